Source: an optimization exercise on an open RTL-to-GDS flow (aim: small area and few clock cycles). Production flows keep margins and buffers that such runs may drop. Where RTL was checked, it was by simulation tests only, not by an equivalence proof against the original. Order is by start time. A run may have started before the one above it ended, and the first run may already hold edits. Not every run is shown, and edits may drop behaviour that the tests do not exercise. For runs 11 and 12, only the layout was checked, not whether the RTL still works. Power and IR drop assume default switching activity.

<file path="flow/design.v">
module sf_reasm (
    input  wire         clk,
    input  wire         rst,
    input  wire         in_valid,
    input  wire [7:0]   in_data,
    input  wire         in_last,
    output wire         in_ready,
    output wire         out_valid,
    input  wire         out_ready,
    output wire [7:0]   out_data,
    output wire         out_last,
    output wire         resp_valid,
    output wire         resp_avail,
    output wire [2:0]   resp_disp,
    output wire         resp_meta_upd,
    output wire         meta_valid,
    output wire [159:0] cur_meta
);
    localparam R      = 2;           
    localparam RB     = 1;           
    localparam K      = 4;           
    localparam M      = 1;           
    localparam S      = 32;          
    localparam P      = S - 4;       
    localparam NB     = K + M;       
    localparam META_B = 20;          
    localparam [159:0] META_NONE = {64'd0, 8'hFF, 88'd0};
    localparam [2:0] D_ACCEPTED  = 3'd0;
    localparam [2:0] D_EMITTED   = 3'd1;
    localparam [2:0] D_DUPLICATE = 3'd2;
    localparam [2:0] D_STALE     = 3'd3;
    localparam [2:0] D_OOR       = 3'd4;
    localparam [2:0] D_MALFORMED = 3'd5;
    localparam [2:0] D_LATE      = 3'd7;
    localparam [2:0] ST_RX   = 3'd0;
    localparam [2:0] ST_PROC = 3'd1;
    localparam [2:0] ST_DEC  = 3'd2;
    localparam [2:0] ST_EMIT = 3'd3;
    localparam [2:0] ST_RESP = 3'd4;
    reg  [2:0]      state;
    reg  [8*S-1:0]  cap;             
    reg  [6:0]      rx_cnt;          
    reg  [R-1:0]    bound;
    reg  [16*R-1:0] frame_id;
    reg  [K*R-1:0]  dpres;           
    reg  [M*R-1:0]  fpres;           
    reg  [3*R-1:0]  bcnt;            
    reg  [R-1:0]    decoded;
    reg  [R-1:0]    meta_seen;
    reg  [96*R-1:0] smeta;           
    reg             meta_valid_q;
    reg  [159:0]    cur_meta_q;
    reg             r_avail;
    reg  [2:0]      r_disp;
    reg             r_upd;
    reg  [RB-1:0]   cs;
    reg  [2:0]      e_blk;
    reg  [4:0]      e_off;
    wire [8*P-1:0]  st_q [0:R*NB-1];
    reg             st_we;
    reg  [4:0]      st_widx;
    reg  [8*P-1:0]  st_wdata;
    genvar g;
    generate
        for (g = 0; g < R*NB; g = g + 1) begin : g_blk
            reg [8*P-1:0] q;
            always @(posedge clk)
                if (st_we && st_widx == g)
                    q <= st_wdata;
            assign st_q[g] = q;
        end
    endgenerate
    wire [15:0]     f  = cap[15:0];
    wire [7:0]      b  = cap[23:16];
    wire [8*P-1:0]  pl = cap[8*S-1:32];
    wire [RB-1:0]   s  = f[RB-1:0];
    wire [159:0]    rec = pl[159:0];
    wire            len_ok  = (rx_cnt == S);
    wire            is_meta = (b == 8'd0);
    wire            is_fec  = (b >= K) && (b < K + M);
    wire            is_oor  = (b >= K + M);
    wire            bound_s  = bound[s];
    wire [15:0]     fid_s    = frame_id[16*s +: 16];
    wire [15:0]     fdist     = f - fid_s;
    wire            stale    = bound_s && fdist[15];
    wire            claim    = !bound_s || (fdist != 16'd0 && !fdist[15]);
    wire [K-1:0]    dp_e   = claim ? {K{1'b0}} : dpres[K*s +: K];
    wire [M-1:0]    fp_e   = claim ? {M{1'b0}} : fpres[M*s +: M];
    wire [2:0]      bc_e   = claim ? 3'd0      : bcnt[3*s +: 3];
    wire            dec_e  = claim ? 1'b0      : decoded[s];
    wire            seen_e = claim ? 1'b0      : meta_seen[s];
    wire [95:0]     meta_s = smeta[96*s +: 96];
    wire            meta_chg = is_meta && (!seen_e || (rec[95:0] != meta_s));
    wire            filled = is_fec ? fp_e[b - K] : dp_e[b[1:0]];
    wire            dup    = filled;
    wire            late   = !filled && dec_e;
    wire            stored = !dup && !late;
    wire [K-1:0]    dp_n = (stored && !is_fec) ? (dp_e | ({{(K-1){1'b0}}, 1'b1} << b[1:0])) : dp_e;
    wire [M-1:0]    fp_n = (stored && is_fec)  ? (fp_e | ({{(M-1){1'b0}}, 1'b1} << (b - K))) : fp_e;
    wire [2:0]      bc_n = bc_e + {2'd0, stored};
    wire            complete = stored && (bc_n == K);
    wire            direct   = complete && (&dp_n);
    wire            need_dec = complete && !(&dp_n);
    wire [K-1:0]    dp_c = dpres[K*cs +: K];
    reg  [8*P-1:0]  rebuilt;
    reg  [1:0]      miss;
    integer i;
    always @(*) begin
        rebuilt = st_q[cs*NB + K];
        miss    = 2'd0;
        for (i = 0; i < K; i = i + 1) begin
            if (dp_c[i])
                rebuilt = rebuilt ^ st_q[cs*NB + i];
            else
                miss = i[1:0];
        end
    end
    always @(*) begin
        st_we    = 1'b0;
        st_widx  = {cs, 3'd0};
        st_wdata = pl;
        if (state == ST_PROC) begin
            st_we    = len_ok && !is_oor && !stale && stored;
            st_widx  = s * NB + b[2:0];
            st_wdata = pl;
        end else if (state == ST_DEC) begin
            st_we    = 1'b1;
            st_widx  = cs * NB + {1'b0, miss};
            st_wdata = rebuilt;
        end
    end
    wire            in_hs  = (state == ST_RX) && in_valid;
    wire            out_hs = (state == ST_EMIT) && out_ready;
    wire            e_last = (e_blk == K - 1) && (e_off == P - 1);
    always @(posedge clk) begin
        if (rst) begin
            state        <= ST_RX;
            rx_cnt       <= 7'd0;
            bound        <= {R{1'b0}};
            dpres        <= {K*R{1'b0}};
            fpres        <= {M*R{1'b0}};
            bcnt         <= {3*R{1'b0}};
            decoded      <= {R{1'b0}};
            meta_seen    <= {R{1'b0}};
            meta_valid_q <= 1'b0;
            cur_meta_q   <= META_NONE;
            r_avail      <= 1'b0;
            r_disp       <= D_ACCEPTED;
            r_upd        <= 1'b0;
        end else begin
            case (state)
            ST_RX: begin
                if (in_hs) begin
                    if (rx_cnt < S)
                        cap[8*rx_cnt[4:0] +: 8] <= in_data;
                    if (rx_cnt != 7'd127)
                        rx_cnt <= rx_cnt + 7'd1;
                    if (in_last)
                        state <= ST_PROC;
                end
            end
            ST_PROC: begin
                cs      <= s;
                r_avail <= 1'b0;
                r_upd   <= 1'b0;
                state   <= ST_RESP;
                if (!len_ok) begin
                    r_disp <= D_MALFORMED;
                end else if (is_oor) begin
                    r_disp <= D_OOR;
                end else if (stale) begin
                    r_disp <= D_STALE;
                end else begin
                    bound[s]              <= 1'b1;
                    frame_id[16*s +: 16]  <= f;
                    dpres[K*s +: K]       <= dp_n;
                    fpres[M*s +: M]       <= fp_n;
                    bcnt[3*s +: 3]        <= bc_n;
                    decoded[s]            <= dec_e | direct;
                    meta_seen[s]          <= seen_e | is_meta;
                    if (meta_chg) begin
                        smeta[96*s +: 96]   <= rec[95:0];
                        cur_meta_q          <= rec;
                        meta_valid_q        <= 1'b1;
                        r_upd               <= 1'b1;
                    end
                    if (dup)
                        r_disp <= D_DUPLICATE;
                    else if (late)
                        r_disp <= D_LATE;
                    else if (direct) begin
                        r_disp  <= D_EMITTED;
                        r_avail <= 1'b1;
                        e_blk   <= 3'd0;
                        e_off   <= META_B;
                        state   <= ST_EMIT;
                    end else if (need_dec) begin
                        state   <= ST_DEC;
                    end else
                        r_disp <= D_ACCEPTED;
                end
            end
            ST_DEC: begin
                dpres[K*cs +: K] <= {K{1'b1}};
                decoded[cs]      <= 1'b1;
                if (miss == 2'd0) begin
                    smeta[96*cs +: 96]   <= rebuilt[95:0];
                    meta_seen[cs]        <= 1'b1;
                    cur_meta_q           <= rebuilt[159:0];
                    meta_valid_q         <= 1'b1;
                    r_upd                <= 1'b1;
                end
                r_disp  <= D_EMITTED;
                r_avail <= 1'b1;
                e_blk   <= 3'd0;
                e_off   <= META_B;
                state   <= ST_EMIT;
            end
            ST_EMIT: begin
                if (out_hs) begin
                    if (e_last)
                        state <= ST_RESP;
                    else if (e_off == P - 1) begin
                        e_off <= 5'd0;
                        e_blk <= e_blk + 3'd1;
                    end else
                        e_off <= e_off + 5'd1;
                end
            end
            ST_RESP: begin
                rx_cnt <= 7'd0;
                state  <= ST_RX;
            end
            default: state <= ST_RX;
            endcase
        end
    end
    wire [8*P-1:0]  e_word = st_q[cs*NB + e_blk];
    assign in_ready      = (state == ST_RX);
    assign out_valid     = (state == ST_EMIT);
    assign out_data      = e_word[8*e_off +: 8];
    assign out_last      = (state == ST_EMIT) && e_last;
    assign resp_valid    = (state == ST_RESP);
    assign resp_avail    = r_avail;
    assign resp_disp     = r_disp;
    assign resp_meta_upd = r_upd;
    assign meta_valid    = meta_valid_q;
    assign cur_meta      = cur_meta_q;
endmodule
</file>
<file path="flow/run.sh">
#!/bin/bash
# synth_recipe.tcl (not shown) runs the flow's synth.tcl, then flattens the netlist and writes it again
# the make line also repeats each setting of config.mk as NAME=value (left out here)
make -C /OpenROAD-flow-scripts/flow DESIGN_CONFIG=/design/flow/config.mk WORK_HOME=/design/flow/orfs CLKGATE_MAP_FILE= SYNTH_SCRIPT=/design/flow/synth_recipe.tcl finish
</file>
<file path="flow/config.mk">
export PLATFORM = sky130hd
export DESIGN_NAME = sf_reasm
export DESIGN_NICKNAME = sf_reasm
export VERILOG_FILES = /design/flow/design.v
export SDC_FILE = /design/flow/constraint.sdc
export NUM_CORES = 4
export LEC_CHECK = 0
export CAP_MARGIN = 20
export CELL_PAD_IN_SITES_DETAIL_PLACEMENT = 1
export CELL_PAD_IN_SITES_GLOBAL_PLACEMENT = 2
export CORE_MARGIN = 2
export CORE_UTILIZATION = 25
export PLACE_DENSITY = 0.45
export SLEW_MARGIN = 20
</file>
<file path="flow/constraint.sdc">
create_clock -name core_clock -period 15.0 [get_ports {clk}]
set_input_delay 3.0000 -clock core_clock [delete_from_list [all_inputs] [get_ports {clk}]]
set_output_delay 3.0000 -clock core_clock [all_outputs]
set_load 0.01 [all_outputs]
</file>
==> results of run 1 <==
-- final cells by class --
| cell class | count | area [um2] | share of cell area |
|---|---|---|---|
| Clock buffer | 491 | 10300 | 0.0615 |
| Clock inverter | 206 | 2120 | 0.0126 |
| Sequential cell | 2919 | 85700 | 0.512 |
| Tap cell | 7533 | 9430 | 0.0563 |
| Inverter | 36 | 145 | 0.000867 |
| Timing Repair Buffer | 611 | 5530 | 0.0330 |
| Multi-Input combinational cell | 7940 | 54200 | 0.324 |
| Antenna cell | 27 | 67.6 | 0.000403 |
-- worst max-delay path: cells and delay by family, from the launching register on --
family / cells / cell delay (ns)
adder cells (fa/ha/maj): 1 / 0.50
AND/OR/NAND/NOR: 4 / 1.94
buffers and inverters: 5 / 2.45
AO/OA/AOI/OAI: 6 / 1.70
flip-flops: 1 / 0.46
-- layout by cell type (no fill, tap or decap), types with 53 or more instances in the layout --
| master | Yosys | layout |
|---|---|---|
| clkdlybuf4s50_1 | 0 | 181 |
| a21oi_1 | 698 | 698 |
| mux4_2 | 78 | 78 |
| a222oi_1 | 67 | 67 |
| mux2_2 | 320 | 320 |
| o221ai_1 | 65 | 64 |
| nand2_1 | 1293 | 1280 |
| o22ai_1 | 67 | 67 |
| o21ai_1 | 29 | 127 |
| a211oi_1 | 53 | 53 |
| clkinv_2 | 0 | 65 |
| mux2i_1 | 1248 | 1244 |
| xnor2_1 | 966 | 959 |
| a221oi_1 | 67 | 67 |
| nor2_1 | 1127 | 1111 |
| o21ai_0 | 818 | 684 |
| nand3_1 | 201 | 201 |
| edfxtp_1 | 2721 | 2721 |
| clkinv_1 | 1 | 72 |
| dfxtp_1 | 198 | 192 |
| clkbuf_16 | 0 | 388 |
| xor2_1 | 260 | 258 |
| buf_4 | 11 | 372 |
| clkbuf_1 | 551 | 83 |
| a22oi_1 | 118 | 118 |
-- logic make-up after synthesis --
logic type      share of synthesized area
flops                               0.601
fa+ha+maj                         0.00304
xor+xnor                           0.0753
simple gates                       0.0790
compound gates                     0.0931
buf+inv                            0.0230
mux                                 0.125
-- per-stage QoR --
step / std cells / util / hold slack (ns) / power (uW)
after floorplan: 11692 / - / 0.431 / 9710
after global placement: 19028 / 0.272 / 0.441 / 10200
after detailed placement: 19031 / 0.273 / 0.448 / 10300
after CTS: 19728 / 0.294 / 0.456 / 19700
after global routing: 19742 / 0.295 / 0.482 / 20000
final: 19763 / 0.295 / 0.453 / 19400
-- sequential cells by signal, summed over array words and instances (netlist names), named ones only --
| name | flops |
|---|---|
| bound | 2 |
| cap | 248 |
| cs | 1 |
| cur_meta_q | 160 |
| e_blk | 3 |
| e_off | 5 |
| frame_id | 2 |
| g_blk.q | 2240 |
| meta_valid_q | 1 |
| r_avail | 1 |
| r_disp | 3 |
| r_upd | 1 |
| rx_cnt | 7 |
| state | 3 |
-- power by group through the flow --
stage / clock, uW / combinational (uW) / sequential, uW
2_1_floorplan: 0 / 583 / 9130
3_3_place_gp: 0 / 1120 / 9130
3_5_place_dp: 0 / 1130 / 9130
4_1_cts: 9560 / 1130 / 8960
5_1_grt: 9820 / 1190 / 8960
6_report: 9330 / 1120 / 8960
-- path summary, 6_finish.rpt --
| path | startpoint | slack (ns) | to |
|---|---|---|---|
| setup reg to reg | cap[0]$_DFFE_PP_ | 6.69 | g_blk[0].q[148]$_DFFE_PP_ |
| setup / recovery | cs$_DFFE_PP_ | 3.71 | out_data[5] |
| hold reg to reg | flip-flop | 0.45 | flip-flop |
| hold / removal | flip-flop | 0.45 | flip-flop |
-- per-layer routing --
| layer | part of all wire | GRT usage | up-vias |
|---|---|---|---|
| met4 | 0.026 | 0.0538 | 0 |
| met5 | 0 | 0 | - |
| met3 | 0.046 | 0.0263 | 722 |
| li1 | - | - | 43576 |
| met2 | 0.46 | 0.377 | 2694 |
| met1 | 0.46 | 0.323 | 53961 |
==> results.cfg, run 1 <==
[floorplan]
die_y_um = 759
fp-row-count = 277
dieArea_mm2 = 0.576
core-area_mm2 = 0.568
dieWidth_um = 759
ioPinCount = 191
start_util = 0.251

[timing]
setup_tns_ns = 0
final-setup-viol-count = 0
clock_skew_ns = 0.0503
min_period_ns = 11.29
fin_ws_ns = 3.71
final_hold_viol_count = 0
tightest_slew_ns = 1.34
maxSlewViolCount = 0
max_slew_margin = 0.107
period_share = 0.753
rsz0062_at_grt = no
max_freq_mhz = 88.6

[routing]
totalWireLength_um = 685000
ant_nets = 0
dr_total_vias = 100953
firstDrtPassIters = 7
drc = 0
first_iter_violations = 8596
wl_per_cell_um = 34.6
via_per_inst = 5.11

[synth]
synth_top_area_cell = edfxtp_1
ys_types = 85
syn_nets = 11739
synthTopCellsByArea = edfxtp_1, mux2i_1, xnor2_1, nand2_1, nor2_1
synth_top_area_share = 0.573
synth-async-reset-ratio = 0
ys_ff_latch = 2919
synth_common_cells = edfxtp_1, nand2_1, mux2i_1
syn_inst = 11692
seq_area_frac_synth = 0.601
syn_avg_cell_area_um2 = 12.2
ys.flop_type = edfxtp_1
yosysMostFrequentCell = edfxtp_1
ys_warn_count = 1
syn-cell-area_mm2 = 0.143
synth_edf_count = 2721

[place]
dp_hpwl_um = 414000
port_buffers = 190
pre_cts_slack_ns = 4.88
gp_congestion = 0.787
place_area_mm2 = 0.155

[setup_path]
critical_path.startpoint_type = flip-flop
path_cells = inv_1 -> ha_4 -> buf_12 -> and3_4 -> buf_12 -> nand2_1 -> nand2_1 -> a221oi_1 -> o221ai_1 -> o22ai_1 -> o221a_2 -> nor3_1 -> a2111oi_0 -> buf_4 -> a221oi_1 -> clkdlybuf4s50_1
crit_type = flip-flop to primary output
max_stage_delay_ns = 0.88
critPathSlowestCell = nor3_1
critPathCaptureType = primary output
worstPathRequired_ns = 12.00
rr_worst_depth = 16
arrival_ns = 8.29
cp_max_fo = 69

[clock_tree]
htreeDepth = 5
clk_pin_slew_ns = 0.06
cts_buffer_depth = 4
cts_root_buf = clkbuf_16
holdBufCountCts = 0
post_cts_resized = 0
clock_latency_ns = 1.02
tritoncts = built
numCtsBuffers = 375
clkSinkCount = 2919
cts_setup_buffers = 0

[global_route]
grt_max_degree = 120
first_global_vias = 105714
grt_overflow_total = 0
grt_pass1_wl_um = 927000
antenna_found_initial = 77
grt.total_usage = 0.229

[power_and_ir_drop]
switchingPower_uw = 4720
p_int_uw = 14700
p_comb_frac = 0.058
p_seq_frac = 0.462
swShare = 0.243
power_frac_clock = 0.480
p_leak_uw = 0.0550
vdd_drop_max_uv = 88.3
powerDensity_mw_per_mm2 = 116

[finish]
nets = 11930
area_growth_pct = 17.5
layout-drive-gt1-share = 0.124
nFillCells = 61254
fin_area_mm2 = 0.167

[job]
drv_cap = 0

[worst_hold_path]
hold_path_depth = 2
hp-class = flip-flop to flip-flop

[status]
status = no timing/DRC/antenna violations
Testbench counts, summed over its fixed seeds: cycles 123,366.
==> run 2, diff against run 1 <==
==> flow/design.v (replaced) <==
module sf_reasm (
    input  wire         clk,
    input  wire         rst,
    input  wire         in_valid,
    input  wire [7:0]   in_data,
    input  wire         in_last,
    output wire         in_ready,
    output wire         out_valid,
    input  wire         out_ready,
    output wire [7:0]   out_data,
    output wire         out_last,
    output wire         resp_valid,
    output wire         resp_avail,
    output wire [2:0]   resp_disp,
    output wire         resp_meta_upd,
    output wire         meta_valid,
    output wire [159:0] cur_meta
);
    localparam P = 28;
    localparam W = 8 * P;
    localparam [159:0] META_NONE = {64'd0, 8'hFF, 88'd0};
    localparam [2:0] D_ACCEPTED  = 3'd0;
    localparam [2:0] D_EMITTED   = 3'd1;
    localparam [2:0] D_DUPLICATE = 3'd2;
    localparam [2:0] D_STALE     = 3'd3;
    localparam [2:0] D_OOR       = 3'd4;
    localparam [2:0] D_MALFORMED = 3'd5;
    localparam [2:0] D_LATE      = 3'd7;
    localparam [1:0] ST_RX   = 2'd0;
    localparam [1:0] ST_RESP = 2'd1;
    localparam [1:0] ST_EMIT = 2'd2;
    localparam [1:0] ST_FIX  = 2'd3;
    reg  [1:0]      state;
    reg  [5:0]      rx_cnt;
    reg  [15:0]     hf;
    reg  [7:0]      hb;
    reg  [W-1:0]    cbuf;
    reg  [W-1:0]    sb0, sb1, sb2, sb3, sb4, sb5;    
    reg  [1:0]      bound;
    reg  [31:0]     frame_id;
    reg  [7:0]      dpres;
    reg  [1:0]      fpres;
    reg  [1:0]      decoded;
    reg  [1:0]      meta_seen;
    reg  [17:0]     tags;            
    reg             meta_valid_q;
    reg  [159:0]    cur_meta_q;
    reg  [95:0]     orec;
    reg             owner;
    reg             r_avail;
    reg  [2:0]      r_disp;
    reg             r_upd;
    reg  [4:0]      pend_rem;
    reg  [2:0]      pend_tgt;
    reg             cs;
    reg  [6:0]      ep;
    reg  [1:0]      eblk;
    reg  [2:0]      cblk;
    reg             d0miss;
    wire [15:0]     f  = hf;
    wire [7:0]      b  = hb;
    wire            s  = f[0];
    wire [159:0]    rec = cbuf[167:8];       
    wire            len_ok  = (rx_cnt == 6'd31);
    wire            is_meta = (b == 8'd0);
    wire            is_fec  = (b == 8'd4);
    wire            is_oor  = (b >= 8'd5);
    wire            bound_s = bound[s];
    wire [15:0]     fid_s   = s ? frame_id[31:16] : frame_id[15:0];
    wire [15:0]     fdist   = f - fid_s;
    wire            stale   = bound_s && fdist[15];
    wire            claim   = !bound_s || (fdist != 16'd0 && !fdist[15]);
    wire [3:0]      dp_e   = claim ? 4'd0 : (s ? dpres[7:4] : dpres[3:0]);
    wire            fp_e   = claim ? 1'b0 : fpres[s];
    wire            dec_e  = claim ? 1'b0 : decoded[s];
    wire            seen_e = claim ? 1'b0 : meta_seen[s];
    wire [2:0]      cnt_e  = {2'd0, dp_e[0]} + {2'd0, dp_e[1]} + {2'd0, dp_e[2]} + {2'd0, dp_e[3]} + {2'd0, fp_e};
    wire [95:0]     srec   = (owner == s) ? cur_meta_q[95:0] : orec;
    wire            meta_chg = is_meta && (!seen_e || (rec[95:0] != srec));
    wire            filled = is_fec ? fp_e : dp_e[b[1:0]];
    wire            late   = !filled && dec_e;
    wire            stored = !filled && !dec_e;
    wire [3:0]      dp_n = (stored && !is_fec) ? (dp_e | (4'b0001 << b[1:0])) : dp_e;
    wire            fp_n = fp_e | (stored && is_fec);
    wire            complete = stored && (cnt_e == 3'd3);
    wire            keep     = stored && !complete;
    wire            in_hs   = (state == ST_RX) && in_valid;
    wire            commit  = in_hs && in_last;
    wire            accept  = len_ok && !is_oor && !stale;
    wire            pl_shift = in_hs && (rx_cnt >= 6'd4) && (rx_cnt < 6'd32);
    wire [W-1:0]    e0 = cs ? sb3 : sb0;
    wire [W-1:0]    e1 = cs ? sb4 : sb1;
    wire [W-1:0]    e2 = cs ? sb5 : sb2;
    wire [2:0]      t0 = cs ? tags[11:9]  : tags[2:0];
    wire [2:0]      t1 = cs ? tags[14:12] : tags[5:3];
    wire [2:0]      t2 = cs ? tags[17:15] : tags[8:6];
    wire [2:0]      et = {1'b0, eblk};
    wire            h0 = (t0 == et);
    wire            h1 = (t1 == et);
    wire            h2 = (t2 == et);
    wire            hc = (cblk == et);
    wire            miss = !(h0 || h1 || h2 || hc) || (hc && d0miss);
    wire [7:0]      odata = ((h0 || miss) ? e0[167:160] : 8'd0)
                          ^ ((h1 || miss) ? e1[167:160] : 8'd0)
                          ^ ((h2 || miss) ? e2[167:160] : 8'd0)
                          ^ ((hc || miss) ? cbuf[167:160] : 8'd0);
    wire [7:0]      xheads = e0[7:0] ^ e1[7:0] ^ e2[7:0];
    wire [6:0]      climit = (cblk == 3'd4) ? 7'd27 :
                             (cblk == 3'd1) ? 7'd55 :
                             (cblk == 3'd2) ? 7'd83 : 7'd111;
    wire            out_hs  = (state == ST_EMIT) && out_ready;
    wire            e_last  = (ep == 7'd91);
    wire            c_rot   = (out_hs || state == ST_FIX) && (!d0miss || ep < climit);
    wire            s_rot   = out_hs;
    wire            fix_ld  = d0miss && (state == ST_EMIT || state == ST_FIX) && (ep == climit);
    wire            long_fix = d0miss && (cblk == 3'd3);
    wire            mv = pl_shift && (pend_rem != 5'd0);
    always @(posedge clk) begin
        if (pl_shift)
            cbuf <= {in_data, cbuf[W-1:8]};
        else if (c_rot)
            cbuf <= {cbuf[7:0] ^ ((d0miss && ep < 7'd28) ? xheads : 8'd0), cbuf[W-1:8]};
    end
    always @(posedge clk) begin
        if (mv && pend_tgt == 3'd0) sb0 <= {cbuf[7:0], sb0[W-1:8]};
        else if (s_rot && !cs)     sb0 <= {sb0[7:0], sb0[W-1:8]};
        if (mv && pend_tgt == 3'd1) sb1 <= {cbuf[7:0], sb1[W-1:8]};
        else if (s_rot && !cs)     sb1 <= {sb1[7:0], sb1[W-1:8]};
        if (mv && pend_tgt == 3'd2) sb2 <= {cbuf[7:0], sb2[W-1:8]};
        else if (s_rot && !cs)     sb2 <= {sb2[7:0], sb2[W-1:8]};
        if (mv && pend_tgt == 3'd3) sb3 <= {cbuf[7:0], sb3[W-1:8]};
        else if (s_rot && cs)      sb3 <= {sb3[7:0], sb3[W-1:8]};
        if (mv && pend_tgt == 3'd4) sb4 <= {cbuf[7:0], sb4[W-1:8]};
        else if (s_rot && cs)      sb4 <= {sb4[7:0], sb4[W-1:8]};
        if (mv && pend_tgt == 3'd5) sb5 <= {cbuf[7:0], sb5[W-1:8]};
        else if (s_rot && cs)      sb5 <= {sb5[7:0], sb5[W-1:8]};
    end
    always @(posedge clk) begin
        if (in_hs) begin
            if (rx_cnt == 6'd0) hf[7:0]  <= in_data;
            if (rx_cnt == 6'd1) hf[15:8] <= in_data;
            if (rx_cnt == 6'd2) hb       <= in_data;
        end
        if (commit && accept && keep) begin
            if (s) begin
                if (cnt_e[1:0] == 2'd0) tags[11:9]  <= b[2:0];
                if (cnt_e[1:0] == 2'd1) tags[14:12] <= b[2:0];
                if (cnt_e[1:0] == 2'd2) tags[17:15] <= b[2:0];
            end else begin
                if (cnt_e[1:0] == 2'd0) tags[2:0]   <= b[2:0];
                if (cnt_e[1:0] == 2'd1) tags[5:3]   <= b[2:0];
                if (cnt_e[1:0] == 2'd2) tags[8:6]   <= b[2:0];
            end
            pend_tgt <= {1'b0, s, 1'b0} + {1'b0, s} + {1'b0, cnt_e[1:0]};
        end
        if (commit && accept && complete) begin
            cs     <= s;
            cblk   <= b[2:0];
            d0miss <= !dp_n[0];
        end
        if (commit) begin
            ep   <= 7'd0;
            eblk <= 2'd0;
        end else if (out_hs || state == ST_FIX) begin
            ep <= ep + 7'd1;
            if (ep == 7'd7 || ep == 7'd35 || ep == 7'd63)
                eblk <= eblk + 2'd1;
        end
    end
    always @(posedge clk) begin
        if (rst) begin
            state        <= ST_RX;
            rx_cnt       <= 6'd0;
            bound        <= 2'b00;
            dpres        <= 8'd0;
            fpres        <= 2'b00;
            decoded      <= 2'b00;
            meta_seen    <= 2'b00;
            meta_valid_q <= 1'b0;
            cur_meta_q   <= META_NONE;
            pend_rem     <= 5'd0;
            r_avail      <= 1'b0;
            r_disp       <= D_ACCEPTED;
            r_upd        <= 1'b0;
        end else begin
            if (mv)
                pend_rem <= pend_rem - 5'd1;
            case (state)
            ST_RX: begin
                if (in_hs && rx_cnt != 6'd63)
                    rx_cnt <= rx_cnt + 6'd1;
                if (commit) begin
                    rx_cnt  <= 6'd0;
                    r_avail <= 1'b0;
                    r_upd   <= 1'b0;
                    state   <= ST_RESP;
                    if (!len_ok)
                        r_disp <= D_MALFORMED;
                    else if (is_oor)
                        r_disp <= D_OOR;
                    else if (stale)
                        r_disp <= D_STALE;
                    else begin
                        bound[s]     <= 1'b1;
                        if (s) frame_id[31:16] <= f; else frame_id[15:0] <= f;
                        if (s) dpres[7:4] <= complete ? 4'hF : dp_n; else dpres[3:0] <= complete ? 4'hF : dp_n;
                        fpres[s]     <= fp_n;
                        decoded[s]   <= dec_e | complete;
                        meta_seen[s] <= seen_e | is_meta;
                        if (meta_chg) begin
                            cur_meta_q   <= rec;
                            meta_valid_q <= 1'b1;
                            r_upd        <= 1'b1;
                            if (owner != s)
                                orec <= cur_meta_q[95:0];
                            owner <= s;
                        end
                        if (keep)
                            pend_rem <= 5'd28;
                        if (filled)
                            r_disp <= D_DUPLICATE;
                        else if (late)
                            r_disp <= D_LATE;
                        else if (complete) begin
                            r_disp  <= D_EMITTED;
                            r_avail <= 1'b1;
                            state   <= ST_EMIT;
                        end else
                            r_disp <= D_ACCEPTED;
                    end
                end
            end
            ST_EMIT: begin
                if (out_hs && e_last)
                    state <= long_fix ? ST_FIX : ST_RX;
            end
            ST_FIX: begin
                if (ep == climit)
                    state <= ST_RESP;
            end
            ST_RESP: begin
                state <= ST_RX;
            end
            endcase
            if (fix_ld) begin
                cur_meta_q   <= rec;
                meta_valid_q <= 1'b1;
                r_upd        <= 1'b1;
                meta_seen[cs] <= 1'b1;
                if (owner != cs)
                    orec <= cur_meta_q[95:0];
                owner <= cs;
            end
        end
    end
    assign in_ready      = (state == ST_RX);
    assign out_valid     = (state == ST_EMIT);
    assign out_data      = odata;
    assign out_last      = (state == ST_EMIT) && e_last;
    assign resp_valid    = (state == ST_RESP) || (out_hs && e_last && !long_fix);
    assign resp_avail    = r_avail;
    assign resp_disp     = r_disp;
    assign resp_meta_upd = r_upd;
    assign meta_valid    = meta_valid_q;
    assign cur_meta      = cur_meta_q;
endmodule
==> run 2 against run 1 <==
Register-to-register slack improved by 0.96 ns. Clock power fell by 45%. Count of clock-buffer cells in the layout fell by 223. Sequential cell count fell by 970. Area after synthesis fell by 52%. Via count fell by 67%. Sequential power fell by 35%. Non-clock buffer count fell by 382. Hold slack got worse by 0.058 ns.
==> results.cfg, run 2 <==
[setup_path]
path_cells = buf_4 -> mux2i_1 -> xor2_1 -> o311ai_2 -> a31o_2 -> o41ai_2 -> buf_4 -> and2_1 -> nor2_1 -> xnor2_1 -> xnor2_1 -> clkdlybuf4s50_1
critical_path.startpoint_type = flip-flop
max_stage_delay_ns = 0.70
arrival_ns = 5.68
crit_type = flip-flop to primary output
critPathSlowestCell = buf_4
worstPathRequired_ns = 12.00
critPathCaptureType = primary output
cp_max_fo = 43

[timing]
rsz0062_at_grt = no
final-setup-viol-count = 0
max_slew_margin = 0.288
maxSlewViolCount = 0
min_period_ns = 8.68
tightest_slew_ns = 1.07
fin_ws_ns = 6.32
setup_tns_ns = 0
final_hold_viol_count = 0
whs_ns = 0.395
max_freq_mhz = 115
period_share = 0.579
clock_skew_ns = 0.0430

[place]
port_buffers = 190
dp_hpwl_um = 113000
pre_cts_slack_ns = 7.07
gp_congestion = 0.763

[global_route]
grt.total_usage = 0.124
first_global_vias = 33534
grt_max_degree = 167
antenna_found_initial = 15
grt_pass1_wl_um = 251000
grt_overflow_total = 0

[clock_tree]
clkSinkCount = 1949
post_cts_resized = 0
clk_pin_slew_ns = 0.06
htreeDepth = 4
cts_root_buf = clkbuf_16
numCtsBuffers = 214
tritoncts = built
cts_buffer_depth = 3
cts_setup_buffers = 0
holdBufCountCts = 0
clock_latency_ns = 0.85

[floorplan]
ioPinCount = 191
die_y_um = 527
core-area_mm2 = 0.273
fp-row-count = 192
dieArea_mm2 = 0.278
start_util = 0.251
dieWidth_um = 527

[power_and_ir_drop]
powerDensity_mw_per_mm2 = 136
vdd_drop_max_uv = 115
p_leak_uw = 0.0226

[synth]
synth_common_cells = edfxtp_1, nand2_1, mux2i_1
synth_top_area_share = 0.765
syn-cell-area_mm2 = 0.0685
yosysMostFrequentCell = edfxtp_1
syn_inst = 3732
synth-async-reset-ratio = 0
ys.flop_type = edfxtp_1
ys_ff_latch = 1949
ys_types = 71
syn_nets = 3776
syn_avg_cell_area_um2 = 18.3
seq_area_frac_synth = 0.825
synth_edf_count = 1745
ys_warn_count = 1
synth_top_area_cell = edfxtp_1
synthTopCellsByArea = edfxtp_1, dfxtp_1, mux2i_1, mux2_2, nand2_1

[routing]
ant_nets = 0
dr_total_vias = 32869
wl_per_cell_um = 22.3
drc = 0
via_per_inst = 4.19
firstDrtPassIters = 5
first_iter_violations = 2524
totalWireLength_um = 174000

[finish]
nets = 4105
layout-drive-gt1-share = 0.121
nFillCells = 27899
layout_common_cells = edfxtp_1, nand2_1, mux2i_1
area_growth_pct = 19.4
layout_commonest_cell = edfxtp_1

[status]
status = no timing/DRC/antenna violations

[job]
drv_cap = 0

[worst_hold_path]
hp-class = flip-flop to flip-flop
[run 2: cell types whose count changed after synthesis, sizes merged, moves of 200 or more]
cell	before	now
a21oi	698	71
buf	241	37
clkbuf	556	79
edfxtp	2721	1745
mux2i	1248	250
nand2	1293	413
nor2	1127	98
o21ai	847	37
xnor2	966	106
xor2	260	60
[run 2: final cells by class]
class | count | area, um2 | area share
Sequential cell | 1949 | 56500 | 0.691
Antenna cell | 3 | 7.51 | 0.0000919
Clock buffer | 268 | 5620 | 0.0688
Inverter | 89 | 342 | 0.00418
Timing Repair Buffer | 229 | 2250 | 0.0276
Tap cell | 3589 | 4490 | 0.0549
Clock inverter | 135 | 1270 | 0.0156
Multi-Input combinational cell | 1578 | 11300 | 0.138
[run 2: kinds of logic after synthesis]
kind of cell,share of synthesized area
AND/OR/NAND/NOR,0.0464
buffers and inverters,0.0127
adder cells (fa/ha/maj),0.00599
flip-flops,0.825
AO/OA/AOI/OAI,0.0272
multiplexers,0.0612
XOR/XNOR,0.0215
[run 2: path summary, 6_finish.rpt]
| kind | cells after the start | endpoint | slack (ns) | start |
|---|---|---|---|---|
| worst min register to register | 0 | sb1[49]$_DFFE_PP_ | 0.40 | sb1[57]$_DFFE_PP_ |
| worst min-delay path | 0 | sb1[49]$_DFFE_PP_ | 0.40 | sb1[57]$_DFFE_PP_ |
| worst max register to register | 19 | tags[17]$_DFFE_PP_ | 7.65 | hf[0]$_DFFE_PP_ |
| worst max-delay path | 12 | out_data[4] | 6.32 | cs$_DFFE_PP_ |
[run 2: per-layer routing]
metal	share of wire	wire, um	vias to the layer above	track usage
met4	0.020	3490	2	0.0300
met2	0.47	81800	629	0.198
li1	-	-	14883	-
met3	0.041	7130	225	0.0246
met1	0.47	82000	17130	0.173
met5	0.000040	7	-	0
[run 2: critical path: cells and delay by family (launching register included)]
family,cells,cell delay [ns]
flops,1,0.64
xor+xnor,3,0.97
mux,1,0.31
buf+inv,3,1.64
compound gates,3,0.78
simple gates,2,0.44
[run 2: through the flow]
step	cells	area [um2]	utilization	total power, uW
final	7840	81700	0.299	11100
after detailed placement	7433	74800	0.274	6120
after floorplan	3732	68500	-	6060
after global placement	7433	74800	0.274	6120
after CTS	7836	81700	0.299	11400
after global routing	7838	81700	0.299	11600
[run 2: report_power, final]
part           total, uW  internal [uW]  switching [uW]
Clock               5150           2940            2210
Sequential          5860           5850            12.0
Combinational        139           45.2            93.8
Testbench counts for the RTL of run 2, summed over its fixed seeds: cycles 120,558.
==> run 3, diff against run 2 <==
==> flow/design.v (replaced) <==
module sf_reasm (
    input  wire         clk,
    input  wire         rst,
    input  wire         in_valid,
    input  wire [7:0]   in_data,
    input  wire         in_last,
    output wire         in_ready,
    output wire         out_valid,
    input  wire         out_ready,
    output wire [7:0]   out_data,
    output wire         out_last,
    output wire         resp_valid,
    output wire         resp_avail,
    output wire [2:0]   resp_disp,
    output wire         resp_meta_upd,
    output wire         meta_valid,
    output wire [159:0] cur_meta
);
    localparam L = 32;               
    localparam W = 8 * L;
    localparam [159:0] META_NONE = {64'd0, 8'hFF, 88'd0};
    localparam [2:0] D_ACCEPTED  = 3'd0;
    localparam [2:0] D_EMITTED   = 3'd1;
    localparam [2:0] D_DUPLICATE = 3'd2;
    localparam [2:0] D_STALE     = 3'd3;
    localparam [2:0] D_OOR       = 3'd4;
    localparam [2:0] D_MALFORMED = 3'd5;
    localparam [2:0] D_LATE      = 3'd7;
    reg             emit;            
    reg  [4:0]      g;               
    reg  [5:0]      rx_cnt;
    reg  [15:0]     hf;
    reg  [7:0]      hb;
    reg  [W-1:0]    cbuf;
    reg  [W-1:0]    sb0, sb1, sb2, sb3, sb4, sb5;    
    reg  [1:0]      bound;
    reg  [31:0]     frame_id;
    reg  [7:0]      dpres;
    reg  [1:0]      fpres;
    reg  [1:0]      decoded;
    reg  [1:0]      meta_seen;
    reg  [17:0]     tags;            
    reg             meta_valid_q;
    reg  [159:0]    cur_meta_q;
    reg  [95:0]     orec;
    reg             owner;
    reg  [2:0]      r_disp;
    reg             r_upd;
    reg             pend;
    reg  [2:0]      pend_tgt;
    reg             cs;
    reg  [6:0]      ep;              
    reg  [6:0]      op;              
    reg  [1:0]      eblk;
    reg  [2:0]      cblk;
    reg             d0miss;
    reg             frev;            
    reg  [7:0]      fq0, fq1, fq2, fq3;
    reg  [1:0]      fwp, frp;
    reg  [2:0]      fcnt;
    wire [15:0]     f  = hf;
    wire [7:0]      b  = hb;
    wire            s  = f[0];
    wire [159:0]    rec;
    genvar gi;
    generate
        for (gi = 0; gi < 20; gi = gi + 1) begin : g_rec
            assign rec[8*gi +: 8] = cbuf[8*(26-gi) +: 8];
        end
    endgenerate
    wire            len_ok  = (rx_cnt == 6'd31);
    wire            is_meta = (b == 8'd0);
    wire            is_fec  = (b == 8'd4);
    wire            is_oor  = (b >= 8'd5);
    wire            bound_s = bound[s];
    wire [15:0]     fid_s   = s ? frame_id[31:16] : frame_id[15:0];
    wire [15:0]     fdist   = f - fid_s;
    wire            stale   = bound_s && fdist[15];
    wire            claim   = !bound_s || (fdist != 16'd0 && !fdist[15]);
    wire [3:0]      dp_e   = claim ? 4'd0 : (s ? dpres[7:4] : dpres[3:0]);
    wire            fp_e   = claim ? 1'b0 : fpres[s];
    wire            dec_e  = claim ? 1'b0 : decoded[s];
    wire            seen_e = claim ? 1'b0 : meta_seen[s];
    wire [2:0]      cnt_e  = {2'd0, dp_e[0]} + {2'd0, dp_e[1]} + {2'd0, dp_e[2]} + {2'd0, dp_e[3]} + {2'd0, fp_e};
    wire [95:0]     srec   = (owner == s) ? cur_meta_q[95:0] : orec;
    wire            meta_chg = is_meta && (!seen_e || (rec[95:0] != srec));
    wire            filled = is_fec ? fp_e : dp_e[b[1:0]];
    wire            late   = !filled && dec_e;
    wire            stored = !filled && !dec_e;
    wire [3:0]      dp_n = (stored && !is_fec) ? (dp_e | (4'b0001 << b[1:0])) : dp_e;
    wire            fp_n = fp_e | (stored && is_fec);
    wire            complete = stored && (cnt_e == 3'd3);
    wire            keep     = stored && !complete;
    wire            rx_ok   = rx_cnt[5] || (g == rx_cnt[4:0]);
    wire            in_hs   = !emit && rx_ok && in_valid;
    wire            commit  = in_hs && in_last;
    wire            accept  = len_ok && !is_oor && !stale;
    wire            pl_wr   = in_hs && !rx_cnt[5] && (rx_cnt[4:2] != 3'd0);
    wire            c_emit  = commit && accept && complete;
    wire            c_upd   = commit && accept && meta_chg;
    wire [2:0]      c_disp  = !len_ok ? D_MALFORMED :
                              is_oor  ? D_OOR :
                              stale   ? D_STALE :
                              filled  ? D_DUPLICATE :
                              late    ? D_LATE :
                              complete ? D_EMITTED : D_ACCEPTED;
    wire [W-1:0]    e0 = cs ? sb3 : sb0;
    wire [W-1:0]    e1 = cs ? sb4 : sb1;
    wire [W-1:0]    e2 = cs ? sb5 : sb2;
    wire [2:0]      t0 = cs ? tags[11:9]  : tags[2:0];
    wire [2:0]      t1 = cs ? tags[14:12] : tags[5:3];
    wire [2:0]      t2 = cs ? tags[17:15] : tags[8:6];
    wire [2:0]      et = {1'b0, eblk};
    wire            h0 = (t0 == et);
    wire            h1 = (t1 == et);
    wire            h2 = (t2 == et);
    wire            hc = (cblk == et);
    wire            klt20 = (eblk == 2'd1) ? (ep < 7'd28) :
                            (eblk == 2'd2) ? (ep < 7'd56) : (ep < 7'd84);
    wire            allx = !(h0 || h1 || h2 || hc) || (hc && d0miss && klt20);
    function [7:0] tap;
        input [W-1:0] r;
        input [1:0]   t;
        begin
            case (t)
            2'd0: tap = r[8*7  +: 8];
            2'd1: tap = r[8*3  +: 8];
            2'd2: tap = r[8*31 +: 8];
            default: tap = r[8*27 +: 8];
            endcase
        end
    endfunction
    wire [7:0]      fdata = ((h0 || allx) ? tap(e0, eblk) : 8'd0)
                          ^ ((h1 || allx) ? tap(e1, eblk) : 8'd0)
                          ^ ((h2 || allx) ? tap(e2, eblk) : 8'd0)
                          ^ ((hc || allx) ? tap(cbuf, eblk) : 8'd0);
    wire            pop     = emit && (fcnt != 3'd0) && out_ready;
    wire            room    = (fcnt != 3'd4) || pop;
    wire            push    = emit && (ep != 7'd92) && (g == ep[4:0]) && room;
    wire            o_last  = (op == 7'd91);
    wire            e_done  = pop && o_last;
    wire            modify  = emit && frev && d0miss && (g >= 5'd4) && (g <= 5'd23);
    wire            fix_ld  = emit && frev && d0miss && (g == 5'd31);
    wire [7:0]      xs      = e0[8*31 +: 8] ^ e1[8*31 +: 8] ^ e2[8*31 +: 8];
    wire [7:0]      c_out = cbuf[8*31 +: 8];
    wire [7:0]      c_in  = pl_wr  ? in_data :
                            modify ? (c_out ^ xs) : c_out;
    always @(posedge clk) begin
        cbuf <= {cbuf[W-9:0], c_in};
        sb0  <= {sb0[W-9:0], (pend && pend_tgt == 3'd0) ? c_out : sb0[W-1 -: 8]};
        sb1  <= {sb1[W-9:0], (pend && pend_tgt == 3'd1) ? c_out : sb1[W-1 -: 8]};
        sb2  <= {sb2[W-9:0], (pend && pend_tgt == 3'd2) ? c_out : sb2[W-1 -: 8]};
        sb3  <= {sb3[W-9:0], (pend && pend_tgt == 3'd3) ? c_out : sb3[W-1 -: 8]};
        sb4  <= {sb4[W-9:0], (pend && pend_tgt == 3'd4) ? c_out : sb4[W-1 -: 8]};
        sb5  <= {sb5[W-9:0], (pend && pend_tgt == 3'd5) ? c_out : sb5[W-1 -: 8]};
    end
    always @(posedge clk) begin
        if (in_hs) begin
            if (rx_cnt == 6'd0) hf[7:0]  <= in_data;
            if (rx_cnt == 6'd1) hf[15:8] <= in_data;
            if (rx_cnt == 6'd2) hb       <= in_data;
        end
        if (commit && accept && keep) begin
            if (s) begin
                if (cnt_e[1:0] == 2'd0) tags[11:9]  <= b[2:0];
                if (cnt_e[1:0] == 2'd1) tags[14:12] <= b[2:0];
                if (cnt_e[1:0] == 2'd2) tags[17:15] <= b[2:0];
            end else begin
                if (cnt_e[1:0] == 2'd0) tags[2:0]   <= b[2:0];
                if (cnt_e[1:0] == 2'd1) tags[5:3]   <= b[2:0];
                if (cnt_e[1:0] == 2'd2) tags[8:6]   <= b[2:0];
            end
            pend_tgt <= {1'b0, s, 1'b0} + {1'b0, s} + {1'b0, cnt_e[1:0]};
        end
        if (c_emit) begin
            cs     <= s;
            cblk   <= b[2:0];
            d0miss <= !dp_n[0];
            r_disp <= D_EMITTED;
        end
        if (commit) begin
            ep   <= 7'd0;
            op   <= 7'd0;
            eblk <= 2'd0;
            frev <= 1'b1;
        end else begin
            if (push) begin
                ep <= ep + 7'd1;
                if (ep == 7'd7 || ep == 7'd35 || ep == 7'd63)
                    eblk <= eblk + 2'd1;
            end
            if (pop)
                op <= op + 7'd1;
            if (g == 5'd31)
                frev <= 1'b0;
        end
        if (push) begin
            case (fwp)
            2'd0: fq0 <= fdata;
            2'd1: fq1 <= fdata;
            2'd2: fq2 <= fdata;
            default: fq3 <= fdata;
            endcase
        end
    end
    always @(posedge clk) begin
        if (rst) begin
            emit         <= 1'b0;
            g            <= 5'd0;
            rx_cnt       <= 6'd0;
            bound        <= 2'b00;
            dpres        <= 8'd0;
            fpres        <= 2'b00;
            decoded      <= 2'b00;
            meta_seen    <= 2'b00;
            meta_valid_q <= 1'b0;
            cur_meta_q   <= META_NONE;
            pend         <= 1'b0;
            fwp          <= 2'd0;
            frp          <= 2'd0;
            fcnt         <= 3'd0;
            r_upd        <= 1'b0;
        end else begin
            g <= g + 5'd1;
            if (g == 5'd31)
                pend <= 1'b0;
            if (push) fwp <= fwp + 2'd1;
            if (pop)  frp <= frp + 2'd1;
            fcnt <= fcnt + {2'd0, push} - {2'd0, pop};
            if (in_hs && rx_cnt != 6'd63)
                rx_cnt <= rx_cnt + 6'd1;
            if (commit) begin
                rx_cnt <= 6'd0;
                r_upd  <= meta_chg;
                if (accept) begin
                    bound[s]     <= 1'b1;
                    if (s) frame_id[31:16] <= f; else frame_id[15:0] <= f;
                    if (s) dpres[7:4] <= complete ? 4'hF : dp_n; else dpres[3:0] <= complete ? 4'hF : dp_n;
                    fpres[s]     <= fp_n;
                    decoded[s]   <= dec_e | complete;
                    meta_seen[s] <= seen_e | is_meta;
                    if (meta_chg) begin
                        cur_meta_q   <= rec;
                        meta_valid_q <= 1'b1;
                        if (owner != s)
                            orec <= cur_meta_q[95:0];
                        owner <= s;
                    end
                    if (keep)
                        pend <= 1'b1;
                    if (complete)
                        emit <= 1'b1;
                end
            end
            if (e_done)
                emit <= 1'b0;
            if (fix_ld) begin
                cur_meta_q    <= rec;
                meta_valid_q  <= 1'b1;
                r_upd         <= 1'b1;
                meta_seen[cs] <= 1'b1;
                if (owner != cs)
                    orec <= cur_meta_q[95:0];
                owner <= cs;
            end
        end
    end
    reg [7:0] fhead;
    always @(*) begin
        case (frp)
        2'd0: fhead = fq0;
        2'd1: fhead = fq1;
        2'd2: fhead = fq2;
        default: fhead = fq3;
        endcase
    end
    assign in_ready      = !emit && rx_ok;
    assign out_valid     = emit && (fcnt != 3'd0);
    assign out_data      = fhead;
    assign out_last      = o_last;
    assign resp_valid    = (commit && !c_emit) || e_done;
    assign resp_avail    = !commit;
    assign resp_disp     = commit ? c_disp : r_disp;
    assign resp_meta_upd = commit ? c_upd : r_upd;
    assign meta_valid    = meta_valid_q || c_upd;
    assign cur_meta      = c_upd ? rec : cur_meta_q;
endmodule
==> run 3 against run 2 <==
Area after synthesis shrank 10%. Count of clock-buffer cells in the layout grew 63. Sequential cell count grew 267. First-iteration DRC count shrank 36%. Maximum frequency shrank 23%. Register-to-register slack gained 0.51 ns. Clock skew shrank 0.0046 ns. Clock power grew 14%. Synthesized cell count grew 19%. Critical path type unchanged. Critical endpoint is now resp_valid. Largest power group unchanged.
==> results.cfg, run 3 <==
[floorplan]
dieArea_mm2 = 0.249
core-area_mm2 = 0.243
start_util = 0.252
ioPinCount = 191
dieWidth_um = 499
fp-row-count = 181
die_y_um = 499

[global_route]
first_global_vias = 34430
antenna_found_initial = 13
grt_overflow_total = 0
grt.total_usage = 0.134
grt_pass1_wl_um = 245000
grt_max_degree = 109

[status]
status = no timing/DRC/antenna violations

[routing]
ant_nets = 0
totalWireLength_um = 168000
via_per_inst = 4.05
dr_total_vias = 33014
routed.top_layer = met4
wl_met2_um = 75400
first_iter_violations = 1615
wl_met1_um = 83500
drc = 0
route.met3.wl_um = 5490
wl_per_cell_um = 20.6
firstDrtPassIters = 5

[place]
port_buffers = 190
gp_congestion = 0.757
dp_hpwl_um = 112000
place_area_mm2 = 0.0670
placed_cells = 7710

[worst_hold_path]
hold_path_depth = 0
hold_end = sb4[217]$_DFF_P_
hp-class = flip-flop to flip-flop
min_from = sb4[209]$_DFF_P_

[finish]
layout-drive-gt1-share = 0.136
fin_util = 0.308
fin_cells = 8154
nets = 4801
layout_commonest_cell = dfxtp_1
nFillCells = 25620
area_growth_pct = 22.3
layout_common_cells = dfxtp_1, nand2_1, clkbuf_16
fin_area_mm2 = 0.0750

[clock_tree]
numCtsBuffers = 233
cts_root_buf = clkbuf_16
post_cts_resized = 0
clk_pin_slew_ns = 0.06
tritoncts = built
htreeDepth = 4
cts_setup_buffers = 0
holdBufCountCts = 0
cts_buffer_depth = 3
clkSinkCount = 2216
clock_latency_ns = 0.85

[synth]
syn_inst = 4428
syn_avg_cell_area_um2 = 13.8
ys.flop_type = dfxtp_1
synth-async-reset-ratio = 0
ys_warn_count = 1
synth_top_area_share = 0.655
synth_common_cells = dfxtp_1, nand2_1, mux2_2
synth_edf_count = 209
syn_nets = 4486
syn-cell-area_mm2 = 0.0613
synthTopCellsByArea = dfxtp_1, edfxtp_1, mux2_2, nand2_1, mux2i_1
seq_area_frac_synth = 0.758
ys_types = 78
yosysMostFrequentCell = dfxtp_1
ys_ff_latch = 2216
synth_top_area_cell = dfxtp_1

[timing]
final_hold_viol_count = 0
min_period_ns = 11.33
setup_tns_ns = 0
clock_skew_ns = 0.0383
period_share = 0.756
maxSlewViolCount = 0
max_slew_margin = 0.228
rsz0062_at_grt = no
max_freq_mhz = 88.2
final-setup-viol-count = 0
tightest_slew_ns = 1.14

[setup_path]
critPathCaptureType = primary output
arrival_ns = 8.33
reg2reg_from = hf[0]$_DFFE_PP_
max_stage_delay_ns = 0.76
crit_type = flip-flop to primary output
critical_path.startpoint_type = flip-flop
reg2reg_to = cblk[0]$_DFFE_PP_
worstPathRequired_ns = 12.00
rr_worst_depth = 19
critPathSlowestCell = nor3_1
path_cells = buf_4 -> mux2i_1 -> inv_1 -> ha_1 -> nand2b_1 -> a211oi_1 -> o21ai_0 -> a211o_1 -> nor4bb_1 -> nand4b_1 -> nand2_1 -> nand2_1 -> fa_1 -> fa_1 -> inv_1 -> ha_1 -> inv_1 -> or3_1 -> nor3_1 -> o21ai_0 -> clkdlybuf4s50_1
crit_top_cell = inv_1
cp_max_fo = 37
critPathTopFamily = simple AND/OR/NAND/NOR gates
reg2reg_setup_slack_ns = 8.16
path_buf_inv = 5

[job]
drv_cap = 0

[power_and_ir_drop]
finalPower_uw = 12100
p_leak_uw = 0.0283
powerDensity_mw_per_mm2 = 161
vdd_drop_max_uv = 105
[run 3: per-stage QoR]
stage / worst slack [ns] / hold WS, ns
final: 3.67 / 0.290
after CTS: 3.43 / 0.287
after global routing: 2.89 / 0.295
after floorplan: 5.44 / 0.310
after global placement: 4.55 / 0.309
after detailed placement: 4.33 / 0.313
[run 3: routing by layer]
layer | GRT usage | up-vias
li1 | - | 15701
met1 | 0.189 | 16594
met2 | 0.208 | 483
met3 | 0.0236 | 236
met4 | 0.0377 | 0
met5 | 0 | -
[run 3: kinds of logic after synthesis]
| group | Yosys count | synth area share |
|---|---|---|
| buffers and inverters | 271 | 0.0191 |
| adder cells (fa/ha/maj) | 45 | 0.00967 |
| AND/OR/NAND/NOR | 786 | 0.0573 |
| AO/OA/AOI/OAI | 488 | 0.0510 |
| multiplexers | 454 | 0.0809 |
| flip-flops | 2216 | 0.758 |
| XOR/XNOR | 168 | 0.0243 |
[run 3: worst max-delay path by stage]
stage	startpoint	to	slack, ns	cells past startpoint
after detailed placement	hf[0]$_DFFE_PP_	resp_valid	4.33	21
after CTS	hf[0]$_DFFE_PP_	resp_valid	3.43	21
after floorplan	hf[0]$_DFFE_PP_	resp_valid	5.44	22
final	hf[0]$_DFFE_PP_	resp_valid	3.67	21
after global placement	hf[0]$_DFFE_PP_	resp_valid	4.55	21
after global routing	hf[0]$_DFFE_PP_	resp_valid	2.89	21
[run 3: final cells by class]
cell class | instances | area (um2) | share of cell area
diodes | 6 | 15.0 | 0.000200
clock buffers | 331 | 6760 | 0.0901
clock inverters | 107 | 1280 | 0.0170
inverters | 115 | 434 | 0.00579
multi-input cells | 1941 | 13800 | 0.184
flip-flops and latches | 2216 | 46500 | 0.619
well taps | 3202 | 4010 | 0.0534
repair buffers | 236 | 2280 | 0.0304
[run 3: where the power goes]
| group | internal (uW) | leakage (uW) | switching [uW] |
|---|---|---|---|
| Combinational | 67.5 | 0.00616 | 132 |
| Sequential | 5990 | 0.0182 | 16.4 |
| Clock | 3480 | 0.00396 | 2400 |
Testbench counts for the RTL of run 3, summed over its fixed seeds: cycles 120,183.
==> run 4, diff against run 3 <==
--- a/flow/config.mk
+++ b/flow/config.mk
@@ -9,6 +9,8 @@
 export CELL_PAD_IN_SITES_DETAIL_PLACEMENT = 1
 export CELL_PAD_IN_SITES_GLOBAL_PLACEMENT = 2
 export CORE_MARGIN = 2
-export CORE_UTILIZATION = 25
-export PLACE_DENSITY = 0.45
+export CORE_UTILIZATION = 50
+export CTS_BUF_LIST = sky130_fd_sc_hd__clkbuf_4 sky130_fd_sc_hd__clkbuf_8
+export CTS_CLUSTER_SIZE = 20
+export PLACE_DENSITY = 0.6
 export SLEW_MARGIN = 20
==> run 4 against run 3 <==
Total power decreased by 6.0%. Sequential share of layout area increased by 2.5 points. Global-route usage increased by 9.7 points. First-iteration DRC count increased by 19%. Combinational power decreased by 3%. Hold slack got worse by 0.018 ns. Sequential cell count unchanged. Setup slack got worse by 0.15 ns. Maximum frequency decreased by 1.3%. Clock power decreased by 12%. Largest power group unchanged.
==> results.cfg, run 4 <==
[timing]
min_period_ns = 11.48
rsz0062_at_grt = no
max_slew_margin = 0.265
maxSlewViolCount = 0
final_hold_viol_count = 0
final-setup-viol-count = 0
clock_skew_ns = 0.0885
tightest_slew_ns = 1.10
max_freq_mhz = 87.1
setup_tns_ns = 0
period_share = 0.766

[finish]
nFillCells = 11660
area_growth_pct = 17.6
layout_commonest_cell = dfxtp_1
nets = 4895
fin_area_mm2 = 0.0721
layout_common_cells = dfxtp_1, nand2_1, clkbuf_8
layout-drive-gt1-share = 0.170

[routing]
dr_total_vias = 33552
firstDrtPassIters = 5
wl_per_cell_um = 21.6
via_per_inst = 5.00
first_iter_violations = 1928
totalWireLength_um = 145000
drc = 0
ant_nets = 0

[job]
drv_cap = 0

[setup_path]
max_stage_delay_ns = 0.70
rr_worst_depth = 18
arrival_ns = 8.48
crit_type = flip-flop to primary output
critPathSlowestCell = nor3_1
crit_path_end = resp_valid
reg2reg_from = hf[0]$_DFFE_PP_
critPathCaptureType = primary output
crit_start = hf[0]$_DFFE_PP_
reg2reg_setup_slack_ns = 7.99
worst-path-stages = 20
critical_path.startpoint_type = flip-flop
path_buf_inv = 4
cp_max_fo = 30
path_cells = buf_4 -> mux2i_1 -> ha_1 -> nor2_1 -> a211oi_1 -> o21ai_0 -> a211o_1 -> nor4bb_1 -> nand4b_1 -> nand2_1 -> nand2_1 -> fa_1 -> fa_1 -> inv_1 -> ha_1 -> inv_1 -> or3_1 -> nor3_1 -> o21ai_0 -> clkdlybuf4s50_1
worstPathRequired_ns = 12.00
reg2reg_to = cblk[0]$_DFFE_PP_
critPathTopFamily = simple AND/OR/NAND/NOR gates

[place]
gp_congestion = 0.899
port_buffers = 190
dp_hpwl_um = 92200
place_area_mm2 = 0.0649

[floorplan]
die_y_um = 354
start_util = 0.504
dieWidth_um = 354
dieArea_mm2 = 0.125
core-area_mm2 = 0.122
fp-row-count = 128
ioPinCount = 191

[global_route]
first_global_vias = 34996
grt_pass1_wl_um = 219000
grt_overflow_total = 0
grt_max_degree = 163
grt.total_usage = 0.230
antenna_found_initial = 5

[synth]
seq_area_frac_synth = 0.758
ys_ff_latch = 2216
synth_common_cells = dfxtp_1, nand2_1, mux2_2
synth_edf_count = 209
synth_top_area_cell = dfxtp_1
syn-cell-area_mm2 = 0.0613
synth-async-reset-ratio = 0
synthTopCellsByArea = dfxtp_1, edfxtp_1, mux2_2, nand2_1, mux2i_1
ys.flop_type = dfxtp_1
synth_top_area_share = 0.655
ys_types = 78
yosysMostFrequentCell = dfxtp_1
ys_warn_count = 1
syn_avg_cell_area_um2 = 13.8
syn_inst = 4428
syn_nets = 4486

[clock_tree]
cts_root_buf = clkbuf_8
clkSinkCount = 2216
post_cts_resized = 0
numCtsBuffers = 344
clock_latency_ns = 0.97
clk_pin_slew_ns = 0.07
tritoncts = built
htreeDepth = 5
cts_setup_buffers = 0
cts_buffer_depth = 4
holdBufCountCts = 0

[power_and_ir_drop]
powerDensity_mw_per_mm2 = 158
vdd_drop_max_uv = 140
p_leak_uw = 0.0281

[worst_hold_path]
hp-class = flip-flop to flip-flop

[status]
status = no timing/DRC/antenna violations
run 4: cell type report:
class	count	area, um2	share of cell area
Antenna cell	2	5.00	0.0000694
Clock buffer	546	6860	0.0951
Clock inverter	51	350	0.00486
Inverter	115	434	0.00602
Multi-Input combinational cell	1941	13800	0.191
Sequential cell	2216	46500	0.645
Tap cell	1625	2030	0.0282
Timing Repair Buffer	219	2160	0.0299
run 4: worst reg2reg max path, stage by stage (launching register included):
cell      delay [ns]
edfxtp_1        0.63
buf_4           0.56
mux2i_1         0.15
ha_1            0.42
nor2_1          0.10
a211oi_1        0.62
o21ai_0         0.25
a211o_1         0.30
nor4bb_1        0.33
nand4b_1        0.37
nand2_1         0.37
nand2_1         0.17
fa_1            0.51
fa_1            0.42
inv_1           0.07
ha_1            0.16
inv_1           0.10
or3_1           0.38
nor3_1          0.70
run 4: kinds of logic after synthesis:
| family | synth area share |
|---|---|
| compound gates | 0.0510 |
| xor+xnor | 0.0243 |
| fa+ha+maj | 0.00967 |
| buf+inv | 0.0191 |
| flops | 0.758 |
| mux | 0.0809 |
| simple gates | 0.0573 |
run 4: stage by stage:
step                power [uW]  hold slack, ns  utilization  setup slack [ns]  cells
floorplan                 6260           0.310            -              5.44   4428
global placement          6330           0.310        0.533              4.56   6116
detailed placement        6330           0.313        0.533              4.42   6116
CTS                      11500           0.255        0.592              3.33   6713
global route             11800           0.272        0.592              2.76   6714
finish                   11400           0.272        0.592              3.52   6715
run 4: routing by layer:
metal	vias up	GRT usage	part of all wire
met3	257	0.0426	0.043
met2	727	0.357	0.45
met4	0	0.0788	0.026
li1	15900	-	-
met1	16668	0.326	0.48
met5	-	0	0
run 4: how the worst min path moves through the flow:
stage	start	depth (start not counted)	endpoint
6_report	sb0[14]$_DFF_P_	0	sb0[22]$_DFF_P_
5_1_grt	sb0[14]$_DFF_P_	0	sb0[22]$_DFF_P_
4_1_cts	sb4[193]$_DFF_P_	0	sb4[201]$_DFF_P_
3_5_place_dp	cbuf[237]$_DFF_P_	0	cbuf[245]$_DFF_P_
3_3_place_gp	sb1[156]$_DFF_P_	0	sb1[164]$_DFF_P_
2_1_floorplan	cbuf[2]$_DFF_P_	0	cbuf[10]$_DFF_P_
run 4: power by group:
part	internal [uW]	switching, uW	total, uW
Combinational	66.8	127	194
Sequential	5990	17.5	6010
Clock	2940	2210	5150
Total	9000	2360	11400
==> run 5, diff against run 4 <==
--- a/flow/config.mk
+++ b/flow/config.mk
@@ -10,7 +10,7 @@
 export CELL_PAD_IN_SITES_GLOBAL_PLACEMENT = 2
 export CORE_MARGIN = 2
 export CORE_UTILIZATION = 50
-export CTS_BUF_LIST = sky130_fd_sc_hd__clkbuf_4 sky130_fd_sc_hd__clkbuf_8
-export CTS_CLUSTER_SIZE = 20
+export CTS_CLUSTER_DIAMETER = 100
+export CTS_CLUSTER_SIZE = 24
 export PLACE_DENSITY = 0.6
 export SLEW_MARGIN = 20
==> run 5 against run 4 <==
Clock power down 41%. Non-clock buffer count stayed put. Critical endpoint unchanged. Highest routed layer unchanged. Register-to-register slack worse by 0.03 ns. Synthesized cell count unchanged.
==> results.cfg, run 5 <==
[status]
status = no timing/DRC/antenna violations

[synth]
synth_top_area_share = 0.655
syn_inst = 4428
ys_ff_latch = 2216
syn-cell-area_mm2 = 0.0613
syn_avg_cell_area_um2 = 13.8
synth_edf_count = 209
syn_nets = 4486
yosysMostFrequentCell = dfxtp_1
synth-async-reset-ratio = 0
seq_area_frac_synth = 0.758
ys_warn_count = 1
synth_common_cells = dfxtp_1, nand2_1, mux2_2
ys.flop_type = dfxtp_1
synthTopCellsByArea = dfxtp_1, edfxtp_1, mux2_2, nand2_1, mux2i_1
ys_types = 78
synth_top_area_cell = dfxtp_1

[timing]
final-setup-viol-count = 0
fin_ws_ns = 3.70
rsz0062_at_grt = no
tightest_slew_ns = 1.29
period_share = 0.753
max_freq_mhz = 88.5
final_hold_viol_count = 0
maxSlewViolCount = 0
min_period_ns = 11.30
max_slew_margin = 0.142
clock_skew_ns = 0.0611
setup_tns_ns = 0

[setup_path]
cp_max_fo = 30
critPathCaptureType = primary output
max_stage_delay_ns = 0.72
path_cells = buf_4 -> mux2i_1 -> ha_1 -> nor2_1 -> a211oi_1 -> o21ai_0 -> a211o_1 -> nor4bb_1 -> nand4b_1 -> nand2_1 -> nand2_1 -> fa_1 -> fa_1 -> inv_1 -> ha_1 -> inv_1 -> or3_1 -> nor3_1 -> o21ai_0 -> clkdlybuf4s50_1
critical_path.startpoint_type = flip-flop
arrival_ns = 8.30
critPathSlowestCell = nor3_1
worstPathRequired_ns = 12.00
crit_type = flip-flop to primary output

[place]
port_buffers = 190
gp_congestion = 0.899
dp_hpwl_um = 92200
pre_cts_slack_ns = 4.42

[routing]
wl_met1_um = 68400
route.met3.wl_um = 4770
routed.top_layer = met4
wl_met2_um = 63700
via_per_inst = 5.09
wl_per_cell_um = 22.3
totalWireLength_um = 140000
first_iter_violations = 2243
drc = 0
dr_total_vias = 31827
ant_nets = 0
firstDrtPassIters = 5

[floorplan]
core-area_mm2 = 0.122
ioPinCount = 191
die_y_um = 354
dieArea_mm2 = 0.125
dieWidth_um = 354
start_util = 0.504
fp-row-count = 128

[global_route]
antenna_found_initial = 3
grt_pass1_wl_um = 209000
grt.total_usage = 0.220
grt_overflow_total = 0
grt_max_degree = 163
first_global_vias = 32495

[worst_hold_path]
hp-class = flip-flop to flip-flop

[clock_tree]
tritoncts = built
cts_root_buf = clkbuf_16
clk_pin_slew_ns = 0.09
cts_buffer_depth = 3
holdBufCountCts = 0
cts_setup_buffers = 0
numCtsBuffers = 102
htreeDepth = 3
clkSinkCount = 2216
clock_latency_ns = 0.74
post_cts_resized = 0

[finish]
area_growth_pct = 10.4
nets = 4653
layout_common_cells = dfxtp_1, nand2_1, mux2_2
layout_commonest_cell = dfxtp_1
layout-drive-gt1-share = 0.0834

[power_and_ir_drop]
vdd_drop_max_uv = 122
powerDensity_mw_per_mm2 = 136
finalPower_uw = 9230
p_leak_uw = 0.0256

[job]
drv_cap = 0
-- run 5: cell types whose count changed in the layout (fill, tap and decap cells not counted), sizes merged --
cell / previous run / this run
bufinv: 3 / 1
inv: 116 / 118
clkbuf: 546 / 125
clkinv: 39 / 6
clkinvlp: 8 / 0
diode: 2 / 4
-- run 5: cell type report --
class | instances | area, um2
Fill cell | 11655 | 54000
Sequential cell | 2216 | 46500
Clock inverter | 10 | 198
Timing Repair Buffer | 219 | 2160
Multi-Input combinational cell | 1941 | 13800
Inverter | 115 | 434
Tap cell | 1625 | 2030
Clock buffer | 125 | 2640
Antenna cell | 4 | 10.0
-- run 5: stage by stage --
step / utilization / cells / hold WS [ns] / cell area, um2
6_report: 0.556 / 6255 / 0.292 / 67700
5_1_grt: 0.556 / 6251 / 0.298 / 67700
4_1_cts: 0.556 / 6251 / 0.292 / 67700
3_5_place_dp: 0.533 / 6116 / 0.313 / 64900
3_3_place_gp: 0.533 / 6116 / 0.310 / 64900
2_1_floorplan: - / 4428 / 0.310 / 61300
-- run 5: metal layers --
metal / GRT usage / up-vias
li1: - / 15206
met1: 0.324 / 16005
met2: 0.349 / 475
met3: 0.0275 / 141
met4: 0.0492 / 0
met5: 0 / -
-- run 5: kinds of logic (layout without fill, tap and decap cells) --
kind of cell / after synthesis / after routing / share of synthesized area
buffers and inverters: 271 / 469 / 0.0191
other: 0 / 4 / 0
muxes: 454 / 454 / 0.0809
DFF: 2216 / 2216 / 0.758
adders and majority gates: 45 / 45 / 0.00967
and+or+nand+nor: 786 / 786 / 0.0573
xor gates and xnor gates: 168 / 168 / 0.0243
AOI/OAI and AO/OA: 488 / 488 / 0.0510
-- run 5: worst max-delay path, delay by kind of cell (launching register included) --
kind | cells | cell delay (ns)
DFF | 1 | 0.64
muxes | 1 | 0.15
and+or+nand+nor | 7 | 2.43
buffers and inverters | 4 | 1.30
adders and majority gates | 4 | 1.51
AOI/OAI and AO/OA | 4 | 1.54
-- run 5: worst paths after layout --
check                  startpoint           endpoint  slack [ns]  cells after the start
hold / removal    sb5[38]$_DFF_P_    sb5[46]$_DFF_P_        0.29                      0
setup / recovery  hf[0]$_DFFE_PP_         resp_valid        3.70                     20
hold reg to reg   sb5[38]$_DFF_P_    sb5[46]$_DFF_P_        0.29                      0
setup reg to reg  hf[0]$_DFFE_PP_  cblk[2]$_DFFE_PP_        7.96                     18
-- run 5: power breakdown --
| group | leakage, uW | total, uW | internal [uW] | switching [uW] |
|---|---|---|---|---|
| clock | 0.00138 | 3040 | 1270 | 1760 |
| sequential | 0.0182 | 6000 | 5990 | 17.6 |
| combinational | 0.00608 | 193 | 66.8 | 127 |
| total | 0.0256 | 9230 | 7320 | 1910 |
==> run 6, diff against run 5 <==
--- a/flow/config.mk
+++ b/flow/config.mk
@@ -10,7 +10,7 @@
 export CELL_PAD_IN_SITES_GLOBAL_PLACEMENT = 2
 export CORE_MARGIN = 2
 export CORE_UTILIZATION = 50
-export CTS_CLUSTER_DIAMETER = 100
-export CTS_CLUSTER_SIZE = 24
+export CTS_CLUSTER_DIAMETER = 80
+export CTS_CLUSTER_SIZE = 18
 export PLACE_DENSITY = 0.6
 export SLEW_MARGIN = 20
==> run 6 against run 5 <==
Still clean. Sequential power about the same. Routed wire length up 1.1%. Area after synthesis unchanged. Non-clock buffer count stayed put. Critical path type unchanged. Critical endpoint unchanged.
==> results.cfg, run 6 <==
[floorplan]
core-area_mm2 = 0.122
dieArea_mm2 = 0.125
fp-row-count = 128
ioPinCount = 191
dieWidth_um = 354
die_y_um = 354
start_util = 0.504

[place]
gp_congestion = 0.899
pre_cts_slack_ns = 4.42
port_buffers = 190
place_area_mm2 = 0.0649
dp_hpwl_um = 92200

[finish]
fin_util = 0.566
nets = 4694
fin_area_mm2 = 0.0689
layout_common_cells = dfxtp_1, nand2_1, mux2_2
final-seq-area_mm2 = 0.0465
nFillCells = 11621
layout-drive-gt1-share = 0.0931
area_growth_pct = 12.4
layout_commonest_cell = dfxtp_1
multi_input_area_mm2 = 0.0138

[setup_path]
max_stage_delay_ns = 0.71
reg2reg_to = cblk[0]$_DFFE_PP_
worstPathRequired_ns = 12.00
critPathTopFamily = simple AND/OR/NAND/NOR gates
path_cells = buf_4 -> mux2i_1 -> ha_1 -> nor2_1 -> a211oi_1 -> o21ai_0 -> a211o_1 -> nor4bb_1 -> nand4b_1 -> nand2_1 -> nand2_1 -> fa_1 -> fa_1 -> inv_1 -> ha_1 -> inv_1 -> or3_1 -> nor3_1 -> o21ai_0 -> clkdlybuf4s50_1
critical_path.startpoint_type = flip-flop
arrival_ns = 8.38
path_buf_inv = 4
crit_type = flip-flop to primary output
reg2reg_from = hf[0]$_DFFE_PP_
reg2reg_setup_slack_ns = 7.96
critPathCaptureType = primary output
cp_max_fo = 30
critPathSlowestCell = nor3_1
rr_worst_depth = 18

[status]
status = no timing/DRC/antenna violations

[global_route]
grt_max_degree = 163
grt.total_usage = 0.225
grt_pass1_wl_um = 212000
antenna_found_initial = 6
first_global_vias = 33087
grt_overflow_total = 0

[job]
drv_cap = 0

[clock_tree]
clock_latency_ns = 0.79
tritoncts = built
htreeDepth = 4
cts_buffer_depth = 3
cts_root_buf = clkbuf_16
clkSinkCount = 2216
clk_pin_slew_ns = 0.08
holdBufCountCts = 0
numCtsBuffers = 143
cts_setup_buffers = 0
post_cts_resized = 0

[timing]
tightest_slew_ns = 1.10
max_freq_mhz = 87.9
final_hold_viol_count = 0
setup_tns_ns = 0
maxSlewViolCount = 0
final-setup-viol-count = 0
fin_ws_ns = 3.62
rsz0062_at_grt = no
max_slew_margin = 0.265
period_share = 0.759
clock_skew_ns = 0.0324
min_period_ns = 11.38

[synth]
seq_area_frac_synth = 0.758
syn_nets = 4486
syn_inst = 4428
synthTopCellsByArea = dfxtp_1, edfxtp_1, mux2_2, nand2_1, mux2i_1
ys_types = 78
syn_avg_cell_area_um2 = 13.8
yosysMostFrequentCell = dfxtp_1
synth_top_area_cell = dfxtp_1
synth_common_cells = dfxtp_1, nand2_1, mux2_2
synth_edf_count = 209
ys.flop_type = dfxtp_1
ys_ff_latch = 2216
synth_top_area_share = 0.655
syn-cell-area_mm2 = 0.0613
ys_warn_count = 1
synth-async-reset-ratio = 0

[power_and_ir_drop]
p_comb_frac = 0.020
switchingPower_uw = 2070
p_int_uw = 7840
p_leak_uw = 0.0262
power_frac_clock = 0.374
p_seq_frac = 0.606
swShare = 0.209
powerDensity_mw_per_mm2 = 144
vdd_drop_max_uv = 121
finalPower_uw = 9910

[routing]
dr_total_vias = 32185
totalWireLength_um = 141000
wl_per_cell_um = 22.4
drc = 0
ant_nets = 0
via_per_inst = 5.10
firstDrtPassIters = 6
first_iter_violations = 2078

[worst_hold_path]
min_from = sb2[145]$_DFF_P_
hold_path_depth = 0
hold_end = sb2[153]$_DFF_P_
hp-class = flip-flop to flip-flop
## run 6: cell type report
| cell class | instances | share of cell area |
|---|---|---|
| diodes | 3 | 0.000109 |
| well taps | 1625 | 0.0295 |
| inverters | 115 | 0.00630 |
| repair buffers | 219 | 0.0313 |
| flip-flops and latches | 2216 | 0.674 |
| clock buffers | 174 | 0.0542 |
| multi-input cells | 1941 | 0.200 |
| clock inverters | 17 | 0.00459 |
## run 6: power groups by stage
stage               Combinational [uW]  Clock [uW]  Sequential, uW
floorplan                          128           0            6130
global placement                   192           0            6140
detailed placement                 193           0            6140
CTS                                194        3820            6000
global route                       212        4050            6000
finish                             194        3710            6000
## run 6: cells by family (layout without fill, tap and decap cells)
logic type | after synthesis | in the layout | share of synthesized area
flip-flops | 2216 | 2216 | 0.758
adder cells (fa/ha/maj) | 45 | 45 | 0.00967
multiplexers | 454 | 454 | 0.0809
other | 0 | 3 | 0
buffers and inverters | 271 | 525 | 0.0191
XOR/XNOR | 168 | 168 | 0.0243
AND/OR/NAND/NOR | 786 | 786 | 0.0573
AO/OA/AOI/OAI | 488 | 488 | 0.0510
## run 6: layer usage
layer | wire (um) | global-route usage | vias to the layer above
met1 | 67400 | 0.322 | 16039
met5 | 13 | 0 | -
met3 | 6340 | 0.0375 | 190
met4 | 3370 | 0.0656 | 2
met2 | 64000 | 0.352 | 621
li1 | - | - | 15333
## run 6: stage by stage
step	cells	hold slack, ns
4_1_cts	6307	0.311
2_1_floorplan	4428	0.310
3_3_place_gp	6116	0.310
3_5_place_dp	6116	0.313
5_1_grt	6307	0.321
6_report	6310	0.310
## run 6: how the worst max path moves through the flow
stage / from / end / slack, ns / depth (start not counted)
after floorplan: hf[0]$_DFFE_PP_ / resp_valid / 5.44 / 22
after global placement: hf[0]$_DFFE_PP_ / resp_valid / 4.56 / 20
after detailed placement: hf[0]$_DFFE_PP_ / resp_valid / 4.42 / 20
after CTS: hf[0]$_DFFE_PP_ / resp_valid / 3.54 / 20
after global routing: hf[0]$_DFFE_PP_ / resp_valid / 2.96 / 20
final: hf[0]$_DFFE_PP_ / resp_valid / 3.62 / 20
==> run 7, diff against run 6 <==
--- a/flow/config.mk
+++ b/flow/config.mk
@@ -10,7 +10,7 @@
 export CELL_PAD_IN_SITES_GLOBAL_PLACEMENT = 2
 export CORE_MARGIN = 2
 export CORE_UTILIZATION = 50
-export CTS_CLUSTER_DIAMETER = 80
-export CTS_CLUSTER_SIZE = 18
+export CTS_CLUSTER_DIAMETER = 100
+export CTS_CLUSTER_SIZE = 28
 export PLACE_DENSITY = 0.6
 export SLEW_MARGIN = 20
==> run 7 against run 6 <==
Still clean. Core utilization is 1.2 points lower. Design area is 2.1% lower. Routed wire length is 1.7% lower. Via count is 1.6% lower. Hold slack worse by 0.00098 ns. Sequential power hardly changed. Critical endpoint unchanged.
==> results.cfg, run 7 <==
[synth]
synth_top_area_share = 0.655
synth_common_cells = dfxtp_1, nand2_1, mux2_2
ys_types = 78
syn_avg_cell_area_um2 = 13.8
synth_top_area_cell = dfxtp_1
syn_inst = 4428
ys_ff_latch = 2216
synth_edf_count = 209
yosysMostFrequentCell = dfxtp_1
synthTopCellsByArea = dfxtp_1, edfxtp_1, mux2_2, nand2_1, mux2i_1
ys_warn_count = 1
syn-cell-area_mm2 = 0.0613
seq_area_frac_synth = 0.758
syn_nets = 4486
synth-async-reset-ratio = 0
ys.flop_type = dfxtp_1

[finish]
area_growth_pct = 10.0
multi_input_area_mm2 = 0.0138
layout_commonest_cell = dfxtp_1
final-seq-area_mm2 = 0.0465
fin_area_mm2 = 0.0674
layout_common_cells = dfxtp_1, nand2_1, mux2_2
nets = 4641
nFillCells = 11699
layout-drive-gt1-share = 0.0817

[floorplan]
core-area_mm2 = 0.122
start_util = 0.504
dieArea_mm2 = 0.125
die_y_um = 354
dieWidth_um = 354
ioPinCount = 191
fp-row-count = 128

[clock_tree]
post_cts_resized = 0
numCtsBuffers = 90
tritoncts = built
cts_root_buf = clkbuf_16
cts_setup_buffers = 0
clock_latency_ns = 0.73
holdBufCountCts = 0
cts_buffer_depth = 3
htreeDepth = 3
clk_pin_slew_ns = 0.11
clkSinkCount = 2216

[setup_path]
reg2reg_setup_slack_ns = 7.95
cp_max_fo = 30
critPathCaptureType = primary output
crit_type = flip-flop to primary output
reg2reg_to = cs$_DFFE_PP_
worstPathRequired_ns = 12.00
reg2reg_from = hf[0]$_DFFE_PP_
rr_worst_depth = 18
arrival_ns = 8.33
critical_path.startpoint_type = flip-flop

[global_route]
grt_max_degree = 163
first_global_vias = 32091
grt_overflow_total = 0
grt_pass1_wl_um = 207000
grt.total_usage = 0.219
antenna_found_initial = 5

[routing]
firstDrtPassIters = 6
dr_total_vias = 31670
ant_nets = 0
wl_per_cell_um = 22.2
via_per_inst = 5.07
totalWireLength_um = 139000
drc = 0
first_iter_violations = 2079

[worst_hold_path]
hold_path_depth = 0
hold_end = cbuf[62]$_DFF_P_
hp-class = flip-flop to flip-flop
min_from = cbuf[54]$_DFF_P_

[place]
gp_congestion = 0.899
port_buffers = 190
dp_hpwl_um = 92200
place_area_mm2 = 0.0649

[timing]
rsz0062_at_grt = no
period_share = 0.756
min_period_ns = 11.33
maxSlewViolCount = 0
setup_tns_ns = 0
final-setup-viol-count = 0
clock_skew_ns = 0.0394
tightest_slew_ns = 1.11
max_slew_margin = 0.257
final_hold_viol_count = 0
max_freq_mhz = 88.2

[power_and_ir_drop]
finalPower_uw = 9090
powerDensity_mw_per_mm2 = 135
p_leak_uw = 0.0255
vdd_drop_max_uv = 134

[status]
status = no timing/DRC/antenna violations

[job]
drv_cap = 0
## run 7: cell count changes in the layout (fill, tap and decap cells not counted), moves of 2 or more
cell	delta
clkbuf_1	-9
clkbuf_16	-53
clkbuf_8	-2
clkinv_16	-2
clkinv_4	-2
inv_12	-2
## run 7: worst max-delay path by stage
| stage | startpoint | to | cells past startpoint |
|---|---|---|---|
| global placement | hf[0]$_DFFE_PP_ | resp_valid | 20 |
| global route | hf[0]$_DFFE_PP_ | resp_valid | 20 |
| floorplan | hf[0]$_DFFE_PP_ | resp_valid | 22 |
| finish | hf[0]$_DFFE_PP_ | resp_valid | 20 |
| detailed placement | hf[0]$_DFFE_PP_ | resp_valid | 20 |
| CTS | hf[0]$_DFFE_PP_ | resp_valid | 20 |
## run 7: layout make-up
cell class / count / share of cell area
flip-flops and latches: 2216 / 0.689
multi-input cells: 1941 / 0.204
clock buffers: 110 / 0.0348
repair buffers: 219 / 0.0320
well taps: 1625 / 0.0301
inverters: 115 / 0.00644
clock inverters: 13 / 0.00327
diodes: 4 / 0.000148
## run 7: worst max-delay path, stage by stage, from the launching register on
cell and delay, ns:
edfxtp_1 0.65, buf_4 0.56, mux2i_1 0.15, ha_1 0.42, nor2_1 0.10, a211oi_1 0.62
o21ai_0 0.25, a211o_1 0.30, nor4bb_1 0.34, nand4b_1 0.37, nand2_1 0.38, nand2_1 0.17
fa_1 0.51, fa_1 0.42, inv_1 0.07, ha_1 0.16, inv_1 0.11, or3_1 0.38
nor3_1 0.73, o21ai_0 0.36, clkdlybuf4s50_1 0.57
## run 7: layer usage
layer  track usage  wire [um]  vias up
met5             0          0        -
met4        0.0450       2690        0
met3        0.0261       5470      136
met2         0.347      63000      516
met1         0.324      67500    15838
li1              -          -    15180
## run 7: power by group
part           internal (uW)  switching [uW]
combinational           66.8             127
sequential              5990            17.6
clock                   1140            1750
total                   7200            1890
## run 7: logic make-up (layout without fill, tap and decap cells)
family                     count (synthesis)  count (layout)  share of synthesized area
AOI/OAI and AO/OA                        488             488                     0.0510
xor gates and xnor gates                 168             168                     0.0243
adders and majority gates                 45              45                    0.00967
buffers and inverters                    271             457                     0.0191
DFF                                     2216            2216                      0.758
muxes                                    454             454                     0.0809
other                                      0               4                          0
and+or+nand+nor                          786             786                     0.0573
## run 7: stage by stage
stage               cells  hold WS, ns  utilization  setup WS, ns
finish               6243        0.309        0.554          3.67
global route         6239        0.320        0.554          3.00
global placement     6116        0.310        0.533          4.56
detailed placement   6116        0.313        0.533          4.42
floorplan            4428        0.310            -          5.44
CTS                  6239        0.310        0.554          3.58
==> run 8, diff against run 7 <==
--- a/flow/design.v
+++ b/flow/design.v
@@ -29,8 +29,6 @@
     reg             emit;            
     reg  [4:0]      g;               
     reg  [5:0]      rx_cnt;
-    reg  [15:0]     hf;
-    reg  [7:0]      hb;
     reg  [W-1:0]    cbuf;
     reg  [W-1:0]    sb0, sb1, sb2, sb3, sb4, sb5;    
     reg  [1:0]      bound;
@@ -42,8 +40,8 @@
     reg  [17:0]     tags;            
     reg             meta_valid_q;
     reg  [159:0]    cur_meta_q;
-    reg  [95:0]     orec;
     reg             owner;
+    reg             ocopy;           
     reg  [2:0]      r_disp;
     reg             r_upd;
     reg             pend;
@@ -58,8 +56,8 @@
     reg  [7:0]      fq0, fq1, fq2, fq3;
     reg  [1:0]      fwp, frp;
     reg  [2:0]      fcnt;
-    wire [15:0]     f  = hf;
-    wire [7:0]      b  = hb;
+    wire [15:0]     f  = {cbuf[8*29 +: 8], cbuf[8*30 +: 8]};
+    wire [7:0]      b  = cbuf[8*28 +: 8];
     wire            s  = f[0];
     wire [159:0]    rec;
     genvar gi;
@@ -82,8 +80,16 @@
     wire            dec_e  = claim ? 1'b0 : decoded[s];
     wire            seen_e = claim ? 1'b0 : meta_seen[s];
     wire [2:0]      cnt_e  = {2'd0, dp_e[0]} + {2'd0, dp_e[1]} + {2'd0, dp_e[2]} + {2'd0, dp_e[3]} + {2'd0, fp_e};
-    wire [95:0]     srec   = (owner == s) ? cur_meta_q[95:0] : orec;
-    wire            meta_chg = is_meta && (!seen_e || (rec[95:0] != srec));
+    wire [95:0]     orec;
+    generate
+        for (gi = 0; gi < 4; gi = gi + 1) begin : g_orec
+            assign orec[8*gi      +: 8] = sb3[8*(30-gi) +: 8];
+            assign orec[8*(gi+4)  +: 8] = sb4[8*(30-gi) +: 8];
+            assign orec[8*(gi+8)  +: 8] = sb5[8*(30-gi) +: 8];
+        end
+    endgenerate
+    wire            same_s = (owner == s) ? (rec[95:0] == cur_meta_q[95:0]) : (rec[95:0] == orec);
+    wire            meta_chg = is_meta && (!seen_e || !same_s);
     wire            filled = is_fec ? fp_e : dp_e[b[1:0]];
     wire            late   = !filled && dec_e;
     wire            stored = !filled && !dec_e;
@@ -95,7 +101,7 @@
     wire            in_hs   = !emit && rx_ok && in_valid;
     wire            commit  = in_hs && in_last;
     wire            accept  = len_ok && !is_oor && !stale;
-    wire            pl_wr   = in_hs && !rx_cnt[5] && (rx_cnt[4:2] != 3'd0);
+    wire            pl_wr   = in_hs && !rx_cnt[5];
     wire            c_emit  = commit && accept && complete;
     wire            c_upd   = commit && accept && meta_chg;
     wire [2:0]      c_disp  = !len_ok ? D_MALFORMED :
@@ -145,21 +151,28 @@
     wire [7:0]      c_out = cbuf[8*31 +: 8];
     wire [7:0]      c_in  = pl_wr  ? in_data :
                             modify ? (c_out ^ xs) : c_out;
+    wire            spare = (g[4:2] == 3'd0);
+    wire            mvp   = pend && !spare;
+    wire [1:0]      gs    = g[1:0];
+    wire [7:0]      sh0   = cur_meta_q[8*gs      +: 8];
+    wire [7:0]      sh1   = cur_meta_q[8*(gs+4)  +: 8];
+    wire [7:0]      sh2   = cur_meta_q[8*(gs+8)  +: 8];
+    wire [7:0]      x0    = sb0[W-1 -: 8];
+    wire [7:0]      x1    = sb1[W-1 -: 8];
+    wire [7:0]      x2    = sb2[W-1 -: 8];
+    wire [7:0]      x3    = sb3[W-1 -: 8];
+    wire [7:0]      x4    = sb4[W-1 -: 8];
+    wire [7:0]      x5    = sb5[W-1 -: 8];
     always @(posedge clk) begin
         cbuf <= {cbuf[W-9:0], c_in};
-        sb0  <= {sb0[W-9:0], (pend && pend_tgt == 3'd0) ? c_out : sb0[W-1 -: 8]};
-        sb1  <= {sb1[W-9:0], (pend && pend_tgt == 3'd1) ? c_out : sb1[W-1 -: 8]};
-        sb2  <= {sb2[W-9:0], (pend && pend_tgt == 3'd2) ? c_out : sb2[W-1 -: 8]};
-        sb3  <= {sb3[W-9:0], (pend && pend_tgt == 3'd3) ? c_out : sb3[W-1 -: 8]};
-        sb4  <= {sb4[W-9:0], (pend && pend_tgt == 3'd4) ? c_out : sb4[W-1 -: 8]};
-        sb5  <= {sb5[W-9:0], (pend && pend_tgt == 3'd5) ? c_out : sb5[W-1 -: 8]};
+        sb0  <= {sb0[W-9:0], spare ? sh0 : (mvp && pend_tgt == 3'd0) ? c_out : x0};
+        sb1  <= {sb1[W-9:0], spare ? sh1 : (mvp && pend_tgt == 3'd1) ? c_out : x1};
+        sb2  <= {sb2[W-9:0], spare ? sh2 : (mvp && pend_tgt == 3'd2) ? c_out : x2};
+        sb3  <= {sb3[W-9:0], (spare && ocopy) ? x0 : (mvp && pend_tgt == 3'd3) ? c_out : x3};
+        sb4  <= {sb4[W-9:0], (spare && ocopy) ? x1 : (mvp && pend_tgt == 3'd4) ? c_out : x4};
+        sb5  <= {sb5[W-9:0], (spare && ocopy) ? x2 : (mvp && pend_tgt == 3'd5) ? c_out : x5};
     end
     always @(posedge clk) begin
-        if (in_hs) begin
-            if (rx_cnt == 6'd0) hf[7:0]  <= in_data;
-            if (rx_cnt == 6'd1) hf[15:8] <= in_data;
-            if (rx_cnt == 6'd2) hb       <= in_data;
-        end
         if (commit && accept && keep) begin
             if (s) begin
                 if (cnt_e[1:0] == 2'd0) tags[11:9]  <= b[2:0];
@@ -216,14 +229,17 @@
             meta_valid_q <= 1'b0;
             cur_meta_q   <= META_NONE;
             pend         <= 1'b0;
+            ocopy        <= 1'b0;
             fwp          <= 2'd0;
             frp          <= 2'd0;
             fcnt         <= 3'd0;
             r_upd        <= 1'b0;
         end else begin
             g <= g + 5'd1;
-            if (g == 5'd31)
-                pend <= 1'b0;
+            if (g == 5'd31) begin
+                pend  <= 1'b0;
+                ocopy <= 1'b0;
+            end
             if (push) fwp <= fwp + 2'd1;
             if (pop)  frp <= frp + 2'd1;
             fcnt <= fcnt + {2'd0, push} - {2'd0, pop};
@@ -243,7 +259,7 @@
                         cur_meta_q   <= rec;
                         meta_valid_q <= 1'b1;
                         if (owner != s)
-                            orec <= cur_meta_q[95:0];
+                            ocopy <= 1'b1;
                         owner <= s;
                     end
                     if (keep)
@@ -260,7 +276,7 @@
                 r_upd         <= 1'b1;
                 meta_seen[cs] <= 1'b1;
                 if (owner != cs)
-                    orec <= cur_meta_q[95:0];
+                    ocopy <= 1'b1;
                 owner <= cs;
             end
         end
==> run 8 against run 7 <==
Still clean. Synthesized cell count shrank 2.0%. Total power is 1.0% lower. Critical path depth rose by 1. Sequential cell count fell by 119. Die area is 4.4% lower. Design area is 4.6% lower. Via count is 1.1% higher. First-iteration DRC count grew 20%. Routed wire length grew 9.0%. Largest cell class unchanged. Largest power group unchanged. Highest routed layer is now met5.
==> results.cfg, run 8 <==
[status]
status = no timing/DRC/antenna violations

[power_and_ir_drop]
p_comb_frac = 0.035
swShare = 0.226
p_leak_uw = 0.0240
powerDensity_mw_per_mm2 = 140
finalPower_uw = 9000
power_frac_clock = 0.308
p_seq_frac = 0.657
switchingPower_uw = 2030
p_int_uw = 6960
vdd_drop_max_uv = 98.5

[global_route]
grt.total_usage = 0.249
grt_max_degree = 230
first_global_vias = 32557
grt_pass1_wl_um = 221000
grt_overflow_total = 0
antenna_found_initial = 12

[floorplan]
fp-row-count = 125
dieWidth_um = 346
dieArea_mm2 = 0.120
core-area_mm2 = 0.116
start_util = 0.504
ioPinCount = 191
die_y_um = 346

[clock_tree]
holdBufCountCts = 0
numCtsBuffers = 87
cts_root_buf = clkbuf_16
cts_buffer_depth = 3
post_cts_resized = 0
clock_latency_ns = 0.72
cts_setup_buffers = 0
tritoncts = built
clk_pin_slew_ns = 0.11
clkSinkCount = 2097
htreeDepth = 3

[synth]
ys_warn_count = 1
synth-simple-area-share = 0.0606
synth_top_area_share = 0.686
seq_area_frac_synth = 0.732
ys_ff_latch = 2097
synth-async-reset-ratio = 0
syn-cell-area_mm2 = 0.0586
synth_edf_count = 89
synth_common_cells = dfxtp_1, o21ai_0, nand2_1
synth.mux.area_fraction = 0.0840
syn_avg_cell_area_um2 = 13.5
ys.flop_type = dfxtp_1
synth_fa_ha_area_frac = 0.00927
yosysMostFrequentCell = dfxtp_1
synth_comb_area_leader = multiplexers
synth_top_area_cell = dfxtp_1
synth_compound_area_frac = 0.0670
ys_types = 72
syn_inst = 4338
synth_xor_area_frac = 0.0247
syn_nets = 4392
synthTopCellsByArea = dfxtp_1, edfxtp_1, mux2i_1, o21ai_0, mux2_4

[routing]
dr_total_vias = 32017
first_iter_violations = 2493
drc = 0
via_per_inst = 5.33
totalWireLength_um = 151000
firstDrtPassIters = 8
wl_per_cell_um = 25.2
ant_nets = 0

[finish]
layout_commonest_cell = dfxtp_1
layout-drive-gt1-share = 0.0822
area_growth_pct = 9.84
multi_input_area_mm2 = 0.0144
nFillCells = 11219
layout_common_cells = dfxtp_1, o21ai_0, nand2_1
final-seq-area_mm2 = 0.0429
nets = 4509

[worst_hold_path]
hold_end = cbuf[61]$_DFF_P_
min_from = cbuf[53]$_DFF_P_
hold_path_depth = 0
hp-class = flip-flop to flip-flop

[timing]
rsz0062_at_grt = no
final-setup-viol-count = 0
setup_tns_ns = 0
tightest_slew_ns = 1.23
min_period_ns = 11.04
max_freq_mhz = 90.6
clock_skew_ns = 0.0411
maxSlewViolCount = 0
final_hold_viol_count = 0
period_share = 0.736
max_slew_margin = 0.160

[setup_path]
max_stage_delay_ns = 0.58
path_buf_inv = 5
crit_top_cell = inv_1
critPathTopFamily = simple AND/OR/NAND/NOR gates
arrival_ns = 8.04
rr_worst_depth = 19
reg2reg_setup_slack_ns = 7.96
path_cells = buf_4 -> mux2i_1 -> inv_1 -> ha_1 -> nor3_1 -> nor3_1 -> a2111oi_0 -> o2111ai_1 -> or4_1 -> nor4_2 -> or2_0 -> nand2_1 -> fa_1 -> fa_1 -> inv_1 -> ha_1 -> inv_1 -> or3_1 -> nor2_1 -> o21ai_0 -> clkdlybuf4s50_1
critical_path.startpoint_type = flip-flop
critPathCaptureType = primary output
cp_max_fo = 28
crit_type = flip-flop to primary output
reg2reg_from = cbuf[240]$_DFF_P_
reg2reg_to = cs$_DFFE_PP_
critPathSlowestCell = or4_1
worstPathRequired_ns = 12.00

[place]
port_buffers = 190
dp_hpwl_um = 106000
gp_congestion = 0.929

[job]
drv_cap = 0
-- run 8: changes by cell type in the layout (fill, tap and decap cells not counted), moves of 12 or more --
cell,change
or3_1,+12
nor2b_1,-16
mux4_2,+25
nand2_1,-260
mux2i_1,+67
nand3b_1,+151
a22o_1,-22
edfxtp_1,-120
mux2_4,+87
o21ai_0,+187
mux2_2,-127
mux2_1,-102
-- run 8: logic make-up after synthesis --
family / Yosys count
compound gates: 662
xor+xnor: 163
fa+ha+maj: 41
buf+inv: 310
flops: 2097
mux: 404
simple gates: 661
-- run 8: power by group through the flow --
stage | Sequential, uW | Clock, uW | Combinational (uW)
final | 5910 | 2770 | 312
after global placement | 6040 | 0 | 308
after global routing | 5930 | 3060 | 331
after floorplan | 5940 | 0 | 202
after CTS | 5910 | 2860 | 309
after detailed placement | 6040 | 0 | 307
-- run 8: worst max-delay path by stage --
stage                      start      endpoint  slack [ns]  cells after the start
2_1_floorplan  cbuf[240]$_DFF_P_    resp_valid        5.50                     24
3_3_place_gp            in_valid  cur_meta[64]        4.60                     10
3_5_place_dp            in_valid  cur_meta[65]        4.52                     10
4_1_cts        cbuf[240]$_DFF_P_    resp_valid        3.84                     21
5_1_grt        cbuf[240]$_DFF_P_    resp_valid        3.29                     21
6_report       cbuf[240]$_DFF_P_    resp_valid        3.96                     21
-- run 8: final cells by class --
cell class / instances / area share
inverters: 111 / 0.00648
diodes: 4 / 0.000156
repair buffers: 227 / 0.0346
clock buffers: 97 / 0.0346
well taps: 1524 / 0.0296
flip-flops and latches: 2097 / 0.666
clock inverters: 13 / 0.00371
multi-input cells: 1931 / 0.224
-- run 8: routing by layer --
layer | vias to the layer above | GRT usage | routed length (um) | share of wire
li1 | 14953 | - | - | -
met3 | 177 | 0.0313 | 6550 | 0.043
met1 | 16145 | 0.362 | 72600 | 0.48
met4 | 2 | 0.0670 | 3610 | 0.024
met5 | - | 0 | 14 | 0.000093
met2 | 740 | 0.393 | 68400 | 0.45
-- run 8: stage by stage --
stage	setup WS [ns]	hold WS [ns]	area (um2)	std cells	util
floorplan	5.50	0.310	58600	4338	-
global route	3.29	0.319	64300	6000	0.554
detailed placement	4.52	0.313	61900	5890	0.532
finish	3.96	0.310	64300	6004	0.554
CTS	3.84	0.312	64300	6000	0.553
global placement	4.60	0.310	61900	5890	0.532
Testbench counts for the RTL of run 8, summed over its fixed seeds: cycles 120,183.
==> run 9, diff against run 8 <==
--- a/flow/design.v
+++ b/flow/design.v
@@ -40,8 +40,10 @@
     reg  [17:0]     tags;            
     reg             meta_valid_q;
     reg  [159:0]    cur_meta_q;
-    reg             owner;
-    reg             ocopy;           
+    reg             sv;              
+    reg             mdiff;           
+    reg             recw;            
+    reg             recw_s;
     reg  [2:0]      r_disp;
     reg             r_upd;
     reg             pend;
@@ -80,16 +82,7 @@
     wire            dec_e  = claim ? 1'b0 : decoded[s];
     wire            seen_e = claim ? 1'b0 : meta_seen[s];
     wire [2:0]      cnt_e  = {2'd0, dp_e[0]} + {2'd0, dp_e[1]} + {2'd0, dp_e[2]} + {2'd0, dp_e[3]} + {2'd0, fp_e};
-    wire [95:0]     orec;
-    generate
-        for (gi = 0; gi < 4; gi = gi + 1) begin : g_orec
-            assign orec[8*gi      +: 8] = sb3[8*(30-gi) +: 8];
-            assign orec[8*(gi+4)  +: 8] = sb4[8*(30-gi) +: 8];
-            assign orec[8*(gi+8)  +: 8] = sb5[8*(30-gi) +: 8];
-        end
-    endgenerate
-    wire            same_s = (owner == s) ? (rec[95:0] == cur_meta_q[95:0]) : (rec[95:0] == orec);
-    wire            meta_chg = is_meta && (!seen_e || !same_s);
+    wire            meta_chg = is_meta && (!seen_e || mdiff);
     wire            filled = is_fec ? fp_e : dp_e[b[1:0]];
     wire            late   = !filled && dec_e;
     wire            stored = !filled && !dec_e;
@@ -153,10 +146,8 @@
                             modify ? (c_out ^ xs) : c_out;
     wire            spare = (g[4:2] == 3'd0);
     wire            mvp   = pend && !spare;
-    wire [1:0]      gs    = g[1:0];
-    wire [7:0]      sh0   = cur_meta_q[8*gs      +: 8];
-    wire [7:0]      sh1   = cur_meta_q[8*(gs+4)  +: 8];
-    wire [7:0]      sh2   = cur_meta_q[8*(gs+8)  +: 8];
+    wire            rw0   = spare && recw && !recw_s;
+    wire            rw1   = spare && recw && recw_s;
     wire [7:0]      x0    = sb0[W-1 -: 8];
     wire [7:0]      x1    = sb1[W-1 -: 8];
     wire [7:0]      x2    = sb2[W-1 -: 8];
@@ -165,14 +156,22 @@
     wire [7:0]      x5    = sb5[W-1 -: 8];
     always @(posedge clk) begin
         cbuf <= {cbuf[W-9:0], c_in};
-        sb0  <= {sb0[W-9:0], spare ? sh0 : (mvp && pend_tgt == 3'd0) ? c_out : x0};
-        sb1  <= {sb1[W-9:0], spare ? sh1 : (mvp && pend_tgt == 3'd1) ? c_out : x1};
-        sb2  <= {sb2[W-9:0], spare ? sh2 : (mvp && pend_tgt == 3'd2) ? c_out : x2};
-        sb3  <= {sb3[W-9:0], (spare && ocopy) ? x0 : (mvp && pend_tgt == 3'd3) ? c_out : x3};
-        sb4  <= {sb4[W-9:0], (spare && ocopy) ? x1 : (mvp && pend_tgt == 3'd4) ? c_out : x4};
-        sb5  <= {sb5[W-9:0], (spare && ocopy) ? x2 : (mvp && pend_tgt == 3'd5) ? c_out : x5};
+        sb0  <= {sb0[W-9:0], rw0 ? cbuf[8*27 +: 8] : (mvp && pend_tgt == 3'd0) ? c_out : x0};
+        sb1  <= {sb1[W-9:0], rw0 ? cbuf[8*23 +: 8] : (mvp && pend_tgt == 3'd1) ? c_out : x1};
+        sb2  <= {sb2[W-9:0], rw0 ? cbuf[8*19 +: 8] : (mvp && pend_tgt == 3'd2) ? c_out : x2};
+        sb3  <= {sb3[W-9:0], rw1 ? cbuf[8*27 +: 8] : (mvp && pend_tgt == 3'd3) ? c_out : x3};
+        sb4  <= {sb4[W-9:0], rw1 ? cbuf[8*23 +: 8] : (mvp && pend_tgt == 3'd4) ? c_out : x4};
+        sb5  <= {sb5[W-9:0], rw1 ? cbuf[8*19 +: 8] : (mvp && pend_tgt == 3'd5) ? c_out : x5};
     end
+    wire [7:0]      mref = (g[3:2] == 2'd1) ? (sv ? sb3[8*3  +: 8] : sb0[8*3  +: 8]) :
+                           (g[3:2] == 2'd2) ? (sv ? sb4[8*7  +: 8] : sb1[8*7  +: 8]) :
+                                              (sv ? sb5[8*11 +: 8] : sb2[8*11 +: 8]);
     always @(posedge clk) begin
+        if (in_hs && rx_cnt == 6'd0) begin
+            sv    <= in_data[0];
+            mdiff <= 1'b0;
+        end else if (in_hs && !rx_cnt[5] && rx_cnt >= 6'd4 && rx_cnt < 6'd16 && in_data != mref)
+            mdiff <= 1'b1;
         if (commit && accept && keep) begin
             if (s) begin
                 if (cnt_e[1:0] == 2'd0) tags[11:9]  <= b[2:0];
@@ -229,7 +228,7 @@
             meta_valid_q <= 1'b0;
             cur_meta_q   <= META_NONE;
             pend         <= 1'b0;
-            ocopy        <= 1'b0;
+            recw         <= 1'b0;
             fwp          <= 2'd0;
             frp          <= 2'd0;
             fcnt         <= 3'd0;
@@ -237,8 +236,8 @@
         end else begin
             g <= g + 5'd1;
             if (g == 5'd31) begin
-                pend  <= 1'b0;
-                ocopy <= 1'b0;
+                pend <= 1'b0;
+                recw <= 1'b0;
             end
             if (push) fwp <= fwp + 2'd1;
             if (pop)  frp <= frp + 2'd1;
@@ -258,9 +257,8 @@
                     if (meta_chg) begin
                         cur_meta_q   <= rec;
                         meta_valid_q <= 1'b1;
-                        if (owner != s)
-                            ocopy <= 1'b1;
-                        owner <= s;
+                        recw   <= 1'b1;
+                        recw_s <= s;
                     end
                     if (keep)
                         pend <= 1'b1;
@@ -275,9 +273,8 @@
                 meta_valid_q  <= 1'b1;
                 r_upd         <= 1'b1;
                 meta_seen[cs] <= 1'b1;
-                if (owner != cs)
-                    ocopy <= 1'b1;
-                owner <= cs;
+                recw   <= 1'b1;
+                recw_s <= cs;
             end
         end
     end
==> run 9 against run 8 <==
Setup slack improved by 0.80 ns. Register-to-register slack improved by 0.62 ns. Critical path type unchanged. Synthesized cell count fell by 9.9%. Clock skew fell by 0.0068 ns. Highest routed layer is now met4. Sequential share of layout area rose by 3.1 points. Clock power fell by 1%. Cell count fell by 7.3%. Die area fell by 4.5%. Maximum frequency rose by 7.8%. Largest cell class unchanged. First-iteration DRC count fell by 43%.
==> results.cfg, run 9 <==
[place]
dp_hpwl_um = 80300
pre_cts_slack_ns = 5.51
gp_congestion = 0.807
port_buffers = 190

[synth]
syn_nets = 3966
synth_top_area_share = 0.720
synth_top_area_cell = dfxtp_1
syn_avg_cell_area_um2 = 14.3
yosysMostFrequentCell = dfxtp_1
syn-cell-area_mm2 = 0.0559
synth_common_cells = dfxtp_1, nand2_1, mux2i_1
synth_edf_count = 90
synthTopCellsByArea = dfxtp_1, mux2i_1, edfxtp_1, mux2_2, nand2_1
seq_area_frac_synth = 0.768
ys_warn_count = 1
ys_types = 76
syn_inst = 3910
ys.flop_type = dfxtp_1
synth-async-reset-ratio = 0
ys_ff_latch = 2099

[global_route]
gr-usage-met1 = 0.272
antenna_found_initial = 6
gr-usage-met2 = 0.357
use_met3 = 0.0296
grt.total_usage = 0.209
first_global_vias = 29480
grt_overflow_total = 0
grt_pass1_wl_um = 182000
grt_max_degree = 128
grt.busiest_layer = met2

[timing]
clock_skew_ns = 0.0342
fin_ws_ns = 4.77
final_hold_viol_count = 0
final-setup-viol-count = 0
min_period_ns = 10.23
maxSlewViolCount = 0
rsz0062_at_grt = no
tightest_slew_ns = 1.06
max_slew_margin = 0.287
max_freq_mhz = 97.7
setup_tns_ns = 0
period_share = 0.682

[clock_tree]
clock_latency_ns = 0.71
cts_root_buf = clkbuf_16
clkSinkCount = 2099
holdBufCountCts = 0
numCtsBuffers = 86
clk_pin_slew_ns = 0.11
cts_setup_buffers = 0
tritoncts = built
post_cts_resized = 0
htreeDepth = 3
cts_buffer_depth = 3

[finish]
area_growth_pct = 10.1
nets = 4114
layout-drive-gt1-share = 0.0763
layout_commonest_cell = dfxtp_1
layout_common_cells = dfxtp_1, nand2_1, mux2i_1

[routing]
totalWireLength_um = 120000
wl_per_cell_um = 21.5
drc = 0
via_per_inst = 4.91
ant_nets = 0
dr_total_vias = 27345
first_iter_violations = 1420
firstDrtPassIters = 5

[floorplan]
dieArea_mm2 = 0.114
ioPinCount = 191
start_util = 0.504
dieWidth_um = 338
die_y_um = 338
fp-row-count = 122
core-area_mm2 = 0.111

[setup_path]
crit_type = flip-flop to primary output
cp_max_fo = 29
critical_path.startpoint_type = flip-flop
arrival_ns = 7.23
worstPathRequired_ns = 12.00
critPathCaptureType = primary output

[power_and_ir_drop]
powerDensity_mw_per_mm2 = 142
vdd_drop_max_uv = 123
p_leak_uw = 0.0246
finalPower_uw = 8760

[worst_hold_path]
hp-class = flip-flop to flip-flop

[job]
drv_cap = 0

[status]
status = no timing/DRC/antenna violations
-- run 9: stage by stage --
stage / util / instance area (um2) / instances / hold slack [ns]
6_report: 0.555 / 61500 / 5568 / 0.319
5_1_grt: 0.555 / 61500 / 5566 / 0.323
4_1_cts: 0.555 / 61500 / 5566 / 0.319
3_5_place_dp: 0.533 / 59100 / 5458 / 0.313
3_3_place_gp: 0.533 / 59000 / 5456 / 0.310
2_1_floorplan: - / 55900 / 3910 / 0.310
-- run 9: path summary, 6_finish.rpt --
path	startpoint	end	slack (ns)	cells past startpoint
max reg2reg	cbuf[240]$_DFF_P_	flip-flop	8.58	20
min	sb1[108]$_DFF_P_	sb1[116]$_DFF_P_	0.32	0
max	cbuf[240]$_DFF_P_	resp_disp[0]	4.77	21
min reg2reg	sb1[108]$_DFF_P_	sb1[116]$_DFF_P_	0.32	0
-- run 9: power by group --
group / switching [uW] / total (uW) / leakage (uW) / internal, uW
registers: 128 / 5840 / 0.0171 / 5720
clock network: 1630 / 2730 / 0.00119 / 1090
logic: 116 / 185 / 0.00633 / 68.8
-- run 9: critical path: stages (launching register included) --
cell and delay [ns]:
dfxtp_1 0.55, buf_4 0.49, mux2i_1 0.25, ha_1 0.32
a21oi_1 0.34, o22ai_1 0.14, nand2b_1 0.17, or3_1 0.35
a221oi_2 0.34, nand3_2 0.17, o21ai_0 0.20, buf_4 0.23
nand2_1 0.16, fa_1 0.49, fa_1 0.37, inv_1 0.06
ha_1 0.21, inv_1 0.13, or3_1 0.49, a211o_1 0.31
o2111ai_1 0.08, clkdlybuf4s50_1 0.65
-- run 9: cells by family after synthesis --
family          count (synthesis)  synth area share
flops                        2099             0.768
simple gates                  680            0.0525
mux                           533             0.104
compound gates                255            0.0314
buf+inv                       201            0.0187
xor+xnor                       99            0.0155
fa+ha+maj                      43            0.0102
-- run 9: final cells by class --
| class | instances | area (um2) |
|---|---|---|
| Clock inverter | 12 | 191 |
| Timing Repair Buffer | 214 | 2120 |
| Fill cell | 10548 | 49300 |
| Sequential cell | 2099 | 42900 |
| Multi-Input combinational cell | 1610 | 12000 |
| Inverter | 47 | 184 |
| Clock buffer | 96 | 2240 |
| Antenna cell | 2 | 5.00 |
| Tap cell | 1488 | 1860 |
-- run 9: routing by layer --
| metal | vias to the layer above | part of all wire |
|---|---|---|
| met5 | - | 0 |
| met4 | 0 | 0.033 |
| met3 | 178 | 0.028 |
| met2 | 339 | 0.49 |
| met1 | 13624 | 0.45 |
| li1 | 13204 | - |
Testbench counts for the RTL of run 9, summed over its fixed seeds: cycles 120,183.
==> run 10, diff against run 9 <==
--- a/flow/config.mk
+++ b/flow/config.mk
@@ -5,6 +5,7 @@
 export SDC_FILE = /design/flow/constraint.sdc
 export NUM_CORES = 4
 export LEC_CHECK = 0
+export ABC_AREA = 1
 export CAP_MARGIN = 20
 export CELL_PAD_IN_SITES_DETAIL_PLACEMENT = 1
 export CELL_PAD_IN_SITES_GLOBAL_PLACEMENT = 2
==> run 10 against run 9 <==
Cell count increased by 9.6%. Count of clock-buffer cells in the layout fell by 2. Global-route usage is 1.2 points higher. Total power is 0.40% higher. Combinational power is 31% higher. Core utilization grew 0.19 points. Critical path type unchanged. Critical endpoint is now resp_valid. Largest cell class unchanged.
==> results.cfg, run 10 <==
[status]
status = no timing/DRC/antenna violations

[synth]
ys_types = 54
synth_common_cells = dfxtp_1, nand2_1, o21ai_0
synth_edf_count = 90
synth-async-reset-ratio = 0
syn-cell-area_mm2 = 0.0549
syn_inst = 4524
seq_area_frac_synth = 0.782
synth_top_area_cell = dfxtp_1
yosysMostFrequentCell = dfxtp_1
ys.flop_type = dfxtp_1
synthTopCellsByArea = dfxtp_1, o21ai_0, edfxtp_1, nand2_1, inv_1
ys_ff_latch = 2099
ys_warn_count = 1
synth_top_area_share = 0.733
syn_avg_cell_area_um2 = 12.1
syn_nets = 4580

[setup_path]
max_stage_delay_ns = 0.81
arrival_ns = 7.02
worstPathRequired_ns = 12.00
reg2reg_from = cbuf[240]$_DFF_P_
critPathCaptureType = primary output
critical_path.startpoint_type = flip-flop
crit_type = flip-flop to primary output
critPathSlowestCell = dfxtp_1
crit_start = cbuf[240]$_DFF_P_
crit_top_cell = nand2_1
cp_max_fo = 17

[finish]
layout_common_cells = dfxtp_1, nand2_1, o21ai_0
area_growth_pct = 10.5
nets = 4724
layout-drive-gt1-share = 0.0399
layout_commonest_cell = dfxtp_1
nFillCells = 10894

[timing]
setup_tns_ns = 0
min_period_ns = 10.02
period_share = 0.668
tightest_slew_ns = 1.10
rsz0062_at_grt = no
max_freq_mhz = 99.8
maxSlewViolCount = 0
whs_ns = 0.309
clock_skew_ns = 0.0419
max_slew_margin = 0.263
final_hold_viol_count = 0
final-setup-viol-count = 0

[clock_tree]
clkSinkCount = 2099
cts_buffer_depth = 3
clock_latency_ns = 0.72
numCtsBuffers = 86
cts_setup_buffers = 0
htreeDepth = 3
clk_pin_slew_ns = 0.10
post_cts_resized = 0
cts_root_buf = clkbuf_16
tritoncts = built
holdBufCountCts = 0

[routing]
wl_per_cell_um = 20.4
totalWireLength_um = 124000
firstDrtPassIters = 7
dr_total_vias = 30010
drc = 0
first_iter_violations = 1773
via_per_inst = 4.92
ant_nets = 0

[power_and_ir_drop]
p_comb_frac = 0.028
p_leak_uw = 0.0239
p_int_uw = 6880
power_frac_clock = 0.309
p_seq_frac = 0.663
powerDensity_mw_per_mm2 = 145
switchingPower_uw = 1910
vdd_drop_max_uv = 117
swShare = 0.217

[global_route]
grt.total_usage = 0.220
grt_max_degree = 127
antenna_found_initial = 6
grt_pass1_wl_um = 186000
first_global_vias = 30521
grt_overflow_total = 0

[place]
gp_congestion = 0.816
dp_hpwl_um = 84100
port_buffers = 190

[floorplan]
fp-row-count = 121
die_y_um = 335
core-area_mm2 = 0.109
dieWidth_um = 335
ioPinCount = 191
dieArea_mm2 = 0.112
start_util = 0.504

[worst_hold_path]
hp-class = flip-flop to flip-flop
min_from = sb2[225]$_DFF_P_

[job]
drv_cap = 0
## run 10: cell types whose count changed after synthesis, moves of 60 or more
cell      before  now
nand2_1      422  552
o211ai_1       0   60
mux2_1        78    0
inv_1         45  370
a21oi_1       45  228
mux2_2       143    0
o21ai_0       81  549
mux2i_1      298   25
## run 10: kinds of logic after synthesis
kind of cell    count (synthesis)  synth area share
compound gates                916            0.0909
mux                            25           0.00456
buf+inv                       544            0.0394
simple gates                  832            0.0624
flops                        2099             0.782
fa+ha+maj                      43            0.0103
xor+xnor                       65            0.0104
## run 10: critical path: cells and delay by family (launching register included)
kind / cells / cell delay, ns
AO/OA/AOI/OAI: 2 / 0.26
adder cells (fa/ha/maj): 4 / 1.33
buffers and inverters: 6 / 1.35
flip-flops: 1 / 0.81
AND/OR/NAND/NOR: 16 / 2.54
## run 10: area by class of cell
cell class	instances	area (um2)	area share
Clock buffer	94	2180	0.0360
Antenna cell	1	2.50	0.0000413
Clock inverter	13	256	0.00423
Timing Repair Buffer	225	2210	0.0365
Sequential cell	2099	42900	0.708
Multi-Input combinational cell	1881	9870	0.163
Tap cell	1414	1770	0.0292
Inverter	375	1410	0.0233
## run 10: routing by layer
| layer | wire (um) | global-route usage |
|---|---|---|
| met3 | 5590 | 0.0424 |
| met2 | 56900 | 0.356 |
| met5 | 0 | 0 |
| met1 | 58100 | 0.303 |
| met4 | 3740 | 0.0634 |
## run 10: per-stage QoR
step	total power, uW	util	instance area (um2)	worst slack [ns]	std cells
5_1_grt	9140	0.557	60600	4.37	6101
4_1_cts	8890	0.557	60600	4.52	6100
3_5_place_dp	6210	0.534	58200	5.20	5993
2_1_floorplan	6060	-	54900	7.63	4524
6_report	8790	0.557	60600	4.98	6102
3_3_place_gp	6210	0.534	58100	5.23	5991
## run 10: final timing paths
path | to | slack [ns] | cells past startpoint
max | resp_valid | 4.98 | 28
min | sb2[233]$_DFF_P_ | 0.31 | 0
max reg2reg | cur_meta_q[24]$_SDFFE_PP0P_ | 8.68 | 24
min reg2reg | sb2[233]$_DFF_P_ | 0.31 | 0
## run 10: power by group through the flow
stage	Clock (uW)	Sequential [uW]	Combinational [uW]
2_1_floorplan	0	5910	149
3_3_place_gp	0	5960	244
3_5_place_dp	0	5960	245
4_1_cts	2810	5840	246
5_1_grt	3020	5850	272
6_report	2720	5830	243
==> run 11, diff against run 10 <==
--- a/flow/design.v
+++ b/flow/design.v
@@ -50,7 +50,6 @@
     reg  [2:0]      pend_tgt;
     reg             cs;
     reg  [6:0]      ep;              
-    reg  [6:0]      op;              
     reg  [1:0]      eblk;
     reg  [2:0]      cblk;
     reg             d0miss;
@@ -136,7 +135,7 @@
     wire            pop     = emit && (fcnt != 3'd0) && out_ready;
     wire            room    = (fcnt != 3'd4) || pop;
     wire            push    = emit && (ep != 7'd92) && (g == ep[4:0]) && room;
-    wire            o_last  = (op == 7'd91);
+    wire            o_last  = (ep == 7'd92) && (fcnt == 3'd1);    
     wire            e_done  = pop && o_last;
     wire            modify  = emit && frev && d0miss && (g >= 5'd4) && (g <= 5'd23);
     wire            fix_ld  = emit && frev && d0miss && (g == 5'd31);
@@ -192,7 +191,6 @@
         end
         if (commit) begin
             ep   <= 7'd0;
-            op   <= 7'd0;
             eblk <= 2'd0;
             frev <= 1'b1;
         end else begin
@@ -201,8 +199,6 @@
                 if (ep == 7'd7 || ep == 7'd35 || ep == 7'd63)
                     eblk <= eblk + 2'd1;
             end
-            if (pop)
-                op <= op + 7'd1;
             if (g == 5'd31)
                 frev <= 1'b0;
         end
--- a/flow/config.mk
+++ b/flow/config.mk
@@ -6,7 +6,7 @@
 export NUM_CORES = 4
 export LEC_CHECK = 0
 export ABC_AREA = 1
-export CAP_MARGIN = 20
+export CAP_MARGIN = 10
 export CELL_PAD_IN_SITES_DETAIL_PLACEMENT = 1
 export CELL_PAD_IN_SITES_GLOBAL_PLACEMENT = 2
 export CORE_MARGIN = 2
@@ -14,4 +14,4 @@
 export CTS_CLUSTER_DIAMETER = 100
 export CTS_CLUSTER_SIZE = 28
 export PLACE_DENSITY = 0.6
-export SLEW_MARGIN = 20
+export SLEW_MARGIN = 10
==> run 11 against run 10 <==
Sequential cell count is 7 lower. Via count is 0.90% lower. Count of clock-buffer cells in the layout is 2 higher. Maximum frequency is 4.5% higher. Synthesized cell count is 0.77% lower. Global-route usage is 0.11 points higher. First-iteration DRC count is 11% higher. Design area is 0.66% lower. Setup slack better by 0.43 ns. Die area is 0.50% lower. Sequential share of layout area is 0.24 points higher.
==> results.cfg, run 11 <==
[status]
status = no timing/DRC/antenna violations

[power_and_ir_drop]
finalPower_uw = 8750
vdd_drop_max_uv = 123
p_leak_uw = 0.0237
powerDensity_mw_per_mm2 = 145

[routing]
wl_met1_um = 61300
ant_nets = 0
drc = 0
dr_total_vias = 29739
route.met3.wl_um = 4300
firstDrtPassIters = 5
totalWireLength_um = 124000
first_iter_violations = 1970
via_per_inst = 4.91
wl_per_cell_um = 20.5
routed.top_layer = met4
wl_met2_um = 56400

[setup_path]
critPathTopFamily = simple AND/OR/NAND/NOR gates
critPathSlowestCell = dfxtp_1
rr_worst_depth = 22
max_stage_delay_ns = 0.59
crit_type = flip-flop to primary output
critical_path.startpoint_type = flip-flop
path_buf_inv = 6
reg2reg_setup_slack_ns = 8.79
worst-path-stages = 25
reg2reg_from = cbuf[240]$_DFF_P_
reg2reg_to = cur_meta_q[29]$_SDFFE_PP0P_
crit_path_end = resp_valid
cp_max_fo = 20
arrival_ns = 6.58
critPathCaptureType = primary output
crit_top_cell = nand2_1
crit_start = cbuf[240]$_DFF_P_
worstPathRequired_ns = 12.00

[clock_tree]
tritoncts = built
clock_latency_ns = 0.71
clk_pin_slew_ns = 0.11
post_cts_resized = 0
htreeDepth = 3
numCtsBuffers = 85
cts_root_buf = clkbuf_16
holdBufCountCts = 0
cts_buffer_depth = 3
clkSinkCount = 2092
cts_setup_buffers = 0

[global_route]
antenna_found_initial = 6
grt_overflow_total = 0
grt.total_usage = 0.222
grt_max_degree = 234
first_global_vias = 30277
grt_pass1_wl_um = 187000

[floorplan]
start_util = 0.503
fp-row-count = 121
dieWidth_um = 334
die_y_um = 334
core-area_mm2 = 0.109
ioPinCount = 191
dieArea_mm2 = 0.112

[synth]
synth_fa_ha_area_frac = 0.00994
syn_inst = 4489
ys_warn_count = 1
synth_top_area_share = 0.734
syn_avg_cell_area_um2 = 12.2
synth_common_cells = dfxtp_1, nand2_1, o21ai_0
seq_area_frac_synth = 0.783
ys_ff_latch = 2092
synth_top_area_cell = dfxtp_1
syn_nets = 4543
synth_comb_area_leader = compound AO/OA/AOI/OAI gates
yosysMostFrequentCell = dfxtp_1
ys.flop_type = dfxtp_1
ys_types = 54
synth.mux.area_fraction = 0.00626
synth-async-reset-ratio = 0
synth-simple-area-share = 0.0614
synth_compound_area_frac = 0.0895
syn-cell-area_mm2 = 0.0546
synth_edf_count = 90
synth_xor_area_frac = 0.0107
synthTopCellsByArea = dfxtp_1, edfxtp_1, o21ai_0, nand2_1, inv_1

[finish]
fin_util = 0.555
antenna_cells = 0
layout-drive-gt1-share = 0.0370
final-seq-area_mm2 = 0.0428
layout_commonest_cell = dfxtp_1
layout_common_cells = dfxtp_1, nand2_1, o21ai_0
nets = 4682
multi_input_area_mm2 = 0.00979
nFillCells = 10937
area_growth_pct = 10.3

[timing]
final_hold_viol_count = 0
final-setup-viol-count = 0
clock_skew_ns = 0.0260
maxSlewViolCount = 0
whs_ns = 0.321
setup_tns_ns = 0
min_period_ns = 9.58
tightest_slew_ns = 1.29
max_freq_mhz = 104
period_share = 0.639
max_slew_margin = 0.133
rsz0062_at_grt = no

[place]
gp_congestion = 0.795
port_buffers = 190
dp_hpwl_um = 83900

[job]
drv_cap = 0

[worst_hold_path]
hp-class = flip-flop to flip-flop
[run 11: report_power, final]
group	internal, uW	switching (uW)	total [uW]
Clock	1070	1630	2700
Sequential	5720	89.5	5810
Combinational	64.1	173	237
Total	6860	1890	8750
[run 11: layout make-up]
class | count | share of cell area
Inverter | 371 | 0.0232
Timing Repair Buffer | 214 | 0.0350
Tap cell | 1414 | 0.0294
Sequential cell | 2092 | 0.710
Clock buffer | 96 | 0.0364
Clock inverter | 11 | 0.00318
Multi-Input combinational cell | 1864 | 0.163
[run 11: worst min-delay path by stage]
stage	to	start	depth (start not counted)
final	sb4[99]$_DFF_P_	sb4[91]$_DFF_P_	0
after global routing	sb4[99]$_DFF_P_	sb4[91]$_DFF_P_	0
after CTS	sb4[99]$_DFF_P_	sb4[91]$_DFF_P_	0
after detailed placement	sb0[91]$_DFF_P_	sb0[83]$_DFF_P_	0
after global placement	sb5[157]$_DFF_P_	sb5[149]$_DFF_P_	0
after floorplan	cbuf[10]$_DFF_P_	cbuf[2]$_DFF_P_	0
[run 11: logic make-up (layout without fill, tap and decap cells)]
group | Yosys count | count (layout)
compound gates | 899 | 899
buf+inv | 533 | 692
simple gates | 823 | 823
mux | 34 | 34
flops | 2092 | 2092
xor+xnor | 67 | 67
fa+ha+maj | 41 | 41
[run 11: routing by layer]
layer  vias to the layer above  global-route usage
li1                      14641                   -
met1                     14563               0.319
met2                       408               0.357
met3                       127              0.0298
met4                         0              0.0481
met5                         -                   0
[run 11: metrics by stage]
step | instance area [um2] | worst slack, ns | cells
final | 60200 | 5.42 | 6062
after global routing | 60200 | 4.82 | 6062
after CTS | 60200 | 5.35 | 6062
after detailed placement | 57800 | 5.87 | 5955
after global placement | 57800 | 5.87 | 5955
after floorplan | 54600 | 7.01 | 4489
==> run 12, diff against run 11 <==
--- a/flow/config.mk
+++ b/flow/config.mk
@@ -6,7 +6,7 @@
 export NUM_CORES = 4
 export LEC_CHECK = 0
 export ABC_AREA = 1
-export CAP_MARGIN = 10
+export CAP_MARGIN = 20
 export CELL_PAD_IN_SITES_DETAIL_PLACEMENT = 1
 export CELL_PAD_IN_SITES_GLOBAL_PLACEMENT = 2
 export CORE_MARGIN = 2
@@ -14,4 +14,4 @@
 export CTS_CLUSTER_DIAMETER = 100
 export CTS_CLUSTER_SIZE = 28
 export PLACE_DENSITY = 0.6
-export SLEW_MARGIN = 10
+export SLEW_MARGIN = 20
==> run 12 against run 11 <==
Die area is the same. Count of clock-buffer cells in the layout is the same. Critical endpoint unchanged. Setup slack lost 0.0030 ns. Clock power is essentially flat. Design area is essentially flat. Sequential cell count is the same. Combinational power is essentially flat. Clock skew grew 0.0021 ns. Total power is essentially flat. Still clean. First-iteration DRC count grew 4.5%. Via count is essentially flat.
==> results.cfg, run 12 <==
[finish]
layout_commonest_cell = dfxtp_1
nets = 4682
layout-drive-gt1-share = 0.0370
nFillCells = 10937
area_growth_pct = 10.3
antenna_cells = 0
layout_common_cells = dfxtp_1, nand2_1, o21ai_0
fin_area_mm2 = 0.0602

[global_route]
antenna_found_initial = 6
grt_overflow_total = 0
grt_max_degree = 234
grt.total_usage = 0.222
first_global_vias = 30277
grt_pass1_wl_um = 187000

[power_and_ir_drop]
vdd_drop_max_uv = 123
p_comb_frac = 0.027
p_seq_frac = 0.664
swShare = 0.217
p_int_uw = 6860
switchingPower_uw = 1890
powerDensity_mw_per_mm2 = 145
p_leak_uw = 0.0237
finalPower_uw = 8750
power_frac_clock = 0.309

[setup_path]
crit_top_cell = nand2_1
reg2reg_setup_slack_ns = 8.79
worstPathRequired_ns = 12.00
reg2reg_from = cbuf[240]$_DFF_P_
cp_max_fo = 20
rr_worst_depth = 20
reg2reg_to = cur_meta_q[29]$_SDFFE_PP0P_
max_stage_delay_ns = 0.59
critPathSlowestCell = dfxtp_1
path_buf_inv = 6
arrival_ns = 6.59
critPathTopFamily = simple AND/OR/NAND/NOR gates
critical_path.startpoint_type = flip-flop
crit_type = flip-flop to primary output
critPathCaptureType = primary output

[floorplan]
fp-row-count = 121
start_util = 0.503
core-area_mm2 = 0.109
dieArea_mm2 = 0.112
ioPinCount = 191
dieWidth_um = 334
die_y_um = 334

[routing]
wl_per_cell_um = 20.5
via_per_inst = 4.90
drc = 0
first_iter_violations = 2058
ant_nets = 0
dr_total_vias = 29730
firstDrtPassIters = 5
totalWireLength_um = 124000

[synth]
ys_types = 54
ys.flop_type = dfxtp_1
seq_area_frac_synth = 0.783
synthTopCellsByArea = dfxtp_1, edfxtp_1, o21ai_0, nand2_1, inv_1
synth-async-reset-ratio = 0
ys_ff_latch = 2092
syn-cell-area_mm2 = 0.0546
synth_common_cells = dfxtp_1, nand2_1, o21ai_0
ys_warn_count = 1
syn_inst = 4489
synth_top_area_share = 0.734
synth_edf_count = 90
yosysMostFrequentCell = dfxtp_1
syn_avg_cell_area_um2 = 12.2
synth_top_area_cell = dfxtp_1
syn_nets = 4543

[clock_tree]
post_cts_resized = 0
cts_root_buf = clkbuf_16
htreeDepth = 3
cts_buffer_depth = 3
clk_pin_slew_ns = 0.11
numCtsBuffers = 85
holdBufCountCts = 0
clkSinkCount = 2092
tritoncts = built
clock_latency_ns = 0.72
cts_setup_buffers = 0

[worst_hold_path]
hold_path_depth = 0
hold_end = sb4[99]$_DFF_P_
hp-class = flip-flop to flip-flop
min_from = sb4[91]$_DFF_P_

[timing]
min_period_ns = 9.59
max_slew_margin = 0.145
final-setup-viol-count = 0
period_share = 0.639
setup_tns_ns = 0
max_freq_mhz = 104
final_hold_viol_count = 0
rsz0062_at_grt = no
tightest_slew_ns = 1.27
maxSlewViolCount = 0
clock_skew_ns = 0.0281

[job]
drv_cap = 0

[place]
dp_hpwl_um = 83900
gp_congestion = 0.795
place_area_mm2 = 0.0578
port_buffers = 190

[status]
status = no timing/DRC/antenna violations
[run 12: cell counts after synthesis]
Identical to the previous run, type by type.
[run 12: worst max path at each step]
stage | cells after the start | slack, ns | end | from
after global placement | 9 | 5.87 | cur_meta[5] | in_valid
final | 25 | 5.41 | resp_valid | cbuf[240]$_DFF_P_
after global routing | 25 | 4.82 | resp_valid | cbuf[240]$_DFF_P_
after CTS | 25 | 5.35 | resp_valid | cbuf[240]$_DFF_P_
after detailed placement | 9 | 5.87 | cur_meta[5] | in_valid
after floorplan | 27 | 7.01 | resp_valid | cbuf[240]$_DFF_P_
[run 12: cell type report]
type | count | area, um2 | share of cell area
repair buffers | 214 | 2110 | 0.0350
flip-flops and latches | 2092 | 42800 | 0.710
multi-input cells | 1864 | 9790 | 0.163
inverters | 371 | 1400 | 0.0232
clock buffers | 96 | 2190 | 0.0364
well taps | 1414 | 1770 | 0.0294
clock inverters | 11 | 191 | 0.00318
[run 12: stage by stage]
step           setup WS, ns  instances  hold slack [ns]  utilization
6_report               5.41       6062            0.321        0.555
5_1_grt                4.82       6062            0.323        0.555
3_3_place_gp           5.87       5955            0.310        0.533
3_5_place_dp           5.87       5955            0.313        0.533
4_1_cts                5.35       6062            0.321        0.555
2_1_floorplan          7.01       4489            0.310            -
[run 12: power by group through the flow]
stage / clock network [uW] / registers (uW) / logic, uW
2_1_floorplan: 0 / 5890 / 149
3_3_place_gp: 0 / 5940 / 235
3_5_place_dp: 0 / 5940 / 237
4_1_cts: 2790 / 5820 / 239
5_1_grt: 3000 / 5830 / 267
6_report: 2700 / 5810 / 237
[run 12: worst reg2reg max path, stage by stage, from the launching register on]
cell and delay [ns]:
dfxtp_1 0.59, buf_4 0.42, mux2i_1 0.26, ha_1 0.31, nand2_1 0.15, inv_1 0.07
a21oi_1 0.23, nand2_2 0.11, nand3_2 0.08, nand3_1 0.06, nand2_1 0.08, nor2_1 0.06
o21bai_4 0.23, nand3_1 0.14, nand4_1 0.10, buf_4 0.35, nand2_8 0.59, buf_4 0.92
buf_4 0.89, o21ai_0 0.26, a21oi_1 0.22
[run 12: metal layers]
layer / GRT usage / wire (um) / vias to the layer above
met1: 0.319 / 61200 / 14554
met5: 0 / 0 / -
li1: - / - / 14634
met4: 0.0481 / 2210 / 0
met2: 0.357 / 56500 / 417
met3: 0.0298 / 4280 / 125
[run 12: kinds of logic after synthesis]
logic type               count (synthesis)  synth area share
multiplexers                            34           0.00626
XOR/XNOR                                67            0.0107
adder cells (fa/ha/maj)                 41           0.00994
AO/OA/AOI/OAI                          899            0.0895
buffers and inverters                  533            0.0388
flip-flops                            2092             0.783
AND/OR/NAND/NOR                        823            0.0614
==> run 13, diff against run 12 <==
--- a/flow/design.v
+++ b/flow/design.v
@@ -44,7 +44,6 @@
     reg             mdiff;           
     reg             recw;            
     reg             recw_s;
-    reg  [2:0]      r_disp;
     reg             r_upd;
     reg             pend;
     reg  [2:0]      pend_tgt;
@@ -187,7 +186,6 @@
             cs     <= s;
             cblk   <= b[2:0];
             d0miss <= !dp_n[0];
-            r_disp <= D_EMITTED;
         end
         if (commit) begin
             ep   <= 7'd0;
@@ -289,7 +287,7 @@
     assign out_last      = o_last;
     assign resp_valid    = (commit && !c_emit) || e_done;
     assign resp_avail    = !commit;
-    assign resp_disp     = commit ? c_disp : r_disp;
+    assign resp_disp     = commit ? c_disp : D_EMITTED;
     assign resp_meta_upd = commit ? c_upd : r_upd;
     assign meta_valid    = meta_valid_q || c_upd;
     assign cur_meta      = c_upd ? rec : cur_meta_q;
==> run 13 against run 12 <==
Clock power hardly changed. Largest cell class unchanged. Still clean. Synthesized cell count hardly changed. Sequential power hardly changed. Global-route usage is 0.53 points lower. Area after synthesis hardly changed. Sequential share of layout area hardly changed. Total power hardly changed. Critical endpoint unchanged. Cell count stayed put. Setup slack worse by 0.35 ns. Register-to-register slack better by 0.17 ns.
==> results.cfg, run 13 <==
[floorplan]
core-area_mm2 = 0.109
ioPinCount = 191
dieArea_mm2 = 0.112
fp-row-count = 121
dieWidth_um = 334
start_util = 0.503
die_y_um = 334

[timing]
period_share = 0.662
rsz0062_at_grt = no
final_hold_viol_count = 0
tightest_slew_ns = 1.01
setup_tns_ns = 0
min_period_ns = 9.94
maxSlewViolCount = 0
final-setup-viol-count = 0
max_freq_mhz = 101
max_slew_margin = 0.326
clock_skew_ns = 0.0271

[power_and_ir_drop]
swShare = 0.213
switchingPower_uw = 1860
p_leak_uw = 0.0237
power_frac_clock = 0.312
p_int_uw = 6880
powerDensity_mw_per_mm2 = 145
vdd_drop_max_uv = 82.3
p_seq_frac = 0.663
p_comb_frac = 0.025

[synth]
synth_top_area_cell = dfxtp_1
synthTopCellsByArea = dfxtp_1, o21ai_0, edfxtp_1, nand2_1, inv_1
ys_warn_count = 1
synth_top_area_share = 0.734
yosysMostFrequentCell = dfxtp_1
syn_nets = 4540
synth_common_cells = dfxtp_1, o21ai_0, nand2_1
syn_avg_cell_area_um2 = 12.2
ys.flop_type = dfxtp_1
synth_edf_count = 90
syn-cell-area_mm2 = 0.0546
seq_area_frac_synth = 0.784
ys_ff_latch = 2092
synth-async-reset-ratio = 0
syn_inst = 4486
ys_types = 54

[global_route]
grt_max_degree = 239
antenna_found_initial = 3
grt.total_usage = 0.216
grt_overflow_total = 0
grt_pass1_wl_um = 183000
first_global_vias = 30364

[routing]
via_per_inst = 4.89
wl_per_cell_um = 19.9
drc = 0
ant_nets = 0
dr_total_vias = 29650
first_iter_violations = 1793
totalWireLength_um = 121000
firstDrtPassIters = 5

[setup_path]
crit_top_cell = inv_1
critPathCaptureType = primary output
arrival_ns = 6.94
worstPathRequired_ns = 12.00
critPathSlowestCell = fa_1
cp_max_fo = 31
reg2reg_setup_slack_ns = 8.96
rr_worst_depth = 24
crit_start = cbuf[240]$_DFF_P_
reg2reg_to = cur_meta_q[33]$_SDFFE_PP0P_
crit_type = flip-flop to primary output
critical_path.startpoint_type = flip-flop
reg2reg_from = cbuf[240]$_DFF_P_
max_stage_delay_ns = 0.51

[finish]
layout_commonest_cell = dfxtp_1
layout-drive-gt1-share = 0.0398
layout_common_cells = dfxtp_1, o21ai_0, nand2_1
area_growth_pct = 10.4
fin_area_mm2 = 0.0603
fin_cells = 6062
nets = 4678

[status]
status = no timing/DRC/antenna violations

[clock_tree]
cts_buffer_depth = 3
clk_pin_slew_ns = 0.11
cts_root_buf = clkbuf_16
holdBufCountCts = 0
cts_setup_buffers = 0
post_cts_resized = 0
numCtsBuffers = 85
clock_latency_ns = 0.71
tritoncts = built
htreeDepth = 3
clkSinkCount = 2092

[place]
placed_cells = 5951
port_buffers = 190
place_area_mm2 = 0.0578
dp_hpwl_um = 80600
gp_congestion = 0.811

[worst_hold_path]
min_from = sb0[234]$_DFF_P_
hold_path_depth = 0
hold_end = sb0[242]$_DFF_P_
hp-class = flip-flop to flip-flop

[job]
drv_cap = 0
-- run 13: cell count changes in the layout (fill, tap and decap cells not counted), moves of 6 or more --
cell      change
o21a_1       +15
inv_1         -6
or2_2         +8
nand2_1      -23
o21ai_0      +35
mux2i_1       -9
nand2_2       +8
nor2_1        -9
a21oi_1       -8
o21ai_1      -17
a21boi_0      -6
o22ai_1       -6
nand3_1      +10
-- run 13: kinds of logic (layout without fill, tap and decap cells) --
kind of cell | Yosys count | in the layout | synth area share
compound gates | 913 | 913 | 0.0907
other cells | 0 | 3 | 0
fa+ha+maj | 41 | 41 | 0.00995
xor+xnor | 65 | 65 | 0.0104
flops | 2092 | 2092 | 0.784
buf+inv | 527 | 686 | 0.0376
mux | 25 | 25 | 0.00461
simple gates | 823 | 823 | 0.0627
-- run 13: power groups by stage --
stage          clock network, uW  logic, uW  registers, uW
3_5_place_dp                   0        220           5930
2_1_floorplan                  0        134           5880
3_3_place_gp                   0        219           5930
5_1_grt                     3030        247           5810
6_report                    2730        218           5800
4_1_cts                     2820        222           5800
-- run 13: per-stage QoR --
step	hold slack, ns	setup slack (ns)	util	total power [uW]
after floorplan	0.310	7.01	-	6010
after global placement	0.310	5.85	0.533	6140
after detailed placement	0.313	5.72	0.533	6150
after CTS	0.313	4.93	0.555	8850
after global routing	0.335	4.34	0.555	9090
final	0.320	5.06	0.555	8750
-- run 13: critical path: cells and delay by family, from the launching register on --
| kind | cells | cell delay [ns] |
|---|---|---|
| buffers and inverters | 7 | 1.56 |
| adders and majority gates | 4 | 1.32 |
| AOI/OAI and AO/OA | 2 | 0.25 |
| DFF | 1 | 0.32 |
| and+or+nand+nor | 15 | 2.75 |
-- run 13: worst max path at each step --
stage / endpoint / slack, ns / cells past startpoint
global route: resp_valid / 4.34 / 28
finish: resp_valid / 5.06 / 28
CTS: resp_valid / 4.93 / 28
floorplan: resp_valid / 7.01 / 27
detailed placement: resp_valid / 5.72 / 28
global placement: resp_valid / 5.85 / 28
-- run 13: layout make-up --
| class | instances | area, um2 |
|---|---|---|
| flip-flops and latches | 2092 | 42800 |
| clock buffers | 98 | 2230 |
| clock inverters | 10 | 189 |
| multi-input cells | 1867 | 9780 |
| well taps | 1414 | 1770 |
| repair buffers | 217 | 2140 |
| diodes | 3 | 7.51 |
| fillers | 10985 | 48300 |
| inverters | 361 | 1360 |
-- run 13: metal layers --
layer  wire, um  GRT usage
met1      56900      0.294
met2      55100      0.349
met3       5480     0.0462
met4       3350     0.0616
met5         13          0
Testbench counts for the RTL of run 13, summed over its fixed seeds: cycles 120,183.
==> run 14, diff against run 13 <==
--- a/flow/config.mk
+++ b/flow/config.mk
@@ -11,7 +11,7 @@
 export CELL_PAD_IN_SITES_GLOBAL_PLACEMENT = 2
 export CORE_MARGIN = 2
 export CORE_UTILIZATION = 50
-export CTS_CLUSTER_DIAMETER = 100
-export CTS_CLUSTER_SIZE = 28
+export CTS_CLUSTER_DIAMETER = 60
+export CTS_CLUSTER_SIZE = 40
 export PLACE_DENSITY = 0.6
 export SLEW_MARGIN = 20
==> run 14 against run 13 <==
Still clean. Sequential cell count unchanged. Cell count increased by 2.0%. Via count grew 1.4%. Hold slack got worse by 0.027 ns. Total power is 13% higher. Non-clock buffer count did not move. Design area rose by 3.8%. Setup slack worse by 0.0040 ns. Clock skew up 0.029 ns. Critical path depth is the same. Critical path type unchanged.
==> results.cfg, run 14 <==
[global_route]
grt_overflow_total = 0
antenna_found_initial = 2
grt_max_degree = 239
grt.total_usage = 0.220
first_global_vias = 30909
grt_pass1_wl_um = 187000

[timing]
period_share = 0.663
maxSlewViolCount = 0
final-setup-viol-count = 0
max_freq_mhz = 101
min_period_ns = 9.94
tightest_slew_ns = 1.06
rsz0062_at_grt = no
max_slew_margin = 0.291
clock_skew_ns = 0.0563
setup_tns_ns = 0
final_hold_viol_count = 0

[setup_path]
critical_path.startpoint_type = flip-flop
critPathCaptureType = primary output
max_stage_delay_ns = 0.51
worstPathRequired_ns = 12.00
crit_top_cell = inv_1
arrival_ns = 6.94
critPathSlowestCell = fa_1
cp_max_fo = 31
crit_type = flip-flop to primary output

[synth]
seq_area_frac_synth = 0.784
synth_top_area_share = 0.734
yosysMostFrequentCell = dfxtp_1
synth-async-reset-ratio = 0
ys_types = 54
syn_avg_cell_area_um2 = 12.2
syn-cell-area_mm2 = 0.0546
synthTopCellsByArea = dfxtp_1, o21ai_0, edfxtp_1, nand2_1, inv_1
syn_nets = 4540
synth_common_cells = dfxtp_1, o21ai_0, nand2_1
synth_top_area_cell = dfxtp_1
ys.flop_type = dfxtp_1
ys_ff_latch = 2092
ys_warn_count = 1
syn_inst = 4486
synth_edf_count = 90

[floorplan]
dieWidth_um = 334
ioPinCount = 191
die_y_um = 334
fp-row-count = 121
core-area_mm2 = 0.109
start_util = 0.503
dieArea_mm2 = 0.112

[finish]
area_growth_pct = 14.6
layout-drive-gt1-share = 0.0644
nets = 4713
layout_commonest_cell = dfxtp_1
fin_util = 0.576
layout_common_cells = dfxtp_1, o21ai_0, nand2_1

[routing]
wl_met2_um = 56400
first_iter_violations = 1778
via_per_inst = 4.86
ant_nets = 0
routed.top_layer = met5
dr_total_vias = 30063
drc = 0
wl_met1_um = 57000
totalWireLength_um = 123000
firstDrtPassIters = 5
route.met3.wl_um = 6200
wl_per_cell_um = 19.9

[power_and_ir_drop]
vdd_drop_max_uv = 92.9
powerDensity_mw_per_mm2 = 158
p_leak_uw = 0.0247

[clock_tree]
tritoncts = built
cts_setup_buffers = 0
numCtsBuffers = 120
htreeDepth = 3
clock_latency_ns = 0.76
clk_pin_slew_ns = 0.10
holdBufCountCts = 0
post_cts_resized = 0
cts_buffer_depth = 3
cts_root_buf = clkbuf_16
clkSinkCount = 2092

[place]
dp_hpwl_um = 80600
gp_congestion = 0.811
port_buffers = 190

[worst_hold_path]
hp-class = flip-flop to flip-flop

[status]
status = no timing/DRC/antenna violations

[job]
drv_cap = 0
-- run 14: cell counts after synthesis --
Identical to the previous run, type by type.
-- run 14: kinds of logic (layout without fill, tap and decap cells) --
kind of cell               Yosys count  in the layout  share of synthesized area
and+or+nand+nor                    823            823                     0.0627
other                                0              8                          0
muxes                               25             25                    0.00461
AOI/OAI and AO/OA                  913            913                     0.0907
DFF                               2092           2092                      0.784
xor gates and xnor gates            65             65                     0.0104
buffers and inverters              527            805                     0.0376
adders and majority gates           41             41                    0.00995
-- run 14: power breakdown --
group	total, uW	internal (uW)	switching (uW)
clock	3890	1750	2140
combinational	219	59.0	160
sequential	5800	5710	84.4
total	9910	7520	2390
-- run 14: per-stage QoR --
stage	instances	hold WS, ns	worst slack [ns]	total power [uW]	cell area [um2]
after global placement	5951	0.310	5.85	6140	57800
after detailed placement	5951	0.313	5.72	6150	57800
final	6186	0.293	5.06	9910	62500
after global routing	6178	0.292	4.33	10300	62500
after floorplan	4486	0.310	7.01	6010	54600
after CTS	6178	0.295	4.89	10000	62500
-- run 14: final timing paths --
path | startpoint | to | slack [ns] | cells past startpoint
setup / recovery | cbuf[240]$_DFF_P_ | resp_valid | 5.06 | 28
hold reg to reg | sb5[127]$_DFF_P_ | sb5[135]$_DFF_P_ | 0.29 | 0
hold / removal | sb5[127]$_DFF_P_ | sb5[135]$_DFF_P_ | 0.29 | 0
setup reg to reg | cbuf[240]$_DFF_P_ | cur_meta_q[33]$_SDFFE_PP0P_ | 8.98 | 24
-- run 14: layout make-up --
cell class | instances | area, um2
fill | 10860 | 46000
sequential | 2092 | 42800
timing repair buffer | 217 | 2140
clock buffer | 130 | 3100
tap | 1414 | 1770
clock inverter | 97 | 1590
inverter | 361 | 1360
multi-input combinational | 1867 | 9780
antenna | 8 | 20.0
-- run 14: metal layers --
metal / track usage / vias up
li1: - / 14832
met1: 0.296 / 14574
met2: 0.357 / 463
met3: 0.0499 / 192
met4: 0.0649 / 2
met5: 0 / -
-- run 14: worst max-delay path, delay by kind of cell, from the launching register on --
family	cells	cell delay, ns
simple gates	15	2.73
buf+inv	7	1.55
fa+ha+maj	4	1.32
flops	1	0.32
compound gates	2	0.25
==> run 15, diff against run 14 <==
--- a/flow/config.mk
+++ b/flow/config.mk
@@ -11,7 +11,7 @@
 export CELL_PAD_IN_SITES_GLOBAL_PLACEMENT = 2
 export CORE_MARGIN = 2
 export CORE_UTILIZATION = 50
-export CTS_CLUSTER_DIAMETER = 60
-export CTS_CLUSTER_SIZE = 40
+export CTS_CLUSTER_DIAMETER = 80
+export CTS_CLUSTER_SIZE = 34
 export PLACE_DENSITY = 0.6
 export SLEW_MARGIN = 20
==> run 15 against run 14 <==
Still clean on timing, DRC and antenna. Sequential cell count did not move. Register-to-register slack improved by 0.02 ns. Critical path depth did not move. Critical path type unchanged.
==> results.cfg, run 15 <==
[timing]
final_hold_viol_count = 0
max_slew_margin = 0.319
maxSlewViolCount = 0
max_freq_mhz = 101
final-setup-viol-count = 0
tightest_slew_ns = 1.02
min_period_ns = 9.94
clock_skew_ns = 0.0388
setup_tns_ns = 0
rsz0062_at_grt = no
period_share = 0.663

[floorplan]
core-area_mm2 = 0.109
fp-row-count = 121
dieWidth_um = 334
start_util = 0.503
die_y_um = 334
dieArea_mm2 = 0.112
ioPinCount = 191

[clock_tree]
clk_pin_slew_ns = 0.12
cts_setup_buffers = 0
holdBufCountCts = 0
clock_latency_ns = 0.72
numCtsBuffers = 77
cts_root_buf = clkbuf_16
htreeDepth = 3
tritoncts = built
clkSinkCount = 2092
cts_buffer_depth = 3
post_cts_resized = 0

[power_and_ir_drop]
power_frac_clock = 0.308
p_seq_frac = 0.667
powerDensity_mw_per_mm2 = 145
p_comb_frac = 0.025
p_leak_uw = 0.0236
switchingPower_uw = 1920
vdd_drop_max_uv = 96.7
p_int_uw = 6780
swShare = 0.220

[global_route]
grt.total_usage = 0.215
antenna_found_initial = 3
grt_pass1_wl_um = 182000
grt_max_degree = 239
first_global_vias = 30143
grt_overflow_total = 0

[routing]
drc = 0
first_iter_violations = 1774
ant_nets = 0
totalWireLength_um = 121000
wl_per_cell_um = 19.9
via_per_inst = 4.90
dr_total_vias = 29690
firstDrtPassIters = 5

[synth]
ys_types = 54
synth_top_area_cell = dfxtp_1
ys.flop_type = dfxtp_1
synth_edf_count = 90
ys_ff_latch = 2092
ys_warn_count = 1
synthTopCellsByArea = dfxtp_1, o21ai_0, edfxtp_1, nand2_1, inv_1
syn_inst = 4486
synth-async-reset-ratio = 0
synth_common_cells = dfxtp_1, o21ai_0, nand2_1
seq_area_frac_synth = 0.784
syn_avg_cell_area_um2 = 12.2
yosysMostFrequentCell = dfxtp_1
syn-cell-area_mm2 = 0.0546
syn_nets = 4540
synth_top_area_share = 0.734

[setup_path]
path_buf_inv = 7
arrival_ns = 6.94
critical_path.startpoint_type = flip-flop
crit_top_cell = inv_1
critPathCaptureType = primary output
crit_type = flip-flop to primary output
critPathTopFamily = simple AND/OR/NAND/NOR gates
worstPathRequired_ns = 12.00
max_stage_delay_ns = 0.51
cp_max_fo = 31
critPathSlowestCell = fa_1

[finish]
nets = 4670
fin_util = 0.554
area_growth_pct = 10.3
layout_common_cells = dfxtp_1, o21ai_0, nand2_1
layout_commonest_cell = dfxtp_1
layout-drive-gt1-share = 0.0409

[place]
gp_congestion = 0.811
dp_hpwl_um = 80600
port_buffers = 190

[worst_hold_path]
hp-class = flip-flop to flip-flop

[job]
drv_cap = 0

[status]
status = no timing/DRC/antenna violations
==> run 15: cell count changes in the layout (fill, tap and decap cells not counted), moves of 4 or more <==
cell,delta
clkbuf_16,-44
clkinv_16,-15
inv_8,-15
clkinv_8,-11
inv_16,-7
diode_2,-6
inv_12,-6
inv_6,-6
clkinv_2,-4
==> run 15: path summary, 6_finish.rpt <==
kind | from | slack (ns) | cells past startpoint | endpoint
max | cbuf[240]$_DFF_P_ | 5.06 | 28 | resp_valid
min reg2reg | cbuf[12]$_DFF_P_ | 0.32 | 0 | cbuf[20]$_DFF_P_
max reg2reg | cbuf[240]$_DFF_P_ | 9.00 | 26 | d0miss$_DFFE_PP_
min | cbuf[12]$_DFF_P_ | 0.32 | 0 | cbuf[20]$_DFF_P_
==> run 15: cell type report <==
cell class                 count  area [um2]
antenna                        2        5.00
sequential                  2092       42800
fill                       10948       48400
inverter                     361        1360
clock buffer                  85        1980
tap                         1414        1770
timing repair buffer         217        2140
multi-input combinational   1867        9780
clock inverter                25         353
==> run 15: power by group through the flow <==
| stage | sequential, uW | clock [uW] | combinational [uW] |
|---|---|---|---|
| detailed placement | 5930 | 0 | 220 |
| finish | 5800 | 2680 | 219 |
| CTS | 5800 | 2770 | 222 |
| global route | 5820 | 2960 | 247 |
| floorplan | 5880 | 0 | 134 |
| global placement | 5930 | 0 | 219 |
==> run 15: stage by stage <==
| stage | instance area [um2] | cells | total power [uW] | worst slack [ns] | hold WS, ns |
|---|---|---|---|---|---|
| detailed placement | 57800 | 5951 | 6150 | 5.72 | 0.313 |
| finish | 60200 | 6063 | 8700 | 5.06 | 0.325 |
| floorplan | 54600 | 4486 | 6010 | 7.01 | 0.310 |
| global placement | 57800 | 5951 | 6140 | 5.85 | 0.310 |
| CTS | 60200 | 6061 | 8800 | 4.92 | 0.322 |
| global route | 60200 | 6061 | 9020 | 4.35 | 0.326 |
==> run 15: cells by family after synthesis <==
kind of cell | synth area share
and+or+nand+nor | 0.0627
buffers and inverters | 0.0376
AOI/OAI and AO/OA | 0.0907
DFF | 0.784
adders and majority gates | 0.00995
xor gates and xnor gates | 0.0104
muxes | 0.00461
==> run 15: worst reg2reg max path, delay by kind of cell, from the launching register on <==
kind | cells | cell delay [ns]
simple gates | 15 | 2.77
fa+ha+maj | 4 | 1.32
buf+inv | 6 | 1.07
flops | 1 | 0.32
compound gates | 1 | 0.15
==> run 15: layer usage <==
metal / vias up / routed length (um) / GRT usage
met5: - / 11 / 0
met4: 2 / 3150 / 0.0590
met3: 156 / 5570 / 0.0452
met2: 392 / 55100 / 0.349
met1: 14490 / 56800 / 0.292
li1: 14650 / - / -
==> run 16, diff against run 15 <==
--- a/flow/design.v
+++ b/flow/design.v
@@ -49,7 +49,7 @@
     reg  [2:0]      pend_tgt;
     reg             cs;
     reg  [6:0]      ep;              
-    reg  [1:0]      eblk;
+    wire [1:0]      eblk = (ep < 7'd8) ? 2'd0 : (ep < 7'd36) ? 2'd1 : (ep < 7'd64) ? 2'd2 : 2'd3;
     reg  [2:0]      cblk;
     reg             d0miss;
     reg             frev;            
@@ -189,13 +189,10 @@
         end
         if (commit) begin
             ep   <= 7'd0;
-            eblk <= 2'd0;
             frev <= 1'b1;
         end else begin
             if (push) begin
                 ep <= ep + 7'd1;
-                if (ep == 7'd7 || ep == 7'd35 || ep == 7'd63)
-                    eblk <= eblk + 2'd1;
             end
             if (g == 5'd31)
                 frev <= 1'b0;
--- a/flow/config.mk
+++ b/flow/config.mk
@@ -11,7 +11,7 @@
 export CELL_PAD_IN_SITES_GLOBAL_PLACEMENT = 2
 export CORE_MARGIN = 2
 export CORE_UTILIZATION = 50
-export CTS_CLUSTER_DIAMETER = 80
-export CTS_CLUSTER_SIZE = 34
+export CTS_CLUSTER_DIAMETER = 100
+export CTS_CLUSTER_SIZE = 28
 export PLACE_DENSITY = 0.6
 export SLEW_MARGIN = 20
==> run 16 against run 15 <==
Still clean. Sequential cell count fell by 2. Cell count up 0.69%. Hold slack got worse by 0.010 ns. Synthesized cell count increased by 0.87%. Critical path depth decreased by 3. Highest routed layer unchanged.
==> results.cfg, run 16 <==
[status]
status = no timing/DRC/antenna violations

[timing]
tightest_slew_ns = 1.12
min_period_ns = 9.72
max_freq_mhz = 103
final-setup-viol-count = 0
rsz0062_at_grt = no
clock_skew_ns = 0.0360
period_share = 0.648
max_slew_margin = 0.249
final_hold_viol_count = 0
setup_tns_ns = 0
maxSlewViolCount = 0

[synth]
synth_common_cells = dfxtp_1, nand2_1, o21ai_0
synth_top_area_cell = dfxtp_1
ys_warn_count = 1
syn_avg_cell_area_um2 = 12.0
synth_top_area_share = 0.735
synthTopCellsByArea = dfxtp_1, edfxtp_1, nand2_1, o21ai_0, inv_1
ys_types = 59
seq_area_frac_synth = 0.784
synth_edf_count = 90
ys.flop_type = dfxtp_1
synth-async-reset-ratio = 0
ys_ff_latch = 2090
syn_inst = 4525
syn-cell-area_mm2 = 0.0545
syn_nets = 4575
yosysMostFrequentCell = dfxtp_1

[global_route]
grt_max_degree = 225
grt_pass1_wl_um = 187000
first_global_vias = 30788
antenna_found_initial = 8
grt.total_usage = 0.223
grt_overflow_total = 0

[clock_tree]
holdBufCountCts = 0
clkSinkCount = 2090
tritoncts = built
htreeDepth = 3
cts_setup_buffers = 0
post_cts_resized = 0
cts_buffer_depth = 3
clock_latency_ns = 0.70
cts_root_buf = clkbuf_16
numCtsBuffers = 85
clk_pin_slew_ns = 0.11

[routing]
drc = 0
dr_total_vias = 30076
totalWireLength_um = 125000
first_iter_violations = 1733
ant_nets = 0
wl_per_cell_um = 20.5
via_per_inst = 4.93
firstDrtPassIters = 5

[setup_path]
crit_type = flip-flop to primary output
reg2reg_from = cbuf[240]$_DFF_P_
cp_max_fo = 30
critical_path.startpoint_type = flip-flop
arrival_ns = 6.72
critPathSlowestCell = nor2_1
max_stage_delay_ns = 0.57
critPathCaptureType = primary output
worstPathRequired_ns = 12.00
crit_top_cell = nor2_1
crit_start = cbuf[240]$_DFF_P_

[floorplan]
start_util = 0.502
fp-row-count = 121
core-area_mm2 = 0.109
dieArea_mm2 = 0.112
dieWidth_um = 334
ioPinCount = 191
die_y_um = 334

[place]
port_buffers = 190
placed_cells = 5996
dp_hpwl_um = 83600
gp_congestion = 0.801
place_area_mm2 = 0.0578

[power_and_ir_drop]
p_leak_uw = 0.0238
vdd_drop_max_uv = 85.4
powerDensity_mw_per_mm2 = 145

[finish]
fin_cells = 6105
area_growth_pct = 10.3
layout_commonest_cell = dfxtp_1
layout-drive-gt1-share = 0.0429
nets = 4719
layout_common_cells = dfxtp_1, nand2_1, o21ai_0
fin_area_mm2 = 0.0601

[job]
drv_cap = 0

[worst_hold_path]
hp-class = flip-flop to flip-flop
min_from = sb5[78]$_DFF_P_
run 16: cell types whose count changed in the layout (fill, tap and decap cells not counted), sizes merged, moves of 8 or more:
cell,before,now
o21ai,560,465
clkbuf,85,95
xor2,48,31
o21a,17,4
nand2,549,727
o211ai,61,53
inv,375,359
xnor2,17,29
o221ai,12,0
o2111ai,0,21
run 16: metrics by stage:
step | utilization | hold WS [ns] | power, uW | setup slack (ns)
2_1_floorplan | - | 0.310 | 6020 | 7.03
3_3_place_gp | 0.532 | 0.309 | 6160 | 5.49
3_5_place_dp | 0.532 | 0.313 | 6170 | 5.49
4_1_cts | 0.554 | 0.306 | 8820 | 5.21
5_1_grt | 0.554 | 0.305 | 9080 | 4.82
6_report | 0.554 | 0.314 | 8730 | 5.28
run 16: report_power, final:
group	switching (uW)	internal, uW
logic	177	63.3
registers	84.0	5710
clock network	1620	1080
total	1880	6850
run 16: logic make-up (layout without fill, tap and decap cells):
family | after synthesis | in the layout | share of synthesized area
AO/OA/AOI/OAI | 820 | 820 | 0.0824
other | 0 | 3 | 0
flip-flops | 2090 | 2090 | 0.784
AND/OR/NAND/NOR | 987 | 987 | 0.0746
buffers and inverters | 513 | 676 | 0.0369
adder cells (fa/ha/maj) | 37 | 37 | 0.00904
XOR/XNOR | 60 | 60 | 0.00964
multiplexers | 18 | 18 | 0.00331
run 16: worst paths after layout:
check / endpoint / slack, ns / cells after the start
hold / removal: sb5[86]$_DFF_P_ / 0.31 / 0
hold reg to reg: sb5[86]$_DFF_P_ / 0.31 / 0
setup reg to reg: cur_meta_q[146]$_SDFFE_PP0P_ / 8.45 / 22
setup / recovery: resp_valid / 5.28 / 25
run 16: metal layers:
metal	GRT usage	share of wire	up-vias
li1	-	-	14710
met1	0.308	0.47	14717
met3	0.0482	0.055	156
met5	0	0.00015	-
met4	0.0587	0.023	4
met2	0.358	0.45	489
run 16: area by class of cell:
| class | instances | area, um2 |
|---|---|---|
| tap | 1414 | 1770 |
| clock inverter | 11 | 179 |
| inverter | 355 | 1340 |
| clock buffer | 95 | 2170 |
| fill | 10917 | 48400 |
| sequential | 2090 | 42700 |
| antenna | 3 | 7.51 |
| multi-input combinational | 1922 | 9830 |
| timing repair buffer | 215 | 2100 |
run 16: critical path: cells and delay by family (launching register included):
| kind | cells | cell delay (ns) |
|---|---|---|
| AOI/OAI and AO/OA | 1 | 0.13 |
| adders and majority gates | 4 | 1.34 |
| buffers and inverters | 4 | 1.09 |
| DFF | 1 | 0.35 |
| muxes | 1 | 0.25 |
| and+or+nand+nor | 15 | 2.84 |
Testbench counts for the RTL of run 16, summed over its fixed seeds: cycles 120,183.
==> run 17, diff against run 16 <==
==> flow/flow/run.sh (new file) <==
#!/bin/bash
# Standard layout, with the port buffers that buffer_ports inserts made
# sky130_fd_sc_hd__buf_1 (every input and output port still gets one).
set -e
cp standard.sh standard_sh_copy.txt
export BUFFER_PORTS_ARGS="-buffer_cell sky130_fd_sc_hd__buf_1"
bash standard.sh > standard.log 2>&1
==> flow/standard.sh (new file) <==
#!/bin/bash
# synth_recipe.tcl (not shown) runs the flow's synth.tcl, then flattens the netlist and writes it again
# the make line also repeats each setting of config.mk as NAME=value (left out here)
make -C /OpenROAD-flow-scripts/flow DESIGN_CONFIG=/design/flow/config.mk WORK_HOME=/design/flow/orfs CLKGATE_MAP_FILE= SYNTH_SCRIPT=/design/flow/synth_recipe.tcl "${@:-finish}"
removed: flow/run.sh
==> run 17 against run 16 <==
Sequential power is essentially flat. Still clean on timing, DRC and antenna. Critical path type unchanged. Largest cell class unchanged. Non-clock buffer count unchanged. Largest power group unchanged. Synthesized cell count stayed put. Critical path depth stayed put.
==> results.cfg, run 17 <==
[setup_path]
max_stage_delay_ns = 0.56
reg2reg_to = cblk[0]$_DFFE_PP_
reg2reg_from = cbuf[240]$_DFF_P_
cp_max_fo = 30
reg2reg_setup_slack_ns = 9.27
critPathSlowestCell = nor2_1
critical_path.startpoint_type = flip-flop
worstPathRequired_ns = 12.00
crit_top_cell = nor2_1
rr_worst_depth = 23
arrival_ns = 6.34
crit_type = flip-flop to primary output
critPathCaptureType = primary output

[clock_tree]
cts_root_buf = clkbuf_16
holdBufCountCts = 0
clk_pin_slew_ns = 0.11
numCtsBuffers = 85
cts_setup_buffers = 0
tritoncts = built
post_cts_resized = 0
cts_buffer_depth = 3
clkSinkCount = 2090
htreeDepth = 3
clock_latency_ns = 0.73

[synth]
synth_edf_count = 90
ys_ff_latch = 2090
ys_types = 59
yosysMostFrequentCell = dfxtp_1
syn_nets = 4575
synth_top_area_share = 0.735
seq_area_frac_synth = 0.784
ys_warn_count = 1
syn_avg_cell_area_um2 = 12.0
syn-cell-area_mm2 = 0.0545
synth-async-reset-ratio = 0
synth_top_area_cell = dfxtp_1
syn_inst = 4525
synth_common_cells = dfxtp_1, nand2_1, o21ai_0
synthTopCellsByArea = dfxtp_1, edfxtp_1, nand2_1, o21ai_0, inv_1
ys.flop_type = dfxtp_1

[place]
port_buffers = 190
placed_cells = 5995
gp_congestion = 0.781
dp_hpwl_um = 82900

[global_route]
grt_pass1_wl_um = 185000
grt_max_degree = 251
grt.total_usage = 0.220
antenna_found_initial = 5
first_global_vias = 30303
grt_overflow_total = 0

[power_and_ir_drop]
powerDensity_mw_per_mm2 = 148
vdd_drop_max_uv = 99.0
p_leak_uw = 0.0234

[floorplan]
ioPinCount = 191
fp-row-count = 121
dieWidth_um = 334
die_y_um = 334
start_util = 0.502
core-area_mm2 = 0.109
dieArea_mm2 = 0.112

[timing]
rsz0062_at_grt = no
final_hold_viol_count = 0
tightest_slew_ns = 1.17
maxSlewViolCount = 0
max_freq_mhz = 107
max_slew_margin = 0.223
setup_tns_ns = 0
clock_skew_ns = 0.0407
period_share = 0.623
min_period_ns = 9.34
final-setup-viol-count = 0

[job]
drv_cap = 0

[finish]
area_growth_pct = 8.28
fin_cells = 6104
nFillCells = 11114
final-seq-area_mm2 = 0.0427
layout-drive-gt1-share = 0.0427
nets = 4719
layout_common_cells = dfxtp_1, nand2_1, o21ai_0
multi_input_area_mm2 = 0.00983
layout_commonest_cell = dfxtp_1

[worst_hold_path]
hp-class = flip-flop to flip-flop
hold_path_depth = 0
min_from = sb4[238]$_DFF_P_
hold_end = sb4[246]$_DFF_P_

[routing]
totalWireLength_um = 123000
first_iter_violations = 1960
ant_nets = 0
drc = 0
firstDrtPassIters = 5
dr_total_vias = 29712
via_per_inst = 4.87
wl_per_cell_um = 20.2

[status]
status = no timing/DRC/antenna violations
-- run 17: cell types whose count changed in the layout (fill, tap and decap cells not counted), moves of 2 or more --
cell,previous run,this run
buf_1,0,190
diode_2,3,1
clkbuf_1,9,11
clkinv_16,1,3
clkdlybuf4s50_1,190,0
buf_4,24,22
-- run 17: critical path, delay by kind of cell (launching register included) --
kind	cells	cell delay (ns)
AND/OR/NAND/NOR	15	2.74
adder cells (fa/ha/maj)	4	1.34
buffers and inverters	4	0.76
flip-flops	1	0.36
multiplexers	1	0.25
AO/OA/AOI/OAI	1	0.12
-- run 17: how the worst max path moves through the flow --
stage	start	cells past startpoint	endpoint
finish	cbuf[240]$_DFF_P_	25	resp_valid
global route	cbuf[240]$_DFF_P_	25	resp_valid
CTS	cbuf[240]$_DFF_P_	25	resp_valid
detailed placement	in_valid	9	cur_meta[95]
global placement	in_valid	9	cur_meta[94]
floorplan	cbuf[240]$_DFF_P_	27	resp_valid
-- run 17: cell families after synthesis --
group / count (synthesis) / share of synthesized area
AO/OA/AOI/OAI: 820 / 0.0824
adder cells (fa/ha/maj): 37 / 0.00904
multiplexers: 18 / 0.00331
AND/OR/NAND/NOR: 987 / 0.0746
flip-flops: 2090 / 0.784
XOR/XNOR: 60 / 0.00964
buffers and inverters: 513 / 0.0369
-- run 17: area by class of cell --
class                           instances  area share
Tap cell                             1414      0.0300
Sequential cell                      2090       0.724
Timing Repair Buffer                  215      0.0158
Multi-Input combinational cell       1922       0.167
Inverter                              355      0.0226
Clock inverter                         10     0.00360
Antenna cell                            1   0.0000424
Clock buffer                           97      0.0372
-- run 17: per-layer routing --
metal / up-vias / GRT usage / wire length (um)
met3: 145 / 0.0473 / 6220
met2: 440 / 0.352 / 55300
met5: - / 0 / 39
met1: 14419 / 0.306 / 58800
met4: 6 / 0.0523 / 2690
li1: 14702 / - / -
-- run 17: where the power goes --
part	switching, uW	leakage, uW	internal, uW
Sequential	81.8	0.0170	5710
Clock	1630	0.00117	1090
Combinational	173	0.00522	60.1
-- run 17: stage by stage --
| step | power, uW | instance area, um2 | util | worst slack [ns] | hold WS, ns |
|---|---|---|---|---|---|
| 2_1_floorplan | 6020 | 54500 | - | 7.03 | 0.310 |
| 3_3_place_gp | 6150 | 56600 | 0.521 | 6.25 | 0.310 |
| 3_5_place_dp | 6160 | 56600 | 0.521 | 6.25 | 0.313 |
| 4_1_cts | 8840 | 59000 | 0.544 | 5.56 | 0.294 |
| 5_1_grt | 9090 | 59000 | 0.544 | 5.14 | 0.310 |
| 6_report | 8750 | 59000 | 0.544 | 5.66 | 0.295 |
==> run 18, diff against run 17 <==
==> flow/flow/run.sh (replaced) <==
#!/bin/bash
# Standard layout, except:
#  - the port buffers that buffer_ports inserts are sky130_fd_sc_hd__buf_1
#    (every input and output port still gets one);
#  - clock tree synthesis inserts no dummy loads.
set -e
cp standard.sh standard_sh_copy.txt
export BUFFER_PORTS_ARGS="-buffer_cell sky130_fd_sc_hd__buf_1"
export CTS_ARGS="-sink_clustering_enable -repair_clock_nets -sink_clustering_size 28 -sink_clustering_max_diameter 100 -dont_use_dummy_load"
bash standard.sh > standard.log 2>&1
==> run 18 against run 17 <==
Global-route usage decreased by 0.084 points. Design area down 0.47%. Count of clock-buffer cells in the layout shrank 12. Clock power shrank 5%. Synthesized cell count is the same. First-iteration DRC count shrank 6.8%. Setup slack gained 0.044 ns. Critical path type unchanged. Sequential power is essentially flat. Hold slack got worse by 0.031 ns. Combinational power about the same. Routed wire length decreased by 0.35%. Cell count shrank 0.34%.
==> results.cfg, run 18 <==
[place]
dp_hpwl_um = 82900
pre_cts_slack_ns = 6.25
gp_congestion = 0.781
port_buffers = 190

[clock_tree]
clk_pin_slew_ns = 0.11
tritoncts = built
post_cts_resized = 0
cts_buffer_depth = 3
clkSinkCount = 2090
numCtsBuffers = 85
clock_latency_ns = 0.72
cts_setup_buffers = 0
holdBufCountCts = 0
htreeDepth = 3
cts_root_buf = clkbuf_16

[global_route]
grt_pass1_wl_um = 184000
first_global_vias = 30229
grt.busiest_layer = met2
gr-usage-met2 = 0.350
use_met3 = 0.0473
gr-usage-met1 = 0.304
grt_overflow_total = 0
grt.total_usage = 0.219
grt_max_degree = 251
antenna_found_initial = 4

[routing]
wl_per_cell_um = 20.2
first_iter_violations = 1826
dr_total_vias = 29623
drc = 0
via_per_inst = 4.87
totalWireLength_um = 123000
firstDrtPassIters = 5
ant_nets = 0

[timing]
period_share = 0.620
fin_ws_ns = 5.70
rsz0062_at_grt = no
max_freq_mhz = 108
final-setup-viol-count = 0
max_slew_margin = 0.248
clock_skew_ns = 0.0845
tightest_slew_ns = 1.13
final_hold_viol_count = 0
setup_tns_ns = 0
min_period_ns = 9.30
maxSlewViolCount = 0

[finish]
area_growth_pct = 7.77
layout_commonest_cell = dfxtp_1
fin_util = 0.541
layout-drive-gt1-share = 0.0405
layout_common_cells = dfxtp_1, nand2_1, o21ai_0
nets = 4719

[setup_path]
critical_path.startpoint_type = flip-flop
worstPathRequired_ns = 12.00
cp_max_fo = 30
rr_worst_depth = 23
arrival_ns = 6.30
critPathCaptureType = primary output
crit_type = flip-flop to primary output

[synth]
synth-async-reset-ratio = 0
synth_top_area_share = 0.735
synthTopCellsByArea = dfxtp_1, edfxtp_1, nand2_1, o21ai_0, inv_1
yosysMostFrequentCell = dfxtp_1
syn-cell-area_mm2 = 0.0545
syn_inst = 4525
ys.flop_type = dfxtp_1
syn_nets = 4575
ys_ff_latch = 2090
synth_top_area_cell = dfxtp_1
seq_area_frac_synth = 0.784
synth_edf_count = 90
ys_types = 59
synth_common_cells = dfxtp_1, nand2_1, o21ai_0
ys_warn_count = 1
syn_avg_cell_area_um2 = 12.0

[power_and_ir_drop]
p_comb_frac = 0.027
finalPower_uw = 8610
p_seq_frac = 0.673
p_leak_uw = 0.0233
powerDensity_mw_per_mm2 = 147
swShare = 0.211
vdd_drop_max_uv = 88.5
p_int_uw = 6790
power_frac_clock = 0.300
switchingPower_uw = 1820

[floorplan]
dieWidth_um = 334
fp-row-count = 121
ioPinCount = 191
core-area_mm2 = 0.109
die_y_um = 334
dieArea_mm2 = 0.112
start_util = 0.502

[worst_hold_path]
hp-class = flip-flop to flip-flop
hold_path_depth = 0

[job]
drv_cap = 0

[status]
status = no timing/DRC/antenna violations
-- run 18: worst max-delay path: stages (launching register included) --
cell	delay, ns
dfxtp_1	0.36
buf_4	0.45
mux2i_1	0.25
ha_1	0.33
nand2_1	0.13
nand3_2	0.14
nor2_1	0.13
nor2_1	0.05
nor2_1	0.14
nand2_1	0.08
nor2_1	0.12
nand2_1	0.06
nor2_1	0.12
nand3_2	0.12
nand2_2	0.23
nand2_1	0.16
fa_1	0.51
fa_1	0.37
inv_1	0.06
ha_1	0.13
inv_1	0.09
nor3_1	0.45
nand3_2	0.26
nor2_1	0.58
o21ai_1	0.12
buf_1	0.15
-- run 18: logic make-up after synthesis --
| family | after synthesis | synth area share |
|---|---|---|
| xor+xnor | 60 | 0.00964 |
| fa+ha+maj | 37 | 0.00904 |
| buf+inv | 513 | 0.0369 |
| flops | 2090 | 0.784 |
| simple gates | 987 | 0.0746 |
| mux | 18 | 0.00331 |
| compound gates | 820 | 0.0824 |
-- run 18: final cells by class --
| cell class | count | area [um2] |
|---|---|---|
| fill | 11135 | 49800 |
| sequential | 2090 | 42700 |
| multi-input combinational | 1922 | 9830 |
| clock buffer | 85 | 2130 |
| tap | 1414 | 1770 |
| inverter | 355 | 1340 |
| timing repair buffer | 215 | 933 |
| antenna | 2 | 5.00 |
-- run 18: per-stage QoR --
step           area, um2  std cells  hold WS, ns
2_1_floorplan      54500       4525        0.310
3_3_place_gp       56600       5995        0.310
3_5_place_dp       56600       5995        0.313
4_1_cts            58700       6080        0.268
5_1_grt            58700       6081        0.288
6_report           58700       6083        0.264
-- run 18: worst paths after layout --
kind                       endpoint               from  slack, ns
setup / recovery         resp_valid  cbuf[240]$_DFF_P_       5.70
hold reg to reg    sb4[246]$_DFF_P_   sb4[238]$_DFF_P_       0.26
hold / removal     sb4[246]$_DFF_P_   sb4[238]$_DFF_P_       0.26
setup reg to reg  cblk[0]$_DFFE_PP_  cbuf[240]$_DFF_P_       9.28
-- run 18: power by group through the flow --
stage | Clock [uW] | Combinational [uW] | Sequential (uW)
6_report | 2580 | 233 | 5790
5_1_grt | 2870 | 260 | 5810
4_1_cts | 2670 | 234 | 5800
3_5_place_dp | 0 | 232 | 5930
3_3_place_gp | 0 | 230 | 5920
2_1_floorplan | 0 | 146 | 5880
-- run 18: routing by layer --
layer	vias to the layer above	routed length (um)
met4	6	2810
met3	146	6120
met2	426	54800
met5	-	35
met1	14364	58800
li1	14681	-
==> run 19, diff against run 18 <==
--- a/flow/design.v
+++ b/flow/design.v
@@ -29,8 +29,10 @@
     reg             emit;            
     reg  [4:0]      g;               
     reg  [5:0]      rx_cnt;
-    reg  [W-1:0]    cbuf;
-    reg  [W-1:0]    sb0, sb1, sb2, sb3, sb4, sb5;    
+    reg  [W-1:0]    cbn;             
+    wire [W-1:0]    cbuf = ~cbn;
+    reg  [W-1:0]    sn0, sn1, sn2, sn3, sn4, sn5;    
+    wire [W-1:0]    sb0 = ~sn0, sb1 = ~sn1, sb2 = ~sn2, sb3 = ~sn3, sb4 = ~sn4, sb5 = ~sn5;    
     reg  [1:0]      bound;
     reg  [31:0]     frame_id;
     reg  [7:0]      dpres;
@@ -153,13 +155,13 @@
     wire [7:0]      x4    = sb4[W-1 -: 8];
     wire [7:0]      x5    = sb5[W-1 -: 8];
     always @(posedge clk) begin
-        cbuf <= {cbuf[W-9:0], c_in};
-        sb0  <= {sb0[W-9:0], rw0 ? cbuf[8*27 +: 8] : (mvp && pend_tgt == 3'd0) ? c_out : x0};
-        sb1  <= {sb1[W-9:0], rw0 ? cbuf[8*23 +: 8] : (mvp && pend_tgt == 3'd1) ? c_out : x1};
-        sb2  <= {sb2[W-9:0], rw0 ? cbuf[8*19 +: 8] : (mvp && pend_tgt == 3'd2) ? c_out : x2};
-        sb3  <= {sb3[W-9:0], rw1 ? cbuf[8*27 +: 8] : (mvp && pend_tgt == 3'd3) ? c_out : x3};
-        sb4  <= {sb4[W-9:0], rw1 ? cbuf[8*23 +: 8] : (mvp && pend_tgt == 3'd4) ? c_out : x4};
-        sb5  <= {sb5[W-9:0], rw1 ? cbuf[8*19 +: 8] : (mvp && pend_tgt == 3'd5) ? c_out : x5};
+        cbn  <= {cbn[W-9:0], ~c_in};
+        sn0  <= {sn0[W-9:0], ~(rw0 ? cbuf[8*27 +: 8] : (mvp && pend_tgt == 3'd0) ? c_out : x0)};
+        sn1  <= {sn1[W-9:0], ~(rw0 ? cbuf[8*23 +: 8] : (mvp && pend_tgt == 3'd1) ? c_out : x1)};
+        sn2  <= {sn2[W-9:0], ~(rw0 ? cbuf[8*19 +: 8] : (mvp && pend_tgt == 3'd2) ? c_out : x2)};
+        sn3  <= {sn3[W-9:0], ~(rw1 ? cbuf[8*27 +: 8] : (mvp && pend_tgt == 3'd3) ? c_out : x3)};
+        sn4  <= {sn4[W-9:0], ~(rw1 ? cbuf[8*23 +: 8] : (mvp && pend_tgt == 3'd4) ? c_out : x4)};
+        sn5  <= {sn5[W-9:0], ~(rw1 ? cbuf[8*19 +: 8] : (mvp && pend_tgt == 3'd5) ? c_out : x5)};
     end
     wire [7:0]      mref = (g[3:2] == 2'd1) ? (sv ? sb3[8*3  +: 8] : sb0[8*3  +: 8]) :
                            (g[3:2] == 2'd2) ? (sv ? sb4[8*7  +: 8] : sb1[8*7  +: 8]) :
==> run 19 against run 18 <==
Maximum frequency rose by 0.30%. Largest power group unchanged. Critical path depth rose by 1. Still clean on timing, DRC and antenna. Critical path type unchanged. Highest routed layer unchanged. Hold slack improved by 0.027 ns.
==> results.cfg, run 19 <==
[power_and_ir_drop]
p_comb_frac = 0.035
p_int_uw = 6890
p_seq_frac = 0.672
swShare = 0.222
power_frac_clock = 0.292
switchingPower_uw = 1970
finalPower_uw = 8860
powerDensity_mw_per_mm2 = 153
vdd_drop_max_uv = 109
p_leak_uw = 0.0230

[timing]
rsz0062_at_grt = no
maxSlewViolCount = 0
max_freq_mhz = 108
min_period_ns = 9.27
final_hold_viol_count = 0
period_share = 0.618
tightest_slew_ns = 1.13
setup_tns_ns = 0
clock_skew_ns = 0.0716
final-setup-viol-count = 0
max_slew_margin = 0.235

[routing]
drc = 0
ant_nets = 0
firstDrtPassIters = 5
via_per_inst = 4.97
wl_per_cell_um = 21.4
dr_total_vias = 28963
totalWireLength_um = 124000
first_iter_violations = 2003

[place]
gp_congestion = 0.811
place_area_mm2 = 0.0558
port_buffers = 190
dp_hpwl_um = 84900

[synth]
yosysMostFrequentCell = dfxtp_1
ys_warn_count = 1
synth_common_cells = dfxtp_1, nand2_1, o21ai_0
syn_nets = 4320
synth-async-reset-ratio = 0
synth_top_area_cell = dfxtp_1
synthTopCellsByArea = dfxtp_1, edfxtp_1, nand2_1, o21ai_0, a21oi_1
seq_area_frac_synth = 0.793
syn_avg_cell_area_um2 = 12.6
syn-cell-area_mm2 = 0.0539
ys.flop_type = dfxtp_1
ys_types = 62
synth_top_area_share = 0.743
synth_edf_count = 90
syn_inst = 4270
ys_ff_latch = 2090

[setup_path]
arrival_ns = 6.27
reg2reg_setup_slack_ns = 9.32
critPathCaptureType = primary output
reg2reg_from = cbn[240]$_DFF_P_
max_stage_delay_ns = 0.53
crit_top_cell = nand2_1
critical_path.startpoint_type = flip-flop
cp_max_fo = 14
worstPathRequired_ns = 12.00
critPathSlowestCell = nor3_1
reg2reg_to = cs$_DFFE_PP_
rr_worst_depth = 24
crit_type = flip-flop to primary output

[clock_tree]
cts_buffer_depth = 3
clk_pin_slew_ns = 0.10
post_cts_resized = 0
clkSinkCount = 2090
numCtsBuffers = 85
cts_root_buf = clkbuf_16
holdBufCountCts = 0
cts_setup_buffers = 0
tritoncts = built
htreeDepth = 3
clock_latency_ns = 0.71

[floorplan]
die_y_um = 332
fp-row-count = 120
dieWidth_um = 332
dieArea_mm2 = 0.110
ioPinCount = 191
core-area_mm2 = 0.107
start_util = 0.503

[finish]
multi_input_area_mm2 = 0.00960
fin_util = 0.542
layout_commonest_cell = dfxtp_1
nets = 4471
area_growth_pct = 7.63
nFillCells = 10771
layout_common_cells = dfxtp_1, nand2_1, o21ai_0
fin_area_mm2 = 0.0580
layout-drive-gt1-share = 0.0410
final-seq-area_mm2 = 0.0427

[global_route]
grt_pass1_wl_um = 185000
grt_overflow_total = 0
grt_max_degree = 141
grt.total_usage = 0.224
first_global_vias = 29206
antenna_found_initial = 6

[worst_hold_path]
hold_end = sn2[234]$_DFF_P_
hold_path_depth = 0
min_from = sn2[226]$_DFF_P_
hp-class = flip-flop to flip-flop

[job]
drv_cap = 0

[status]
status = no timing/DRC/antenna violations
==> run 19: final cells by class <==
type	instances	share of cell area
Tap cell	1403	0.0303
Inverter	207	0.0135
Timing Repair Buffer	222	0.0168
Antenna cell	5	0.000216
Sequential cell	2090	0.737
Clock buffer	85	0.0367
Multi-Input combinational cell	1815	0.166
==> run 19: per-stage QoR <==
step	hold WS, ns	setup WS (ns)	cells
floorplan	0.310	7.02	4270
global placement	0.310	6.16	5736
detailed placement	0.313	6.08	5736
CTS	0.289	5.61	5821
global route	0.293	5.16	5822
finish	0.291	5.73	5827
==> run 19: how the worst max path moves through the flow <==
stage / startpoint / endpoint / slack [ns] / cells past startpoint
3_5_place_dp: in_valid / cur_meta[71] / 6.08 / 9
6_report: cbn[240]$_DFF_P_ / resp_valid / 5.73 / 26
2_1_floorplan: cbn[240]$_DFF_P_ / resp_valid / 7.02 / 27
4_1_cts: cbn[240]$_DFF_P_ / resp_valid / 5.61 / 26
3_3_place_gp: in_valid / cur_meta[90] / 6.16 / 9
5_1_grt: cbn[240]$_DFF_P_ / resp_valid / 5.16 / 26
==> run 19: routing by layer <==
metal | routed length [um] | share of wire | track usage | vias to the layer above
met2 | 56500 | 0.45 | 0.360 | 443
li1 | - | - | - | 14194
met1 | 60700 | 0.49 | 0.321 | 14183
met5 | 29 | 0.00023 | 0 | -
met4 | 2450 | 0.020 | 0.0470 | 6
met3 | 4720 | 0.038 | 0.0342 | 137
==> run 19: power groups by stage <==
stage / Clock, uW / Combinational [uW] / Sequential [uW]
after CTS: 2660 / 319 / 5970
after floorplan: 0 / 194 / 5980
final: 2590 / 312 / 5960
after global routing: 2860 / 348 / 5990
after detailed placement: 0 / 318 / 6090
after global placement: 0 / 314 / 6090
==> run 19: cells by family (layout without fill, tap and decap cells) <==
logic type | after synthesis | count (layout) | synth area share
buffers and inverters | 365 | 514 | 0.0295
and+or+nand+nor | 844 | 844 | 0.0656
xor gates and xnor gates | 61 | 61 | 0.00991
muxes | 37 | 37 | 0.00687
DFF | 2090 | 2090 | 0.793
other | 0 | 5 | 0
adders and majority gates | 37 | 37 | 0.00915
AOI/OAI and AO/OA | 836 | 836 | 0.0857
==> run 19: critical path, delay by kind of cell, from the launching register on <==
kind / cells / cell delay [ns]
and+or+nand+nor: 14 / 2.74
adders and majority gates: 4 / 1.38
buffers and inverters: 5 / 0.76
AOI/OAI and AO/OA: 3 / 0.39
DFF: 1 / 0.32
Testbench counts for the RTL of run 19, summed over its fixed seeds: cycles 120,183.
==> run 20, diff against run 19 <==
--- a/flow/design.v
+++ b/flow/design.v
@@ -91,7 +91,7 @@
     wire            complete = stored && (cnt_e == 3'd3);
     wire            keep     = stored && !complete;
     wire            rx_ok   = rx_cnt[5] || (g == rx_cnt[4:0]);
-    wire            in_hs   = !emit && rx_ok && in_valid;
+    wire            in_hs   = !rst && !emit && rx_ok && in_valid;
     wire            commit  = in_hs && in_last;
     wire            accept  = len_ok && !is_oor && !stale;
     wire            pl_wr   = in_hs && !rx_cnt[5];
==> run 20 against run 19 <==
Sequential cell count did not move. Sequential power is 2% lower. First-iteration DRC count decreased by 2.3%. Critical path depth is 15 lower. Routed wire length up 0.27%.
==> results.cfg, run 20 <==
[status]
status = no timing/DRC/antenna violations

[global_route]
antenna_found_initial = 10
grt_max_degree = 189
grt_pass1_wl_um = 186000
grt.total_usage = 0.224
first_global_vias = 29027
grt_overflow_total = 0

[finish]
fin_cells = 5791
area_growth_pct = 7.64
multi_input_area_mm2 = 0.00958
fin_util = 0.542
nets = 4440
layout_common_cells = dfxtp_1, nand2_1, o21ai_0
layout-drive-gt1-share = 0.0369
nFillCells = 10790
final-seq-area_mm2 = 0.0427
layout_commonest_cell = dfxtp_1

[setup_path]
path_cells = buf_1 -> inv_4 -> nand3_1 -> nor2_2 -> nand3_1 -> or2_4 -> buf_4 -> buf_4 -> nand2_1 -> o21ai_0 -> buf_1
critPathTopFamily = buffers and inverters
cp_max_fo = 128
critical_path.startpoint_type = input pin
critPathSlowestCell = buf_4
path_buf_inv = 5
crit_type = input pin to primary output
max_stage_delay_ns = 0.86
critPathCaptureType = primary output
arrival_ns = 7.40
worstPathRequired_ns = 12.00

[timing]
setup_tns_ns = 0
rsz0062_at_grt = no
max_freq_mhz = 96.2
min_period_ns = 10.40
final_hold_viol_count = 0
maxSlewViolCount = 0
max_slew_margin = 0.196
whs_ns = 0.302
period_share = 0.693
fin_ws_ns = 4.60
final-setup-viol-count = 0
clock_skew_ns = 0.0641
tightest_slew_ns = 1.19

[power_and_ir_drop]
switchingPower_uw = 2050
p_comb_frac = 0.059
powerDensity_mw_per_mm2 = 154
vdd_drop_max_uv = 124
p_leak_uw = 0.0230
p_int_uw = 6890
swShare = 0.229
p_seq_frac = 0.653
power_frac_clock = 0.289

[synth]
syn-cell-area_mm2 = 0.0538
synthTopCellsByArea = dfxtp_1, edfxtp_1, nand2_1, o21ai_0, a21oi_1
syn_nets = 4296
seq_area_frac_synth = 0.794
ys_warn_count = 1
synth_top_area_share = 0.744
yosysMostFrequentCell = dfxtp_1
ys_types = 56
ys_ff_latch = 2090
synth_edf_count = 90
synth_common_cells = dfxtp_1, nand2_1, o21ai_0
syn_avg_cell_area_um2 = 12.7
ys.flop_type = dfxtp_1
synth_top_area_cell = dfxtp_1
syn_inst = 4245
synth-async-reset-ratio = 0

[clock_tree]
clk_pin_slew_ns = 0.10
post_cts_resized = 0
numCtsBuffers = 85
cts_root_buf = clkbuf_16
holdBufCountCts = 0
clock_latency_ns = 0.70
htreeDepth = 3
clkSinkCount = 2090
cts_buffer_depth = 3
cts_setup_buffers = 0
tritoncts = built

[place]
dp_hpwl_um = 85600
placed_cells = 5704
port_buffers = 190
gp_congestion = 0.802
pre_cts_slack_ns = 4.58

[floorplan]
die_y_um = 332
ioPinCount = 191
start_util = 0.504
core-area_mm2 = 0.107
fp-row-count = 120
dieArea_mm2 = 0.110
dieWidth_um = 332

[routing]
via_per_inst = 4.99
dr_total_vias = 28893
totalWireLength_um = 125000
wl_per_cell_um = 21.5
ant_nets = 0
drc = 0
firstDrtPassIters = 5
first_iter_violations = 1957

[worst_hold_path]
hp-class = flip-flop to flip-flop

[job]
drv_cap = 0
## run 20: changes by cell type after synthesis, moves of 10 or more
cell and change:
inv_2 -10, and3_1 +10, o221ai_1 +22, o21ai_1 -14
nand3_1 -15, nand2_1 -22
## run 20: cell families (layout without fill, tap and decap cells)
kind of cell,Yosys count,count (layout),synth area share
XOR/XNOR,60,60,0.00976
AND/OR/NAND/NOR,806,806,0.0622
flip-flops,2090,2090,0.794
buffers and inverters,366,508,0.0290
AO/OA/AOI/OAI,852,852,0.0895
other,0,1,0
adder cells (fa/ha/maj),38,38,0.00939
multiplexers,33,33,0.00616
## run 20: final cells by class
class | instances | area share
Timing Repair Buffer | 219 | 0.0167
Multi-Input combinational cell | 1789 | 0.165
Sequential cell | 2090 | 0.738
Inverter | 204 | 0.0133
Clock buffer | 85 | 0.0367
Antenna cell | 1 | 0.0000432
Tap cell | 1403 | 0.0303
## run 20: final timing paths
kind,startpoint,to,slack [ns],cells past startpoint
max,rst,cur_meta[28],4.60,11
min,sn3[134]$_DFF_P_,sn3[142]$_DFF_P_,0.30,0
max reg2reg,ep[6]$_SDFFE_PP0P_,fq3[1]$_DFFE_PP_,8.52,17
min reg2reg,sn3[134]$_DFF_P_,sn3[142]$_DFF_P_,0.30,0
## run 20: routing by layer
| layer | track usage | up-vias | routed length, um |
|---|---|---|---|
| met4 | 0.0456 | 12 | 2280 |
| li1 | - | 14132 | - |
| met1 | 0.324 | 14241 | 61000 |
| met2 | 0.360 | 372 | 57100 |
| met3 | 0.0321 | 136 | 4380 |
| met5 | 0 | - | 71 |
## run 20: power groups by stage
| stage | Sequential, uW | Clock, uW | Combinational (uW) |
|---|---|---|---|
| after floorplan | 5900 | 0 | 278 |
| after global placement | 5970 | 0 | 522 |
| after detailed placement | 5960 | 0 | 533 |
| after CTS | 5840 | 2670 | 535 |
| after global routing | 5850 | 2850 | 562 |
| final | 5830 | 2580 | 525 |
## run 20: through the flow
stage                     total power [uW]  cell area (um2)
after global placement                6490            55800
after floorplan                       6180            53800
after CTS                             9040            57900
after detailed placement              6500            55800
final                                 8940            57900
after global routing                  9260            57900
Testbench counts for the RTL of run 20, summed over its fixed seeds: cycles 120,183.

==> separate check: timing with driven ports <==
Ports are ideal in the flow. The routed layouts listed here were re-timed in OpenROAD. Step 1: set_driving_cell puts a clkbuf_16 on clk and a buf_2 on each other input, an assumption about the parent block. Step 2 times the ports against the registers' clock, not the clock port: input delays grow and output delays shrink by t, the midpoint of the rising clock arrivals with the driver on. Slacks: no drivers / after step 1 / after step 2; pairs: no drivers / after step 1.
| run | t (ns) | setup slack, ns | worst slew at a driven data input, ns |
|---|---|---|---|
| run 1 | 1.121 | 3.710 / 3.588 / 4.709 | 0.05 |
| run 2 | 0.919 | 6.322 / 6.232 / 7.151 | 0.11 |
| run 3 | 0.913 | 3.667 / 3.585 / 4.498 | 0.04 |
| run 4 | 0.998 | 3.516 / 3.448 / 4.447 | 0.07 |
| run 5 | 0.773 | 3.705 / 3.636 / 4.409 | 0.07 |
| run 6 | 0.843 | 3.622 / 3.552 / 4.395 | 0.07 |
| run 7 | 0.778 | 3.667 / 3.596 / 4.374 | 0.07 |
| run 8 | 0.776 | 3.964 / 3.888 / 4.343 | 0.04 |
| run 9 | 0.761 | 4.766 / 4.697 / 5.458 | 0.04 |
| run 10 | 0.772 | 4.985 / 4.913 / 5.684 | 0.04 |
| run 11 | 0.776 | 5.417 / 5.341 / 5.689 | 0.05 |
| run 12 | 0.778 | 5.415 / 5.338 / 5.733 | 0.05 |
| run 13 | 0.760 | 5.065 / 4.995 / 5.755 | 0.13 |
| run 14 | 0.800 | 5.061 / 4.989 / 5.789 | 0.12 |
| run 15 | 0.769 | 5.060 / 4.988 / 5.757 | 0.13 |
| run 16 | 0.760 | 5.278 / 5.201 / 5.481 | 0.11 |
| run 17 | 0.783 | 5.658 / 5.581 / 6.171 | 0.14 |
| run 18 | 0.750 | 5.702 / 5.625 / 6.110 | 0.14 |
| run 19 | 0.751 | 5.730 / 5.658 / 6.409 | 0.14 |
| run 20 | 0.742 | 4.602 / 4.569 / 4.569 | 0.19 |
After both steps every run listed still meets setup and hold. For run 20, which loses most, drivers alone change the setup slack by -0.033 ns; drivers and shift together by -0.033 ns.
